What follows belongs to an exercise in optimizing a design on an open flow for small area, a short achievable clock period and few clock cycles per item; a production flow would make more cautious choices.
Function was checked by simulation only, so behaviour that the tests miss may differ from the original.
The runs stand in the order in which they began. Some may have run side by side, so a run need not build on the results above it, and the first need not be the original design.
The series may have gaps, and a smaller design here may also do less where the tests do not look.
Power and IR drop assume default switching activity.

==> design.v <==
module fp32_add (
    input  wire [31:0] a,
    input  wire [31:0] b,
    input  wire        sub,      
    output reg  [31:0] y
);
    wire        sa = a[31];
    wire        sb = b[31] ^ sub;
    wire [7:0]  ea = a[30:23];
    wire [7:0]  eb = b[30:23];
    wire        za = (ea == 8'd0);
    wire        zb = (eb == 8'd0);
    wire [30:0] maga = za ? 31'd0 : a[30:0];
    wire [30:0] magb = zb ? 31'd0 : b[30:0];
    wire        a_big = (maga >= magb);
    wire        s_big = a_big ? sa : sb;
    wire [7:0]  e_big = a_big ? ea : eb;
    wire [7:0]  e_sml = a_big ? eb : ea;
    wire [26:0] m_big = a_big ? (za ? 27'd0 : {1'b1, a[22:0], 3'b000})
                              : (zb ? 27'd0 : {1'b1, b[22:0], 3'b000});
    wire [26:0] m_sml = a_big ? (zb ? 27'd0 : {1'b1, b[22:0], 3'b000})
                              : (za ? 27'd0 : {1'b1, a[22:0], 3'b000});
    wire [7:0]  dexp  = e_big - e_sml;
    wire [53:0] ext   = {m_sml, 27'd0} >> dexp;
    wire [26:0] m_al  = {ext[53:28], ext[27] | (|ext[26:0])};
    wire        eff_sub = sa ^ sb;
    wire [27:0] sum = eff_sub ? ({1'b0, m_big} - {1'b0, m_al})
                              : ({1'b0, m_big} + {1'b0, m_al});
    reg  [4:0]  lz;
    integer     i;
    always @* begin
        lz = 5'd27;
        for (i = 0; i <= 26; i = i + 1)
            if (sum[i]) lz = 5'd26 - i[4:0];
    end
    reg  [26:0] n;
    reg  signed [9:0] e;
    reg  [24:0] mr;
    reg         up;
    reg  signed [9:0] ef;
    always @* begin
        if (sum[27]) begin
            n = {sum[27:2], sum[1] | sum[0]};
            e = $signed({2'b00, e_big}) + 10'sd1;
        end else begin
            n = sum[26:0] << lz;
            e = $signed({2'b00, e_big}) - $signed({5'b00000, lz});
        end
        up = n[2] & (n[1] | n[0] | n[3]);
        mr = {1'b0, n[26:3]} + {24'd0, up};
        ef = mr[24] ? e + 10'sd1 : e;
        if (sum == 28'd0)
            y = {eff_sub ? 1'b0 : s_big, 31'd0};
        else if (ef <= 10'sd0)
            y = {s_big, 31'd0};
        else if (ef >= 10'sd255)
            y = {s_big, 8'hFF, 23'd0};
        else
            y = {s_big, ef[7:0], mr[24] ? mr[23:1] : mr[22:0]};
    end
endmodule
module fp32_mul (
    input  wire [31:0] a,
    input  wire [31:0] b,
    output reg  [31:0] y
);
    wire        s  = a[31] ^ b[31];
    wire [7:0]  ea = a[30:23];
    wire [7:0]  eb = b[30:23];
    wire        z  = (ea == 8'd0) | (eb == 8'd0);
    wire [47:0] p  = {1'b1, a[22:0]} * {1'b1, b[22:0]};
    reg  [23:0] m;
    reg         g, st, up;
    reg  [24:0] mr;
    reg  signed [9:0] e, ef;
    always @* begin
        if (p[47]) begin
            m  = p[47:24];
            g  = p[23];
            st = |p[22:0];
        end else begin
            m  = p[46:23];
            g  = p[22];
            st = |p[21:0];
        end
        e  = $signed({2'b00, ea}) + $signed({2'b00, eb}) - 10'sd127 + (p[47] ? 10'sd1 : 10'sd0);
        up = g & (st | m[0]);
        mr = {1'b0, m} + {24'd0, up};
        ef = mr[24] ? e + 10'sd1 : e;
        if (z || ef <= 10'sd0)
            y = {s, 31'd0};
        else if (ef >= 10'sd255)
            y = {s, 8'hFF, 23'd0};
        else
            y = {s, ef[7:0], mr[24] ? mr[23:1] : mr[22:0]};
    end
endmodule
module fp32_div (
    input  wire        clk,
    input  wire        rst,
    input  wire        start,
    input  wire [31:0] a,
    input  wire [31:0] b,
    output reg         done,
    output reg  [31:0] y
);
    reg         busy;
    reg  [4:0]  cnt;
    reg  [25:0] rem;
    reg  [23:0] dvs;
    reg  [25:0] q;
    reg         s;
    reg         za;
    reg  signed [9:0] e;
    wire [23:0] ma = {1'b1, a[22:0]};
    wire [23:0] mb = {1'b1, b[22:0]};
    wire        a_lt_b = (ma < mb);
    wire [25:0] diff = rem - {2'b00, dvs};
    wire        qbit = ~diff[25];
    wire        st  = (rem != 26'd0);
    wire        up  = q[1] & (q[0] | st | q[2]);
    wire [24:0] mr  = {1'b0, q[25:2]} + {24'd0, up};
    wire signed [9:0] ef = mr[24] ? e + 10'sd1 : e;
    always @(posedge clk) begin
        if (rst) begin
            busy <= 1'b0;
            done <= 1'b0;
            cnt  <= 5'd0;
        end else begin
            done <= 1'b0;
            if (start && !busy) begin
                busy <= 1'b1;
                cnt  <= 5'd0;
                s    <= a[31] ^ b[31];
                za   <= (a[30:23] == 8'd0);
                dvs  <= mb;
                rem  <= a_lt_b ? {1'b0, ma, 1'b0} : {2'b00, ma};
                e    <= $signed({2'b00, a[30:23]}) - $signed({2'b00, b[30:23]}) + 10'sd127
                        - (a_lt_b ? 10'sd1 : 10'sd0);
                q    <= 26'd0;
            end else if (busy) begin
                if (cnt == 5'd26) begin
                    busy <= 1'b0;
                    done <= 1'b1;
                    if (za || ef <= 10'sd0)
                        y <= {s, 31'd0};
                    else if (ef >= 10'sd255)
                        y <= {s, 8'hFF, 23'd0};
                    else
                        y <= {s, ef[7:0], mr[24] ? mr[23:1] : mr[22:0]};
                end else begin
                    q   <= {q[24:0], qbit};
                    rem <= (qbit ? diff : rem) << 1;
                    cnt <= cnt + 5'd1;
                end
            end
        end
    end
endmodule
module u32_to_fp32 (
    input  wire [31:0] a,
    output reg  [31:0] y
);
    reg  [4:0]  p;
    reg  [31:0] n;
    reg  [24:0] mr;
    reg         up;
    integer     i;
    always @* begin
        p = 5'd0;
        for (i = 0; i < 32; i = i + 1)
            if (a[i]) p = i[4:0];
        n  = a << (5'd31 - p);
        up = n[7] & ((|n[6:0]) | n[8]);
        mr = {1'b0, n[31:8]} + {24'd0, up};
        if (a == 32'd0)
            y = 32'd0;
        else if (mr[24])
            y = {1'b0, 8'd128 + {3'd0, p}, mr[23:1]};
        else
            y = {1'b0, 8'd127 + {3'd0, p}, mr[22:0]};
    end
endmodule
module env_bank (
    input  wire        clk,
    input  wire        rst,
    input  wire        cmd_valid,
    output wire        cmd_ready,
    input  wire [2:0]  cmd_op,
    input  wire [1:0]  cmd_env,
    input  wire [31:0] cmd_data,
    output reg         res_valid,
    output reg  [31:0] res_level,
    output reg         res_done
);
    localparam [2:0] OP_ATTACK = 3'd0, OP_DECAY = 3'd1, OP_SUSTAIN = 3'd2,
                     OP_TRIGGER = 3'd3, OP_STOP = 3'd4, OP_AGE = 3'd5,
                     OP_LEVEL = 3'd6, OP_STEP = 3'd7;
    localparam [31:0] F_ZERO     = 32'h00000000;
    localparam [31:0] F_ONE      = 32'h3F800000;   
    localparam [31:0] F_TIME_MIN = 32'h3DCCCCCD;   
    localparam [31:0] F_TS_MS    = 32'h3CFA0000;   
    localparam [31:0] F_THRESH   = 32'h3A83126F;   
    localparam [31:0] F_A_RESET  = 32'h3F800000;   
    localparam [3:0] S_IDLE = 4'd0, S_CVT = 4'd1, S_TMUL = 4'd2, S_AD = 4'd3,
                     S_BR = 4'd4, S_DIV1S = 4'd5, S_DIV1W = 4'd6, S_SUB = 4'd7,
                     S_DIV2S = 4'd8, S_DIV2W = 4'd9, S_OMS = 4'd10, S_MUL2 = 4'd11,
                     S_FIN = 4'd12, S_END = 4'd13;
    reg [31:0] env_a   [0:3];
    reg [31:0] env_d   [0:3];
    reg [31:0] env_s   [0:3];
    reg [31:0] env_age [0:3];
    reg [3:0]  env_act;
    reg [3:0]  state;
    reg [1:0]  cur;
    reg        is_step;
    reg        pass2;
    reg [31:0] ev_age;
    reg [31:0] t, ad, u, v, lvl;
    reg [31:0] lvl_first;
    assign cmd_ready = (state == S_IDLE);
    wire accept = cmd_valid & cmd_ready;
    function automatic [31:0] daz(input [31:0] x);
        daz = (x[30:23] == 8'd0) ? {x[31], 31'd0} : x;
    endfunction
    function automatic flt_lt(input [31:0] p, input [31:0] q);
        reg [31:0] pp, qq;
        begin
            pp = daz(p);
            qq = daz(q);
            if (pp[30:0] == 31'd0 && qq[30:0] == 31'd0)
                flt_lt = 1'b0;
            else if (pp[31] != qq[31])
                flt_lt = pp[31];
            else if (pp[31])
                flt_lt = pp[30:0] > qq[30:0];
            else
                flt_lt = pp[30:0] < qq[30:0];
        end
    endfunction
    wire [31:0] time_clamped = flt_lt(cmd_data, F_TIME_MIN) ? F_TIME_MIN : cmd_data;
    wire [31:0] s_lo         = flt_lt(cmd_data, F_ZERO) ? F_ZERO : cmd_data;
    wire [31:0] s_clamped    = flt_lt(F_ONE, s_lo) ? F_ONE : s_lo;
    wire [31:0] cur_a = env_a[cur];
    wire [31:0] cur_d = env_d[cur];
    wire [31:0] cur_s = env_s[cur];
    wire [31:0] age_next = (ev_age == 32'hFFFFFFFF) ? ev_age : ev_age + 32'd1;
    reg  [31:0] add_a, add_b, mul_a, mul_b, div_a, div_b;
    reg         add_sub, div_start;
    wire [31:0] add_y, mul_y, div_y, cvt_y;
    wire        div_done;
    fp32_add    u_add (.a(add_a), .b(add_b), .sub(add_sub), .y(add_y));
    fp32_mul    u_mul (.a(mul_a), .b(mul_b), .y(mul_y));
    fp32_div    u_div (.clk(clk), .rst(rst), .start(div_start), .a(div_a), .b(div_b),
                       .done(div_done), .y(div_y));
    u32_to_fp32 u_cvt (.a(ev_age), .y(cvt_y));
    always @* begin
        add_a = t;  add_b = cur_a;  add_sub = 1'b0;
        mul_a = t;  mul_b = F_TS_MS;
        div_a = t;  div_b = cur_a;  div_start = 1'b0;
        case (state)
            S_AD:    begin add_a = cur_a; add_b = cur_d; end                  
            S_DIV1S: begin div_a = t; div_b = cur_a; div_start = 1'b1; end   
            S_SUB:   begin add_a = t; add_b = cur_a; add_sub = 1'b1; end     
            S_DIV2S: begin div_a = u; div_b = cur_d; div_start = 1'b1; end   
            S_OMS:   begin add_a = F_ONE; add_b = cur_s; add_sub = 1'b1; end  
            S_MUL2:  begin mul_a = v; mul_b = u; end                         
            S_FIN:   begin add_a = F_ONE; add_b = v; add_sub = 1'b1; end     
            default: ;
        endcase
    end
    wire done_now = ~flt_lt(t, cur_a) & ~flt_lt(F_THRESH, lvl);
    integer k;
    always @(posedge clk) begin
        if (rst) begin
            state     <= S_IDLE;
            res_valid <= 1'b0;
            res_level <= 32'd0;
            res_done  <= 1'b0;
            env_act   <= 4'd0;
            for (k = 0; k < 4; k = k + 1) begin
                env_a[k]   <= F_A_RESET;
                env_d[k]   <= F_TIME_MIN;
                env_s[k]   <= F_ZERO;
                env_age[k] <= 32'd0;
            end
        end else begin
            res_valid <= 1'b0;
            case (state)
                S_IDLE: begin
                    if (accept) begin
                        cur     <= cmd_env;
                        is_step <= (cmd_op == OP_STEP);
                        pass2   <= 1'b0;
                        ev_age  <= env_age[cmd_env];
                        case (cmd_op)
                            OP_ATTACK:  env_a[cmd_env] <= time_clamped;
                            OP_DECAY:   env_d[cmd_env] <= time_clamped;
                            OP_SUSTAIN: env_s[cmd_env] <= s_clamped;
                            OP_TRIGGER: begin
                                env_age[cmd_env] <= 32'd0;
                                env_act[cmd_env] <= 1'b1;
                            end
                            OP_STOP:    env_act[cmd_env] <= 1'b0;
                            OP_AGE:     env_age[cmd_env] <= cmd_data;
                            default: begin   
                                if (env_act[cmd_env]) begin
                                    state <= S_CVT;
                                end else begin
                                    res_valid <= 1'b1;
                                    res_level <= 32'd0;
                                    res_done  <= 1'b1;
                                    if (cmd_op == OP_STEP)
                                        env_age[cmd_env] <= (env_age[cmd_env] == 32'hFFFFFFFF) ?
                                            env_age[cmd_env] : env_age[cmd_env] + 32'd1;
                                end
                            end
                        endcase
                    end
                end
                S_CVT:  begin t <= cvt_y; state <= S_TMUL; end
                S_TMUL: begin t <= mul_y; state <= S_AD; end
                S_AD:   begin ad <= add_y; state <= S_BR; end
                S_BR: begin
                    if (flt_lt(t, cur_a))
                        state <= S_DIV1S;
                    else if (flt_lt(t, ad))
                        state <= S_SUB;
                    else begin
                        lvl   <= cur_s;
                        state <= S_END;
                    end
                end
                S_DIV1S: state <= S_DIV1W;
                S_DIV1W: if (div_done) begin lvl <= div_y; state <= S_END; end
                S_SUB:   begin u <= add_y; state <= S_DIV2S; end
                S_DIV2S: state <= S_DIV2W;
                S_DIV2W: if (div_done) begin u <= div_y; state <= S_OMS; end
                S_OMS:   begin v <= add_y; state <= S_MUL2; end
                S_MUL2:  begin v <= mul_y; state <= S_FIN; end
                S_FIN:   begin lvl <= add_y; state <= S_END; end
                S_END: begin
                    if (is_step && !pass2) begin
                        lvl_first     <= lvl;
                        pass2         <= 1'b1;
                        ev_age        <= age_next;
                        env_age[cur]  <= age_next;
                        state         <= S_CVT;
                    end else begin
                        res_valid <= 1'b1;
                        res_level <= is_step ? lvl_first : lvl;
                        res_done  <= done_now;
                        state     <= S_IDLE;
                    end
                end
                default: state <= S_IDLE;
            endcase
        end
    end
endmodule
==> run.sh <==
#!/bin/bash
# synth_recipe.tcl (not shown) runs the flow's synth.tcl, then flattens the netlist and writes it again
# the make line also repeats each setting of config.mk as NAME=value (left out here)
make -C /OpenROAD-flow-scripts/flow DESIGN_CONFIG=/design/flow/config.mk WORK_HOME=/design/flow/orfs CLKGATE_MAP_FILE= SYNTH_SCRIPT=/design/flow/synth_recipe.tcl finish
==> config.mk <==
export PLATFORM = sky130hd
export DESIGN_NAME = env_bank
export DESIGN_NICKNAME = env_bank
export VERILOG_FILES = /design/flow/design.v
export SDC_FILE = /design/flow/constraint.sdc
export NUM_CORES = 4
export LEC_CHECK = 0
export CAP_MARGIN = 20
export CORE_MARGIN = 2
export CORE_UTILIZATION = 40
export SLEW_MARGIN = 20
==> constraint.sdc <==
create_clock -name core_clock -period 20.0 [get_ports {clk}]
set_input_delay 4.0000 -clock core_clock [delete_from_list [all_inputs] [get_ports {clk}]]
set_output_delay 4.0000 -clock core_clock [all_outputs]
set_load 0.01 [all_outputs]
==> run notes, run 1 <==
status complete, no violations; P&R area growth vs syn 9.19%; vias in the first global route 66300; clk buf depth 3; Clock Latency Late Sink approximately 770 ps; Worst path max stage delay 720 ps; IO Count 75; DRC 0; pin count of the biggest net entering global routing 82; total track usage 0.297; Sinks on Clock Net 910; clock power share 0.271; internal power 4170 µW; Detail Placement HPWL about 240 mm; net load switching power between 2000 and 3000 µW; # resized after CTS 0; total CTS buffers 98; grt ovf 0; final setup vio count 0; CP endpoint kind flip-flop; vias 67800; setup tns final 0 ps; drt pass-1 iters 9; Flop pwr share 0.315; CP max stage cell nor4b_2; required time of the critical path 20390 ps; sequential-to-total area share from yosys stat 0.332; Primary FF master, synth edfxtp_1; #FFs+latches synth 910; Routed Antenna Nets 0; share of cells above drive strength 1 0.0879; die extent in x 453 µm; Final min period 18880 ps; port bufs 74; DP Worst Slack 1390 ps; synth warn 5; postcts setup bufs 0; die footprint 205000 µm²; Final Max Slew Viols 0; Logic pwr share 0.414; initial antenna violation count 11; cts hold-fix bufs 0; Root Driver clkbuf_16; WS Path Type flip-flop to flip-flop; via-per-instance ratio between 6 and 7; static leakage ~0.036 µW; Mapped Area 80700 µm²; Crit path arrival time 19270 ps; Synth async-reset ratio 0; CTS tree built; htree depth 3; Die Span Y 453 µm; max cap viols 0; final worst slack 1120 ps; Cell Rows about 160; syn avg cell area 9.48 µm²; Hold WC Path Type flip-flop to flip-flop; Slew headroom 0.171; Layout Nets 9318; final wirelength 310 mm; Clock Skew 94.1 ps; Sw Ratio 0.411; pwr/cell area 80.4 nW/µm²; Max Freq 0.0530 GHz; Yosys top cell area share 0.320; RSZ-0062 raised after global routing no; Worst Max-Slew Pin Slew 1240 ps; Gate Count Post-Synth between 8000 and 9000; DR iter-0 viols 8111; Post-synth EDFFs 859; Core ar. 200000 µm²; critical-path maximum fanout 51; routed len/inst 27.8 µm; Fin. Hold Viols 0; area leader, netlist edfxtp_1; Final period util 0.944; Initial Util 0.403; Startpoint Class flip-flop; Top cell by count, worst path a21o_1; GPL Wtd Cong 1.03; Worst VDD drop 0.000136 V; Worst-path clk slew 70 ps; first-pass GRT wire length 452 mm; Area contributors post-synth edfxtp_1 32%, fa_1 12%, ha_1 6.0%, nand2_1 4.9%, nor2_1 4.1%; Yosys cell types 128
[worst max-delay path, delay by kind of cell (launching register included)]
family / cells / cell delay, ps
AO/OA/AOI/OAI: 29 / 7450
XOR/XNOR: 1 / 660
adder cells (fa/ha/maj): 4 / 1250
buffers and inverters: 4 / 1200
flip-flops: 1 / 700
multiplexers: 2 / 540
AND/OR/NAND/NOR: 22 / 6670
[sequential cells by signal (all words and copies together), names as in the netlist, 2 cells and up, named ones only]
signal,count
v,32
u_div.y,32
u_div.cnt,5
env_s,128
env_a,128
lvl_first,32
cur,2
ev_age,32
env_age,128
u_div.e,10
env_d,128
u_div.rem,26
u_div.q,26
t,32
u_div.dvs,23
lvl,32
res_level,32
state,4
ad,32
u,32
[cell families after synthesis]
| logic type | share of synthesized area |
|---|---|
| buffers and inverters | 0.0655 |
| adder cells (fa/ha/maj) | 0.181 |
| AND/OR/NAND/NOR | 0.178 |
| XOR/XNOR | 0.0359 |
| AO/OA/AOI/OAI | 0.134 |
| multiplexers | 0.0729 |
| other | 0.0000465 |
| flip-flops | 0.332 |
[placed cells by master, fill, tap and decap left out, types with 71 or more instances in the layout]
master and count:
mux2_2 73, ha_1 385, inv_1 818, xnor2_1 185, nand4_1 79, a21o_1 92
clkbuf_16 98, xor2_1 133, nor3_1 137, buf_4 226, o31ai_1 77, a22oi_1 114
mux4_2 137, clkdlybuf4s50_1 71, nor2_1 873, fa_1 487, and2_1 177, nand2b_1 86
mux2i_1 191, and3_1 240, o21ai_0 240, a21oi_1 350, nand2_1 1053, nand3_1 124
edfxtp_1 859
[final cells by class]
type	count	area (µm²)
Inverter	825	3100
Clock inverter	59	771
Antenna cell	2	5.00
Fill cell	19200	112000
Clock buffer	123	2560
Timing Repair Buffer	305	2530
Multi-Input combinational cell	6266	49000
Tap cell	2656	3320
Sequential cell	910	26800
[per-layer routing]
| metal | wire length (µm) | global-route usage | part of all wire | up-vias |
|---|---|---|---|---|
| met2 | 139000 | 0.467 | 0.45 | 3520 |
| met1 | 123000 | 0.384 | 0.40 | 33700 |
| li1 | - | - | - | 29800 |
| met4 | 19300 | 0.152 | 0.062 | 0 |
| met3 | 28600 | 0.0669 | 0.092 | 825 |
| met5 | 0 | 0 | 0 | - |
[final timing paths]
kind / start / to / slack, ps / cells past startpoint
max: state[1] / v[15] / 1120 / 62
min: u_div.s / u_div.y[31] / 420 / 0
max reg2reg: state[1] / v[15] / 1120 / 62
min reg2reg: u_div.s / u_div.y[31] / 420 / 0
[Yosys cell counts, drive strengths merged (126+ instances only)]
master and number:
clkbuf 410, xnor2 192, mux2i 192, nand3 126
edfxtp 859, inv 825, and3 240, fa 487
a21oi 355, o21ai 260, nand2 1055, mux4 137
nor2 890, and2 187, ha 385, xor2 136
nor3 145
[power groups by stage]
| stage | sequential [µW] | combinational, µW | clock (µW) |
|---|---|---|---|
| after floorplan | 2260 | 1680 | 0 |
| after global placement | 2270 | 2790 | 0 |
| after detailed placement | 2270 | 2760 | 0 |
| after CTS | 2230 | 2770 | 1940 |
| after global routing | 2240 | 3030 | 2000 |
| final | 2230 | 2930 | 1920 |
[per-stage QoR]
stage	cells	utilization	area (µm²)	total power, µW	hold slack, ps
global placement	11000	0.423	84600	5050	410
finish	11100	0.440	88100	7080	424
global route	11100	0.440	88100	7270	428
detailed placement	11000	0.423	84700	5030	407
CTS	11100	0.440	88000	6940	422
floorplan	8524	-	80700	3930	400
Testbench counts, summed over its fixed seeds: cycles 1,407,646, items 19,200.
==> run 2: changes to the inputs <==
==> design.v (replaced) <==
module fsub_pos (
    input  wire [30:0] x,
    input  wire [30:0] w,
    output reg  [30:0] y
);
    wire [7:0]  ex = x[30:23];
    wire [7:0]  ew = w[30:23];
    wire        zw = (ew == 8'd0);
    wire [7:0]  d  = ex - ew;
    wire [4:0]  dd = (zw | (d > 8'd27)) ? 5'd27 : d[4:0];
    wire [26:0] ms = zw ? 27'd0 : {1'b1, w[22:0], 3'b000};
    wire [53:0] ext = {ms, 27'd0} >> dd;
    wire [26:0] mal = {ext[53:28], ext[27] | (|ext[26:0])};
    wire [26:0] dif = {1'b1, x[22:0], 3'b000} - mal;
    reg  [4:0]  lz;
    integer     i;
    always @* begin
        lz = 5'd27;
        for (i = 0; i <= 26; i = i + 1)
            if (dif[i]) lz = 5'd26 - i[4:0];
    end
    reg  [26:0] nn;
    reg         up;
    reg  [24:0] mr;
    reg  signed [9:0] e;
    always @* begin
        nn = dif << lz;
        up = nn[2] & (nn[1] | nn[0] | nn[3]);
        mr = {1'b0, nn[26:3]} + {24'd0, up};
        e  = $signed({2'b00, ex}) - $signed({5'd0, lz}) + (mr[24] ? 10'sd1 : 10'sd0);
        if (dif == 27'd0 || e <= 10'sd0)
            y = 31'd0;
        else
            y = {e[7:0], mr[24] ? mr[23:1] : mr[22:0]};
    end
endmodule
module fadd_pos_align (
    input  wire [30:0] a,
    input  wire [30:0] b,
    output wire [7:0]  eb,      
    output wire [23:0] mb,      
    output wire [26:0] mal      
);
    wire        ab  = (a >= b);
    wire [30:0] big = ab ? a : b;
    wire [30:0] sml = ab ? b : a;
    wire [7:0]  d   = big[30:23] - sml[30:23];
    wire [4:0]  dd  = (d > 8'd27) ? 5'd27 : d[4:0];
    wire [53:0] ext = {1'b1, sml[22:0], 3'b000, 27'd0} >> dd;
    assign eb  = big[30:23];
    assign mb  = {1'b1, big[22:0]};
    assign mal = {ext[53:28], ext[27] | (|ext[26:0])};
endmodule
module fadd_pos_sum (
    input  wire [7:0]  eb,
    input  wire [23:0] mb,
    input  wire [26:0] mal,
    output wire [30:0] y
);
    wire [27:0] s  = {1'b0, mb, 3'b000} + {1'b0, mal};
    wire [26:0] nn = s[27] ? {s[27:2], s[1] | s[0]} : s[26:0];
    wire        up = nn[2] & (nn[1] | nn[0] | nn[3]);
    wire [24:0] mr = {1'b0, nn[26:3]} + {24'd0, up};
    wire [7:0]  e  = eb + {7'd0, s[27]} + {7'd0, mr[24]};
    assign y = {e, mr[24] ? mr[23:1] : mr[22:0]};
endmodule
module mant_mul (
    input  wire [23:0] a,
    input  wire [23:0] b,
    output wire [47:0] p
);
    assign p = a * b;
endmodule
module srt_iter (
    input  wire [27:0] ws,
    input  wire [27:0] wc,
    input  wire [23:0] d,
    output wire [27:0] ws_o,
    output wire [27:0] wc_o,
    output wire        qp,
    output wire        qn
);
    wire [27:0] s2 = {ws[26:0], 1'b0};
    wire [27:0] c2 = {wc[26:0], 1'b0};
    wire [3:0]  y  = s2[27:24] + c2[27:24];
    wire        q1 = ~y[3];
    wire        qm = y[3] & ~(y == 4'b1111);
    wire [27:0] dd = {3'b000, d, 1'b0};
    wire [27:0] t  = q1 ? ~dd : (qm ? dd : 28'd0);
    wire [27:0] mj = (s2 & c2) | (s2 & t) | (c2 & t);
    assign ws_o = s2 ^ c2 ^ t;
    assign wc_o = {mj[26:0], q1};
    assign qp = q1;
    assign qn = qm;
endmodule
module srt_div_pipe #(
    parameter SW  = 16,    
    parameter IPS = 3,     
    parameter VW  = 4      
) (
    input  wire          clk,
    input  wire          rst,
    input  wire [23:0]   x,
    input  wire [22:0]   d,       
    input  wire [SW-1:0] si,
    output wire [27:0]   ws,
    output wire [27:0]   wc,
    output wire [25:0]   qp,
    output wire [25:0]   qn,
    output wire [22:0]   dq,
    output wire [SW-1:0] so
);
    localparam NIT = 26;
    localparam NS  = (NIT + IPS - 1) / IPS;
    reg  [27:0]   r_ws [0:NS-1];
    reg  [27:0]   r_wc [0:NS-1];
    reg  [25:0]   r_qp [0:NS-1];
    reg  [25:0]   r_qn [0:NS-1];
    reg  [22:0]   r_d  [0:NS-1];
    reg  [SW-1:0] r_s  [0:NS-1];
    wire [27:0] i_ws [0:NIT];
    wire [27:0] i_wc [0:NIT];
    wire [25:0] i_qp [0:NIT];
    wire [25:0] i_qn [0:NIT];
    genvar i, k;
    generate
        for (i = 0; i < NIT; i = i + 1) begin : it
            wire [27:0] a_ws, a_wc;
            wire [25:0] a_qp, a_qn;
            wire [22:0] a_d;
            if (i == 0) begin : first
                assign a_ws = {4'd0, x};
                assign a_wc = 28'd0;
                assign a_qp = 26'd0;
                assign a_qn = 26'd0;
                assign a_d  = d;
            end else if (i % IPS == 0) begin : fromreg
                assign a_ws = r_ws[i/IPS-1];
                assign a_wc = r_wc[i/IPS-1];
                assign a_qp = r_qp[i/IPS-1];
                assign a_qn = r_qn[i/IPS-1];
                assign a_d  = r_d[i/IPS-1];
            end else begin : chain
                assign a_ws = i_ws[i];
                assign a_wc = i_wc[i];
                assign a_qp = i_qp[i];
                assign a_qn = i_qn[i];
                if (i < IPS) begin : s0
                    assign a_d = d;
                end else begin : sn
                    assign a_d = r_d[i/IPS-1];
                end
            end
            wire qpb, qnb;
            srt_iter u (.ws(a_ws), .wc(a_wc), .d({1'b1, a_d}),
                        .ws_o(i_ws[i+1]), .wc_o(i_wc[i+1]), .qp(qpb), .qn(qnb));
            assign i_qp[i+1] = {a_qp[24:0], qpb};
            assign i_qn[i+1] = {a_qn[24:0], qnb};
        end
        for (k = 0; k < NS; k = k + 1) begin : st
            localparam LAST = ((k + 1) * IPS > NIT) ? NIT : (k + 1) * IPS;
            always @(posedge clk) begin
                r_ws[k] <= i_ws[LAST];
                r_wc[k] <= i_wc[LAST];
                r_qp[k] <= i_qp[LAST];
                r_qn[k] <= i_qn[LAST];
                if (k == 0) begin
                    r_d[k] <= d;
                    r_s[k] <= si;
                end else begin
                    r_d[k] <= r_d[k-1];
                    r_s[k] <= r_s[k-1];
                end
                if (rst)
                    r_s[k][VW-1:0] <= {VW{1'b0}};
            end
        end
    endgenerate
    assign ws = r_ws[NS-1];
    assign wc = r_wc[NS-1];
    assign qp = r_qp[NS-1];
    assign qn = r_qn[NS-1];
    assign dq = r_d[NS-1];
    assign so = r_s[NS-1];
endmodule
module srt_final (
    input  wire [27:0] ws,
    input  wire [27:0] wc,
    input  wire [25:0] qp,
    input  wire [25:0] qn,
    input  wire [22:0] d,
    input  wire [9:0]  xe,
    input  wire        nz,
    output wire [30:0] q
);
    wire [27:0] fr   = ws + wc;
    wire        fneg = fr[27];
    wire [27:0] frd  = fr + {3'b000, 1'b1, d, 1'b0};
    wire        fst  = fneg ? (frd != 28'd0) : (fr != 28'd0);
    wire [25:0] fq   = qp - qn - {25'd0, fneg};
    wire        fhi  = fq[25];
    wire [23:0] fm   = fhi ? fq[25:2] : fq[24:1];
    wire        fg   = fhi ? fq[1] : fq[0];
    wire        fs   = fst | (fhi & fq[0]);
    wire        fup  = fg & (fs | fm[0]);
    wire [24:0] fmr  = {1'b0, fm} + {24'd0, fup};
    wire signed [9:0] fe = $signed(xe) + (fhi ? 10'sd1 : 10'sd0) + (fmr[24] ? 10'sd1 : 10'sd0);
    assign q = (nz || fe <= 10'sd0) ? 31'd0
             : {fe[7:0], fmr[24] ? fmr[23:1] : fmr[22:0]};
endmodule
module u32_norm (
    input  wire [31:0] g,
    output wire [31:0] n,
    output wire [4:0]  p,
    output wire        z
);
    reg [4:0] lz;
    integer i;
    always @* begin
        lz = 5'd0;
        for (i = 0; i < 32; i = i + 1)
            if (g[i]) lz = 5'd31 - i[4:0];
    end
    assign n = g << lz;
    assign p = 5'd31 - lz;
    assign z = (g == 32'd0);
endmodule
module ts_mul (
    input  wire [31:0] n,
    input  wire [4:0]  p,
    input  wire        z,
    output wire [30:0] t
);
    wire        up1 = n[7] & (n[8] | (|n[6:0]));
    wire [24:0] m25 = {1'b0, n[31:8]} + {24'd0, up1};
    wire [23:0] m   = m25[24] ? 24'h800000 : m25[23:0];
    wire [5:0]  pe  = {1'b0, p} + {5'd0, m25[24]};
    wire [30:0] pr  = {m, 7'd0} - {5'd0, m, 2'd0} + {7'd0, m};
    wire        hi  = pr[30];
    wire [23:0] mt  = hi ? pr[30:7] : pr[29:6];
    wire        g2  = hi ? pr[6] : pr[5];
    wire        s2  = hi ? (|pr[5:0]) : (|pr[4:0]);
    wire        up2 = g2 & (s2 | mt[0]);
    wire [24:0] mr  = {1'b0, mt} + {24'd0, up2};
    wire [7:0]  e   = 8'd121 + {2'd0, pe} + {7'd0, hi} + {7'd0, mr[24]};
    assign t = z ? 31'd0 : {e, mr[24] ? mr[23:1] : mr[22:0]};
endmodule
module env_bank (
    input  wire        clk,
    input  wire        rst,
    input  wire        cmd_valid,
    output wire        cmd_ready,
    input  wire [2:0]  cmd_op,
    input  wire [1:0]  cmd_env,
    input  wire [31:0] cmd_data,
    output reg         res_valid,
    output reg  [31:0] res_level,
    output reg         res_done
);
    localparam [2:0] OP_ATTACK = 3'd0, OP_DECAY = 3'd1, OP_SUSTAIN = 3'd2,
                     OP_TRIGGER = 3'd3, OP_STOP = 3'd4, OP_AGE = 3'd5,
                     OP_LEVEL = 3'd6, OP_STEP = 3'd7;
    localparam [31:0] F_ZERO     = 32'h00000000;
    localparam [31:0] F_ONE      = 32'h3F800000;   
    localparam [31:0] F_TIME_MIN = 32'h3DCCCCCD;   
    localparam [31:0] F_THRESH   = 32'h3A83126F;   
    localparam [31:0] F_A_RESET  = 32'h3F800000;   
    function automatic [31:0] daz(input [31:0] x);
        daz = (x[30:23] == 8'd0) ? {x[31], 31'd0} : x;
    endfunction
    function automatic flt_lt(input [31:0] p, input [31:0] q);
        reg [31:0] pp, qq;
        begin
            pp = daz(p);
            qq = daz(q);
            if (pp[30:0] == 31'd0 && qq[30:0] == 31'd0)
                flt_lt = 1'b0;
            else if (pp[31] != qq[31])
                flt_lt = pp[31];
            else if (pp[31])
                flt_lt = pp[30:0] > qq[30:0];
            else
                flt_lt = pp[30:0] < qq[30:0];
        end
    endfunction
    reg        c_v, c_ph, rdy;
    reg [2:0]  c_op;
    reg [1:0]  c_env;
    reg [31:0] c_data;
    assign cmd_ready = rdy;
    wire acc    = cmd_valid & rdy;
    wire c_hold = c_v & (c_op == OP_SUSTAIN) & ~c_ph;
    always @(posedge clk) begin
        if (rst) begin
            c_v  <= 1'b0;
            c_ph <= 1'b0;
            rdy  <= 1'b1;
        end else if (c_hold) begin
            c_ph <= 1'b1;
            rdy  <= 1'b1;
        end else begin
            c_v  <= acc;
            c_ph <= 1'b0;
            rdy  <= ~(acc & (cmd_op == OP_SUSTAIN));
        end
        if (!c_hold) begin
            c_op  <= cmd_op;
            c_env <= cmd_env;
        end
        c_data <= cmd_data;
    end
    reg [30:0] env_a   [0:3];
    reg [30:0] env_d   [0:3];
    reg [31:0] env_s   [0:3];
    reg [31:0] env_age [0:3];
    reg [3:0]  env_act;
    reg [31:0] cache   [0:3];
    wire [30:0] a_e   = env_a[c_env];
    wire [30:0] d_e   = env_d[c_env];
    wire [31:0] age_e = env_age[c_env];
    wire        act_e = env_act[c_env];
    wire c_att  = (c_op == OP_ATTACK);
    wire c_dec  = (c_op == OP_DECAY);
    wire c_sus  = (c_op == OP_SUSTAIN);
    wire c_trg  = (c_op == OP_TRIGGER);
    wire c_stp  = (c_op == OP_STOP);
    wire c_age  = (c_op == OP_AGE);
    wire c_lvl  = (c_op == OP_LEVEL);
    wire c_step = (c_op == OP_STEP);
    wire [31:0] tcl   = flt_lt(c_data, F_TIME_MIN) ? F_TIME_MIN : c_data;
    wire [31:0] s_lo  = flt_lt(c_data, F_ZERO) ? F_ZERO : c_data;
    wire [31:0] s_cl  = flt_lt(F_ONE, s_lo) ? F_ONE : s_lo;
    wire [31:0] age_inc = (&age_e) ? age_e : age_e + 32'd1;
    reg        i_ev, i_res, i_sd, i_zw;    
    reg        i_step, i_act, i_ss;
    reg [1:0]  i_env;
    reg [31:0] i_g;
    reg [30:0] i_a, i_d;
    integer k;
    always @(posedge clk) begin
        i_ev   <= 1'b0;
        i_res  <= 1'b0;
        i_sd   <= 1'b0;
        i_zw   <= 1'b0;
        i_step <= c_step;
        i_act  <= act_e;
        i_env  <= c_env;
        i_ss   <= s_cl[31];
        i_g    <= c_step ? age_inc : (c_age ? c_data : age_e);
        i_a    <= c_att ? tcl[30:0] : a_e;
        i_d    <= (c_sus & ~c_ph) ? s_cl[30:0] : (c_dec ? tcl[30:0] : d_e);
        if (rst) begin
            env_act <= 4'd0;
            for (k = 0; k < 4; k = k + 1) begin
                env_a[k]   <= F_A_RESET[30:0];
                env_d[k]   <= F_TIME_MIN[30:0];
                env_age[k] <= 32'd0;
            end
        end else if (c_v) begin
            i_ev  <= act_e & (c_att | c_dec | c_age | c_lvl | c_step | (c_sus & c_ph));
            i_res <= c_lvl | c_step;
            i_sd  <= c_sus & ~c_ph;
            i_zw  <= c_trg;
            case (c_op)
                OP_ATTACK:  env_a[c_env] <= tcl[30:0];
                OP_DECAY:   env_d[c_env] <= tcl[30:0];
                OP_TRIGGER: begin
                    env_age[c_env] <= 32'd0;
                    env_act[c_env] <= 1'b1;
                end
                OP_STOP:    env_act[c_env] <= 1'b0;
                OP_AGE:     env_age[c_env] <= c_data;
                OP_STEP:    env_age[c_env] <= age_inc;
                default: ;
            endcase
        end
    end
    wire [31:0] n1;
    wire [4:0]  p1;
    wire        z1;
    wire [7:0]  eb1;
    wire [23:0] mb1;
    wire [26:0] mal1;
    u32_norm       u_norm  (.g(i_g), .n(n1), .p(p1), .z(z1));
    fadd_pos_align u_adal  (.a(i_a), .b(i_d), .eb(eb1), .mb(mb1), .mal(mal1));
    reg        e1_ev, e1_res, e1_sd, e1_zw;
    reg        e1_step, e1_act, e1_ss, e1_z;
    reg [1:0]  e1_env;
    reg [31:0] e1_n;
    reg [4:0]  e1_p;
    reg [7:0]  e1_eb;
    reg [23:0] e1_mb;
    reg [26:0] e1_mal;
    reg [30:0] e1_a, e1_d;
    always @(posedge clk) begin
        {e1_ev, e1_res, e1_sd, e1_zw} <= rst ? 4'd0 : {i_ev, i_res, i_sd, i_zw};
        {e1_step, e1_act, e1_ss, e1_env} <= {i_step, i_act, i_ss, i_env};
        e1_n <= n1;  e1_p <= p1;  e1_z <= z1;
        e1_eb <= eb1;  e1_mb <= mb1;  e1_mal <= mal1;
        e1_a <= i_a;  e1_d <= i_d;
    end
    wire [30:0] t2, ad2;
    ts_mul       u_ts  (.n(e1_n), .p(e1_p), .z(e1_z), .t(t2));
    fadd_pos_sum u_ads (.eb(e1_eb), .mb(e1_mb), .mal(e1_mal), .y(ad2));
    reg        e2_ev, e2_res, e2_sd, e2_zw;
    reg        e2_step, e2_act, e2_ss;
    reg [1:0]  e2_env;
    reg [30:0] e2_t, e2_ad, e2_a, e2_d;
    always @(posedge clk) begin
        {e2_ev, e2_res, e2_sd, e2_zw} <= rst ? 4'd0 : {e1_ev, e1_res, e1_sd, e1_zw};
        {e2_step, e2_act, e2_ss, e2_env} <= {e1_step, e1_act, e1_ss, e1_env};
        e2_t <= t2;  e2_ad <= ad2;  e2_a <= e1_a;  e2_d <= e1_d;
    end
    wire [30:0] u3;
    fsub_pos u_tma (.x(e2_t), .w(e2_a), .y(u3));
    wire        att3 = (e2_t < e2_a);
    wire        sus3 = ~att3 & ~(e2_t < e2_ad);
    wire [30:0] num3 = att3 ? e2_t : u3;
    wire [30:0] dv3  = (att3 & ~e2_sd) ? e2_a : e2_d;
    wire        nz3  = (num3[30:23] == 8'd0);
    wire [9:0]  xe3  = e2_sd ? {1'b0, e2_ss, e2_d[30:23]}
                             : {2'b00, num3[30:23]} - {2'b00, dv3[30:23]} + 10'd126;
    reg        e3_ev, e3_res, e3_sd, e3_zw;
    reg        e3_step, e3_act, e3_att, e3_sus, e3_nz;
    reg [1:0]  e3_env;
    reg [9:0]  e3_xe;
    reg [23:0] e3_x;
    reg [22:0] e3_dv;
    always @(posedge clk) begin
        {e3_ev, e3_res, e3_sd, e3_zw} <= rst ? 4'd0 : {e2_ev, e2_res, e2_sd, e2_zw};
        {e3_step, e3_act, e3_env} <= {e2_step, e2_act, e2_env};
        e3_att <= att3;  e3_sus <= sus3;  e3_nz <= nz3;
        e3_xe  <= xe3;
        e3_x   <= {1'b1, num3[22:0]};
        e3_dv  <= dv3[22:0];
    end
    localparam SW = 21;
    wire [27:0]   dws, dwc;
    wire [25:0]   dqp, dqn;
    wire [22:0]   ddq;
    wire [SW-1:0] dso;
    srt_div_pipe #(.SW(SW), .IPS(3), .VW(4)) u_div (
        .clk(clk), .rst(rst), .x(e3_x), .d(e3_dv),
        .si({e3_step, e3_act, e3_env, e3_att, e3_sus, e3_nz, e3_xe,
             e3_ev, e3_res, e3_sd, e3_zw}),
        .ws(dws), .wc(dwc), .qp(dqp), .qn(dqn), .dq(ddq), .so(dso));
    wire       d_step = dso[20], d_act = dso[19];
    wire [1:0] d_env  = dso[18:17];
    wire       d_att  = dso[16], d_sus = dso[15], d_nz = dso[14];
    wire [9:0] d_xe   = dso[13:4];
    wire       d_ev   = dso[3], d_res = dso[2], d_sd = dso[1], d_zw = dso[0];
    wire [30:0] q1;
    srt_final u_dfin (.ws(dws), .wc(dwc), .qp(dqp), .qn(dqn), .d(ddq), .xe(d_xe), .nz(d_nz), .q(q1));
    wire [31:0] s_f  = env_s[d_env];
    wire [30:0] v1;
    fsub_pos u_oms (.x(F_ONE[30:0]), .w(s_f[31] ? 31'd0 : s_f[30:0]), .y(v1));
    always @(posedge clk) begin
        if (rst) begin
            for (k = 0; k < 4; k = k + 1)
                env_s[k] <= F_ZERO;
        end else if (d_sd)
            env_s[d_env] <= {d_xe[8:0], ddq};
    end
    reg        f_ev, f_res, f_zw;
    reg        f_step, f_act, f_att, f_dec;
    reg [1:0]  f_env;
    reg [30:0] f_q, f_v;
    reg [31:0] f_alt;
    always @(posedge clk) begin
        {f_ev, f_res, f_zw} <= rst ? 3'd0 : {d_ev, d_res, d_zw};
        {f_step, f_act, f_env, f_att} <= {d_step, d_act, d_env, d_att};
        f_dec <= ~d_att & ~d_sus;
        f_q   <= q1;
        f_v   <= v1;
        f_alt <= d_att ? {1'b0, q1} : s_f;
    end
    wire [47:0] mp;
    mant_mul u_mul (.a({1'b1, f_v[22:0]}), .b({1'b1, f_q[22:0]}), .p(mp));
    wire        mz  = (f_v[30:23] == 8'd0) | (f_q[30:23] == 8'd0);
    wire [9:0]  mex = {2'b00, f_v[30:23]} + {2'b00, f_q[30:23]} - 10'd127;
    reg        m_ev, m_res, m_zw;
    reg        m_step, m_act, m_att, m_dec, m_z;
    reg [1:0]  m_env;
    reg [47:0] m_p;
    reg [9:0]  m_e;
    reg [31:0] m_alt;
    always @(posedge clk) begin
        {m_ev, m_res, m_zw} <= rst ? 3'd0 : {f_ev, f_res, f_zw};
        {m_step, m_act, m_env, m_att, m_dec} <= {f_step, f_act, f_env, f_att, f_dec};
        m_p <= mp;  m_e <= mex;  m_z <= mz;
        m_alt <= f_alt;
    end
    wire        nhi = m_p[47];
    wire [23:0] nm  = nhi ? m_p[47:24] : m_p[46:23];
    wire        ng  = nhi ? m_p[23] : m_p[22];
    wire        ns  = nhi ? (|m_p[22:0]) : (|m_p[21:0]);
    wire        nup = ng & (ns | nm[0]);
    wire [24:0] nmr = {1'b0, nm} + {24'd0, nup};
    wire signed [9:0] ne = $signed(m_e) + (nhi ? 10'sd1 : 10'sd0) + (nmr[24] ? 10'sd1 : 10'sd0);
    wire [30:0] w2  = (m_z || ne <= 10'sd0) ? 31'd0
                    : {ne[7:0], nmr[24] ? nmr[23:1] : nmr[22:0]};
    reg        n_ev, n_res, n_zw;
    reg        n_step, n_act, n_att, n_dec;
    reg [1:0]  n_env;
    reg [30:0] n_w;
    reg [31:0] n_alt;
    always @(posedge clk) begin
        {n_ev, n_res, n_zw} <= rst ? 3'd0 : {m_ev, m_res, m_zw};
        {n_step, n_act, n_env, n_att, n_dec} <= {m_step, m_act, m_env, m_att, m_dec};
        n_w <= w2;
        n_alt <= m_alt;
    end
    wire [30:0] lv;
    fsub_pos u_omw (.x(F_ONE[30:0]), .w(n_w), .y(lv));
    reg        l_ev, l_res, l_zw;
    reg        l_step, l_act, l_att;
    reg [1:0]  l_env;
    reg [31:0] l_lvl;
    always @(posedge clk) begin
        {l_ev, l_res, l_zw} <= rst ? 3'd0 : {n_ev, n_res, n_zw};
        {l_step, l_act, l_env, l_att} <= {n_step, n_act, n_env, n_att};
        l_lvl <= n_dec ? {1'b0, lv} : n_alt;
    end
    wire o_done = ~l_att & ~(~l_lvl[31] & (l_lvl[30:0] > F_THRESH[30:0]));
    always @(posedge clk) begin
        res_valid <= rst ? 1'b0 : l_res;
        res_level <= ~l_act ? F_ZERO : (l_step ? cache[l_env] : l_lvl);
        res_done  <= ~l_act | o_done;
        if (l_ev)
            cache[l_env] <= l_lvl;
        else if (l_zw)
            cache[l_env] <= F_ZERO;
    end
endmodule
==> run notes, run 2 <==
via-per-instance ratio 5.35 (was 6.08); WL met2 205 mm (was 139 mm); Clock Latency Late Sink 930 ps (was 770 ps); Yosys cell types 122 (was 128); Detail Placement HPWL 319 mm (was 236 mm); Hold WC Path Type flip-flop to flip-flop (unchanged); share of cells above drive strength 1 0.0792 (was 0.0879); Crit path arrival time 18430 ps (was 19270 ps); Routed met1 length 186 mm (was 123 mm); commonest non-fill, non-tap cell in the layout dfxtp_1 (was nand2_1); vias 110000 (was 67800); Worst path max stage delay 1040 ps (was 720 ps); max reg flops between 200 and 250; count leader, synth dfxtp_1 (was nand2_1); synth warn 16 (was 5); cts hold-fix bufs 0 (unchanged); Synth async-reset ratio 0 (unchanged); sequential-to-total area share from yosys stat 0.388 (was 0.332); CTS tree built (unchanged); Worst-path clk slew 60 ps (was 70 ps); design area 167000 µm² (was 88100 µm²); critical-path maximum fanout 21 (was 51); P&R area growth vs syn 11.0% (was 9.19%); Layout Nets 17100 (was 9318); total track usage 0.223 (was 0.297); vias in the first global route 109000 (was 66300); area leader, netlist dfxtp_1 (was edfxtp_1); Root Driver clkbuf_16 (unchanged); Fin. Hold Viols 0 (unchanged); # resized after CTS 0 (unchanged); Worst Max-Slew Pin Slew 1340 ps (was 1240 ps); most frequent cells in the layout 1940 x dfxtp_1, 1851 x inv_1, 1570 x nand2_1 (was 1053 x nand2_1, 873 x nor2_1, 859 x edfxtp_1); Die Span Y 617 µm (was 453 µm); Yosys top cell area share 0.261 (was 0.320); kind of cell adding the most delay to the critical path compound AO/OA/AOI/OAI gates (unchanged); Biggest register u_div.r_ws; Core ar. 375000 µm² (was 200000 µm²); Cell Rows 225 (was 164); Sinks on Clock Net 2595 (was 910); Top cell by count, worst path ha_1 (was a21o_1); die extent in x 617 µm (was 453 µm); Startpoint Class flip-flop (unchanged); initial antenna violation count 21 (was 11); IO Count 75 (unchanged); placed cell areas 157000 µm² (was 84700 µm²); setup tns final 0 ps (unchanged); status complete, no violations (unchanged); CP endpoint kind flip-flop (unchanged); routed len/inst 21.0 µm (was 27.8 µm); DRC 0 (unchanged); max cap viols 0 (unchanged); final wirelength 431 mm (was 310 mm); total CTS buffers 280 (was 98); grt ovf 0 (unchanged); metal3 WL 24.5 mm (was 28.6 mm); pin count of the biggest net entering global routing 90 (was 82); die footprint 381000 µm² (was 205000 µm²); filler cell count 35700 (was 19200); Primary FF master, synth dfxtp_1 (was edfxtp_1); postcts setup bufs 0 (unchanged); GPL Wtd Cong 0.929 (was 1.03); Slew headroom 0.0991 (was 0.171); Max Freq 0.0565 GHz (was 0.0530 GHz); htree depth 5 (was 3); CP max stage cell o311ai_1 (was nor4b_2); Clock Skew 77.1 ps (was 94.1 ps); WS Path Type flip-flop to flip-flop (unchanged); required time of the critical path 20740 ps (was 20390 ps); Routed Antenna Nets 0 (unchanged); DR iter-0 viols 9166 (was 8111); RSZ-0062 raised after global routing no (unchanged); CP Buf/Inv Count 7 (was 4); drt pass-1 iters 6 (was 9); Final period util 0.885 (was 0.944); most frequent cells after synthesis 1958 x dfxtp_1, 1851 x inv_1, 1574 x nand2_1 (was 1054 x nand2_1, 886 x nor2_1, 859 x edfxtp_1); Area contributors post-synth dfxtp_1 26%, fa_1 15%, edfxtp_1 13%, ha_1 5.3%, inv_1 4.6% (was edfxtp_1 32%, fa_1 12%, ha_1 6.0%, nand2_1 4.9%, nor2_1 4.1%); Final min period 17690 ps (was 18880 ps); Gate Count Post-Synth 15400 (was 8513); Mapped Area 150000 µm² (was 80700 µm²); Post-synth EDFFs 637 (was 859); top sig layer met5 (was met4); clk buf depth 4 (was 3); Regs by FF count u_div.r_ws: 244 flops, u_div.r_wc: 218 flops, u_div.r_d: 207 flops; #FFs+latches synth 2595 (was 910); syn avg cell area 9.79 µm² (was 9.48 µm²); Initial Util 0.401 (was 0.403); final setup vio count 0 (unchanged); first-pass GRT wire length 664 mm (was 452 mm); port bufs 74 (unchanged); Final Max Slew Viols 0 (unchanged)
run 2: cell types whose count changed after synthesis, sizes merged, moves of 222 or more:
cell	previous run	this run
a21oi	355	740
inv	825	1856
and2	187	494
dfxtp	51	1958
edfxtp	859	637
o21ai	260	845
nand2	1055	1576
fa	487	1104
ha	385	635
run 2: path summary, 6_finish.rpt:
kind | startpoint | endpoint | slack, ps | cells after the start
worst max-delay path | e2_a[23] | e3_xe[8] | 2310 | 65
worst min-delay path | u_div.r_s[1][19] | u_div.r_s[2][19] | 290 | 0
worst max register to register | e2_a[23] | e3_xe[8] | 2310 | 65
worst min register to register | u_div.r_s[1][19] | u_div.r_s[2][19] | 290 | 0
run 2: layout make-up:
class | instances | area, µm² | share of cell area
repair buffers | 318 | 2610 | 0.0156
clock buffers | 371 | 7930 | 0.0475
diodes | 8 | 20.0 | 0.000120
flip-flops and latches | 2595 | 58400 | 0.350
inverters | 1858 | 6980 | 0.0418
clock inverters | 136 | 1650 | 0.00987
multi-input cells | 10200 | 83100 | 0.498
well taps | 4994 | 6250 | 0.0374
run 2: metal layers:
metal / global-route usage / vias to the layer above
li1: - / 51600
met1: 0.297 / 54200
met2: 0.375 / 3266
met3: 0.0269 / 749
met4: 0.0777 / 6
met5: 0 / -
run 2: through the flow:
stage	util	hold WS, ps	instances	setup WS (ps)
3_5_place_dp	0.420	312	20000	2560
4_1_cts	0.445	294	20500	2500
2_1_floorplan	-	310	15400	6430
3_3_place_gp	0.419	309	20000	2500
5_1_grt	0.445	313	20500	1250
6_report	0.445	291	20500	2310
run 2: logic make-up after synthesis:
logic type | share of synthesized area
buffers and inverters | 0.0642
multiplexers | 0.0547
AO/OA/AOI/OAI | 0.118
XOR/XNOR | 0.0340
AND/OR/NAND/NOR | 0.142
adder cells (fa/ha/maj) | 0.200
flip-flops | 0.388
Testbench counts for the RTL of run 2, summed over its fixed seeds: cycles 20,002, items 19,200.
Power of run 2 is not shown: default switching activity piles up to over one toggle a cycle in this logic, so the estimate is an artifact.
==> run 3: changes to the inputs <==
--- a/design.v
+++ b/design.v
@@ -1,10 +1,10 @@
-module fsub_pos (
+module fsub_a (
     input  wire [30:0] x,
     input  wire [30:0] w,
-    output reg  [30:0] y
+    output wire [26:0] dif,
+    output wire [7:0]  ex
 );
-    wire [7:0]  ex = x[30:23];
     wire [7:0]  ew = w[30:23];
     wire        zw = (ew == 8'd0);
-    wire [7:0]  d  = ex - ew;
+    wire [7:0]  d  = x[30:23] - ew;
     wire [4:0]  dd = (zw | (d > 8'd27)) ? 5'd27 : d[4:0];
@@ -13,3 +13,10 @@
     wire [26:0] mal = {ext[53:28], ext[27] | (|ext[26:0])};
-    wire [26:0] dif = {1'b1, x[22:0], 3'b000} - mal;
+    assign dif = {1'b1, x[22:0], 3'b000} - mal;
+    assign ex  = x[30:23];
+endmodule
+module fsub_b (
+    input  wire [26:0] dif,
+    input  wire [7:0]  ex,
+    output reg  [30:0] y
+);
     reg  [4:0]  lz;
@@ -40,6 +47,6 @@
     output wire [7:0]  eb,      
-    output wire [23:0] mb,      
+    output wire [22:0] fb,      
     output wire [26:0] mal      
 );
-    wire        ab  = (a >= b);
+    wire        ab  = (a[30:23] >= b[30:23]);
     wire [30:0] big = ab ? a : b;
@@ -50,12 +57,17 @@
     assign eb  = big[30:23];
-    assign mb  = {1'b1, big[22:0]};
+    assign fb  = big[22:0];
     assign mal = {ext[53:28], ext[27] | (|ext[26:0])};
 endmodule
-module fadd_pos_sum (
-    input  wire [7:0]  eb,
-    input  wire [23:0] mb,
+module fadd_pos_add (
+    input  wire [22:0] fb,
     input  wire [26:0] mal,
+    output wire [27:0] s
+);
+    assign s = {2'b01, fb, 3'b000} + {1'b0, mal};
+endmodule
+module fadd_pos_round (
+    input  wire [7:0]  eb,
+    input  wire [27:0] s,
     output wire [30:0] y
 );
-    wire [27:0] s  = {1'b0, mb, 3'b000} + {1'b0, mal};
     wire [26:0] nn = s[27] ? {s[27:2], s[1] | s[0]} : s[26:0];
@@ -66,8 +78,92 @@
 endmodule
-module mant_mul (
+module booth_tree (
     input  wire [23:0] a,
     input  wire [23:0] b,
-    output wire [47:0] p
+    output wire [47:0] ps,
+    output wire [47:0] pc       
 );
-    assign p = a * b;
+    wire [26:0] bx = {2'b00, b, 1'b0};    
+    wire [47:0] op [0:14];
+    reg  [47:0] negs;
+    integer j;
+    genvar i;
+    generate
+        for (i = 0; i < 13; i = i + 1) begin : pp
+            wire b0 = bx[2*i], b1 = bx[2*i+1], b2 = bx[2*i+2];
+            wire one = b0 ^ b1;
+            wire two = (b2 & ~b1 & ~b0) | (~b2 & b1 & b0);
+            wire neg = b2 & ~(b1 & b0);
+            wire [25:0] mag = one ? {2'b00, a} : (two ? {1'b0, a, 1'b0} : 26'd0);
+            wire [25:0] pv  = neg ? ~mag : mag;    
+            wire [47:0] row = {22'd0, ~neg, pv[24:0]} << (2 * i);
+            assign op[i] = row;
+        end
+    endgenerate
+    always @* begin
+        negs = 48'd0;
+        for (j = 0; j < 13; j = j + 1)
+            negs[2*j] = bx[2*j+2] & ~(bx[2*j+1] & bx[2*j]);
+    end
+    function [47:0] kconst(input dummy);
+        integer m;
+        reg [47:0] acc;
+        begin
+            acc = 48'd0;
+            for (m = 0; m < 13; m = m + 1)
+                acc = acc - (48'd1 << (25 + 2 * m));
+            kconst = acc;
+        end
+    endfunction
+    assign op[13] = negs;
+    assign op[14] = kconst(1'b0);
+    function [95:0] csa(input [47:0] x, input [47:0] y, input [47:0] z);
+        reg [47:0] s, c;
+        begin
+            s = x ^ y ^ z;
+            c = {((x[46:0] & y[46:0]) | (x[46:0] & z[46:0]) | (y[46:0] & z[46:0])), 1'b0};
+            csa = {c, s};
+        end
+    endfunction
+    wire [95:0] l1a = csa(op[0], op[1], op[2]);
+    wire [95:0] l1b = csa(op[3], op[4], op[5]);
+    wire [95:0] l1c = csa(op[6], op[7], op[8]);
+    wire [95:0] l1d = csa(op[9], op[10], op[11]);
+    wire [95:0] l1e = csa(op[12], op[13], op[14]);
+    wire [95:0] l2a = csa(l1a[47:0], l1a[95:48], l1b[47:0]);
+    wire [95:0] l2b = csa(l1b[95:48], l1c[47:0], l1c[95:48]);
+    wire [95:0] l2c = csa(l1d[47:0], l1d[95:48], l1e[47:0]);
+    wire [95:0] l3a = csa(l2a[47:0], l2a[95:48], l2b[47:0]);
+    wire [95:0] l3b = csa(l2b[95:48], l2c[47:0], l2c[95:48]);
+    wire [95:0] l4a = csa(l3a[47:0], l3a[95:48], l3b[47:0]);
+    wire [95:0] l5a = csa(l4a[47:0], l4a[95:48], l3b[95:48]);
+    wire [95:0] l6a = csa(l5a[47:0], l5a[95:48], l1e[95:48]);
+    assign ps = l6a[47:0];
+    assign pc = l6a[95:48];
+endmodule
+module mul_add (
+    input  wire [47:0] ps,
+    input  wire [47:0] pc,
+    output wire [25:0] ph,      
+    output wire        pst      
+);
+    wire [47:0] p = ps + pc;
+    assign ph  = p[47:22];
+    assign pst = |p[21:0];
+endmodule
+module mul_round (
+    input  wire [25:0] ph,
+    input  wire        pst,
+    input  wire [9:0]  e,
+    input  wire        z,
+    output wire [30:0] w
+);
+    wire        nhi = ph[25];
+    wire [23:0] nm  = nhi ? ph[25:2] : ph[24:1];
+    wire        ng  = nhi ? ph[1] : ph[0];
+    wire        ns  = nhi ? (ph[0] | pst) : pst;
+    wire        nup = ng & (ns | nm[0]);
+    wire [24:0] nmr = {1'b0, nm} + {24'd0, nup};
+    wire signed [9:0] ne = $signed(e) + (nhi ? 10'sd1 : 10'sd0) + (nmr[24] ? 10'sd1 : 10'sd0);
+    assign w = (z || ne <= 10'sd0) ? 31'd0
+             : {ne[7:0], nmr[24] ? nmr[23:1] : nmr[22:0]};
 endmodule
@@ -76,2 +172,3 @@
     input  wire [27:0] wc,
+    input  wire [3:0]  y,       
     input  wire [23:0] d,
@@ -79,2 +176,3 @@
     output wire [27:0] wc_o,
+    output wire [3:0]  y_o,
     output wire        qp,
@@ -84,3 +182,2 @@
     wire [27:0] c2 = {wc[26:0], 1'b0};
-    wire [3:0]  y  = s2[27:24] + c2[27:24];
     wire        q1 = ~y[3];
@@ -94,2 +191,10 @@
     assign qn = qm;
+    wire [27:0] tp = ~dd;
+    wire [27:0] tm = dd;
+    wire [3:0]  yp = (s2[26:23] ^ c2[26:23] ^ tp[26:23])
+                   + ((s2[25:22] & c2[25:22]) | (s2[25:22] & tp[25:22]) | (c2[25:22] & tp[25:22]));
+    wire [3:0]  ym = (s2[26:23] ^ c2[26:23] ^ tm[26:23])
+                   + ((s2[25:22] & c2[25:22]) | (s2[25:22] & tm[25:22]) | (c2[25:22] & tm[25:22]));
+    wire [3:0]  yz = (s2[26:23] ^ c2[26:23]) + (s2[25:22] & c2[25:22]);
+    assign y_o = q1 ? yp : (qm ? ym : yz);
 endmodule
@@ -97,3 +202,3 @@
     parameter SW  = 16,    
-    parameter IPS = 3,     
+    parameter IPS = 4,     
     parameter VW  = 4      
@@ -105,2 +210,8 @@
     input  wire [SW-1:0] si,
+    input  wire [7:0]    en,      
+    input  wire [7:0]    ed,      
+    input  wire          sdx,     
+    input  wire          ss,
+    output wire [9:0]    xe,      
+    output wire          nz,      
     output wire [27:0]   ws,
@@ -116,2 +227,3 @@
     reg  [27:0]   r_wc [0:NS-1];
+    reg  [3:0]    r_y  [0:NS-1];
     reg  [25:0]   r_qp [0:NS-1];
@@ -120,4 +232,7 @@
     reg  [SW-1:0] r_s  [0:NS-1];
+    reg  [9:0]    r_xe [0:NS-1];
+    reg           r_nz [0:NS-1];
     wire [27:0] i_ws [0:NIT];
     wire [27:0] i_wc [0:NIT];
+    wire [3:0]  i_y  [0:NIT];
     wire [25:0] i_qp [0:NIT];
@@ -128,2 +243,3 @@
             wire [27:0] a_ws, a_wc;
+            wire [3:0]  a_y;
             wire [25:0] a_qp, a_qn;
@@ -133,2 +249,3 @@
                 assign a_wc = 28'd0;
+                assign a_y  = {3'b000, x[23]};
                 assign a_qp = 26'd0;
@@ -139,2 +256,3 @@
                 assign a_wc = r_wc[i/IPS-1];
+                assign a_y  = r_y[i/IPS-1];
                 assign a_qp = r_qp[i/IPS-1];
@@ -145,2 +263,3 @@
                 assign a_wc = i_wc[i];
+                assign a_y  = i_y[i];
                 assign a_qp = i_qp[i];
@@ -154,4 +273,5 @@
             wire qpb, qnb;
-            srt_iter u (.ws(a_ws), .wc(a_wc), .d({1'b1, a_d}),
-                        .ws_o(i_ws[i+1]), .wc_o(i_wc[i+1]), .qp(qpb), .qn(qnb));
+            srt_iter u (.ws(a_ws), .wc(a_wc), .y(a_y), .d({1'b1, a_d}),
+                        .ws_o(i_ws[i+1]), .wc_o(i_wc[i+1]), .y_o(i_y[i+1]),
+                        .qp(qpb), .qn(qnb));
             assign i_qp[i+1] = {a_qp[24:0], qpb};
@@ -164,2 +284,3 @@
                 r_wc[k] <= i_wc[LAST];
+                r_y[k]  <= i_y[LAST];
                 r_qp[k] <= i_qp[LAST];
@@ -167,7 +288,11 @@
                 if (k == 0) begin
-                    r_d[k] <= d;
-                    r_s[k] <= si;
+                    r_d[k]  <= d;
+                    r_s[k]  <= si;
+                    r_xe[k] <= sdx ? {1'b0, ss, ed} : {2'b00, en} - {2'b00, ed} + 10'd126;
+                    r_nz[k] <= (en == 8'd0);
                 end else begin
-                    r_d[k] <= r_d[k-1];
-                    r_s[k] <= r_s[k-1];
+                    r_d[k]  <= r_d[k-1];
+                    r_s[k]  <= r_s[k-1];
+                    r_xe[k] <= r_xe[k-1];
+                    r_nz[k] <= r_nz[k-1];
                 end
@@ -184,4 +309,6 @@
     assign so = r_s[NS-1];
+    assign xe = r_xe[NS-1];
+    assign nz = r_nz[NS-1];
 endmodule
-module srt_final (
+module srt_fin_a (
     input  wire [27:0] ws,
@@ -191,5 +318,4 @@
     input  wire [22:0] d,
-    input  wire [9:0]  xe,
-    input  wire        nz,
-    output wire [30:0] q
+    output wire [25:0] q,       
+    output wire        st       
 );
@@ -197,9 +323,23 @@
     wire        fneg = fr[27];
-    wire [27:0] frd  = fr + {3'b000, 1'b1, d, 1'b0};
-    wire        fst  = fneg ? (frd != 28'd0) : (fr != 28'd0);
-    wire [25:0] fq   = qp - qn - {25'd0, fneg};
-    wire        fhi  = fq[25];
-    wire [23:0] fm   = fhi ? fq[25:2] : fq[24:1];
-    wire        fg   = fhi ? fq[1] : fq[0];
-    wire        fs   = fst | (fhi & fq[0]);
+    wire        rz   = ((ws ^ wc) == {(ws[26:0] | wc[26:0]), 1'b0});
+    wire [27:0] dd   = {3'b000, 1'b1, d, 1'b0};
+    wire [27:0] xs   = ws ^ wc ^ dd;
+    wire [27:0] xc   = {((ws[26:0] & wc[26:0]) | (ws[26:0] & dd[26:0]) | (wc[26:0] & dd[26:0])), 1'b0};
+    wire        rzd  = ((xs ^ xc) == {(xs[26:0] | xc[26:0]), 1'b0});
+    assign st = fneg ? ~rzd : ~rz;
+    wire [25:0] q0 = qp - qn;
+    wire [25:0] q1 = qp + ~qn;
+    assign q = fneg ? q1 : q0;
+endmodule
+module srt_fin_b (
+    input  wire [25:0] q,
+    input  wire        st,
+    input  wire [9:0]  xe,
+    input  wire        nz,
+    output wire [30:0] y
+);
+    wire        fhi  = q[25];
+    wire [23:0] fm   = fhi ? q[25:2] : q[24:1];
+    wire        fg   = fhi ? q[1] : q[0];
+    wire        fs   = st | (fhi & q[0]);
     wire        fup  = fg & (fs | fm[0]);
@@ -207,3 +347,3 @@
     wire signed [9:0] fe = $signed(xe) + (fhi ? 10'sd1 : 10'sd0) + (fmr[24] ? 10'sd1 : 10'sd0);
-    assign q = (nz || fe <= 10'sd0) ? 31'd0
+    assign y = (nz || fe <= 10'sd0) ? 31'd0
              : {fe[7:0], fmr[24] ? fmr[23:1] : fmr[22:0]};
@@ -212,3 +352,4 @@
     input  wire [31:0] g,
-    output wire [31:0] n,
+    output wire [23:0] nh,
+    output wire        up,
     output wire [4:0]  p,
@@ -223,8 +364,26 @@
     end
-    assign n = g << lz;
-    assign p = 5'd31 - lz;
-    assign z = (g == 32'd0);
+    wire [31:0] n = g << lz;
+    assign nh = n[31:8];
+    assign up = n[7] & (n[8] | (|n[6:0]));
+    assign p  = 5'd31 - lz;
+    assign z  = (g == 32'd0);
+endmodule
+module ts_prod (
+    input  wire [23:0] nh,
+    input  wire        up,
+    output wire [30:0] pr
+);
+    wire [31:0] o1 = {1'b0, nh, 7'd0};
+    wire [31:0] o2 = ~{6'd0, nh, 2'd0};
+    wire [31:0] o3 = {8'd0, nh};
+    wire [31:0] o4 = up ? 32'd125 : 32'd0;
+    wire [31:0] s1 = o1 ^ o2 ^ o3;
+    wire [31:0] c1 = {((o1[30:0] & o2[30:0]) | (o1[30:0] & o3[30:0]) | (o2[30:0] & o3[30:0])), 1'b1};
+    wire [31:0] s2 = s1 ^ c1 ^ o4;
+    wire [31:0] c2 = {((s1[30:0] & c1[30:0]) | (s1[30:0] & o4[30:0]) | (c1[30:0] & o4[30:0])), 1'b0};
+    wire [31:0] sum = s2 + c2;
+    assign pr = sum[30:0];
 endmodule
-module ts_mul (
-    input  wire [31:0] n,
+module ts_round (
+    input  wire [30:0] pr,
     input  wire [4:0]  p,
@@ -233,7 +392,2 @@
 );
-    wire        up1 = n[7] & (n[8] | (|n[6:0]));
-    wire [24:0] m25 = {1'b0, n[31:8]} + {24'd0, up1};
-    wire [23:0] m   = m25[24] ? 24'h800000 : m25[23:0];
-    wire [5:0]  pe  = {1'b0, p} + {5'd0, m25[24]};
-    wire [30:0] pr  = {m, 7'd0} - {5'd0, m, 2'd0} + {7'd0, m};
     wire        hi  = pr[30];
@@ -241,6 +395,6 @@
     wire        g2  = hi ? pr[6] : pr[5];
-    wire        s2  = hi ? (|pr[5:0]) : (|pr[4:0]);
-    wire        up2 = g2 & (s2 | mt[0]);
+    wire        s2b = hi ? (|pr[5:0]) : (|pr[4:0]);
+    wire        up2 = g2 & (s2b | mt[0]);
     wire [24:0] mr  = {1'b0, mt} + {24'd0, up2};
-    wire [7:0]  e   = 8'd121 + {2'd0, pe} + {7'd0, hi} + {7'd0, mr[24]};
+    wire [7:0]  e   = 8'd121 + {3'd0, p} + {7'd0, hi} + {7'd0, mr[24]};
     assign t = z ? 31'd0 : {e, mr[24] ? mr[23:1] : mr[22:0]};
@@ -377,17 +531,17 @@
     end
-    wire [31:0] n1;
+    wire [23:0] nh1;
+    wire        up1, z1;
     wire [4:0]  p1;
-    wire        z1;
     wire [7:0]  eb1;
-    wire [23:0] mb1;
+    wire [22:0] fb1;
     wire [26:0] mal1;
-    u32_norm       u_norm  (.g(i_g), .n(n1), .p(p1), .z(z1));
-    fadd_pos_align u_adal  (.a(i_a), .b(i_d), .eb(eb1), .mb(mb1), .mal(mal1));
+    u32_norm       u_norm (.g(i_g), .nh(nh1), .up(up1), .p(p1), .z(z1));
+    fadd_pos_align u_adal (.a(i_a), .b(i_d), .eb(eb1), .fb(fb1), .mal(mal1));
     reg        e1_ev, e1_res, e1_sd, e1_zw;
-    reg        e1_step, e1_act, e1_ss, e1_z;
+    reg        e1_step, e1_act, e1_ss, e1_z, e1_up;
     reg [1:0]  e1_env;
-    reg [31:0] e1_n;
+    reg [23:0] e1_nh;
     reg [4:0]  e1_p;
     reg [7:0]  e1_eb;
-    reg [23:0] e1_mb;
+    reg [22:0] e1_fb;
     reg [26:0] e1_mal;
@@ -397,13 +551,18 @@
         {e1_step, e1_act, e1_ss, e1_env} <= {i_step, i_act, i_ss, i_env};
-        e1_n <= n1;  e1_p <= p1;  e1_z <= z1;
-        e1_eb <= eb1;  e1_mb <= mb1;  e1_mal <= mal1;
+        e1_nh <= nh1;  e1_up <= up1;  e1_p <= p1;  e1_z <= z1;
+        e1_eb <= eb1;  e1_fb <= fb1;  e1_mal <= mal1;
         e1_a <= i_a;  e1_d <= i_d;
     end
-    wire [30:0] t2, ad2;
-    ts_mul       u_ts  (.n(e1_n), .p(e1_p), .z(e1_z), .t(t2));
-    fadd_pos_sum u_ads (.eb(e1_eb), .mb(e1_mb), .mal(e1_mal), .y(ad2));
+    wire [30:0] pr2;
+    wire [27:0] sa2;
+    ts_prod      u_tsp (.nh(e1_nh), .up(e1_up), .pr(pr2));
+    fadd_pos_add u_ada (.fb(e1_fb), .mal(e1_mal), .s(sa2));
     reg        e2_ev, e2_res, e2_sd, e2_zw;
-    reg        e2_step, e2_act, e2_ss;
+    reg        e2_step, e2_act, e2_ss, e2_z;
     reg [1:0]  e2_env;
-    reg [30:0] e2_t, e2_ad, e2_a, e2_d;
+    reg [30:0] e2_pr;
+    reg [4:0]  e2_p;
+    reg [7:0]  e2_eb;
+    reg [27:0] e2_sa;
+    reg [30:0] e2_a, e2_d;
     always @(posedge clk) begin
@@ -411,28 +570,51 @@
         {e2_step, e2_act, e2_ss, e2_env} <= {e1_step, e1_act, e1_ss, e1_env};
-        e2_t <= t2;  e2_ad <= ad2;  e2_a <= e1_a;  e2_d <= e1_d;
-    end
-    wire [30:0] u3;
-    fsub_pos u_tma (.x(e2_t), .w(e2_a), .y(u3));
-    wire        att3 = (e2_t < e2_a);
-    wire        sus3 = ~att3 & ~(e2_t < e2_ad);
-    wire [30:0] num3 = att3 ? e2_t : u3;
-    wire [30:0] dv3  = (att3 & ~e2_sd) ? e2_a : e2_d;
-    wire        nz3  = (num3[30:23] == 8'd0);
-    wire [9:0]  xe3  = e2_sd ? {1'b0, e2_ss, e2_d[30:23]}
-                             : {2'b00, num3[30:23]} - {2'b00, dv3[30:23]} + 10'd126;
+        e2_pr <= pr2;  e2_p <= e1_p;  e2_z <= e1_z;
+        e2_eb <= e1_eb;  e2_sa <= sa2;
+        e2_a <= e1_a;  e2_d <= e1_d;
+    end
+    wire [30:0] t3, ad3;
+    ts_round       u_tsr (.pr(e2_pr), .p(e2_p), .z(e2_z), .t(t3));
+    fadd_pos_round u_adr (.eb(e2_eb), .s(e2_sa), .y(ad3));
     reg        e3_ev, e3_res, e3_sd, e3_zw;
-    reg        e3_step, e3_act, e3_att, e3_sus, e3_nz;
+    reg        e3_step, e3_act, e3_ss;
     reg [1:0]  e3_env;
-    reg [9:0]  e3_xe;
-    reg [23:0] e3_x;
-    reg [22:0] e3_dv;
+    reg [30:0] e3_t, e3_ad, e3_a, e3_d;
     always @(posedge clk) begin
         {e3_ev, e3_res, e3_sd, e3_zw} <= rst ? 4'd0 : {e2_ev, e2_res, e2_sd, e2_zw};
-        {e3_step, e3_act, e3_env} <= {e2_step, e2_act, e2_env};
-        e3_att <= att3;  e3_sus <= sus3;  e3_nz <= nz3;
-        e3_xe  <= xe3;
-        e3_x   <= {1'b1, num3[22:0]};
-        e3_dv  <= dv3[22:0];
+        {e3_step, e3_act, e3_ss, e3_env} <= {e2_step, e2_act, e2_ss, e2_env};
+        e3_t <= t3;  e3_ad <= ad3;  e3_a <= e2_a;  e3_d <= e2_d;
+    end
+    wire [26:0] dif4;
+    wire [7:0]  ex4;
+    fsub_a u_tma (.x(e3_t), .w(e3_a), .dif(dif4), .ex(ex4));
+    wire        att4 = (e3_t < e3_a) & ~e3_sd;
+    wire        sus4 = ~(e3_t < e3_a) & ~(e3_t < e3_ad);
+    reg        e4_ev, e4_res, e4_sd, e4_zw;
+    reg        e4_step, e4_act, e4_ss, e4_att, e4_sus;
+    reg [1:0]  e4_env;
+    reg [26:0] e4_dif;
+    reg [7:0]  e4_ex;
+    reg [30:0] e4_dv;
+    always @(posedge clk) begin
+        {e4_ev, e4_res, e4_sd, e4_zw} <= rst ? 4'd0 : {e3_ev, e3_res, e3_sd, e3_zw};
+        {e4_step, e4_act, e4_ss, e4_env} <= {e3_step, e3_act, e3_ss, e3_env};
+        e4_att <= att4;
+        e4_sus <= sus4;
+        e4_dif <= att4 ? {1'b1, e3_t[22:0], 3'b000} : dif4;
+        e4_ex  <= att4 ? e3_t[30:23] : ex4;
+        e4_dv  <= att4 ? e3_a : e3_d;
+    end
+    wire [30:0] num5;
+    fsub_b u_tmb (.dif(e4_dif), .ex(e4_ex), .y(num5));
+    reg        e5_ev, e5_res, e5_sd, e5_zw;
+    reg        e5_step, e5_act, e5_ss, e5_att, e5_sus;
+    reg [1:0]  e5_env;
+    reg [30:0] e5_num, e5_dv;
+    always @(posedge clk) begin
+        {e5_ev, e5_res, e5_sd, e5_zw} <= rst ? 4'd0 : {e4_ev, e4_res, e4_sd, e4_zw};
+        {e5_step, e5_act, e5_ss, e5_env, e5_att, e5_sus} <= {e4_step, e4_act, e4_ss, e4_env, e4_att, e4_sus};
+        e5_num <= num5;
+        e5_dv  <= e4_dv;
     end
-    localparam SW = 21;
+    localparam SW = 10;
     wire [27:0]   dws, dwc;
@@ -441,17 +623,20 @@
     wire [SW-1:0] dso;
+    wire [9:0]    d_xe;
+    wire          d_nz;
     srt_div_pipe #(.SW(SW), .IPS(3), .VW(4)) u_div (
-        .clk(clk), .rst(rst), .x(e3_x), .d(e3_dv),
-        .si({e3_step, e3_act, e3_env, e3_att, e3_sus, e3_nz, e3_xe,
-             e3_ev, e3_res, e3_sd, e3_zw}),
+        .clk(clk), .rst(rst), .x({1'b1, e5_num[22:0]}), .d(e5_dv[22:0]),
+        .si({e5_step, e5_act, e5_env, e5_att, e5_sus, e5_ev, e5_res, e5_sd, e5_zw}),
+        .en(e5_num[30:23]), .ed(e5_dv[30:23]), .sdx(e5_sd), .ss(e5_ss), .xe(d_xe), .nz(d_nz),
         .ws(dws), .wc(dwc), .qp(dqp), .qn(dqn), .dq(ddq), .so(dso));
-    wire       d_step = dso[20], d_act = dso[19];
-    wire [1:0] d_env  = dso[18:17];
-    wire       d_att  = dso[16], d_sus = dso[15], d_nz = dso[14];
-    wire [9:0] d_xe   = dso[13:4];
+    wire       d_step = dso[9], d_act = dso[8];
+    wire [1:0] d_env  = dso[7:6];
+    wire       d_att  = dso[5], d_sus = dso[4];
     wire       d_ev   = dso[3], d_res = dso[2], d_sd = dso[1], d_zw = dso[0];
-    wire [30:0] q1;
-    srt_final u_dfin (.ws(dws), .wc(dwc), .qp(dqp), .qn(dqn), .d(ddq), .xe(d_xe), .nz(d_nz), .q(q1));
-    wire [31:0] s_f  = env_s[d_env];
-    wire [30:0] v1;
-    fsub_pos u_oms (.x(F_ONE[30:0]), .w(s_f[31] ? 31'd0 : s_f[30:0]), .y(v1));
+    wire [25:0] fq;
+    wire        fst;
+    srt_fin_a u_fa (.ws(dws), .wc(dwc), .qp(dqp), .qn(dqn), .d(ddq), .q(fq), .st(fst));
+    wire [31:0] s_f = env_s[d_env];
+    wire [26:0] vdif;
+    wire [7:0]  vex;
+    fsub_a u_omsa (.x(F_ONE[30:0]), .w(s_f[31] ? 31'd0 : s_f[30:0]), .dif(vdif), .ex(vex));
     always @(posedge clk) begin
@@ -464,6 +649,8 @@
     reg        f_ev, f_res, f_zw;
-    reg        f_step, f_act, f_att, f_dec;
+    reg        f_step, f_act, f_att, f_dec, f_nz, f_st;
     reg [1:0]  f_env;
-    reg [30:0] f_q, f_v;
-    reg [31:0] f_alt;
+    reg [25:0] f_q;
+    reg [9:0]  f_xe;
+    reg [26:0] f_vdif;
+    reg [31:0] f_s;
     always @(posedge clk) begin
@@ -471,11 +658,24 @@
         {f_step, f_act, f_env, f_att} <= {d_step, d_act, d_env, d_att};
-        f_dec <= ~d_att & ~d_sus;
-        f_q   <= q1;
-        f_v   <= v1;
-        f_alt <= d_att ? {1'b0, q1} : s_f;
-    end
-    wire [47:0] mp;
-    mant_mul u_mul (.a({1'b1, f_v[22:0]}), .b({1'b1, f_q[22:0]}), .p(mp));
-    wire        mz  = (f_v[30:23] == 8'd0) | (f_q[30:23] == 8'd0);
-    wire [9:0]  mex = {2'b00, f_v[30:23]} + {2'b00, f_q[30:23]} - 10'd127;
+        f_dec  <= ~d_att & ~d_sus;
+        f_q    <= fq;  f_st <= fst;  f_xe <= d_xe;  f_nz <= d_nz;
+        f_vdif <= vdif;
+        f_s    <= s_f;
+    end
+    wire [30:0] q2, v2;
+    srt_fin_b u_fb   (.q(f_q), .st(f_st), .xe(f_xe), .nz(f_nz), .y(q2));
+    fsub_b    u_omsb (.dif(f_vdif), .ex(F_ONE[30:23]), .y(v2));
+    reg        g_ev, g_res, g_zw;
+    reg        g_step, g_act, g_att, g_dec;
+    reg [1:0]  g_env;
+    reg [30:0] g_q, g_v;
+    reg [31:0] g_alt;
+    always @(posedge clk) begin
+        {g_ev, g_res, g_zw} <= rst ? 3'd0 : {f_ev, f_res, f_zw};
+        {g_step, g_act, g_env, g_att, g_dec} <= {f_step, f_act, f_env, f_att, f_dec};
+        g_q   <= q2;
+        g_v   <= v2;
+        g_alt <= f_att ? {1'b0, q2} : f_s;
+    end
+    wire [47:0] mps, mpc;
+    booth_tree u_mul (.a({1'b1, g_v[22:0]}), .b({1'b1, g_q[22:0]}), .ps(mps), .pc(mpc));
     reg        m_ev, m_res, m_zw;
@@ -483,3 +683,3 @@
     reg [1:0]  m_env;
-    reg [47:0] m_p;
+    reg [47:0] m_ps, m_pc;
     reg [9:0]  m_e;
@@ -487,16 +687,27 @@
     always @(posedge clk) begin
-        {m_ev, m_res, m_zw} <= rst ? 3'd0 : {f_ev, f_res, f_zw};
-        {m_step, m_act, m_env, m_att, m_dec} <= {f_step, f_act, f_env, f_att, f_dec};
-        m_p <= mp;  m_e <= mex;  m_z <= mz;
-        m_alt <= f_alt;
-    end
-    wire        nhi = m_p[47];
-    wire [23:0] nm  = nhi ? m_p[47:24] : m_p[46:23];
-    wire        ng  = nhi ? m_p[23] : m_p[22];
-    wire        ns  = nhi ? (|m_p[22:0]) : (|m_p[21:0]);
-    wire        nup = ng & (ns | nm[0]);
-    wire [24:0] nmr = {1'b0, nm} + {24'd0, nup};
-    wire signed [9:0] ne = $signed(m_e) + (nhi ? 10'sd1 : 10'sd0) + (nmr[24] ? 10'sd1 : 10'sd0);
-    wire [30:0] w2  = (m_z || ne <= 10'sd0) ? 31'd0
-                    : {ne[7:0], nmr[24] ? nmr[23:1] : nmr[22:0]};
+        {m_ev, m_res, m_zw} <= rst ? 3'd0 : {g_ev, g_res, g_zw};
+        {m_step, m_act, m_env, m_att, m_dec} <= {g_step, g_act, g_env, g_att, g_dec};
+        m_ps <= mps;  m_pc <= mpc;
+        m_e  <= {2'b00, g_v[30:23]} + {2'b00, g_q[30:23]} - 10'd127;
+        m_z  <= (g_v[30:23] == 8'd0) | (g_q[30:23] == 8'd0);
+        m_alt <= g_alt;
+    end
+    wire [25:0] ph2;
+    wire        pst2;
+    mul_add u_madd (.ps(m_ps), .pc(m_pc), .ph(ph2), .pst(pst2));
+    reg        o_ev, o_res, o_zw;
+    reg        o_step, o_act, o_att, o_dec, o_z;
+    reg [1:0]  o_env;
+    reg [25:0] o_ph;
+    reg        o_pst;
+    reg [9:0]  o_e;
+    reg [31:0] o_alt;
+    always @(posedge clk) begin
+        {o_ev, o_res, o_zw} <= rst ? 3'd0 : {m_ev, m_res, m_zw};
+        {o_step, o_act, o_env, o_att, o_dec} <= {m_step, m_act, m_env, m_att, m_dec};
+        o_ph <= ph2;  o_pst <= pst2;  o_e <= m_e;  o_z <= m_z;
+        o_alt <= m_alt;
+    end
+    wire [30:0] w2;
+    mul_round u_mrnd (.ph(o_ph), .pst(o_pst), .e(o_e), .z(o_z), .w(w2));
     reg        n_ev, n_res, n_zw;
@@ -507,9 +718,23 @@
     always @(posedge clk) begin
-        {n_ev, n_res, n_zw} <= rst ? 3'd0 : {m_ev, m_res, m_zw};
-        {n_step, n_act, n_env, n_att, n_dec} <= {m_step, m_act, m_env, m_att, m_dec};
-        n_w <= w2;
-        n_alt <= m_alt;
+        {n_ev, n_res, n_zw} <= rst ? 3'd0 : {o_ev, o_res, o_zw};
+        {n_step, n_act, n_env, n_att, n_dec} <= {o_step, o_act, o_env, o_att, o_dec};
+        n_w   <= w2;
+        n_alt <= o_alt;
+    end
+    wire [26:0] ldif;
+    wire [7:0]  lex;
+    fsub_a u_omwa (.x(F_ONE[30:0]), .w(n_w), .dif(ldif), .ex(lex));
+    reg        p_ev, p_res, p_zw;
+    reg        p_step, p_act, p_att, p_dec;
+    reg [1:0]  p_env;
+    reg [26:0] p_dif;
+    reg [31:0] p_alt;
+    always @(posedge clk) begin
+        {p_ev, p_res, p_zw} <= rst ? 3'd0 : {n_ev, n_res, n_zw};
+        {p_step, p_act, p_env, p_att, p_dec} <= {n_step, n_act, n_env, n_att, n_dec};
+        p_dif <= ldif;
+        p_alt <= n_alt;
     end
     wire [30:0] lv;
-    fsub_pos u_omw (.x(F_ONE[30:0]), .w(n_w), .y(lv));
+    fsub_b u_omwb (.dif(p_dif), .ex(F_ONE[30:23]), .y(lv));
     reg        l_ev, l_res, l_zw;
@@ -519,5 +744,5 @@
     always @(posedge clk) begin
-        {l_ev, l_res, l_zw} <= rst ? 3'd0 : {n_ev, n_res, n_zw};
-        {l_step, l_act, l_env, l_att} <= {n_step, n_act, n_env, n_att};
-        l_lvl <= n_dec ? {1'b0, lv} : n_alt;
+        {l_ev, l_res, l_zw} <= rst ? 3'd0 : {p_ev, p_res, p_zw};
+        {l_step, l_act, l_env, l_att} <= {p_step, p_act, p_env, p_att};
+        l_lvl <= p_dec ? {1'b0, lv} : p_alt;
     end
==> run notes, run 3 <==
Cell Rows 236 (was 225); IO Count 75 (unchanged); P&R area growth vs syn 11.0% (about the same); pin count of the biggest net entering global routing 84 (was 90); GPL Wtd Cong 0.905 (was 0.929); largest family of logic cells by synthesized area adder cells (unchanged); Core ar. 413000 µm² (was 375000 µm²); die footprint 420000 µm² (was 381000 µm²); WS Path Type flip-flop to flip-flop (unchanged); via-per-instance ratio 5.22 (was 5.35); final setup vio count 0 (unchanged); Regs by FF count u_div.r_ws: 236 flops, u_div.r_wc: 210 flops, u_div.r_d: 207 flops (was u_div.r_ws: 244 flops, u_div.r_wc: 218 flops, u_div.r_d: 207 flops); Synth async-reset ratio 0 (unchanged); design area 184000 µm² (was 167000 µm²); Final min period 8860 ps (was 17690 ps); Mapped Area 166000 µm² (was 150000 µm²); Initial Util 0.402 (was 0.401); total track usage 0.209 (was 0.223); final wirelength 445 mm (was 431 mm); required time of the critical path 20740 ps (about the same); Compound-Gate Fraction of Synth Area 0.113 (was 0.118); max cap viols 0 (unchanged); clk buf depth 4 (unchanged); Max Freq 0.113 GHz (was 0.0565 GHz); routed len/inst 20.2 µm (was 21.0 µm); Die Span Y 648 µm (was 617 µm); synth warn 23 (was 16); Root Driver clkbuf_16 (unchanged); post-synthesis simple-gate area fraction 0.113 (was 0.142); Adder-Cell Fraction of Synth Area 0.188 (was 0.200); port bufs 74 (unchanged); most frequent cells in the layout 2480 x dfxtp_1, 1954 x inv_1, 1265 x nand2_1 (was 1940 x dfxtp_1, 1851 x inv_1, 1570 x nand2_1); CP endpoint kind flip-flop (unchanged); critical-path maximum fanout 18 (was 21); Gate Count Post-Synth 16400 (was 15400); area leader, netlist dfxtp_1 (unchanged); Worst-path clk slew 60 ps (about the same); mux cell area share after synthesis 0.0605 (was 0.0547); # resized after CTS 0 (unchanged); Clock Skew 80.8 ps (was 77.1 ps); Sinks on Clock Net 3128 (was 2595); most frequent cells after synthesis 2491 x dfxtp_1, 1954 x inv_1, 1267 x nand2_1 (was 1958 x dfxtp_1, 1851 x inv_1, 1574 x nand2_1); Biggest register u_div.r_ws (unchanged); grt ovf 0 (unchanged); Primary FF master, synth dfxtp_1 (unchanged); commonest non-fill, non-tap cell in the layout dfxtp_1 (unchanged); total CTS buffers 340 (was 280); postcts setup bufs 0 (unchanged); htree depth 5 (unchanged); setup tns final 0 ps (unchanged); Fin. Hold Viols 0 (unchanged); status complete, no violations (unchanged); filler cell count 39000 (was 35700); xor/xnor share of the synthesized area 0.0475 (was 0.0340); Final Max Slew Viols 0 (unchanged); placed cell areas 173000 µm² (was 157000 µm²); drt pass-1 iters 8 (was 6); Worst Max-Slew Pin Slew 1070 ps (was 1340 ps); syn avg cell area 10.2 µm² (was 9.79 µm²); DRC 0 (unchanged); Final period util 0.443 (was 0.885); Yosys cell types 121 (was 122); DR iter-0 viols 8611 (was 9166); RSZ-0062 raised after global routing no (unchanged); Post-synth EDFFs 637 (unchanged); vias in the first global route 115000 (was 109000); #FFs+latches synth 3128 (was 2595); Crit path arrival time 9610 ps (was 18430 ps); final core utilization 0.446 (was 0.445); Yosys top cell area share 0.300 (was 0.261); first-pass GRT wire length 689 mm (was 664 mm); Layout Nets 18200 (was 17100); Routed Antenna Nets 0 (unchanged); initial antenna violation count 20 (was 21); vias 115000 (was 110000); count leader, synth dfxtp_1 (unchanged); cts hold-fix bufs 0 (unchanged); max reg flops 236 (was 244); Hold WC Path Type flip-flop to flip-flop (unchanged); die extent in x 648 µm (was 617 µm); CTS tree built (unchanged); Area contributors post-synth dfxtp_1 30%, fa_1 12%, edfxtp_1 12%, ha_1 6.9%, inv_1 4.4% (was dfxtp_1 26%, fa_1 15%, edfxtp_1 13%, ha_1 5.3%, inv_1 4.6%); share of cells above drive strength 1 0.0782 (was 0.0792); Startpoint Class flip-flop (unchanged); Clock Latency Late Sink 950 ps (was 930 ps); sequential-to-total area share from yosys stat 0.415 (was 0.388); Slew headroom 0.280 (was 0.0991); Detail Placement HPWL 331 mm (was 319 mm)
==> run 3: worst max-delay path, cell delays in order (launching register included) <==
cell and delay [ps]:
dfxtp_1 400, nor2_1 130, o311ai_1 110, a311oi_1 440, o311ai_1 130, a311oi_1 330
o31ai_2 100, buf_4 210, a21o_1 360, nor2_4 530, inv_2 270, mux2_2 350
a211oi_2 550, nand3_1 180, a211oi_1 430, nand4b_1 290, nor4b_1 520, nand3_1 170
nor2_1 370, ha_1 240, nor2b_1 210, a21oi_1 100, nor3_1 170, nand4_1 100
a2111oi_0 770, a21o_1 540, nand2b_1 520, o21ai_0 190
==> run 3: cells by family (layout without fill, tap and decap cells) <==
group / Yosys count / in the layout
adder cells (fa/ha/maj): 1906 / 1906
other: 0 / 21
AND/OR/NAND/NOR: 3972 / 3972
multiplexers: 768 / 768
flip-flops: 3128 / 3128
AO/OA/AOI/OAI: 2951 / 2951
buffers and inverters: 2727 / 2892
XOR/XNOR: 901 / 901
==> run 3: area by class of cell <==
cell class	count	area [µm²]	share of cell area
antenna	21	52.6	0.000285
clock buffer	472	9810	0.0532
clock inverter	155	1750	0.00950
inverter	1964	7370	0.0400
multi-input combinational	10500	87200	0.472
sequential	3128	69000	0.374
tap	5474	6850	0.0371
timing repair buffer	301	2450	0.0133
==> run 3: worst paths after layout <==
kind,startpoint,end,slack [ps],depth (start not counted)
max,e4_dif[1],e5_num[2],11140,27
min,e5_sus,u_div.r_s[0][4],270,0
max reg2reg,e4_dif[1],e5_num[2],11140,27
min reg2reg,e5_sus,u_div.r_s[0][4],270,0
==> run 3: metal layers <==
layer	GRT usage	routed length, µm	vias up
li1	-	-	54900
met1	0.258	184000	55900
met2	0.365	218000	3137
met3	0.0237	21000	874
met4	0.0984	22700	4
met5	0	32	-
==> run 3: per-stage QoR <==
stage                     setup slack [ps]  hold WS [ps]  std cells
after floorplan                      12970           310      16400
after global routing                 10400           259      22000
after CTS                            11240           246      22000
after global placement               11320           310      21400
after detailed placement             11260           312      21400
final                                11140           265      22000
Testbench counts for the RTL of run 3, summed over its fixed seeds: cycles 20,042, items 19,200.
Power of run 3 is left out for the same reason.
==> run 4: changes to the inputs <==
--- a/design.v
+++ b/design.v
@@ -16,6 +16,28 @@
 endmodule
-module fsub_b (
+module fsub_a1 (
+    input  wire [30:0] x,
+    input  wire [30:0] w,
+    output wire [26:0] mal
+);
+    wire [7:0]  ew = w[30:23];
+    wire        zw = (ew == 8'd0);
+    wire [7:0]  d  = x[30:23] - ew;
+    wire [4:0]  dd = (zw | (d > 8'd27)) ? 5'd27 : d[4:0];
+    wire [26:0] ms = zw ? 27'd0 : {1'b1, w[22:0], 3'b000};
+    wire [53:0] ext = {ms, 27'd0} >> dd;
+    assign mal = {ext[53:28], ext[27] | (|ext[26:0])};
+endmodule
+module fsub_a2 (
+    input  wire [22:0] fx,
+    input  wire [26:0] mal,
+    output wire [26:0] dif
+);
+    assign dif = {1'b1, fx, 3'b000} - mal;
+endmodule
+module fsub_b1 (
     input  wire [26:0] dif,
     input  wire [7:0]  ex,
-    output reg  [30:0] y
+    output wire [26:0] nn,
+    output wire [9:0]  e,       
+    output wire        z
 );
@@ -28,18 +50,30 @@
     end
-    reg  [26:0] nn;
-    reg         up;
-    reg  [24:0] mr;
-    reg  signed [9:0] e;
-    always @* begin
-        nn = dif << lz;
-        up = nn[2] & (nn[1] | nn[0] | nn[3]);
-        mr = {1'b0, nn[26:3]} + {24'd0, up};
-        e  = $signed({2'b00, ex}) - $signed({5'd0, lz}) + (mr[24] ? 10'sd1 : 10'sd0);
-        if (dif == 27'd0 || e <= 10'sd0)
-            y = 31'd0;
-        else
-            y = {e[7:0], mr[24] ? mr[23:1] : mr[22:0]};
-    end
+    assign nn = dif << lz;
+    assign e  = {2'b00, ex} - {5'd0, lz};
+    assign z  = (dif == 27'd0);
 endmodule
-module fadd_pos_align (
+module fsub_b2 (
+    input  wire [26:0] nn,
+    input  wire [9:0]  e,
+    input  wire        z,
+    output wire [30:0] y
+);
+    wire        up  = nn[2] & (nn[1] | nn[0] | nn[3]);
+    wire        ovf = up & (&nn[25:3]);
+    wire [22:0] fr  = nn[25:3] + {22'd0, up};
+    wire [9:0]  ef  = e + {9'd0, ovf};
+    assign y = (z | ef[9] | (ef == 10'd0)) ? 31'd0 : {ef[7:0], fr};
+endmodule
+module fsub_b (
+    input  wire [26:0] dif,
+    input  wire [7:0]  ex,
+    output wire [30:0] y
+);
+    wire [26:0] nn;
+    wire [9:0]  e;
+    wire        z;
+    fsub_b1 u1 (.dif(dif), .ex(ex), .nn(nn), .e(e), .z(z));
+    fsub_b2 u2 (.nn(nn), .e(e), .z(z), .y(y));
+endmodule
+module fadd_pos_swap (
     input  wire [30:0] a,
@@ -48,13 +82,13 @@
     output wire [22:0] fb,      
-    output wire [26:0] mal      
+    output wire [22:0] fs,      
+    output wire [4:0]  dd       
 );
     wire        ab  = (a[30:23] >= b[30:23]);
-    wire [30:0] big = ab ? a : b;
-    wire [30:0] sml = ab ? b : a;
-    wire [7:0]  d   = big[30:23] - sml[30:23];
-    wire [4:0]  dd  = (d > 8'd27) ? 5'd27 : d[4:0];
-    wire [53:0] ext = {1'b1, sml[22:0], 3'b000, 27'd0} >> dd;
-    assign eb  = big[30:23];
-    assign fb  = big[22:0];
-    assign mal = {ext[53:28], ext[27] | (|ext[26:0])};
+    wire [7:0]  d1  = a[30:23] - b[30:23];
+    wire [7:0]  d2  = b[30:23] - a[30:23];
+    wire [7:0]  d   = ab ? d1 : d2;
+    assign dd = (d > 8'd27) ? 5'd27 : d[4:0];
+    assign eb = ab ? a[30:23] : b[30:23];
+    assign fb = ab ? a[22:0] : b[22:0];
+    assign fs = ab ? b[22:0] : a[22:0];
 endmodule
@@ -62,5 +96,8 @@
     input  wire [22:0] fb,
-    input  wire [26:0] mal,
+    input  wire [22:0] fs,
+    input  wire [4:0]  dd,
     output wire [27:0] s
 );
+    wire [53:0] ext = {1'b1, fs, 3'b000, 27'd0} >> dd;
+    wire [26:0] mal = {ext[53:28], ext[27] | (|ext[26:0])};
     assign s = {2'b01, fb, 3'b000} + {1'b0, mal};
@@ -72,7 +109,8 @@
 );
-    wire [26:0] nn = s[27] ? {s[27:2], s[1] | s[0]} : s[26:0];
-    wire        up = nn[2] & (nn[1] | nn[0] | nn[3]);
-    wire [24:0] mr = {1'b0, nn[26:3]} + {24'd0, up};
-    wire [7:0]  e  = eb + {7'd0, s[27]} + {7'd0, mr[24]};
-    assign y = {e, mr[24] ? mr[23:1] : mr[22:0]};
+    wire [26:0] nn  = s[27] ? {s[27:2], s[1] | s[0]} : s[26:0];
+    wire        up  = nn[2] & (nn[1] | nn[0] | nn[3]);
+    wire        ovf = up & (&nn[25:3]);
+    wire [22:0] fr  = nn[25:3] + {22'd0, up};
+    wire [7:0]  e   = eb + {7'd0, s[27]} + {7'd0, ovf};
+    assign y = {e, fr};
 endmodule
@@ -164,6 +202,6 @@
     wire        nup = ng & (ns | nm[0]);
-    wire [24:0] nmr = {1'b0, nm} + {24'd0, nup};
-    wire signed [9:0] ne = $signed(e) + (nhi ? 10'sd1 : 10'sd0) + (nmr[24] ? 10'sd1 : 10'sd0);
-    assign w = (z || ne <= 10'sd0) ? 31'd0
-             : {ne[7:0], nmr[24] ? nmr[23:1] : nmr[22:0]};
+    wire        ovf = nup & (&nm[22:0]);
+    wire [22:0] fr  = nm[22:0] + {22'd0, nup};
+    wire [9:0]  ne  = e + {9'd0, nhi} + {9'd0, ovf};
+    assign w = (z | ne[9] | (ne == 10'd0)) ? 31'd0 : {ne[7:0], fr};
 endmodule
@@ -318,3 +356,5 @@
     input  wire [22:0] d,
-    output wire [25:0] q,       
+    output wire [25:0] q0,      
+    output wire [25:0] q1,      
+    output wire        neg,     
     output wire        st       
@@ -322,3 +362,3 @@
     wire [27:0] fr   = ws + wc;
-    wire        fneg = fr[27];
+    assign neg = fr[27];
     wire        rz   = ((ws ^ wc) == {(ws[26:0] | wc[26:0]), 1'b0});
@@ -328,9 +368,10 @@
     wire        rzd  = ((xs ^ xc) == {(xs[26:0] | xc[26:0]), 1'b0});
-    assign st = fneg ? ~rzd : ~rz;
-    wire [25:0] q0 = qp - qn;
-    wire [25:0] q1 = qp + ~qn;
-    assign q = fneg ? q1 : q0;
+    assign st = neg ? ~rzd : ~rz;
+    assign q0 = qp - qn;
+    assign q1 = qp + ~qn;
 endmodule
 module srt_fin_b (
-    input  wire [25:0] q,
+    input  wire [25:0] q0,
+    input  wire [25:0] q1,
+    input  wire        neg,
     input  wire        st,
@@ -340,2 +381,3 @@
 );
+    wire [25:0] q    = neg ? q1 : q0;
     wire        fhi  = q[25];
@@ -345,6 +387,6 @@
     wire        fup  = fg & (fs | fm[0]);
-    wire [24:0] fmr  = {1'b0, fm} + {24'd0, fup};
-    wire signed [9:0] fe = $signed(xe) + (fhi ? 10'sd1 : 10'sd0) + (fmr[24] ? 10'sd1 : 10'sd0);
-    assign y = (nz || fe <= 10'sd0) ? 31'd0
-             : {fe[7:0], fmr[24] ? fmr[23:1] : fmr[22:0]};
+    wire        ovf  = fup & (&fm[22:0]);
+    wire [22:0] fr   = fm[22:0] + {22'd0, fup};
+    wire [9:0]  fe   = xe + {9'd0, fhi} + {9'd0, ovf};
+    assign y = (nz | fe[9] | (fe == 10'd0)) ? 31'd0 : {fe[7:0], fr};
 endmodule
@@ -397,5 +439,6 @@
     wire        up2 = g2 & (s2b | mt[0]);
-    wire [24:0] mr  = {1'b0, mt} + {24'd0, up2};
-    wire [7:0]  e   = 8'd121 + {3'd0, p} + {7'd0, hi} + {7'd0, mr[24]};
-    assign t = z ? 31'd0 : {e, mr[24] ? mr[23:1] : mr[22:0]};
+    wire        ovf = up2 & (&mt[22:0]);
+    wire [22:0] fr  = mt[22:0] + {22'd0, up2};
+    wire [7:0]  e   = 8'd121 + {3'd0, p} + {7'd0, hi} + {7'd0, ovf};
+    assign t = z ? 31'd0 : {e, fr};
 endmodule
@@ -439,2 +482,4 @@
     endfunction
+    reg rs;
+    always @(posedge clk) rs <= rst;
     reg        c_v, c_ph, rdy;
@@ -505,3 +550,3 @@
         i_d    <= (c_sus & ~c_ph) ? s_cl[30:0] : (c_dec ? tcl[30:0] : d_e);
-        if (rst) begin
+        if (rs) begin
             env_act <= 4'd0;
@@ -535,6 +580,6 @@
     wire [7:0]  eb1;
-    wire [22:0] fb1;
-    wire [26:0] mal1;
-    u32_norm       u_norm (.g(i_g), .nh(nh1), .up(up1), .p(p1), .z(z1));
-    fadd_pos_align u_adal (.a(i_a), .b(i_d), .eb(eb1), .fb(fb1), .mal(mal1));
+    wire [22:0] fb1, fs1;
+    wire [4:0]  dd1;
+    u32_norm      u_norm (.g(i_g), .nh(nh1), .up(up1), .p(p1), .z(z1));
+    fadd_pos_swap u_adsw (.a(i_a), .b(i_d), .eb(eb1), .fb(fb1), .fs(fs1), .dd(dd1));
     reg        e1_ev, e1_res, e1_sd, e1_zw;
@@ -545,10 +590,10 @@
     reg [7:0]  e1_eb;
-    reg [22:0] e1_fb;
-    reg [26:0] e1_mal;
+    reg [22:0] e1_fb, e1_fs;
+    reg [4:0]  e1_dd;
     reg [30:0] e1_a, e1_d;
     always @(posedge clk) begin
-        {e1_ev, e1_res, e1_sd, e1_zw} <= rst ? 4'd0 : {i_ev, i_res, i_sd, i_zw};
+        {e1_ev, e1_res, e1_sd, e1_zw} <= rs ? 4'd0 : {i_ev, i_res, i_sd, i_zw};
         {e1_step, e1_act, e1_ss, e1_env} <= {i_step, i_act, i_ss, i_env};
         e1_nh <= nh1;  e1_up <= up1;  e1_p <= p1;  e1_z <= z1;
-        e1_eb <= eb1;  e1_fb <= fb1;  e1_mal <= mal1;
+        e1_eb <= eb1;  e1_fb <= fb1;  e1_fs <= fs1;  e1_dd <= dd1;
         e1_a <= i_a;  e1_d <= i_d;
@@ -558,3 +603,3 @@
     ts_prod      u_tsp (.nh(e1_nh), .up(e1_up), .pr(pr2));
-    fadd_pos_add u_ada (.fb(e1_fb), .mal(e1_mal), .s(sa2));
+    fadd_pos_add u_ada (.fb(e1_fb), .fs(e1_fs), .dd(e1_dd), .s(sa2));
     reg        e2_ev, e2_res, e2_sd, e2_zw;
@@ -568,3 +613,3 @@
     always @(posedge clk) begin
-        {e2_ev, e2_res, e2_sd, e2_zw} <= rst ? 4'd0 : {e1_ev, e1_res, e1_sd, e1_zw};
+        {e2_ev, e2_res, e2_sd, e2_zw} <= rs ? 4'd0 : {e1_ev, e1_res, e1_sd, e1_zw};
         {e2_step, e2_act, e2_ss, e2_env} <= {e1_step, e1_act, e1_ss, e1_env};
@@ -582,3 +627,3 @@
     always @(posedge clk) begin
-        {e3_ev, e3_res, e3_sd, e3_zw} <= rst ? 4'd0 : {e2_ev, e2_res, e2_sd, e2_zw};
+        {e3_ev, e3_res, e3_sd, e3_zw} <= rs ? 4'd0 : {e2_ev, e2_res, e2_sd, e2_zw};
         {e3_step, e3_act, e3_ss, e3_env} <= {e2_step, e2_act, e2_ss, e2_env};
@@ -586,5 +631,4 @@
     end
-    wire [26:0] dif4;
-    wire [7:0]  ex4;
-    fsub_a u_tma (.x(e3_t), .w(e3_a), .dif(dif4), .ex(ex4));
+    wire [26:0] mal4;
+    fsub_a1 u_tma1 (.x(e3_t), .w(e3_a), .mal(mal4));
     wire        att4 = (e3_t < e3_a) & ~e3_sd;
@@ -594,7 +638,6 @@
     reg [1:0]  e4_env;
-    reg [26:0] e4_dif;
-    reg [7:0]  e4_ex;
-    reg [30:0] e4_dv;
+    reg [26:0] e4_mal;
+    reg [30:0] e4_t, e4_dv;
     always @(posedge clk) begin
-        {e4_ev, e4_res, e4_sd, e4_zw} <= rst ? 4'd0 : {e3_ev, e3_res, e3_sd, e3_zw};
+        {e4_ev, e4_res, e4_sd, e4_zw} <= rs ? 4'd0 : {e3_ev, e3_res, e3_sd, e3_zw};
         {e4_step, e4_act, e4_ss, e4_env} <= {e3_step, e3_act, e3_ss, e3_env};
@@ -602,8 +645,8 @@
         e4_sus <= sus4;
-        e4_dif <= att4 ? {1'b1, e3_t[22:0], 3'b000} : dif4;
-        e4_ex  <= att4 ? e3_t[30:23] : ex4;
+        e4_mal <= mal4;
+        e4_t   <= e3_t;
         e4_dv  <= att4 ? e3_a : e3_d;
     end
-    wire [30:0] num5;
-    fsub_b u_tmb (.dif(e4_dif), .ex(e4_ex), .y(num5));
+    wire [26:0] dif5;
+    fsub_a2 u_tma2 (.fx(e4_t[22:0]), .mal(e4_att ? 27'd0 : e4_mal), .dif(dif5));
     reg        e5_ev, e5_res, e5_sd, e5_zw;
@@ -611,9 +654,40 @@
     reg [1:0]  e5_env;
-    reg [30:0] e5_num, e5_dv;
+    reg [26:0] e5_dif;
+    reg [7:0]  e5_ex;
+    reg [30:0] e5_dv;
     always @(posedge clk) begin
-        {e5_ev, e5_res, e5_sd, e5_zw} <= rst ? 4'd0 : {e4_ev, e4_res, e4_sd, e4_zw};
+        {e5_ev, e5_res, e5_sd, e5_zw} <= rs ? 4'd0 : {e4_ev, e4_res, e4_sd, e4_zw};
         {e5_step, e5_act, e5_ss, e5_env, e5_att, e5_sus} <= {e4_step, e4_act, e4_ss, e4_env, e4_att, e4_sus};
-        e5_num <= num5;
+        e5_dif <= dif5;
+        e5_ex  <= e4_t[30:23];
         e5_dv  <= e4_dv;
     end
+    wire [26:0] nn6;
+    wire [9:0]  ee6;
+    wire        z6;
+    fsub_b1 u_tmb1 (.dif(e5_dif), .ex(e5_ex), .nn(nn6), .e(ee6), .z(z6));
+    reg        e6_ev, e6_res, e6_sd, e6_zw;
+    reg        e6_step, e6_act, e6_ss, e6_att, e6_sus, e6_z;
+    reg [1:0]  e6_env;
+    reg [26:0] e6_nn;
+    reg [9:0]  e6_e;
+    reg [30:0] e6_dv;
+    always @(posedge clk) begin
+        {e6_ev, e6_res, e6_sd, e6_zw} <= rs ? 4'd0 : {e5_ev, e5_res, e5_sd, e5_zw};
+        {e6_step, e6_act, e6_ss, e6_env, e6_att, e6_sus} <= {e5_step, e5_act, e5_ss, e5_env, e5_att, e5_sus};
+        e6_nn <= nn6;  e6_e <= ee6;  e6_z <= z6;
+        e6_dv <= e5_dv;
+    end
+    wire [30:0] num7;
+    fsub_b2 u_tmb2 (.nn(e6_nn), .e(e6_e), .z(e6_z), .y(num7));
+    reg        e7_ev, e7_res, e7_sd, e7_zw;
+    reg        e7_step, e7_act, e7_ss, e7_att, e7_sus;
+    reg [1:0]  e7_env;
+    reg [30:0] e7_num, e7_dv;
+    always @(posedge clk) begin
+        {e7_ev, e7_res, e7_sd, e7_zw} <= rs ? 4'd0 : {e6_ev, e6_res, e6_sd, e6_zw};
+        {e7_step, e7_act, e7_ss, e7_env, e7_att, e7_sus} <= {e6_step, e6_act, e6_ss, e6_env, e6_att, e6_sus};
+        e7_num <= num7;
+        e7_dv  <= e6_dv;
+    end
     localparam SW = 10;
@@ -626,5 +700,5 @@
     srt_div_pipe #(.SW(SW), .IPS(3), .VW(4)) u_div (
-        .clk(clk), .rst(rst), .x({1'b1, e5_num[22:0]}), .d(e5_dv[22:0]),
-        .si({e5_step, e5_act, e5_env, e5_att, e5_sus, e5_ev, e5_res, e5_sd, e5_zw}),
-        .en(e5_num[30:23]), .ed(e5_dv[30:23]), .sdx(e5_sd), .ss(e5_ss), .xe(d_xe), .nz(d_nz),
+        .clk(clk), .rst(rs), .x({1'b1, e7_num[22:0]}), .d(e7_dv[22:0]),
+        .si({e7_step, e7_act, e7_env, e7_att, e7_sus, e7_ev, e7_res, e7_sd, e7_zw}),
+        .en(e7_num[30:23]), .ed(e7_dv[30:23]), .sdx(e7_sd), .ss(e7_ss), .xe(d_xe), .nz(d_nz),
         .ws(dws), .wc(dwc), .qp(dqp), .qn(dqn), .dq(ddq), .so(dso));
@@ -634,5 +708,6 @@
     wire       d_ev   = dso[3], d_res = dso[2], d_sd = dso[1], d_zw = dso[0];
-    wire [25:0] fq;
-    wire        fst;
-    srt_fin_a u_fa (.ws(dws), .wc(dwc), .qp(dqp), .qn(dqn), .d(ddq), .q(fq), .st(fst));
+    wire [25:0] fq0, fq1;
+    wire        fneg, fst;
+    srt_fin_a u_fa (.ws(dws), .wc(dwc), .qp(dqp), .qn(dqn), .d(ddq),
+                    .q0(fq0), .q1(fq1), .neg(fneg), .st(fst));
     wire [31:0] s_f = env_s[d_env];
@@ -642,3 +717,3 @@
     always @(posedge clk) begin
-        if (rst) begin
+        if (rs) begin
             for (k = 0; k < 4; k = k + 1)
@@ -649,5 +724,5 @@
     reg        f_ev, f_res, f_zw;
-    reg        f_step, f_act, f_att, f_dec, f_nz, f_st;
+    reg        f_step, f_act, f_att, f_dec, f_nz, f_st, f_neg;
     reg [1:0]  f_env;
-    reg [25:0] f_q;
+    reg [25:0] f_q0, f_q1;
     reg [9:0]  f_xe;
@@ -656,6 +731,6 @@
     always @(posedge clk) begin
-        {f_ev, f_res, f_zw} <= rst ? 3'd0 : {d_ev, d_res, d_zw};
+        {f_ev, f_res, f_zw} <= rs ? 3'd0 : {d_ev, d_res, d_zw};
         {f_step, f_act, f_env, f_att} <= {d_step, d_act, d_env, d_att};
         f_dec  <= ~d_att & ~d_sus;
-        f_q    <= fq;  f_st <= fst;  f_xe <= d_xe;  f_nz <= d_nz;
+        f_q0 <= fq0;  f_q1 <= fq1;  f_neg <= fneg;  f_st <= fst;  f_xe <= d_xe;  f_nz <= d_nz;
         f_vdif <= vdif;
@@ -664,3 +739,3 @@
     wire [30:0] q2, v2;
-    srt_fin_b u_fb   (.q(f_q), .st(f_st), .xe(f_xe), .nz(f_nz), .y(q2));
+    srt_fin_b u_fb   (.q0(f_q0), .q1(f_q1), .neg(f_neg), .st(f_st), .xe(f_xe), .nz(f_nz), .y(q2));
     fsub_b    u_omsb (.dif(f_vdif), .ex(F_ONE[30:23]), .y(v2));
@@ -672,3 +747,3 @@
     always @(posedge clk) begin
-        {g_ev, g_res, g_zw} <= rst ? 3'd0 : {f_ev, f_res, f_zw};
+        {g_ev, g_res, g_zw} <= rs ? 3'd0 : {f_ev, f_res, f_zw};
         {g_step, g_act, g_env, g_att, g_dec} <= {f_step, f_act, f_env, f_att, f_dec};
@@ -687,3 +762,3 @@
     always @(posedge clk) begin
-        {m_ev, m_res, m_zw} <= rst ? 3'd0 : {g_ev, g_res, g_zw};
+        {m_ev, m_res, m_zw} <= rs ? 3'd0 : {g_ev, g_res, g_zw};
         {m_step, m_act, m_env, m_att, m_dec} <= {g_step, g_act, g_env, g_att, g_dec};
@@ -705,3 +780,3 @@
     always @(posedge clk) begin
-        {o_ev, o_res, o_zw} <= rst ? 3'd0 : {m_ev, m_res, m_zw};
+        {o_ev, o_res, o_zw} <= rs ? 3'd0 : {m_ev, m_res, m_zw};
         {o_step, o_act, o_env, o_att, o_dec} <= {m_step, m_act, m_env, m_att, m_dec};
@@ -718,3 +793,3 @@
     always @(posedge clk) begin
-        {n_ev, n_res, n_zw} <= rst ? 3'd0 : {o_ev, o_res, o_zw};
+        {n_ev, n_res, n_zw} <= rs ? 3'd0 : {o_ev, o_res, o_zw};
         {n_step, n_act, n_env, n_att, n_dec} <= {o_step, o_act, o_env, o_att, o_dec};
@@ -732,3 +807,3 @@
     always @(posedge clk) begin
-        {p_ev, p_res, p_zw} <= rst ? 3'd0 : {n_ev, n_res, n_zw};
+        {p_ev, p_res, p_zw} <= rs ? 3'd0 : {n_ev, n_res, n_zw};
         {p_step, p_act, p_env, p_att, p_dec} <= {n_step, n_act, n_env, n_att, n_dec};
@@ -744,3 +819,3 @@
     always @(posedge clk) begin
-        {l_ev, l_res, l_zw} <= rst ? 3'd0 : {p_ev, p_res, p_zw};
+        {l_ev, l_res, l_zw} <= rs ? 3'd0 : {p_ev, p_res, p_zw};
         {l_step, l_act, l_env, l_att} <= {p_step, p_act, p_env, p_att};
@@ -750,3 +825,3 @@
     always @(posedge clk) begin
-        res_valid <= rst ? 1'b0 : l_res;
+        res_valid <= (rst | rs) ? 1'b0 : l_res;
         res_level <= ~l_act ? F_ZERO : (l_step ? cache[l_env] : l_lvl);
==> run notes, run 4 <==
status complete, no violations (unchanged); RSZ-0062 raised after global routing no (unchanged); share of cells above drive strength 1 0.0759 (was 0.0782); Detail Placement HPWL 325 mm (was 331 mm); total CTS buffers 356 (was 340); vias 116000 (was 115000); first-pass GRT wire length 680 mm (was 689 mm); via-per-instance ratio 5.13 (was 5.22); die extent in x 658 µm (was 648 µm); Final min period 7660 ps (was 8860 ps); max cap viols 0 (unchanged); Final Max Slew Viols 0 (unchanged); cts hold-fix bufs 0 (unchanged); Yosys top cell area share 0.316 (was 0.300); most frequent cells after synthesis 2698 x dfxtp_1, 1930 x inv_1, 1279 x nor2_1 (was 2491 x dfxtp_1, 1954 x inv_1, 1267 x nand2_1); Compound-Gate Fraction of Synth Area 0.111 (was 0.113); post-synthesis simple-gate area fraction 0.115 (was 0.113); Synth async-reset ratio 0 (unchanged); GPL Wtd Cong 0.911 (was 0.905); Worst-path clk slew 60 ps (about the same); Slew headroom 0.189 (was 0.280); total track usage 0.198 (was 0.209); postcts setup bufs 0 (unchanged); DRC 0 (unchanged); max reg flops 236 (unchanged); Startpoint Class flip-flop (unchanged); Final period util 0.383 (was 0.443); Primary FF master, synth dfxtp_1 (unchanged); DP Worst Slack 12280 ps (was 11260 ps); Root Driver clkbuf_16 (unchanged); filler cell count 40300 (was 39000); Worst Max-Slew Pin Slew 1200 ps (was 1070 ps); Gate Count Post-Synth 16700 (was 16400); mux cell area share after synthesis 0.0560 (was 0.0605); drt pass-1 iters 8 (unchanged); Max Freq 0.131 GHz (was 0.113 GHz); syn avg cell area 10.2 µm² (about the same); final wirelength 437 mm (was 445 mm); final worst slack 12340 ps (was 11140 ps); synth warn 23 (unchanged); Clock Skew 110 ps (was 80.8 ps); Layout Nets 18600 (was 18200); Sinks on Clock Net 3335 (was 3128); Initial Util 0.401 (was 0.402); commonest non-fill, non-tap cell in the layout dfxtp_1 (unchanged); CTS tree built (unchanged); area leader, netlist dfxtp_1 (unchanged); Post-synth EDFFs 637 (unchanged); IO Count 75 (unchanged); sequential-to-total area share from yosys stat 0.428 (was 0.415); xor/xnor share of the synthesized area 0.0462 (was 0.0475); Fin. Hold Viols 0 (unchanged); final setup vio count 0 (unchanged); Cell Rows 240 (was 236); required time of the critical path 20860 ps (was 20740 ps); count leader, synth dfxtp_1 (unchanged); Biggest register u_div.r_ws (unchanged); pin count of the biggest net entering global routing 77 (was 84); setup tns final 0 ps (unchanged); most frequent cells in the layout 2688 x dfxtp_1, 1930 x inv_1, 1275 x nor2_1 (was 2480 x dfxtp_1, 1954 x inv_1, 1265 x nand2_1); largest family of logic cells by synthesized area adder cells (unchanged); CP endpoint kind flip-flop (unchanged); grt ovf 0 (unchanged); Adder-Cell Fraction of Synth Area 0.184 (was 0.188); Regs by FF count u_div.r_ws: 236 flops, u_div.r_wc: 210 flops, u_div.r_d: 207 flops (unchanged); Mapped Area 171000 µm² (was 166000 µm²); Die Span Y 658 µm (was 648 µm); DR iter-0 viols 8285 (was 8611); htree depth 5 (unchanged); die footprint 432000 µm² (was 420000 µm²); P&R area growth vs syn 11.5% (was 11.0%); WS Path Type flip-flop to flip-flop (unchanged); initial antenna violation count 18 (was 20); Routed Antenna Nets 0 (unchanged); # resized after CTS 0 (unchanged); Hold WC Path Type flip-flop to flip-flop (unchanged); clk buf depth 4 (unchanged); #FFs+latches synth 3335 (was 3128); Crit path arrival time 8520 ps (was 9610 ps); Area contributors post-synth dfxtp_1 32%, fa_1 12%, edfxtp_1 11%, ha_1 6.8%, inv_1 4.2% (was dfxtp_1 30%, fa_1 12%, edfxtp_1 12%, ha_1 6.9%, inv_1 4.4%); routed len/inst 19.3 µm (was 20.2 µm); vias in the first global route 117000 (was 115000); port bufs 74 (unchanged); Clock Latency Late Sink 980 ps (was 950 ps); Core ar. 426000 µm² (was 413000 µm²); Yosys cell types 105 (was 121); critical-path maximum fanout 30 (was 18)
## run 4: worst max-delay path, stage by stage, from the launching register on
cell      delay (ps)
dfxtp_1          920
and2_1           900
a21oi_1          190
fa_1             580
inv_1             60
ha_1             400
inv_1            100
ha_1             270
a21o_1           180
a211oi_1         250
a21oi_1           90
xnor2_1          160
mux2i_1          180
xor2_1           680
clkinv_1         910
nor2_1           430
inv_1            450
a21oi_1          360
fa_1             430
## run 4: area by class of cell
type / instances / area [µm²] / area share
multi-input cells: 10700 / 87800 / 0.461
clock buffers: 491 / 10500 / 0.0550
well taps: 5687 / 7120 / 0.0373
flip-flops and latches: 3335 / 73200 / 0.384
inverters: 1945 / 7300 / 0.0383
diodes: 48 / 120 / 0.000630
clock inverters: 154 / 2130 / 0.0112
repair buffers: 305 / 2490 / 0.0130
## run 4: path summary, 6_finish.rpt
kind         depth (start not counted)        startpoint                to  slack [ps]
min reg2reg                          0  u_div.r_xe[2][6]  u_div.r_xe[3][6]         280
max reg2reg                         18   u_div.r_y[5][3]  u_div.r_ws[6][7]       12340
max                                 18   u_div.r_y[5][3]  u_div.r_ws[6][7]       12340
min                                  0  u_div.r_xe[2][6]  u_div.r_xe[3][6]         280
## run 4: cells by family (layout without fill, tap and decap cells)
kind of cell,Yosys count,after routing
AO/OA/AOI/OAI,3009,3009
XOR/XNOR,902,902
adder cells (fa/ha/maj),1920,1920
buffers and inverters,2719,2895
flip-flops,3335,3335
multiplexers,733,733
other,0,48
AND/OR/NAND/NOR,4089,4089
## run 4: stage by stage
step	cells	hold WS, ps	utilization	cell area (µm²)
after CTS	22600	266	0.447	190000
final	22600	276	0.447	191000
after global placement	21900	310	0.417	178000
after global routing	22600	274	0.447	191000
after detailed placement	21900	312	0.417	178000
after floorplan	16700	310	-	171000
## run 4: per-layer routing
layer / share of wire / track usage
met5: 0 / 0
met3: 0.042 / 0.0225
met1: 0.41 / 0.241
met2: 0.50 / 0.353
met4: 0.045 / 0.0837
Testbench counts for the RTL of run 4, summed over its fixed seeds: cycles 20,058, items 19,200.
Power of run 4 is left out for the same reason.
==> run 5: changes to the inputs <==
--- a/design.v
+++ b/design.v
@@ -699,3 +699,3 @@
     wire          d_nz;
-    srt_div_pipe #(.SW(SW), .IPS(3), .VW(4)) u_div (
+    srt_div_pipe #(.SW(SW), .IPS(2), .VW(4)) u_div (
         .clk(clk), .rst(rs), .x({1'b1, e7_num[22:0]}), .d(e7_dv[22:0]),
@@ -713,5 +713,2 @@
     wire [31:0] s_f = env_s[d_env];
-    wire [26:0] vdif;
-    wire [7:0]  vex;
-    fsub_a u_omsa (.x(F_ONE[30:0]), .w(s_f[31] ? 31'd0 : s_f[30:0]), .dif(vdif), .ex(vex));
     always @(posedge clk) begin
@@ -728,3 +725,2 @@
     reg [9:0]  f_xe;
-    reg [26:0] f_vdif;
     reg [31:0] f_s;
@@ -735,8 +731,24 @@
         f_q0 <= fq0;  f_q1 <= fq1;  f_neg <= fneg;  f_st <= fst;  f_xe <= d_xe;  f_nz <= d_nz;
-        f_vdif <= vdif;
         f_s    <= s_f;
     end
-    wire [30:0] q2, v2;
-    srt_fin_b u_fb   (.q0(f_q0), .q1(f_q1), .neg(f_neg), .st(f_st), .xe(f_xe), .nz(f_nz), .y(q2));
-    fsub_b    u_omsb (.dif(f_vdif), .ex(F_ONE[30:23]), .y(v2));
+    wire [30:0] q2;
+    srt_fin_b u_fb (.q0(f_q0), .q1(f_q1), .neg(f_neg), .st(f_st), .xe(f_xe), .nz(f_nz), .y(q2));
+    wire [26:0] vdif;
+    wire [7:0]  vex;
+    fsub_a u_omsa (.x(F_ONE[30:0]), .w(f_s[31] ? 31'd0 : f_s[30:0]), .dif(vdif), .ex(vex));
+    reg        h_ev, h_res, h_zw;
+    reg        h_step, h_act, h_att, h_dec;
+    reg [1:0]  h_env;
+    reg [30:0] h_q;
+    reg [26:0] h_vdif;
+    reg [31:0] h_alt;
+    always @(posedge clk) begin
+        {h_ev, h_res, h_zw} <= rs ? 3'd0 : {f_ev, f_res, f_zw};
+        {h_step, h_act, h_env, h_att, h_dec} <= {f_step, f_act, f_env, f_att, f_dec};
+        h_q    <= q2;
+        h_vdif <= vdif;
+        h_alt  <= f_att ? {1'b0, q2} : f_s;
+    end
+    wire [30:0] v2;
+    fsub_b u_omsb (.dif(h_vdif), .ex(F_ONE[30:23]), .y(v2));
     reg        g_ev, g_res, g_zw;
@@ -747,7 +759,7 @@
     always @(posedge clk) begin
-        {g_ev, g_res, g_zw} <= rs ? 3'd0 : {f_ev, f_res, f_zw};
-        {g_step, g_act, g_env, g_att, g_dec} <= {f_step, f_act, f_env, f_att, f_dec};
-        g_q   <= q2;
+        {g_ev, g_res, g_zw} <= rs ? 3'd0 : {h_ev, h_res, h_zw};
+        {g_step, g_act, g_env, g_att, g_dec} <= {h_step, h_act, h_env, h_att, h_dec};
+        g_q   <= h_q;
         g_v   <= v2;
-        g_alt <= f_att ? {1'b0, q2} : f_s;
+        g_alt <= h_alt;
     end
--- a/config.mk
+++ b/config.mk
@@ -9,3 +9,3 @@
 export CORE_MARGIN = 2
-export CORE_UTILIZATION = 40
+export CORE_UTILIZATION = 55
 export SLEW_MARGIN = 20
==> run notes, run 5 <==
status complete, no violations (unchanged); Fin. Hold Viols 0 (unchanged); Top cell by count, worst path fa_1; CP Buf/Inv Count 5 (was 4); Routed Antenna Nets 0 (unchanged); total track usage 0.274 (was 0.198); most frequent cells after synthesis 3253 x dfxtp_1, 1354 x inv_1, 1035 x nand2_1 (was 2698 x dfxtp_1, 1930 x inv_1, 1279 x nor2_1); Clock Latency Late Sink 960 ps (was 980 ps); RSZ-0062 raised after global routing no (unchanged); Core ar. 325000 µm² (was 426000 µm²); total CTS buffers 397 (was 356); WL met2 213 mm (was 219 mm); Slew headroom 0.236 (was 0.189); Detail Placement HPWL 336 mm (was 325 mm); metal3 WL 24.6 mm (was 18.5 mm); filler cell count 26800 (was 40300); Startpoint Class flip-flop (unchanged); drt pass-1 iters 6 (was 8); top sig layer met5 (was met4); Yosys cell types 115 (was 105); port bufs 74 (unchanged); Layout Nets 18300 (was 18600); final wirelength 456 mm (was 437 mm); DR iter-0 viols 9207 (was 8285); critical-path maximum fanout 32 (was 30); sequential-to-total area share from yosys stat 0.469 (was 0.428); Routed met1 length 203 mm (was 180 mm); WS Path Type flip-flop to flip-flop (unchanged); Root Driver clkbuf_16 (unchanged); CP Cell Sequence ha_1 > a21oi_1 > buf_4 > a22oi_1 > xnor2_1 > fa_1 > inv_1 > fa_1 > inv_1 > fa_1 > fa_1 > inv_1 > fa_1 > inv_1 > ha_1 (was and2_1 > a21oi_1 > fa_1 > inv_1 > ha_1 > inv_1 > ha_1 > a21o_1 > a211oi_1 > a21oi_1 > xnor2_1 > mux2i_1 > xor2_1 > clkinv_1 > nor2_1 > inv_1 > a21oi_1 > fa_1); max cap viols 0 (unchanged); GPL Wtd Cong 0.943 (was 0.911); pin count of the biggest net entering global routing 87 (was 77); Mapped Area 180000 µm² (was 171000 µm²); Final min period 6400 ps (was 7660 ps); Sinks on Clock Net 3890 (was 3335); Worst path max stage delay 1000 ps (was 920 ps); Max Freq 0.156 GHz (was 0.131 GHz); most frequent cells in the layout 3233 x dfxtp_1, 1354 x inv_1, 1031 x nand2_1 (was 2688 x dfxtp_1, 1930 x inv_1, 1275 x nor2_1); Yosys top cell area share 0.363 (was 0.316); Biggest register u_div.r_ws (unchanged); Gate Count Post-Synth 16400 (was 16700); Final Max Slew Viols 0 (unchanged); required time of the critical path 20800 ps (was 20860 ps); #FFs+latches synth 3890 (was 3335); routed len/inst 21.7 µm (was 19.3 µm); CTS tree built (unchanged); Hold WC Path Type flip-flop to flip-flop (unchanged); CP endpoint kind flip-flop (unchanged); vias 117000 (was 116000); CP max stage cell dfxtp_1 (unchanged); htree depth 5 (unchanged); IO Count 75 (unchanged); commonest non-fill, non-tap cell in the layout dfxtp_1 (unchanged); Initial Util 0.554 (was 0.401); placed cell areas 185000 µm² (was 178000 µm²); Crit path arrival time 7200 ps (was 8520 ps); area leader, netlist dfxtp_1 (unchanged); DRC 0 (unchanged); Final period util 0.320 (was 0.383); via-per-instance ratio 5.58 (was 5.13); Worst Max-Slew Pin Slew 1150 ps (was 1200 ps); Fin Hold WS 298 ps (was 276 ps); final setup vio count 0 (unchanged); Clock Skew 60.0 ps (was 110 ps); grt ovf 0 (unchanged); P&R area growth vs syn 10.5% (was 11.5%); synth warn 23 (unchanged); syn avg cell area 10.9 µm² (was 10.2 µm²); count leader, synth dfxtp_1 (unchanged); die footprint 331000 µm² (was 432000 µm²); postcts setup bufs 0 (unchanged); initial antenna violation count 21 (was 18); share of cells above drive strength 1 0.0862 (was 0.0759); vias in the first global route 117000 (about the same); Post-synth EDFFs 637 (unchanged); Die Span Y 575 µm (was 658 µm); Regs by FF count u_div.r_ws: 340 flops, u_div.r_wc: 313 flops, u_div.r_d: 299 flops (was u_div.r_ws: 236 flops, u_div.r_wc: 210 flops, u_div.r_d: 207 flops); Primary FF master, synth dfxtp_1 (unchanged); die extent in x 575 µm (was 658 µm); # resized after CTS 0 (unchanged); kind of cell adding the most delay to the critical path adder cells (unchanged); Cell Rows 209 (was 240); Area contributors post-synth dfxtp_1 36%, fa_1 11%, edfxtp_1 11%, ha_1 6.4%, xnor2_1 3.1% (was dfxtp_1 32%, fa_1 12%, edfxtp_1 11%, ha_1 6.8%, inv_1 4.2%); Synth async-reset ratio 0 (unchanged); cts hold-fix bufs 0 (unchanged); design area 199000 µm² (was 191000 µm²); Worst-path clk slew 60 ps (about the same); setup tns final 0 ps (unchanged); final core utilization 0.612 (was 0.447); clk buf depth 4 (unchanged); max reg flops 340 (was 236); first-pass GRT wire length 705 mm (was 680 mm)
[run 5: changes by cell type in the layout (fill, tap and decap cells not counted), moves of 95 or more]
cell / before / now
inv_1: 1930 / 1354
o21ai_0: 686 / 945
dfxtp_1: 2688 / 3233
nor2_1: 1275 / 916
and2_1: 356 / 261
a21oi_1: 926 / 628
[run 5: worst reg2reg max path: stages, from the launching register on]
cell	delay [ps]
dfxtp_1	1000
ha_1	720
a21oi_1	810
buf_4	360
a22oi_1	120
xnor2_1	190
fa_1	520
inv_1	60
fa_1	530
inv_1	50
fa_1	500
fa_1	550
inv_1	60
fa_1	520
inv_1	40
ha_1	270
[run 5: layout make-up]
class,instances,area (µm²),share of cell area
Clock inverter,184,2220,0.0112
Antenna cell,11,27.5,0.000139
Multi-Input combinational cell,10400,87300,0.440
Clock buffer,556,11700,0.0591
Inverter,1370,5140,0.0259
Sequential cell,3890,84300,0.424
Tap cell,4325,5410,0.0273
Timing Repair Buffer,292,2390,0.0120
[run 5: cells by family after synthesis]
kind of cell	count (synthesis)	synth area share
buf+inv	2174	0.0466
compound gates	2891	0.101
mux	796	0.0593
simple gates	3875	0.106
xor+xnor	895	0.0436
fa+ha+maj	1920	0.175
flops	3890	0.469
[run 5: final timing paths]
check	startpoint	to	slack, ps	cells after the start
max reg2reg	g_q[1]	m_ps[15]	13600	15
max	g_q[1]	m_ps[15]	13600	15
min	u_div.r_qn[6][3]	u_div.r_qn[7][5]	300	0
min reg2reg	u_div.r_qn[6][3]	u_div.r_qn[7][5]	300	0
[run 5: per-stage QoR]
stage / worst slack, ps / instances
2_1_floorplan: 15040 / 16400
6_report: 13600 / 21000
4_1_cts: 13650 / 21000
3_5_place_dp: 13620 / 20300
5_1_grt: 13300 / 21000
3_3_place_gp: 13690 / 20300
[run 5: layer usage]
layer / up-vias / GRT usage
met5: - / 0
met4: 4 / 0.0920
met3: 831 / 0.0320
met2: 3489 / 0.448
met1: 57000 / 0.378
li1: 55800 / -
Testbench counts for the RTL of run 5, summed over its fixed seeds: cycles 20,098, items 19,200.
Power of run 5 is left out for the same reason.
==> run 6: changes to the inputs <==
--- a/design.v
+++ b/design.v
@@ -16,12 +16,21 @@
 endmodule
-module fsub_a1 (
-    input  wire [30:0] x,
-    input  wire [30:0] w,
+module fsub_a_dd (
+    input  wire [22:0] fx,
+    input  wire [22:0] fw,
+    input  wire [4:0]  dd,
+    input  wire        zw,
+    output wire [26:0] dif
+);
+    wire [26:0] ms  = zw ? 27'd0 : {1'b1, fw, 3'b000};
+    wire [53:0] ext = {ms, 27'd0} >> dd;
+    wire [26:0] mal = {ext[53:28], ext[27] | (|ext[26:0])};
+    assign dif = {1'b1, fx, 3'b000} - mal;
+endmodule
+module fsub_al (
+    input  wire [22:0] fw,
+    input  wire [4:0]  dd,
+    input  wire        zw,
     output wire [26:0] mal
 );
-    wire [7:0]  ew = w[30:23];
-    wire        zw = (ew == 8'd0);
-    wire [7:0]  d  = x[30:23] - ew;
-    wire [4:0]  dd = (zw | (d > 8'd27)) ? 5'd27 : d[4:0];
-    wire [26:0] ms = zw ? 27'd0 : {1'b1, w[22:0], 3'b000};
+    wire [26:0] ms  = zw ? 27'd0 : {1'b1, fw, 3'b000};
     wire [53:0] ext = {ms, 27'd0} >> dd;
@@ -29,3 +38,3 @@
 endmodule
-module fsub_a2 (
+module fsub_sb (
     input  wire [22:0] fx,
@@ -195,3 +204,5 @@
     input  wire        z,
-    output wire [30:0] w
+    output wire [30:0] w,
+    output wire [4:0]  dd,      
+    output wire        zw       
 );
@@ -205,3 +216,6 @@
     wire [9:0]  ne  = e + {9'd0, nhi} + {9'd0, ovf};
-    assign w = (z | ne[9] | (ne == 10'd0)) ? 31'd0 : {ne[7:0], fr};
+    assign zw = z | ne[9] | (ne == 10'd0);
+    assign w  = zw ? 31'd0 : {ne[7:0], fr};
+    wire [9:0]  dl = 10'd127 - ne;
+    assign dd = (zw | (dl > 10'd27)) ? 5'd27 : dl[4:0];
 endmodule
@@ -432,3 +446,4 @@
     input  wire        z,
-    output wire [30:0] t
+    output wire [30:0] t,
+    output wire        ovf      
 );
@@ -439,3 +454,3 @@
     wire        up2 = g2 & (s2b | mt[0]);
-    wire        ovf = up2 & (&mt[22:0]);
+    assign ovf = up2 & (&mt[22:0]);
     wire [22:0] fr  = mt[22:0] + {22'd0, up2};
@@ -620,9 +635,18 @@
     wire [30:0] t3, ad3;
-    ts_round       u_tsr (.pr(e2_pr), .p(e2_p), .z(e2_z), .t(t3));
+    wire        tov3;
+    ts_round       u_tsr (.pr(e2_pr), .p(e2_p), .z(e2_z), .t(t3), .ovf(tov3));
     fadd_pos_round u_adr (.eb(e2_eb), .s(e2_sa), .y(ad3));
+    wire [9:0]  db3  = 10'd121 + {5'd0, e2_p} + {9'd0, e2_pr[30]} - {2'b00, e2_a[30:23]};
+    wire [9:0]  db31 = db3 + 10'd1;
+    wire [4:0]  dd3  = (db3 > 10'd27) ? 5'd27 : db3[4:0];
+    wire [4:0]  dd31 = (db31 > 10'd27) ? 5'd27 : db31[4:0];
+    wire        zw3  = (e2_a[30:23] == 8'd0);
     reg        e3_ev, e3_res, e3_sd, e3_zw;
-    reg        e3_step, e3_act, e3_ss;
+    reg        e3_step, e3_act, e3_ss, e3_zwa;
     reg [1:0]  e3_env;
+    reg [4:0]  e3_dd, e3_dd1;
+    reg        e3_tov;
     reg [30:0] e3_t, e3_ad, e3_a, e3_d;
     always @(posedge clk) begin
+        e3_dd <= dd3;  e3_dd1 <= dd31;  e3_tov <= tov3;  e3_zwa <= zw3;
         {e3_ev, e3_res, e3_sd, e3_zw} <= rs ? 4'd0 : {e2_ev, e2_res, e2_sd, e2_zw};
@@ -631,6 +655,6 @@
     end
-    wire [26:0] mal4;
-    fsub_a1 u_tma1 (.x(e3_t), .w(e3_a), .mal(mal4));
     wire        att4 = (e3_t < e3_a) & ~e3_sd;
     wire        sus4 = ~(e3_t < e3_a) & ~(e3_t < e3_ad);
+    wire [26:0] mal4;
+    fsub_al u_tmal (.fw(e3_a[22:0]), .dd(e3_tov ? e3_dd1 : e3_dd), .zw(e3_zwa), .mal(mal4));
     reg        e4_ev, e4_res, e4_sd, e4_zw;
@@ -650,3 +674,3 @@
     wire [26:0] dif5;
-    fsub_a2 u_tma2 (.fx(e4_t[22:0]), .mal(e4_att ? 27'd0 : e4_mal), .dif(dif5));
+    fsub_sb u_tmsb (.fx(e4_t[22:0]), .mal(e4_att ? 27'd0 : e4_mal), .dif(dif5));
     reg        e5_ev, e5_res, e5_sd, e5_zw;
@@ -743,3 +767,3 @@
     reg [26:0] h_vdif;
-    reg [31:0] h_alt;
+    reg [31:0] h_s;
     always @(posedge clk) begin
@@ -749,3 +773,3 @@
         h_vdif <= vdif;
-        h_alt  <= f_att ? {1'b0, q2} : f_s;
+        h_s    <= f_s;
     end
@@ -763,3 +787,3 @@
         g_v   <= v2;
-        g_alt <= h_alt;
+        g_alt <= h_att ? {1'b0, h_q} : h_s;
     end
@@ -798,3 +822,5 @@
     wire [30:0] w2;
-    mul_round u_mrnd (.ph(o_ph), .pst(o_pst), .e(o_e), .z(o_z), .w(w2));
+    wire [4:0]  wdd2;
+    wire        wz2;
+    mul_round u_mrnd (.ph(o_ph), .pst(o_pst), .e(o_e), .z(o_z), .w(w2), .dd(wdd2), .zw(wz2));
     reg        n_ev, n_res, n_zw;
@@ -803,2 +829,4 @@
     reg [30:0] n_w;
+    reg [4:0]  n_dd;
+    reg        n_wz;
     reg [31:0] n_alt;
@@ -808,2 +836,4 @@
         n_w   <= w2;
+        n_dd  <= wdd2;
+        n_wz  <= wz2;
         n_alt <= o_alt;
@@ -811,4 +841,3 @@
     wire [26:0] ldif;
-    wire [7:0]  lex;
-    fsub_a u_omwa (.x(F_ONE[30:0]), .w(n_w), .dif(ldif), .ex(lex));
+    fsub_a_dd u_omwa (.fx(F_ONE[22:0]), .fw(n_w[22:0]), .dd(n_dd), .zw(n_wz), .dif(ldif));
     reg        p_ev, p_res, p_zw;
==> flow/run.sh (new file) <==
#!/bin/bash
set -euo pipefail
export BUFFER_PORTS_ARGS="-buffer_cell sky130_fd_sc_hd__buf_4"
bash standard.sh > standard.log 2>&1
==> standard.sh (new file) <==
#!/bin/bash
# synth_recipe.tcl (not shown) runs the flow's synth.tcl, then flattens the netlist and writes it again
# the make line also repeats each setting of config.mk as NAME=value (left out here)
make -C /OpenROAD-flow-scripts/flow DESIGN_CONFIG=/design/flow/config.mk WORK_HOME=/design/flow/orfs CLKGATE_MAP_FILE= SYNTH_SCRIPT=/design/flow/synth_recipe.tcl "${@:-finish}"
removed: run.sh
==> run notes, run 6 <==
IO Count 75 (unchanged); Reg-to-Reg Start h_vdif[2] (was g_q[1]); commonest non-fill, non-tap cell in the layout dfxtp_1 (unchanged); Crit path arrival time 7020 ps (was 7200 ps); count leader, synth dfxtp_1 (unchanged); RSZ-0062 raised after global routing no (unchanged); CP Cell Sequence nor2_1 > o31ai_1 > a211oi_1 > o211ai_1 > nand2_2 > inv_2 > a21oi_1 > mux2_2 > a32oi_1 > o21ai_0 > nor4b_1 > nand4b_1 > nor4_1 > ha_1 > ha_1 > a31oi_1 > a21oi_1 (was ha_1 > a21oi_1 > buf_4 > a22oi_1 > xnor2_1 > fa_1 > inv_1 > fa_1 > inv_1 > fa_1 > fa_1 > inv_1 > fa_1 > inv_1 > ha_1); kind of cell adding the most delay to the critical path simple AND/OR/NAND/NOR gates (was adder cells); WS Path Type flip-flop to flip-flop (unchanged); WL met2 205 mm (was 213 mm); vias in the first global route 118000 (was 117000); Slew headroom 0.195 (was 0.236); DRC 0 (unchanged); metal3 WL 23.6 mm (was 24.6 mm); Final min period 6210 ps (was 6400 ps); # resized after CTS 0 (unchanged); DR iter-0 viols 8918 (was 9207); Yosys top cell area share 0.361 (was 0.363); R2R Setup Slk 13790 ps (was 13600 ps); total CTS buffers 397 (unchanged); share of cells above drive strength 1 0.0919 (was 0.0862); max cap viols 0 (unchanged); R2R depth 17 (was 15); post-synthesis simple-gate area fraction 0.106 (about the same); Final period util 0.310 (was 0.320); drt pass-1 iters 7 (was 6); port bufs 74 (unchanged); Area contributors post-synth dfxtp_1 36%, fa_1 11%, edfxtp_1 11%, ha_1 6.5%, xnor2_1 3.1% (was dfxtp_1 36%, fa_1 11%, edfxtp_1 11%, ha_1 6.4%, xnor2_1 3.1%); via-per-instance ratio 5.53 (was 5.58); most frequent cells in the layout 3252 x dfxtp_1, 1394 x inv_1, 1147 x nand2_1 (was 3233 x dfxtp_1, 1354 x inv_1, 1031 x nand2_1); Layout Nets 18500 (was 18300); #FFs+latches synth 3900 (was 3890); Routed met1 length 192 mm (was 203 mm); sequential-to-total area share from yosys stat 0.467 (was 0.469); CP endpoint kind flip-flop (unchanged); synth warn 23 (unchanged); first-pass GRT wire length 688 mm (was 705 mm); critical-path maximum fanout 38 (was 32); Setup crit end g_v[27] (was m_ps[15]); Biggest register u_div.r_ws (unchanged); Hold WC Path Type flip-flop to flip-flop (unchanged); most frequent cells after synthesis 3263 x dfxtp_1, 1394 x inv_1, 1149 x nand2_1 (was 3253 x dfxtp_1, 1354 x inv_1, 1035 x nand2_1); pin count of the biggest net entering global routing 79 (was 87); Post-synth EDFFs 637 (unchanged); area leader, netlist dfxtp_1 (unchanged); final setup vio count 0 (unchanged); Worst-path clk slew 60 ps (about the same); Startpoint Class flip-flop (unchanged); Final Max Slew Viols 0 (unchanged); Fin. Hold Viols 0 (unchanged); R2R Path End g_v[27] (was m_ps[15]); mux cell area share after synthesis 0.0607 (was 0.0593); Compound-Gate Fraction of Synth Area 0.0995 (was 0.101); CTS tree built (unchanged); die extent in x 577 µm (was 575 µm); setup tns final 0 ps (unchanged); Max Freq 0.161 GHz (was 0.156 GHz); Detail Placement HPWL 319 mm (was 336 mm); syn avg cell area 10.9 µm² (about the same); critical path depth in cells 17 (was 15); htree depth 5 (unchanged); Routed Antenna Nets 0 (unchanged); P&R area growth vs syn 10.3% (was 10.5%); final wirelength 438 mm (was 456 mm); xor/xnor share of the synthesized area 0.0439 (was 0.0436); Die Span Y 577 µm (was 575 µm); Initial Util 0.552 (was 0.554); Mapped Area 181000 µm² (was 180000 µm²); CP Buf/Inv Count 1 (was 5); top sig layer met4 (was met5); max reg flops 340 (unchanged); largest family of logic cells by synthesized area adder cells (unchanged); total track usage 0.263 (was 0.274); filler cell count 27200 (was 26800); Gate Count Post-Synth 16600 (was 16400); required time of the critical path 20810 ps (was 20800 ps); vias 117000 (about the same); Yosys cell types 126 (was 115); Cell Rows 210 (was 209); initial antenna violation count 25 (was 21); GPL Wtd Cong 0.920 (was 0.943); Clock Latency Late Sink 980 ps (was 960 ps); Root Driver clkbuf_16 (unchanged); cts hold-fix bufs 0 (unchanged); routed len/inst 20.7 µm (was 21.7 µm); Clock Skew 95.1 ps (was 60.0 ps); die footprint 333000 µm² (was 331000 µm²); Worst Max-Slew Pin Slew 1200 ps (was 1150 ps); total area of sequential cells 84500 µm² (was 84300 µm²); Adder-Cell Fraction of Synth Area 0.175 (about the same); clk buf depth 4 (unchanged); Regs by FF count u_div.r_ws: 340 flops, u_div.r_wc: 313 flops, u_div.r_d: 299 flops (unchanged); Synth async-reset ratio 0 (unchanged); CP max stage cell inv_2 (was dfxtp_1); Primary FF master, synth dfxtp_1 (unchanged); status complete, no violations (unchanged); multi-input gate area in the final layout 88100 µm² (was 87300 µm²); Sinks on Clock Net 3900 (was 3890); postcts setup bufs 0 (unchanged); Core ar. 327000 µm² (was 325000 µm²); Worst path max stage delay 710 ps (was 1000 ps); grt ovf 0 (unchanged); crit path from h_vdif[2] (was g_q[1])
run 6: worst min path at each step:
stage / start / end / slack, ps / cells after the start
after floorplan: i_act / e1_act / 310 / 0
after global placement: o_dec / n_dec / 310 / 0
after detailed placement: p_step / l_step / 310 / 0
after CTS: u_div.r_xe[9][0] / u_div.r_xe[10][0] / 290 / 0
after global routing: u_div.r_xe[9][0] / u_div.r_xe[10][0] / 300 / 0
final: u_div.r_s[2][5] / u_div.r_s[3][5] / 300 / 0
run 6: per-stage QoR:
stage	hold WS [ps]	instance area [µm²]	utilization	setup slack, ps	std cells
final	296	199000	0.609	13790	21200
after global routing	297	199000	0.609	13260	21200
after CTS	292	199000	0.609	13910	21200
after detailed placement	312	185000	0.567	13940	20500
after global placement	310	185000	0.567	13960	20500
after floorplan	310	181000	-	15050	16600
run 6: area by class of cell:
type                       count  share of cell area
inverter                    1411              0.0266
sequential                  3900               0.424
clock buffer                 563              0.0577
timing repair buffer         292              0.0110
multi-input combinational  10500               0.442
antenna                       13            0.000163
clock inverter               173              0.0110
tap                         4346              0.0273
run 6: worst reg2reg max path: cells and delay by family (launching register included):
family                     cells  cell delay (ps)
DFF                            1              570
buffers and inverters          1              750
AOI/OAI and AO/OA              8             1810
and+or+nand+nor                5             2090
adders and majority gates      2              580
muxes                          1              330
run 6: logic make-up (layout without fill, tap and decap cells):
kind of cell / Yosys count / count (layout)
other: 0 / 13
AO/OA/AOI/OAI: 2891 / 2891
AND/OR/NAND/NOR: 3973 / 3973
multiplexers: 812 / 812
XOR/XNOR: 906 / 906
adder cells (fa/ha/maj): 1932 / 1932
buffers and inverters: 2208 / 2439
flip-flops: 3900 / 3900
run 6: routing by layer:
| layer | vias to the layer above | global-route usage |
|---|---|---|
| met4 | 0 | 0.0982 |
| met5 | - | 0 |
| met2 | 3340 | 0.435 |
| met1 | 56800 | 0.354 |
| met3 | 864 | 0.0320 |
| li1 | 56300 | - |
Testbench counts for the RTL of run 6, summed over its fixed seeds: cycles 20,098, items 19,200.
Power of run 6 is left out for the same reason.
==> run 7: changes to the inputs <==
==> run.sh (new file) <==
#!/bin/bash
# synth_recipe.tcl (not shown) runs the flow's synth.tcl, then flattens the netlist and writes it again
# the make line also repeats each setting of config.mk as NAME=value (left out here)
make -C /OpenROAD-flow-scripts/flow DESIGN_CONFIG=/design/flow/config.mk WORK_HOME=/design/flow/orfs CLKGATE_MAP_FILE= SYNTH_SCRIPT=/design/flow/synth_recipe.tcl finish
--- a/config.mk
+++ b/config.mk
@@ -7,5 +7,5 @@
 export LEC_CHECK = 0
-export CAP_MARGIN = 20
+export CAP_MARGIN = 50
 export CORE_MARGIN = 2
 export CORE_UTILIZATION = 55
-export SLEW_MARGIN = 20
+export SLEW_MARGIN = 60
removed: flow/run.sh
removed: standard.sh
==> run notes, run 7 <==
status complete, no violations (unchanged); filler cell count 27000 (was 27200); Worst path max stage delay 550 ps (was 710 ps); Yosys cell types 126 (unchanged); Fin. Hold Viols 0 (unchanged); critical-path maximum fanout 1 (was 38); #FFs+latches synth 3900 (unchanged); die extent in x 577 µm (unchanged); placed instance count 20500 (about the same); CP endpoint kind output pin (was flip-flop); Hold Path Cell Cnt 0 (unchanged); crit path from res_level[27] (was h_vdif[2]); CP max stage cell clkdlybuf4s50_1 (was inv_2); R2R depth 19 (was 17); Post-synth EDFFs 637 (unchanged); total area of sequential cells 84500 µm² (about the same); Cell Rows 210 (unchanged); DR iter-0 viols 9149 (was 8918); Hold WC Path Type flip-flop to flip-flop (unchanged); via-per-instance ratio 5.52 (was 5.53); Gate Count Post-Synth 16600 (unchanged); R2R Path End h_vdif[26] (was g_v[27]); Worst Max-Slew Pin Slew 634 ps (was 1200 ps); Sinks on Clock Net 3900 (unchanged); Die Span Y 577 µm (unchanged); final wirelength 439 mm (was 438 mm); synth warn 23 (unchanged); routed len/inst 20.7 µm (about the same); GPL Wtd Cong 0.937 (was 0.920); Final min period 5880 ps (was 6210 ps); final setup vio count 0 (unchanged); CP Cell Sequence clkdlybuf4s50_1 (was nor2_1 > o31ai_1 > a211oi_1 > o211ai_1 > nand2_2 > inv_2 > a21oi_1 > mux2_2 > a32oi_1 > o21ai_0 > nor4b_1 > nand4b_1 > nor4_1 > ha_1 > ha_1 > a31oi_1 > a21oi_1); Area contributors post-synth dfxtp_1 36%, fa_1 11%, edfxtp_1 11%, ha_1 6.5%, xnor2_1 3.1% (unchanged); syn avg cell area 10.9 µm² (unchanged); total track usage 0.263 (about the same); DRC 0 (unchanged); Final Max Slew Viols 0 (unchanged); Detail Placement HPWL 321 mm (was 319 mm); max reg flops 340 (unchanged); initial antenna violation count 13 (was 25); vias 117000 (about the same); Setup crit end res_level[27] (was g_v[27]); max cap viols 0 (unchanged); Regs by FF count u_div.r_ws: 340 flops, u_div.r_wc: 313 flops, u_div.r_d: 299 flops (unchanged); vias in the first global route 118000 (about the same); setup tns final 0 ps (unchanged); share of cells above drive strength 1 0.0965 (was 0.0919); count leader, synth dfxtp_1 (unchanged); first-pass GRT wire length 690 mm (was 688 mm); Reg-to-Reg Start f_s[24] (was h_vdif[2]); cts hold-fix bufs 0 (unchanged); sequential-to-total area share from yosys stat 0.467 (unchanged); P&R area growth vs syn 10.9% (was 10.3%); critical path depth in cells 1 (was 17); Worst-path clk slew 60 ps (about the same); Startpoint Class flip-flop (unchanged); htree depth 5 (unchanged); die footprint 333000 µm² (unchanged); multi-input gate area in the final layout 88800 µm² (was 88100 µm²); Layout Nets 18500 (about the same); Core ar. 327000 µm² (unchanged); pin count of the biggest net entering global routing 99 (was 79); Clock Latency Late Sink 960 ps (was 980 ps); # resized after CTS 0 (unchanged); drt pass-1 iters 9 (was 7); postcts setup bufs 0 (unchanged); R2R Setup Slk 14460 ps (was 13790 ps); Initial Util 0.552 (unchanged); Clock Skew 63.6 ps (was 95.1 ps); required time of the critical path 16000 ps (was 20810 ps); Routed Antenna Nets 0 (unchanged); Synth async-reset ratio 0 (unchanged); RSZ-0062 raised after global routing no (unchanged); Root Driver clkbuf_16 (unchanged); IO Count 75 (unchanged); most frequent cells after synthesis 3263 x dfxtp_1, 1394 x inv_1, 1149 x nand2_1 (unchanged); total CTS buffers 395 (was 397); kind of cell adding the most delay to the critical path buffers and inverters (was simple AND/OR/NAND/NOR gates); Mapped Area 181000 µm² (unchanged); CTS tree built (unchanged); grt ovf 0 (unchanged); Final period util 0.294 (was 0.310); Max Freq 0.170 GHz (was 0.161 GHz); Biggest register u_div.r_ws (unchanged); area leader, netlist dfxtp_1 (unchanged); most frequent cells in the layout 3231 x dfxtp_1, 1389 x inv_1, 1137 x nand2_1 (was 3252 x dfxtp_1, 1394 x inv_1, 1147 x nand2_1); commonest non-fill, non-tap cell in the layout dfxtp_1 (unchanged); Yosys top cell area share 0.361 (unchanged); WS Path Type flip-flop to output pin (was flip-flop to flip-flop); clk buf depth 4 (unchanged); CP Buf/Inv Count 1 (unchanged); Slew headroom 0.575 (was 0.195); final cell count without fillers 21200 (about the same); Primary FF master, synth dfxtp_1 (unchanged); port bufs 74 (unchanged); Crit path arrival time 1880 ps (was 7020 ps)
run 7: cell families after synthesis:
logic type      count (synthesis)  share of synthesized area
simple gates                 3973                      0.106
flops                        3900                      0.467
compound gates               2891                     0.0995
buf+inv                      2208                     0.0469
fa+ha+maj                    1932                      0.175
xor+xnor                      906                     0.0439
mux                           812                     0.0607
run 7: final cells by class:
type	count	area share
inverters	1411	0.0265
clock buffers	560	0.0572
diodes	11	0.000137
flip-flops and latches	3900	0.421
multi-input cells	10500	0.443
clock inverters	170	0.0103
repair buffers	328	0.0143
well taps	4346	0.0271
run 7: worst min path at each step:
stage / startpoint / end
after global placement: u_div.r_qp[8][3] / u_div.r_qp[9][5]
after floorplan: i_act / e1_act
after CTS: n_alt[25] / p_alt[25]
final: n_alt[25] / p_alt[25]
after detailed placement: p_step / l_step
after global routing: u_div.r_xe[5][2] / u_div.r_xe[6][2]
run 7: stage by stage:
stage | worst slack (ps) | area (µm²) | util | hold WS [ps]
5_1_grt | 14000 | 200000 | 0.613 | 288
2_1_floorplan | 15050 | 181000 | - | 310
3_5_place_dp | 14580 | 187000 | 0.570 | 312
3_3_place_gp | 14120 | 186000 | 0.568 | 310
4_1_cts | 14040 | 200000 | 0.611 | 281
6_report | 14120 | 200000 | 0.613 | 285
run 7: layer usage:
layer / vias to the layer above / track usage / share of wire
li1: 56400 / - / -
met1: 56800 / 0.355 / 0.44
met2: 3255 / 0.435 / 0.47
met3: 769 / 0.0408 / 0.058
met4: 0 / 0.0832 / 0.034
met5: - / 0 / 0
Power of run 7 is left out for the same reason.
==> run 8: changes to the inputs <==
--- a/design.v
+++ b/design.v
@@ -1,17 +1 @@
-module fsub_a (
-    input  wire [30:0] x,
-    input  wire [30:0] w,
-    output wire [26:0] dif,
-    output wire [7:0]  ex
-);
-    wire [7:0]  ew = w[30:23];
-    wire        zw = (ew == 8'd0);
-    wire [7:0]  d  = x[30:23] - ew;
-    wire [4:0]  dd = (zw | (d > 8'd27)) ? 5'd27 : d[4:0];
-    wire [26:0] ms = zw ? 27'd0 : {1'b1, w[22:0], 3'b000};
-    wire [53:0] ext = {ms, 27'd0} >> dd;
-    wire [26:0] mal = {ext[53:28], ext[27] | (|ext[26:0])};
-    assign dif = {1'b1, x[22:0], 3'b000} - mal;
-    assign ex  = x[30:23];
-endmodule
 module fsub_a_dd (
@@ -45,2 +29,12 @@
 endmodule
+module fsub_dd (
+    input  wire [7:0] ex,
+    input  wire [7:0] ew,
+    output wire [4:0] dd,
+    output wire       zw
+);
+    wire [7:0] d = ex - ew;
+    assign zw = (ew == 8'd0);
+    assign dd = (zw | (d > 8'd27)) ? 5'd27 : d[4:0];
+endmodule
 module fsub_b1 (
@@ -737,2 +731,6 @@
     wire [31:0] s_f = env_s[d_env];
+    wire [4:0]  sdd;
+    wire        szw0;
+    fsub_dd u_omsd (.ex(F_ONE[30:23]), .ew(s_f[30:23]), .dd(sdd), .zw(szw0));
+    wire        szw = szw0 | s_f[31];
     always @(posedge clk) begin
@@ -750,2 +748,4 @@
     reg [31:0] f_s;
+    reg [4:0]  f_sdd;
+    reg        f_szw;
     always @(posedge clk) begin
@@ -756,2 +756,4 @@
         f_s    <= s_f;
+        f_sdd  <= sdd;
+        f_szw  <= szw;
     end
@@ -760,4 +762,3 @@
     wire [26:0] vdif;
-    wire [7:0]  vex;
-    fsub_a u_omsa (.x(F_ONE[30:0]), .w(f_s[31] ? 31'd0 : f_s[30:0]), .dif(vdif), .ex(vex));
+    fsub_a_dd u_omsa (.fx(F_ONE[22:0]), .fw(f_s[22:0]), .dd(f_sdd), .zw(f_szw), .dif(vdif));
     reg        h_ev, h_res, h_zw;
==> flow/run.sh (new file) <==
#!/bin/bash
set -euo pipefail
export BUFFER_PORTS_ARGS="-buffer_cell sky130_fd_sc_hd__buf_4"
bash standard.sh > standard.log 2>&1
==> standard.sh (new file) <==
#!/bin/bash
# synth_recipe.tcl (not shown) runs the flow's synth.tcl, then flattens the netlist and writes it again
# the make line also repeats each setting of config.mk as NAME=value (left out here)
make -C /OpenROAD-flow-scripts/flow DESIGN_CONFIG=/design/flow/config.mk WORK_HOME=/design/flow/orfs CLKGATE_MAP_FILE= SYNTH_SCRIPT=/design/flow/synth_recipe.tcl "${@:-finish}"
--- a/config.mk
+++ b/config.mk
@@ -10,2 +10,4 @@
 export CORE_UTILIZATION = 55
+export CTS_CLUSTER_DIAMETER = 100
+export CTS_CLUSTER_SIZE = 24
 export SLEW_MARGIN = 60
removed: run.sh
==> run notes, run 8 <==
# resized after CTS 0 (unchanged); filler cell count 27600 (was 27000); CP endpoint kind output pin (unchanged); Area contributors post-synth dfxtp_1 37%, fa_1 11%, edfxtp_1 11%, ha_1 6.5%, xnor2_1 3.2% (was dfxtp_1 36%, fa_1 11%, edfxtp_1 11%, ha_1 6.5%, xnor2_1 3.1%); max cap viols 0 (unchanged); Mapped Area 179000 µm² (was 181000 µm²); RSZ-0062 raised after global routing no (unchanged); count leader, synth dfxtp_1 (unchanged); via-per-instance ratio 5.53 (was 5.52); CP max stage cell dfxtp_1 (was clkdlybuf4s50_1); sequential-to-total area share from yosys stat 0.473 (was 0.467); Clock Latency Late Sink 960 ps (about the same); Core ar. 324000 µm² (was 327000 µm²); postcts setup bufs 0 (unchanged); Final period util 0.272 (was 0.294); Regs by FF count u_div.r_ws: 340 flops, u_div.r_wc: 313 flops, u_div.r_d: 299 flops (unchanged); Yosys top cell area share 0.366 (was 0.361); total CTS buffers 193 (was 395); Biggest register u_div.r_ws (unchanged); DR iter-0 viols 8903 (was 9149); syn avg cell area 10.9 µm² (about the same); clk buf depth 4 (unchanged); Post-synth EDFFs 637 (unchanged); port bufs 74 (unchanged); vias 114000 (was 117000); DRC 0 (unchanged); Detail Placement HPWL 328 mm (was 321 mm); required time of the critical path 16000 ps (about the same); Worst Max-Slew Pin Slew 673 ps (was 634 ps); vias in the first global route 113000 (was 118000); drt pass-1 iters 8 (was 9); most frequent cells after synthesis 3269 x dfxtp_1, 1411 x inv_1, 1184 x nand2_1 (was 3263 x dfxtp_1, 1394 x inv_1, 1149 x nand2_1); Fin. Hold Viols 0 (unchanged); most frequent cells in the layout 3236 x dfxtp_1, 1395 x inv_1, 1177 x nand2_1 (was 3231 x dfxtp_1, 1389 x inv_1, 1137 x nand2_1); multi-input gate area in the final layout 86700 µm² (was 88800 µm²); Primary FF master, synth dfxtp_1 (unchanged); status complete, no violations (unchanged); Sinks on Clock Net 3906 (was 3900); synth warn 23 (unchanged); GPL Wtd Cong 0.938 (was 0.937); first-pass GRT wire length 687 mm (was 690 mm); CP Cell Sequence buf_4 (was clkdlybuf4s50_1); Crit path arrival time 1450 ps (was 1880 ps); Clock Skew 68.4 ps (was 63.6 ps); WS Path Type flip-flop to output pin (unchanged); pin count of the biggest net entering global routing 67 (was 99); Final min period 5450 ps (was 5880 ps); Layout Nets 18100 (was 18500); Final Max Slew Viols 0 (unchanged); Initial Util 0.552 (about the same); Cell Rows 209 (was 210); design area 190000 µm² (was 200000 µm²); Slew headroom 0.551 (was 0.575); Hold WC Path Type flip-flop to flip-flop (unchanged); critical-path maximum fanout 1 (unchanged); Synth async-reset ratio 0 (unchanged); area leader, netlist dfxtp_1 (unchanged); Worst-path clk slew 100 ps (was 60 ps); IO Count 75 (unchanged); Fin Hold WS 316 ps (was 285 ps); placed cell areas 184000 µm² (was 187000 µm²); total track usage 0.267 (was 0.263); die extent in x 574 µm (was 577 µm); Max Freq 0.184 GHz (was 0.170 GHz); CTS tree built (unchanged); CP Buf/Inv Count 1 (unchanged); Die Span Y 574 µm (was 577 µm); Startpoint Class flip-flop (unchanged); commonest non-fill, non-tap cell in the layout dfxtp_1 (unchanged); initial antenna violation count 18 (was 13); die footprint 330000 µm² (was 333000 µm²); Worst path max stage delay 380 ps (was 550 ps); total area of sequential cells 84600 µm² (was 84500 µm²); routed len/inst 21.5 µm (was 20.7 µm); htree depth 4 (was 5); cts hold-fix bufs 0 (unchanged); final wirelength 442 mm (was 439 mm); placed instance count 20300 (was 20500); #FFs+latches synth 3906 (was 3900); setup tns final 0 ps (unchanged); Yosys cell types 101 (was 126); Root Driver clkbuf_16 (unchanged); max reg flops 340 (unchanged); final cell count without fillers 20600 (was 21200); grt ovf 0 (unchanged); Routed Antenna Nets 0 (unchanged); Gate Count Post-Synth 16400 (was 16600); P&R area growth vs syn 6.42% (was 10.9%); kind of cell adding the most delay to the critical path flip-flops (was buffers and inverters); final setup vio count 0 (unchanged); share of cells above drive strength 1 0.0715 (was 0.0965)
-- run 8: changes by cell type after synthesis, sizes merged, moves of 30 or more --
cell	delta
mux2	-46
and3	-44
buf	-43
and2	+38
o21ai	-35
a21oi	+30
nand2	+30
-- run 8: worst paths after layout --
kind,startpoint,endpoint,slack (ps),depth (start not counted)
worst max-delay path,res_level[3],res_level[3],14550,1
worst min-delay path,e2_d[6],e3_d[6],320,0
worst max register to register,g_q[1],m_ps[17],14660,14
worst min register to register,e2_d[6],e3_d[6],320,0
-- run 8: logic make-up (layout without fill, tap and decap cells) --
logic type | after synthesis | in the layout | synth area share
other cells | 0 | 8 | 0
fa+ha+maj | 1932 | 1932 | 0.177
mux | 782 | 782 | 0.0593
buf+inv | 2183 | 2007 | 0.0463
flops | 3906 | 3906 | 0.473
compound gates | 2773 | 2773 | 0.0944
simple gates | 3953 | 3953 | 0.105
xor+xnor | 902 | 902 | 0.0442
-- run 8: area by class of cell --
class | instances | share of cell area
repair buffers | 307 | 0.0131
diodes | 8 | 0.000105
well taps | 4325 | 0.0285
multi-input cells | 10300 | 0.456
inverters | 1423 | 0.0282
clock buffers | 245 | 0.0269
clock inverters | 32 | 0.00257
flip-flops and latches | 3906 | 0.445
-- run 8: metrics by stage --
stage / util / setup slack (ps)
2_1_floorplan: - / 15080
3_3_place_gp: 0.567 / 14090
3_5_place_dp: 0.569 / 14580
4_1_cts: 0.587 / 14460
5_1_grt: 0.587 / 14340
6_report: 0.588 / 14550
-- run 8: routing by layer --
metal,vias up,share of wire,GRT usage
li1,54700,-,-
met1,55500,0.45,0.375
met2,3006,0.47,0.443
met3,591,0.051,0.0266
met4,6,0.028,0.0705
met5,-,0.000088,0
Testbench counts for the RTL of run 8, summed over its fixed seeds: cycles 20,098, items 19,200.
Power of run 8 is left out for the same reason.
==> run 9: changes to the inputs <==
==> run.sh (new file) <==
#!/bin/bash
# synth_recipe.tcl (not shown) runs the flow's synth.tcl, then flattens the netlist and writes it again
# the make line also repeats each setting of config.mk as NAME=value (left out here)
make -C /OpenROAD-flow-scripts/flow DESIGN_CONFIG=/design/flow/config.mk WORK_HOME=/design/flow/orfs CLKGATE_MAP_FILE= SYNTH_SCRIPT=/design/flow/synth_recipe.tcl finish
removed: flow/run.sh
removed: standard.sh
==> run notes, run 9 <==
Cell Rows 209 (unchanged); sequential-to-total area share from yosys stat 0.473 (unchanged); Hold WC Path Type flip-flop to flip-flop (unchanged); max reg flops 340 (unchanged); met1 Track Usage GR 0.374 (was 0.375); share of cells above drive strength 1 0.0669 (was 0.0715); die footprint 330000 µm² (unchanged); Hold Path Cell Cnt 0 (unchanged); P&R area growth vs syn 6.60% (was 6.42%); pin count of the biggest net entering global routing 75 (was 67); Synth async-reset ratio 0 (unchanged); final setup vio count 0 (unchanged); Fin. Hold Viols 0 (unchanged); IO Count 75 (unchanged); DRC 0 (unchanged); Area contributors post-synth dfxtp_1 37%, fa_1 11%, edfxtp_1 11%, ha_1 6.5%, xnor2_1 3.2% (unchanged); Initial Util 0.552 (unchanged); Core ar. 324000 µm² (unchanged); drt pass-1 iters 7 (was 8); initial antenna violation count 32 (was 18); Slew headroom 0.564 (was 0.551); Max Freq 0.170 GHz (was 0.184 GHz); RSZ-0062 raised after global routing no (unchanged); CTS tree built (unchanged); CP endpoint kind output pin (unchanged); critical-path maximum fanout 1 (unchanged); R2R Setup Slk 14740 ps (was 14660 ps); CP max stage cell clkdlybuf4s50_1 (was dfxtp_1); final wirelength 444 mm (was 442 mm); via-per-instance ratio 5.54 (was 5.53); grt ovf 0 (unchanged); Mapped Area 179000 µm² (unchanged); clk buf depth 4 (unchanged); routed len/inst 21.6 µm (was 21.5 µm); Post-synth EDFFs 637 (unchanged); Primary FF master, synth dfxtp_1 (unchanged); DR iter-0 viols 9549 (was 8903); commonest non-fill, non-tap cell in the layout dfxtp_1 (unchanged); total track usage 0.267 (about the same); max cap viols 0 (unchanged); Die Span Y 574 µm (unchanged); multi-input gate area in the final layout 86600 µm² (was 86700 µm²); Final min period 5880 ps (was 5450 ps); count leader, synth dfxtp_1 (unchanged); port bufs 74 (unchanged); Final Max Slew Viols 0 (unchanged); Yosys top cell area share 0.366 (unchanged); Worst-path clk slew 90 ps (was 100 ps); cts hold-fix bufs 0 (unchanged); setup tns final 0 ps (unchanged); Crit path arrival time 1880 ps (was 1450 ps); status complete, no violations (unchanged); die extent in x 574 µm (unchanged); total area of sequential cells 84600 µm² (about the same); Sinks on Clock Net 3906 (unchanged); most frequent cells in the layout 3239 x dfxtp_1, 1396 x inv_1, 1177 x nand2_1 (was 3236 x dfxtp_1, 1395 x inv_1, 1177 x nand2_1); Reg-to-Reg Start g_q[1] (unchanged); Clock Latency Late Sink 940 ps (was 960 ps); # resized after CTS 0 (unchanged); crit path from res_level[23] (was res_level[3]); most frequent cells after synthesis 3269 x dfxtp_1, 1411 x inv_1, 1184 x nand2_1 (unchanged); GR Layer Usage met3 0.0298 (was 0.0266); kind of cell adding the most delay to the critical path buffers and inverters (was flip-flops); vias 114000 (about the same); Layout Nets 18200 (was 18100); Clock Skew 46.7 ps (was 68.4 ps); area leader, netlist dfxtp_1 (unchanged); synth warn 23 (unchanged); vias in the first global route 113000 (about the same); syn avg cell area 10.9 µm² (unchanged); total CTS buffers 193 (unchanged); WS Path Type flip-flop to output pin (unchanged); Root Driver clkbuf_16 (unchanged); first-pass GRT wire length 687 mm (about the same); GR Layer Usage met2 0.442 (was 0.443); Startpoint Class flip-flop (unchanged); Yosys cell types 101 (unchanged); R2R Path End m_ps[15] (was m_ps[17]); Routed Antenna Nets 0 (unchanged); most used routing layer met2 (unchanged); Biggest register u_div.r_ws (unchanged); design area 191000 µm² (was 190000 µm²); filler cell count 27600 (about the same); worst hold path startpoint u_div.r_qp[9][10] (was e2_d[6]); Final period util 0.294 (was 0.272); Regs by FF count u_div.r_ws: 340 flops, u_div.r_wc: 313 flops, u_div.r_d: 299 flops (unchanged); Worst Max-Slew Pin Slew 647 ps (was 673 ps); GPL Wtd Cong 0.923 (was 0.938); postcts setup bufs 0 (unchanged); #FFs+latches synth 3906 (unchanged); CP Buf/Inv Count 1 (unchanged); placed cell areas 185000 µm² (was 184000 µm²); Gate Count Post-Synth 16400 (unchanged); htree depth 4 (unchanged); Hold Path Sink u_div.r_qp[10][12] (was e3_d[6]); required time of the critical path 16000 ps (about the same); Detail Placement HPWL 330 mm (was 328 mm); Worst path max stage delay 570 ps (was 380 ps); R2R depth 16 (was 14); CP Cell Sequence clkdlybuf4s50_1 (was buf_4)
==> run 9: changes by cell type in the layout (fill, tap and decap cells not counted), moves of 3 or more <==
cell / change
buf_1: -3
buf_12: +4
buf_4: -68
clkdlybuf4s50_1: +74
dfxtp_1: +3
dfxtp_2: -6
dfxtp_4: +3
o21ai_0: +5
xnor2_2: -3
==> run 9: worst reg2reg max path, cell delays in order (launching register included) <==
cell,delay (ps)
dfxtp_1,310
buf_4,310
ha_2,250
nand2b_1,390
inv_1,330
buf_4,310
xnor2_1,180
fa_1,510
inv_1,60
fa_1,530
inv_1,50
fa_1,500
fa_1,550
inv_1,60
fa_1,520
inv_1,40
ha_1,270
==> run 9: how the worst max path moves through the flow <==
stage | to | slack, ps | cells past startpoint
floorplan | m_ps[22] | 15080 | 16
CTS | res_level[23] | 14030 | 1
global placement | g_v[25] | 14220 | 17
detailed placement | g_v[25] | 14670 | 18
global route | res_level[23] | 14030 | 1
finish | res_level[23] | 14120 | 1
==> run 9: layout make-up <==
cell class              instances  share of cell area
diodes                          6           0.0000788
clock inverters                27             0.00216
repair buffers                317              0.0150
inverters                    1423              0.0281
well taps                    4325              0.0284
flip-flops and latches       3906               0.444
multi-input cells           10300               0.455
clock buffers                 251              0.0273
==> run 9: kinds of logic after synthesis <==
| kind of cell | count (synthesis) | synth area share |
|---|---|---|
| simple gates | 3953 | 0.105 |
| mux | 782 | 0.0593 |
| flops | 3906 | 0.473 |
| buf+inv | 2183 | 0.0463 |
| compound gates | 2773 | 0.0944 |
| fa+ha+maj | 1932 | 0.177 |
| xor+xnor | 902 | 0.0442 |
==> run 9: metal layers <==
| layer | wire [µm] | part of all wire | up-vias |
|---|---|---|---|
| met1 | 199000 | 0.45 | 55700 |
| met2 | 208000 | 0.47 | 3028 |
| li1 | - | - | 54800 |
| met3 | 24000 | 0.054 | 652 |
| met5 | 41 | 0.000092 | - |
| met4 | 12600 | 0.028 | 6 |
==> run 9: per-stage QoR <==
stage / utilization / hold WS, ps / worst slack, ps / cells
after detailed placement: 0.570 / 312 / 14670 / 20300
after global placement: 0.568 / 309 / 14220 / 20300
final: 0.589 / 307 / 14120 / 20600
after global routing: 0.588 / 314 / 14030 / 20600
after floorplan: - / 310 / 15080 / 16400
after CTS: 0.587 / 312 / 14030 / 20600
Power of run 9 is left out for the same reason.
==> run 10: changes to the inputs <==
--- a/design.v
+++ b/design.v
@@ -103,5 +103,8 @@
 );
-    wire [53:0] ext = {1'b1, fs, 3'b000, 27'd0} >> dd;
-    wire [26:0] mal = {ext[53:28], ext[27] | (|ext[26:0])};
-    assign s = {2'b01, fb, 3'b000} + {1'b0, mal};
+    wire [26:0] ms  = {1'b1, fs, 3'b000};
+    wire [26:0] al  = ms >> dd;                       
+    wire [26:0] msk = ({27'd0, 1'b1} << dd) - 27'd1;    
+    wire        st  = |(ms & ({msk[25:0], 1'b1}));
+    wire [27:0] sm  = {2'b01, fb, 3'b000} + {1'b0, al[26:1], 1'b0};
+    assign s = {sm[27:1], st};
 endmodule
@@ -541,4 +544,6 @@
     wire [31:0] age_inc = (&age_e) ? age_e : age_e + 32'd1;
-    reg        i_ev, i_res, i_sd, i_zw;    
-    reg        i_step, i_act, i_ss;
+    localparam [2:0] K_NONE = 3'd0, K_EVAL = 3'd1, K_LEVEL = 3'd2, K_STEP = 3'd3,
+                     K_IDLE = 3'd4, K_SDATA = 3'd5, K_TRIG = 3'd6;
+    reg [2:0]  i_k;
+    reg        i_ss;
     reg [1:0]  i_env;
@@ -548,8 +553,3 @@
     always @(posedge clk) begin
-        i_ev   <= 1'b0;
-        i_res  <= 1'b0;
-        i_sd   <= 1'b0;
-        i_zw   <= 1'b0;
-        i_step <= c_step;
-        i_act  <= act_e;
+        i_k    <= K_NONE;
         i_env  <= c_env;
@@ -567,6 +567,10 @@
         end else if (c_v) begin
-            i_ev  <= act_e & (c_att | c_dec | c_age | c_lvl | c_step | (c_sus & c_ph));
-            i_res <= c_lvl | c_step;
-            i_sd  <= c_sus & ~c_ph;
-            i_zw  <= c_trg;
+            if (c_sus & ~c_ph)
+                i_k <= K_SDATA;
+            else if (c_trg)
+                i_k <= K_TRIG;
+            else if (c_lvl | c_step)
+                i_k <= ~act_e ? K_IDLE : (c_step ? K_STEP : K_LEVEL);
+            else if (act_e & (c_att | c_dec | c_age | c_sus))
+                i_k <= K_EVAL;
             case (c_op)
@@ -593,4 +597,4 @@
     fadd_pos_swap u_adsw (.a(i_a), .b(i_d), .eb(eb1), .fb(fb1), .fs(fs1), .dd(dd1));
-    reg        e1_ev, e1_res, e1_sd, e1_zw;
-    reg        e1_step, e1_act, e1_ss, e1_z, e1_up;
+    reg [2:0]  e1_k;
+    reg        e1_ss, e1_z, e1_up;
     reg [1:0]  e1_env;
@@ -603,4 +607,4 @@
     always @(posedge clk) begin
-        {e1_ev, e1_res, e1_sd, e1_zw} <= rs ? 4'd0 : {i_ev, i_res, i_sd, i_zw};
-        {e1_step, e1_act, e1_ss, e1_env} <= {i_step, i_act, i_ss, i_env};
+        e1_k <= rs ? K_NONE : i_k;
+        {e1_ss, e1_env} <= {i_ss, i_env};
         e1_nh <= nh1;  e1_up <= up1;  e1_p <= p1;  e1_z <= z1;
@@ -613,4 +617,4 @@
     fadd_pos_add u_ada (.fb(e1_fb), .fs(e1_fs), .dd(e1_dd), .s(sa2));
-    reg        e2_ev, e2_res, e2_sd, e2_zw;
-    reg        e2_step, e2_act, e2_ss, e2_z;
+    reg [2:0]  e2_k;
+    reg        e2_ss, e2_z;
     reg [1:0]  e2_env;
@@ -622,4 +626,4 @@
     always @(posedge clk) begin
-        {e2_ev, e2_res, e2_sd, e2_zw} <= rs ? 4'd0 : {e1_ev, e1_res, e1_sd, e1_zw};
-        {e2_step, e2_act, e2_ss, e2_env} <= {e1_step, e1_act, e1_ss, e1_env};
+        e2_k <= rs ? K_NONE : e1_k;
+        {e2_ss, e2_env} <= {e1_ss, e1_env};
         e2_pr <= pr2;  e2_p <= e1_p;  e2_z <= e1_z;
@@ -637,4 +641,4 @@
     wire        zw3  = (e2_a[30:23] == 8'd0);
-    reg        e3_ev, e3_res, e3_sd, e3_zw;
-    reg        e3_step, e3_act, e3_ss, e3_zwa;
+    reg [2:0]  e3_k;
+    reg        e3_ss, e3_zwa;
     reg [1:0]  e3_env;
@@ -645,7 +649,7 @@
         e3_dd <= dd3;  e3_dd1 <= dd31;  e3_tov <= tov3;  e3_zwa <= zw3;
-        {e3_ev, e3_res, e3_sd, e3_zw} <= rs ? 4'd0 : {e2_ev, e2_res, e2_sd, e2_zw};
-        {e3_step, e3_act, e3_ss, e3_env} <= {e2_step, e2_act, e2_ss, e2_env};
+        e3_k <= rs ? K_NONE : e2_k;
+        {e3_ss, e3_env} <= {e2_ss, e2_env};
         e3_t <= t3;  e3_ad <= ad3;  e3_a <= e2_a;  e3_d <= e2_d;
     end
-    wire        att4 = (e3_t < e3_a) & ~e3_sd;
+    wire        att4 = (e3_t < e3_a) & (e3_k != K_SDATA);
     wire        sus4 = ~(e3_t < e3_a) & ~(e3_t < e3_ad);
@@ -653,4 +657,4 @@
     fsub_al u_tmal (.fw(e3_a[22:0]), .dd(e3_tov ? e3_dd1 : e3_dd), .zw(e3_zwa), .mal(mal4));
-    reg        e4_ev, e4_res, e4_sd, e4_zw;
-    reg        e4_step, e4_act, e4_ss, e4_att, e4_sus;
+    reg [2:0]  e4_k;
+    reg        e4_ss, e4_att, e4_sus;
     reg [1:0]  e4_env;
@@ -659,4 +663,4 @@
     always @(posedge clk) begin
-        {e4_ev, e4_res, e4_sd, e4_zw} <= rs ? 4'd0 : {e3_ev, e3_res, e3_sd, e3_zw};
-        {e4_step, e4_act, e4_ss, e4_env} <= {e3_step, e3_act, e3_ss, e3_env};
+        e4_k <= rs ? K_NONE : e3_k;
+        {e4_ss, e4_env} <= {e3_ss, e3_env};
         e4_att <= att4;
@@ -669,4 +673,4 @@
     fsub_sb u_tmsb (.fx(e4_t[22:0]), .mal(e4_att ? 27'd0 : e4_mal), .dif(dif5));
-    reg        e5_ev, e5_res, e5_sd, e5_zw;
-    reg        e5_step, e5_act, e5_ss, e5_att, e5_sus;
+    reg [2:0]  e5_k;
+    reg        e5_ss, e5_att, e5_sus;
     reg [1:0]  e5_env;
@@ -676,4 +680,4 @@
     always @(posedge clk) begin
-        {e5_ev, e5_res, e5_sd, e5_zw} <= rs ? 4'd0 : {e4_ev, e4_res, e4_sd, e4_zw};
-        {e5_step, e5_act, e5_ss, e5_env, e5_att, e5_sus} <= {e4_step, e4_act, e4_ss, e4_env, e4_att, e4_sus};
+        e5_k <= rs ? K_NONE : e4_k;
+        {e5_ss, e5_env, e5_att, e5_sus} <= {e4_ss, e4_env, e4_att, e4_sus};
         e5_dif <= dif5;
@@ -686,4 +690,4 @@
     fsub_b1 u_tmb1 (.dif(e5_dif), .ex(e5_ex), .nn(nn6), .e(ee6), .z(z6));
-    reg        e6_ev, e6_res, e6_sd, e6_zw;
-    reg        e6_step, e6_act, e6_ss, e6_att, e6_sus, e6_z;
+    reg [2:0]  e6_k;
+    reg        e6_ss, e6_att, e6_sus, e6_z;
     reg [1:0]  e6_env;
@@ -693,4 +697,4 @@
     always @(posedge clk) begin
-        {e6_ev, e6_res, e6_sd, e6_zw} <= rs ? 4'd0 : {e5_ev, e5_res, e5_sd, e5_zw};
-        {e6_step, e6_act, e6_ss, e6_env, e6_att, e6_sus} <= {e5_step, e5_act, e5_ss, e5_env, e5_att, e5_sus};
+        e6_k <= rs ? K_NONE : e5_k;
+        {e6_ss, e6_env, e6_att, e6_sus} <= {e5_ss, e5_env, e5_att, e5_sus};
         e6_nn <= nn6;  e6_e <= ee6;  e6_z <= z6;
@@ -700,4 +704,4 @@
     fsub_b2 u_tmb2 (.nn(e6_nn), .e(e6_e), .z(e6_z), .y(num7));
-    reg        e7_ev, e7_res, e7_sd, e7_zw;
-    reg        e7_step, e7_act, e7_ss, e7_att, e7_sus;
+    reg [2:0]  e7_k;
+    reg        e7_ss, e7_att, e7_sus;
     reg [1:0]  e7_env;
@@ -705,4 +709,4 @@
     always @(posedge clk) begin
-        {e7_ev, e7_res, e7_sd, e7_zw} <= rs ? 4'd0 : {e6_ev, e6_res, e6_sd, e6_zw};
-        {e7_step, e7_act, e7_ss, e7_env, e7_att, e7_sus} <= {e6_step, e6_act, e6_ss, e6_env, e6_att, e6_sus};
+        e7_k <= rs ? K_NONE : e6_k;
+        {e7_ss, e7_env, e7_att, e7_sus} <= {e6_ss, e6_env, e6_att, e6_sus};
         e7_num <= num7;
@@ -710,3 +714,3 @@
     end
-    localparam SW = 10;
+    localparam SW = 7;
     wire [27:0]   dws, dwc;
@@ -717,11 +721,10 @@
     wire          d_nz;
-    srt_div_pipe #(.SW(SW), .IPS(2), .VW(4)) u_div (
+    srt_div_pipe #(.SW(SW), .IPS(2), .VW(3)) u_div (
         .clk(clk), .rst(rs), .x({1'b1, e7_num[22:0]}), .d(e7_dv[22:0]),
-        .si({e7_step, e7_act, e7_env, e7_att, e7_sus, e7_ev, e7_res, e7_sd, e7_zw}),
-        .en(e7_num[30:23]), .ed(e7_dv[30:23]), .sdx(e7_sd), .ss(e7_ss), .xe(d_xe), .nz(d_nz),
+        .si({e7_env, e7_att, e7_sus, e7_k}),
+        .en(e7_num[30:23]), .ed(e7_dv[30:23]), .sdx(e7_k == K_SDATA), .ss(e7_ss), .xe(d_xe), .nz(d_nz),
         .ws(dws), .wc(dwc), .qp(dqp), .qn(dqn), .dq(ddq), .so(dso));
-    wire       d_step = dso[9], d_act = dso[8];
-    wire [1:0] d_env  = dso[7:6];
-    wire       d_att  = dso[5], d_sus = dso[4];
-    wire       d_ev   = dso[3], d_res = dso[2], d_sd = dso[1], d_zw = dso[0];
+    wire [1:0] d_env  = dso[6:5];
+    wire       d_att  = dso[4], d_sus = dso[3];
+    wire [2:0] d_k    = dso[2:0];
     wire [25:0] fq0, fq1;
@@ -739,7 +742,7 @@
                 env_s[k] <= F_ZERO;
-        end else if (d_sd)
+        end else if (d_k == K_SDATA)
             env_s[d_env] <= {d_xe[8:0], ddq};
     end
-    reg        f_ev, f_res, f_zw;
-    reg        f_step, f_act, f_att, f_dec, f_nz, f_st, f_neg;
+    reg [2:0]  f_k;
+    reg        f_att, f_dec, f_nz, f_st, f_neg;
     reg [1:0]  f_env;
@@ -751,4 +754,4 @@
     always @(posedge clk) begin
-        {f_ev, f_res, f_zw} <= rs ? 3'd0 : {d_ev, d_res, d_zw};
-        {f_step, f_act, f_env, f_att} <= {d_step, d_act, d_env, d_att};
+        f_k <= rs ? K_NONE : d_k;
+        {f_env, f_att} <= {d_env, d_att};
         f_dec  <= ~d_att & ~d_sus;
@@ -763,4 +766,4 @@
     fsub_a_dd u_omsa (.fx(F_ONE[22:0]), .fw(f_s[22:0]), .dd(f_sdd), .zw(f_szw), .dif(vdif));
-    reg        h_ev, h_res, h_zw;
-    reg        h_step, h_act, h_att, h_dec;
+    reg [2:0]  h_k;
+    reg        h_att, h_dec;
     reg [1:0]  h_env;
@@ -770,4 +773,4 @@
     always @(posedge clk) begin
-        {h_ev, h_res, h_zw} <= rs ? 3'd0 : {f_ev, f_res, f_zw};
-        {h_step, h_act, h_env, h_att, h_dec} <= {f_step, f_act, f_env, f_att, f_dec};
+        h_k <= rs ? K_NONE : f_k;
+        {h_env, h_att, h_dec} <= {f_env, f_att, f_dec};
         h_q    <= q2;
@@ -778,4 +781,4 @@
     fsub_b u_omsb (.dif(h_vdif), .ex(F_ONE[30:23]), .y(v2));
-    reg        g_ev, g_res, g_zw;
-    reg        g_step, g_act, g_att, g_dec;
+    reg [2:0]  g_k;
+    reg        g_att, g_dec;
     reg [1:0]  g_env;
@@ -784,4 +787,4 @@
     always @(posedge clk) begin
-        {g_ev, g_res, g_zw} <= rs ? 3'd0 : {h_ev, h_res, h_zw};
-        {g_step, g_act, g_env, g_att, g_dec} <= {h_step, h_act, h_env, h_att, h_dec};
+        g_k <= rs ? K_NONE : h_k;
+        {g_env, g_att, g_dec} <= {h_env, h_att, h_dec};
         g_q   <= h_q;
@@ -792,4 +795,4 @@
     booth_tree u_mul (.a({1'b1, g_v[22:0]}), .b({1'b1, g_q[22:0]}), .ps(mps), .pc(mpc));
-    reg        m_ev, m_res, m_zw;
-    reg        m_step, m_act, m_att, m_dec, m_z;
+    reg [2:0]  m_k;
+    reg        m_att, m_dec, m_z;
     reg [1:0]  m_env;
@@ -799,4 +802,4 @@
     always @(posedge clk) begin
-        {m_ev, m_res, m_zw} <= rs ? 3'd0 : {g_ev, g_res, g_zw};
-        {m_step, m_act, m_env, m_att, m_dec} <= {g_step, g_act, g_env, g_att, g_dec};
+        m_k <= rs ? K_NONE : g_k;
+        {m_env, m_att, m_dec} <= {g_env, g_att, g_dec};
         m_ps <= mps;  m_pc <= mpc;
@@ -809,4 +812,4 @@
     mul_add u_madd (.ps(m_ps), .pc(m_pc), .ph(ph2), .pst(pst2));
-    reg        o_ev, o_res, o_zw;
-    reg        o_step, o_act, o_att, o_dec, o_z;
+    reg [2:0]  o_k;
+    reg        o_att, o_dec, o_z;
     reg [1:0]  o_env;
@@ -817,4 +820,4 @@
     always @(posedge clk) begin
-        {o_ev, o_res, o_zw} <= rs ? 3'd0 : {m_ev, m_res, m_zw};
-        {o_step, o_act, o_env, o_att, o_dec} <= {m_step, m_act, m_env, m_att, m_dec};
+        o_k <= rs ? K_NONE : m_k;
+        {o_env, o_att, o_dec} <= {m_env, m_att, m_dec};
         o_ph <= ph2;  o_pst <= pst2;  o_e <= m_e;  o_z <= m_z;
@@ -826,4 +829,4 @@
     mul_round u_mrnd (.ph(o_ph), .pst(o_pst), .e(o_e), .z(o_z), .w(w2), .dd(wdd2), .zw(wz2));
-    reg        n_ev, n_res, n_zw;
-    reg        n_step, n_act, n_att, n_dec;
+    reg [2:0]  n_k;
+    reg        n_att, n_dec;
     reg [1:0]  n_env;
@@ -834,4 +837,4 @@
     always @(posedge clk) begin
-        {n_ev, n_res, n_zw} <= rs ? 3'd0 : {o_ev, o_res, o_zw};
-        {n_step, n_act, n_env, n_att, n_dec} <= {o_step, o_act, o_env, o_att, o_dec};
+        n_k <= rs ? K_NONE : o_k;
+        {n_env, n_att, n_dec} <= {o_env, o_att, o_dec};
         n_w   <= w2;
@@ -843,4 +846,4 @@
     fsub_a_dd u_omwa (.fx(F_ONE[22:0]), .fw(n_w[22:0]), .dd(n_dd), .zw(n_wz), .dif(ldif));
-    reg        p_ev, p_res, p_zw;
-    reg        p_step, p_act, p_att, p_dec;
+    reg [2:0]  p_k;
+    reg        p_att, p_dec;
     reg [1:0]  p_env;
@@ -849,4 +852,4 @@
     always @(posedge clk) begin
-        {p_ev, p_res, p_zw} <= rs ? 3'd0 : {n_ev, n_res, n_zw};
-        {p_step, p_act, p_env, p_att, p_dec} <= {n_step, n_act, n_env, n_att, n_dec};
+        p_k <= rs ? K_NONE : n_k;
+        {p_env, p_att, p_dec} <= {n_env, n_att, n_dec};
         p_dif <= ldif;
@@ -856,4 +859,4 @@
     fsub_b u_omwb (.dif(p_dif), .ex(F_ONE[30:23]), .y(lv));
-    reg        l_ev, l_res, l_zw;
-    reg        l_step, l_act, l_att;
+    reg [2:0]  l_k;
+    reg        l_att;
     reg [1:0]  l_env;
@@ -861,4 +864,4 @@
     always @(posedge clk) begin
-        {l_ev, l_res, l_zw} <= rs ? 3'd0 : {p_ev, p_res, p_zw};
-        {l_step, l_act, l_env, l_att} <= {p_step, p_act, p_env, p_att};
+        l_k <= rs ? K_NONE : p_k;
+        {l_env, l_att} <= {p_env, p_att};
         l_lvl <= p_dec ? {1'b0, lv} : p_alt;
@@ -867,8 +870,8 @@
     always @(posedge clk) begin
-        res_valid <= (rst | rs) ? 1'b0 : l_res;
-        res_level <= ~l_act ? F_ZERO : (l_step ? cache[l_env] : l_lvl);
-        res_done  <= ~l_act | o_done;
-        if (l_ev)
+        res_valid <= (rst | rs) ? 1'b0 : (l_k == K_LEVEL) | (l_k == K_STEP) | (l_k == K_IDLE);
+        res_level <= (l_k == K_IDLE) ? F_ZERO : ((l_k == K_STEP) ? cache[l_env] : l_lvl);
+        res_done  <= (l_k == K_IDLE) | o_done;
+        if ((l_k == K_EVAL) | (l_k == K_LEVEL) | (l_k == K_STEP))
             cache[l_env] <= l_lvl;
-        else if (l_zw)
+        else if (l_k == K_TRIG)
             cache[l_env] <= F_ZERO;
==> flow/run.sh (new file) <==
#!/bin/bash
set -euo pipefail
export BUFFER_PORTS_ARGS="-buffer_cell sky130_fd_sc_hd__buf_4"
bash standard.sh > standard.log 2>&1
==> standard.sh (new file) <==
#!/bin/bash
# synth_recipe.tcl (not shown) runs the flow's synth.tcl, then flattens the netlist and writes it again
# the make line also repeats each setting of config.mk as NAME=value (left out here)
make -C /OpenROAD-flow-scripts/flow DESIGN_CONFIG=/design/flow/config.mk WORK_HOME=/design/flow/orfs CLKGATE_MAP_FILE= SYNTH_SCRIPT=/design/flow/synth_recipe.tcl "${@:-finish}"
removed: run.sh
==> run notes, run 10 <==
via-per-instance ratio 5.53 (was 5.54); GPL Wtd Cong 0.928 (was 0.923); DP Worst Slack 14820 ps (was 14670 ps); WS Path Type flip-flop to output pin (unchanged); setup tns final 0 ps (unchanged); Primary FF master, synth dfxtp_1 (unchanged); CP Cell Sequence buf_4 (was clkdlybuf4s50_1); Final period util 0.274 (was 0.294); Worst-path clk slew 90 ps (about the same); CP Buf/Inv Count 1 (unchanged); Final Max Slew Viols 0 (unchanged); share of cells above drive strength 1 0.0745 (was 0.0669); grt ovf 0 (unchanged); htree depth 4 (unchanged); vias in the first global route 113000 (about the same); Die Span Y 573 µm (was 574 µm); Routed met1 length 184 mm (was 199 mm); crit path from rdy (was res_level[23]); Crit path arrival time 1480 ps (was 1880 ps); pin count of the biggest net entering global routing 75 (unchanged); final setup vio count 0 (unchanged); Post-synth EDFFs 637 (unchanged); CP max stage cell dfxtp_1 (was clkdlybuf4s50_1); Root Driver clkbuf_16 (unchanged); Max Freq 0.182 GHz (was 0.170 GHz); Fin. Hold Viols 0 (unchanged); IO Count 75 (unchanged); die footprint 328000 µm² (was 330000 µm²); Synth async-reset ratio 0 (unchanged); Mapped Area 178000 µm² (was 179000 µm²); Worst path max stage delay 420 ps (was 570 ps); synth warn 23 (unchanged); Sinks on Clock Net 3827 (was 3906); clk buf depth 4 (unchanged); max cap viols 0 (unchanged); Worst Max-Slew Pin Slew 633 ps (was 647 ps); final wirelength 420 mm (was 444 mm); area leader, netlist dfxtp_1 (unchanged); RSZ-0062 raised after global routing no (unchanged); cts hold-fix bufs 0 (unchanged); # resized after CTS 0 (unchanged); die extent in x 573 µm (was 574 µm); initial antenna violation count 14 (was 32); syn avg cell area 10.9 µm² (about the same); max reg flops 340 (unchanged); status complete, no violations (unchanged); final worst slack 14520 ps (was 14120 ps); Slew headroom 0.577 (was 0.564); total track usage 0.257 (was 0.267); Clock Skew 53.7 ps (was 46.7 ps); postcts setup bufs 0 (unchanged); Yosys top cell area share 0.359 (was 0.366); count leader, synth dfxtp_1 (unchanged); routed len/inst 20.5 µm (was 21.6 µm); Regs by FF count u_div.r_ws: 340 flops, u_div.r_wc: 313 flops, u_div.r_d: 299 flops (unchanged); Yosys cell types 103 (was 101); Area contributors post-synth dfxtp_1 36%, fa_1 11%, edfxtp_1 11%, ha_1 6.6%, xnor2_1 3.2% (was dfxtp_1 37%, fa_1 11%, edfxtp_1 11%, ha_1 6.5%, xnor2_1 3.2%); commonest non-fill, non-tap cell in the layout dfxtp_1 (unchanged); required time of the critical path 16000 ps (about the same); CP endpoint kind output pin (unchanged); top sig layer met4 (was met5); WL met2 199 mm (was 208 mm); Core ar. 321000 µm² (was 324000 µm²); worst hold path startpoint o_alt[13] (was u_div.r_qp[9][10]); drt pass-1 iters 6 (was 7); #FFs+latches synth 3827 (was 3906); DRC 0 (unchanged); Layout Nets 18000 (was 18200); CTS tree built (unchanged); Hold WC Path Type flip-flop to flip-flop (unchanged); Initial Util 0.553 (was 0.552); most frequent cells after synthesis 3190 x dfxtp_1, 1348 x inv_1, 1060 x nand2_1 (was 3269 x dfxtp_1, 1411 x inv_1, 1184 x nand2_1); critical-path maximum fanout 2 (was 1); kind of cell adding the most delay to the critical path flip-flops (was buffers and inverters); Final min period 5480 ps (was 5880 ps); port bufs 74 (unchanged); Routed Antenna Nets 0 (unchanged); total CTS buffers 189 (was 193); Biggest register u_div.r_ws (unchanged); Reg-to-Reg Start g_q[1] (unchanged); P&R area growth vs syn 6.44% (was 6.60%); Clock Latency Late Sink 910 ps (was 940 ps); vias 113000 (was 114000); Startpoint Class flip-flop (unchanged); sequential-to-total area share from yosys stat 0.467 (was 0.473); most frequent cells in the layout 3159 x dfxtp_1, 1342 x inv_1, 1054 x nand2_1 (was 3239 x dfxtp_1, 1396 x inv_1, 1177 x nand2_1); Gate Count Post-Synth 16300 (was 16400); DR iter-0 viols 8532 (was 9549); Fin Hold WS 298 ps (was 307 ps); first-pass GRT wire length 661 mm (was 687 mm); Detail Placement HPWL 312 mm (was 330 mm); Cell Rows 208 (was 209); metal3 WL 22.6 mm (was 24.0 mm)
==> run 10: changes by cell type in the layout (fill, tap and decap cells not counted), moves of 14 or more <==
cell             change
and3_1              +31
buf_4               +82
nand2_1            -123
dfxtp_1             -80
inv_1               -54
xor2_1              -14
a22oi_1             +23
and2_1              -39
nor2_1              -14
a22o_1              +56
clkdlybuf4s50_1     -74
or3_1               +80
nor2b_1             -47
==> run 10: final timing paths <==
| kind | to | slack, ps | cells after the start |
|---|---|---|---|
| worst max-delay path | cmd_ready | 14520 | 1 |
| worst max register to register | m_ps[20] | 14770 | 16 |
| worst min-delay path | n_alt[13] | 300 | 0 |
| worst min register to register | n_alt[13] | 300 | 0 |
==> run 10: cell families (layout without fill, tap and decap cells) <==
kind of cell,count (synthesis),in the layout,share of synthesized area
AND/OR/NAND/NOR,3876,3876,0.105
flip-flops,3827,3827,0.467
AO/OA/AOI/OAI,2840,2840,0.0990
buffers and inverters,2154,1967,0.0460
adder cells (fa/ha/maj),1935,1935,0.178
XOR/XNOR,893,893,0.0440
multiplexers,800,800,0.0610
other,0,7,0
==> run 10: routing by layer <==
metal | global-route usage | vias up
met4 | 0.0814 | 0
met3 | 0.0313 | 541
met5 | 0 | -
met2 | 0.429 | 2953
li1 | - | 54800
met1 | 0.349 | 54800
==> run 10: cell type report <==
type                    count  area, µm²
inverters                1366       5140
clock inverters            28        388
clock buffers             246       5070
multi-input cells       10300      87600
repair buffers            327       2660
diodes                      7       17.5
flip-flops and latches   3827      83000
fillers                 27200     132000
well taps                4305       5390
==> run 10: stage by stage <==
stage                     instances  cell area (µm²)  utilization
after global routing          20400           189000        0.589
after floorplan               16300           178000            -
after detailed placement      20200           184000        0.571
after global placement        20100           183000        0.568
final                         20500           189000        0.589
after CTS                     20400           189000        0.588
Testbench counts for the RTL of run 10, summed over its fixed seeds: cycles 20,098, items 19,200.
Power of run 10 is left out for the same reason.
==> run 11: changes to the inputs <==
--- a/design.v
+++ b/design.v
@@ -83,15 +83,10 @@
     input  wire [30:0] b,
-    output wire [7:0]  eb,      
-    output wire [22:0] fb,      
-    output wire [22:0] fs,      
-    output wire [4:0]  dd       
-);
-    wire        ab  = (a[30:23] >= b[30:23]);
-    wire [7:0]  d1  = a[30:23] - b[30:23];
-    wire [7:0]  d2  = b[30:23] - a[30:23];
-    wire [7:0]  d   = ab ? d1 : d2;
+    output wire [4:0]  dd,
+    output wire        ab       
+);
+    assign ab = (a[30:23] >= b[30:23]);
+    wire [7:0]  d1 = a[30:23] - b[30:23];
+    wire [7:0]  d2 = b[30:23] - a[30:23];
+    wire [7:0]  d  = ab ? d1 : d2;
     assign dd = (d > 8'd27) ? 5'd27 : d[4:0];
-    assign eb = ab ? a[30:23] : b[30:23];
-    assign fb = ab ? a[22:0] : b[22:0];
-    assign fs = ab ? b[22:0] : a[22:0];
 endmodule
@@ -592,7 +587,6 @@
     wire [4:0]  p1;
-    wire [7:0]  eb1;
-    wire [22:0] fb1, fs1;
     wire [4:0]  dd1;
+    wire        ab1;
     u32_norm      u_norm (.g(i_g), .nh(nh1), .up(up1), .p(p1), .z(z1));
-    fadd_pos_swap u_adsw (.a(i_a), .b(i_d), .eb(eb1), .fb(fb1), .fs(fs1), .dd(dd1));
+    fadd_pos_swap u_adsw (.a(i_a), .b(i_d), .dd(dd1), .ab(ab1));
     reg [2:0]  e1_k;
@@ -602,5 +596,4 @@
     reg [4:0]  e1_p;
-    reg [7:0]  e1_eb;
-    reg [22:0] e1_fb, e1_fs;
     reg [4:0]  e1_dd;
+    reg        e1_ab;
     reg [30:0] e1_a, e1_d;
@@ -610,3 +603,3 @@
         e1_nh <= nh1;  e1_up <= up1;  e1_p <= p1;  e1_z <= z1;
-        e1_eb <= eb1;  e1_fb <= fb1;  e1_fs <= fs1;  e1_dd <= dd1;
+        e1_dd <= dd1;  e1_ab <= ab1;
         e1_a <= i_a;  e1_d <= i_d;
@@ -616,3 +609,4 @@
     ts_prod      u_tsp (.nh(e1_nh), .up(e1_up), .pr(pr2));
-    fadd_pos_add u_ada (.fb(e1_fb), .fs(e1_fs), .dd(e1_dd), .s(sa2));
+    fadd_pos_add u_ada (.fb(e1_ab ? e1_a[22:0] : e1_d[22:0]), .fs(e1_ab ? e1_d[22:0] : e1_a[22:0]),
+                        .dd(e1_dd), .s(sa2));
     reg [2:0]  e2_k;
@@ -622,3 +616,3 @@
     reg [4:0]  e2_p;
-    reg [7:0]  e2_eb;
+    reg        e2_ab;
     reg [27:0] e2_sa;
@@ -629,3 +623,3 @@
         e2_pr <= pr2;  e2_p <= e1_p;  e2_z <= e1_z;
-        e2_eb <= e1_eb;  e2_sa <= sa2;
+        e2_ab <= e1_ab;  e2_sa <= sa2;
         e2_a <= e1_a;  e2_d <= e1_d;
@@ -635,3 +629,3 @@
     ts_round       u_tsr (.pr(e2_pr), .p(e2_p), .z(e2_z), .t(t3), .ovf(tov3));
-    fadd_pos_round u_adr (.eb(e2_eb), .s(e2_sa), .y(ad3));
+    fadd_pos_round u_adr (.eb(e2_ab ? e2_a[30:23] : e2_d[30:23]), .s(e2_sa), .y(ad3));
     wire [9:0]  db3  = 10'd121 + {5'd0, e2_p} + {9'd0, e2_pr[30]} - {2'b00, e2_a[30:23]};
@@ -640,5 +634,4 @@
     wire [4:0]  dd31 = (db31 > 10'd27) ? 5'd27 : db31[4:0];
-    wire        zw3  = (e2_a[30:23] == 8'd0);
     reg [2:0]  e3_k;
-    reg        e3_ss, e3_zwa;
+    reg        e3_ss;
     reg [1:0]  e3_env;
@@ -648,3 +641,3 @@
     always @(posedge clk) begin
-        e3_dd <= dd3;  e3_dd1 <= dd31;  e3_tov <= tov3;  e3_zwa <= zw3;
+        e3_dd <= dd3;  e3_dd1 <= dd31;  e3_tov <= tov3;
         e3_k <= rs ? K_NONE : e2_k;
@@ -656,3 +649,3 @@
     wire [26:0] mal4;
-    fsub_al u_tmal (.fw(e3_a[22:0]), .dd(e3_tov ? e3_dd1 : e3_dd), .zw(e3_zwa), .mal(mal4));
+    fsub_al u_tmal (.fw(e3_a[22:0]), .dd(e3_tov ? e3_dd1 : e3_dd), .zw(1'b0), .mal(mal4));   
     reg [2:0]  e4_k;
==> run notes, run 11 <==
Biggest register u_div.r_ws (unchanged); initial antenna violation count 16 (was 14); cts hold-fix bufs 0 (unchanged); Area contributors post-synth dfxtp_1 35%, fa_1 11%, edfxtp_1 11%, ha_1 6.6%, xnor2_1 3.2% (was dfxtp_1 36%, fa_1 11%, edfxtp_1 11%, ha_1 6.6%, xnor2_1 3.2%); # resized after CTS 0 (unchanged); Setup crit end cmd_ready (unchanged); Clock Latency Late Sink 930 ps (was 910 ps); Max Freq 0.185 GHz (was 0.182 GHz); critical path depth in cells 1 (unchanged); grt ovf 0 (unchanged); setup tns final 0 ps (unchanged); die footprint 327000 µm² (was 328000 µm²); max cap viols 0 (unchanged); final core utilization 0.588 (was 0.589); Layout Nets 18100 (was 18000); Primary FF master, synth dfxtp_1 (unchanged); Routed Antenna Nets 0 (unchanged); R2R depth 17 (was 16); crit path from rdy (unchanged); final setup vio count 0 (unchanged); most frequent cells after synthesis 3129 x dfxtp_1, 1396 x inv_1, 1244 x nor2_1 (was 3190 x dfxtp_1, 1348 x inv_1, 1060 x nand2_1); CP max stage cell dfxtp_1 (unchanged); Fin. Hold Viols 0 (unchanged); htree depth 4 (unchanged); #FFs+latches synth 3766 (was 3827); Final period util 0.270 (was 0.274); RSZ-0062 raised after global routing no (unchanged); Reg-to-Reg Start g_q[15] (was g_q[1]); required time of the critical path 16000 ps (about the same); Slew headroom 0.597 (was 0.577); pin count of the biggest net entering global routing 90 (was 75); IO Count 75 (unchanged); commonest non-fill, non-tap cell in the layout dfxtp_1 (unchanged); routed len/inst 20.8 µm (was 20.5 µm); Die Span Y 572 µm (was 573 µm); count leader, synth dfxtp_1 (unchanged); clk buf depth 4 (unchanged); Yosys top cell area share 0.353 (was 0.359); WS Path Type flip-flop to output pin (unchanged); Synth async-reset ratio 0 (unchanged); Gate Count Post-Synth 16400 (was 16300); DR iter-0 viols 9042 (was 8532); Regs by FF count u_div.r_ws: 340 flops, u_div.r_wc: 313 flops, u_div.r_d: 299 flops (unchanged); max reg flops 340 (unchanged); Sinks on Clock Net 3766 (was 3827); Initial Util 0.553 (about the same); sequential-to-total area share from yosys stat 0.461 (was 0.467); Core ar. 321000 µm² (about the same); Worst-path clk slew 100 ps (was 90 ps); DRC 0 (unchanged); Crit path arrival time 1400 ps (was 1480 ps); GPL Wtd Cong 0.929 (was 0.928); R2R Setup Slk 14840 ps (was 14770 ps); Mapped Area 177000 µm² (was 178000 µm²); Post-synth EDFFs 637 (unchanged); share of cells above drive strength 1 0.0747 (was 0.0745); kind of cell adding the most delay to the critical path flip-flops (unchanged); critical-path maximum fanout 2 (unchanged); status complete, no violations (unchanged); CP Buf/Inv Count 1 (unchanged); CP Cell Sequence buf_4 (unchanged); R2R Path End m_ps[27] (was m_ps[20]); Startpoint Class flip-flop (unchanged); vias in the first global route 114000 (was 113000); Root Driver clkbuf_16 (unchanged); first-pass GRT wire length 668 mm (was 661 mm); P&R area growth vs syn 6.38% (was 6.44%); most frequent cells in the layout 3101 x dfxtp_1, 1367 x inv_1, 1230 x nor2_1 (was 3159 x dfxtp_1, 1342 x inv_1, 1054 x nand2_1); Cell Rows 208 (unchanged); DP Worst Slack 14830 ps (was 14820 ps); Yosys cell types 114 (was 103); syn avg cell area 10.8 µm² (was 10.9 µm²); Worst Max-Slew Pin Slew 600 ps (was 633 ps); Worst path max stage delay 350 ps (was 420 ps); vias 114000 (was 113000); synth warn 23 (unchanged); CP endpoint kind output pin (unchanged); Final Max Slew Viols 0 (unchanged); worst hold path startpoint u_div.r_s[0][4] (was o_alt[13]); Hold WC Path Type flip-flop to flip-flop (unchanged); total track usage 0.261 (was 0.257); final wirelength 427 mm (was 420 mm); total CTS buffers 188 (was 189); final worst slack 14600 ps (was 14520 ps); die extent in x 572 µm (was 573 µm); Final min period 5400 ps (was 5480 ps); Clock Skew 56.2 ps (was 53.7 ps); via-per-instance ratio 5.58 (was 5.53); Fin Hold WS 305 ps (was 298 ps); port bufs 74 (unchanged); drt pass-1 iters 8 (was 6); area leader, netlist dfxtp_1 (unchanged); CTS tree built (unchanged); Detail Placement HPWL 317 mm (was 312 mm); postcts setup bufs 0 (unchanged)
==> run 11: changes by cell type in the layout (fill, tap and decap cells not counted), sizes merged, moves of 23 or more <==
cell	delta
nor2	+271
nand2	-256
o21ai	-238
a21oi	+236
or3	-81
dfxtp	-61
inv	+52
and3	+47
nand3	+25
mux2	-24
a22oi	+23
o211ai	+23
==> run 11: worst min path at each step <==
stage	end	slack, ps	cells past startpoint
4_1_cts	u_div.r_s[1][4]	290	0
3_3_place_gp	u_div.r_qp[11][8]	310	0
3_5_place_dp	e2_d[30]	310	0
6_report	u_div.r_s[1][4]	300	0
2_1_floorplan	e1_a[0]	310	0
5_1_grt	u_div.r_s[1][4]	310	0
==> run 11: logic make-up (layout without fill, tap and decap cells) <==
logic type | after synthesis | count (layout) | synth area share
adder cells (fa/ha/maj) | 1932 | 1932 | 0.179
AO/OA/AOI/OAI | 2976 | 2976 | 0.106
multiplexers | 752 | 752 | 0.0573
other | 0 | 3 | 0
AND/OR/NAND/NOR | 3872 | 3872 | 0.106
XOR/XNOR | 887 | 887 | 0.0438
buffers and inverters | 2206 | 2009 | 0.0477
flip-flops | 3766 | 3766 | 0.461
==> run 11: per-stage QoR <==
step / instances / area [µm²]
final: 20500 / 189000
after global routing: 20500 / 189000
after CTS: 20500 / 188000
after detailed placement: 20200 / 183000
after floorplan: 16400 / 177000
after global placement: 20200 / 182000
==> run 11: cell type report <==
type                       count  area [µm²]
multi-input combinational  10400       88000
clock inverter                34         490
inverter                    1410        5300
tap                         4305        5390
sequential                  3766       81800
clock buffer                 244        5000
fill                       27300      132000
antenna                        3        7.51
timing repair buffer         321        2650
==> run 11: layer usage <==
layer  share of wire  vias to the layer above  GRT usage
li1                -                    55200          -
met1            0.44                    55800      0.355
met2            0.47                     2814      0.438
met3           0.052                      589     0.0304
met4           0.031                        4     0.0756
met5        0.000068                        -          0
Testbench counts for the RTL of run 11, summed over its fixed seeds: cycles 20,098, items 19,200.
Power of run 11 is left out for the same reason.
==> run 12: changes to the inputs <==
--- a/config.mk
+++ b/config.mk
@@ -9,3 +9,3 @@
 export CORE_MARGIN = 2
-export CORE_UTILIZATION = 55
+export CORE_UTILIZATION = 50
 export CTS_CLUSTER_DIAMETER = 100
==> run notes, run 12 <==
status complete, no violations (unchanged); most frequent cells after synthesis 3129 x dfxtp_1, 1396 x inv_1, 1244 x nor2_1 (unchanged); placed instance count 20600 (was 20200); Clock Latency Late Sink 960 ps (was 930 ps); kind of cell adding the most delay to the critical path flip-flops (unchanged); Post-synth EDFFs 637 (unchanged); total area of sequential cells 81800 µm² (about the same); Synth async-reset ratio 0 (unchanged); # resized after CTS 0 (unchanged); Yosys top cell area share 0.353 (unchanged); Worst Max-Slew Pin Slew 626 ps (was 600 ps); initial antenna violation count 12 (was 16); #FFs+latches synth 3766 (unchanged); count leader, synth dfxtp_1 (unchanged); Biggest register u_div.r_ws (unchanged); share of cells above drive strength 1 0.0755 (was 0.0747); Primary FF master, synth dfxtp_1 (unchanged); Hold WC Path Type flip-flop to flip-flop (unchanged); R2R depth 17 (unchanged); Mapped Area 177000 µm² (unchanged); CP max stage cell dfxtp_1 (unchanged); Startpoint Class flip-flop (unchanged); P&R area growth vs syn 6.72% (was 6.38%); Reg-to-Reg Start p_dif[18] (was g_q[15]); required time of the critical path 16000 ps (about the same); Compound-Gate Fraction of Synth Area 0.106 (unchanged); vias in the first global route 114000 (about the same); Final period util 0.275 (was 0.270); Yosys cell types 114 (unchanged); most frequent cells in the layout 3097 x dfxtp_1, 1366 x inv_1, 1231 x nor2_1 (was 3101 x dfxtp_1, 1367 x inv_1, 1230 x nor2_1); grt ovf 0 (unchanged); IO Count 75 (unchanged); sequential-to-total area share from yosys stat 0.461 (unchanged); largest family of logic cells by synthesized area adder cells (unchanged); Worst path max stage delay 390 ps (was 350 ps); Routed Antenna Nets 0 (unchanged); commonest non-fill, non-tap cell in the layout dfxtp_1 (unchanged); CTS tree built (unchanged); routed len/inst 20.4 µm (was 20.8 µm); port bufs 74 (unchanged); mux cell area share after synthesis 0.0573 (unchanged); Clock Skew 93.6 ps (was 56.2 ps); syn avg cell area 10.8 µm² (unchanged); Hold Path Cell Cnt 0 (unchanged); Max Freq 0.182 GHz (was 0.185 GHz); Root Driver clkbuf_16 (unchanged); R2R Setup Slk 14790 ps (was 14840 ps); final wirelength 427 mm (about the same); DR iter-0 viols 8434 (was 9042); WS Path Type flip-flop to output pin (unchanged); CP Cell Sequence buf_4 (unchanged); xor/xnor share of the synthesized area 0.0438 (unchanged); Final Max Slew Viols 0 (unchanged); RSZ-0062 raised after global routing no (unchanged); post-synthesis simple-gate area fraction 0.106 (unchanged); vias 114000 (about the same); CP endpoint kind output pin (unchanged); total track usage 0.237 (was 0.261); synth warn 23 (unchanged); Die Span Y 600 µm (was 572 µm); final cell count without fillers 20900 (was 20500); Final min period 5500 ps (was 5400 ps); postcts setup bufs 0 (unchanged); DP Worst Slack 14680 ps (was 14830 ps); Fin. Hold Viols 0 (unchanged); cts hold-fix bufs 0 (unchanged); total CTS buffers 189 (was 188); Detail Placement HPWL 317 mm (about the same); Cell Rows 218 (was 208); Crit path arrival time 1500 ps (was 1400 ps); worst hold path startpoint m_e[2] (was u_div.r_s[0][4]); multi-input gate area in the final layout 88000 µm² (about the same); DRC 0 (unchanged); final worst slack 14500 ps (was 14600 ps); Gate Count Post-Synth 16400 (unchanged); via-per-instance ratio 5.46 (was 5.58); CP Buf/Inv Count 1 (unchanged); GPL Wtd Cong 0.899 (was 0.929); R2R Path End l_lvl[27] (was m_ps[27]); filler cell count 31000 (was 27300); drt pass-1 iters 8 (unchanged); Core ar. 353000 µm² (was 321000 µm²); htree depth 4 (unchanged); max cap viols 0 (unchanged); first-pass GRT wire length 669 mm (was 668 mm); area leader, netlist dfxtp_1 (unchanged); clk buf depth 4 (unchanged); die footprint 359000 µm² (was 327000 µm²); setup tns final 0 ps (unchanged); Initial Util 0.503 (was 0.553); Sinks on Clock Net 3766 (unchanged); Slew headroom 0.582 (was 0.597); Hold Path Sink o_e[2] (was u_div.r_s[1][4]); critical-path maximum fanout 1 (was 2); die extent in x 600 µm (was 572 µm); Worst-path clk slew 90 ps (was 100 ps); Adder-Cell Fraction of Synth Area 0.179 (unchanged); final setup vio count 0 (unchanged); Area contributors post-synth dfxtp_1 35%, fa_1 11%, edfxtp_1 11%, ha_1 6.6%, xnor2_1 3.2% (unchanged); pin count of the biggest net entering global routing 86 (was 90); Regs by FF count u_div.r_ws: 340 flops, u_div.r_wc: 313 flops, u_div.r_d: 299 flops (unchanged); max reg flops 340 (unchanged); Layout Nets 18100 (about the same)
[run 12: cell counts after synthesis]
No cell type changed its count.
[run 12: layout make-up]
type / instances / share of cell area
flip-flops and latches: 3766 / 0.432
clock buffers: 247 / 0.0266
inverters: 1410 / 0.0281
diodes: 3 / 0.0000397
multi-input cells: 10400 / 0.465
well taps: 4730 / 0.0313
clock inverters: 35 / 0.00272
repair buffers: 317 / 0.0139
[run 12: how the worst max path moves through the flow]
stage / from / end / slack (ps) / cells past startpoint
6_report: res_level[15] / res_level[15] / 14500 / 1
5_1_grt: p_dif[2] / l_lvl[29] / 14360 / 18
4_1_cts: res_level[5] / res_level[5] / 14420 / 1
3_5_place_dp: g_q[19] / m_ps[29] / 14680 / 15
3_3_place_gp: u_div.r_d[5][22] / u_div.r_ws[6][9] / 14300 / 16
2_1_floorplan: f_q0[25] / h_q[18] / 15020 / 20
[run 12: through the flow]
step | hold WS, ps | util | area [µm²]
6_report | 286 | 0.537 | 189000
3_3_place_gp | 310 | 0.517 | 182000
5_1_grt | 281 | 0.537 | 189000
2_1_floorplan | 310 | - | 177000
3_5_place_dp | 312 | 0.520 | 183000
4_1_cts | 274 | 0.536 | 189000
[run 12: logic make-up (layout without fill, tap and decap cells)]
logic type      Yosys count  after routing
compound gates         2976           2976
xor+xnor                887            887
fa+ha+maj              1932           1932
buf+inv                2206           2009
flops                  3766           3766
mux                     752            752
other cells               0              3
simple gates           3872           3872
[run 12: worst register-to-register path, cell delays in order (launching register included)]
cell	delay [ps]
dfxtp_1	430
nor4_1	370
o311ai_0	200
a21oi_1	360
or2_2	180
buf_4	430
inv_1	200
buf_4	310
a211oi_1	350
o21ai_0	200
a211o_1	420
nor4b_1	480
nand4b_1	230
a211oi_1	230
ha_1	210
ha_1	210
a21o_1	200
o22ai_1	100
[run 12: layer usage]
layer / wire length [µm] / share of wire / GRT usage
met5: 13 / 0.000030 / 0
met4: 16000 / 0.037 / 0.0814
met3: 20000 / 0.047 / 0.0251
met2: 205000 / 0.48 / 0.404
met1: 186000 / 0.44 / 0.313
Power of run 12 is left out for the same reason.

port drivers added, routing unchanged:
How much do the figures lean on ideal ports? The routed layouts below were timed once more, with nothing changed but the port constraints.
Step 1, drivers: a clkbuf_16 drives clk and a buf_2 each remaining input, both assumed.
Step 2 also shifts input and output timing later by t, the mid clock arrival at the registers, as if the neighbouring blocks saw the same clock.
Slacks: ideal / step 1 / step 2; pairs: ideal / step 1.
run | t, ns | setup slack, ns | worst hold slack (ns) | slew at the worst register clock pin (ns) | worst slew at a driven data input, ns
run 1 | 0.793 | 1.117 / 1.117 / 1.117 | 0.424 / 0.424 / 0.424 | 0.08 / 0.08 | 0.07
run 2 | 1.001 | 2.309 / 2.309 / 2.309 | 0.291 / 0.291 / 0.291 | 0.07 / 0.07 | 0.05
run 3 | 1.022 | 11.138 / 11.138 / 11.138 | 0.265 / 0.265 / 0.265 | 0.07 / 0.07 | 0.05
run 4 | 1.038 | 12.343 / 12.343 / 12.343 | 0.276 / 0.276 / 0.276 | 0.07 / 0.07 | 0.04
run 5 | 1.037 | 13.598 / 13.598 / 13.598 | 0.298 / 0.298 / 0.298 | 0.07 / 0.07 | 0.05
run 6 | 1.022 | 13.793 / 13.793 / 13.793 | 0.296 / 0.296 / 0.296 | 0.07 / 0.07 | 0.08
run 7 | 1.028 | 14.120 / 14.022 / 14.460 | 0.285 / 0.285 / 0.285 | 0.07 / 0.07 | 0.06
run 8 | 1.029 | 14.554 / 14.454 / 14.658 | 0.316 / 0.316 / 0.316 | 0.11 / 0.11 | 0.04
run 9 | 1.018 | 14.122 / 14.021 / 14.737 | 0.307 / 0.307 / 0.307 | 0.10 / 0.10 | 0.04
run 10 | 0.976 | 14.516 / 14.420 / 14.766 | 0.298 / 0.298 / 0.298 | 0.11 / 0.11 | 0.06
run 11 | 0.998 | 14.597 / 14.499 / 14.838 | 0.305 / 0.305 / 0.305 | 0.10 / 0.10 | 0.11
run 12 | 1.003 | 14.499 / 14.401 / 14.786 | 0.286 / 0.286 / 0.286 | 0.10 / 0.10 | 0.07
After both steps every run listed still meets setup and hold.
